What follows belongs to an exercise in optimizing a design on an open flow for a short achievable clock period and few clock cycles; a production flow would make more cautious choices.
RTL that was checked went through simulation tests only; none was proved equivalent to the original.
Order is by start time. A run may have started before the one above it ended, and the first run may already hold edits.
The series may have gaps, and a smaller design here may also do less where the tests do not look.
Function not checked in runs 4 to 9: the RTL went through the layout flow alone.
Power and IR drop assume default switching activity.

==> design/flow/design.v <==
module lhce_parse (
    input  wire        clk,
    input  wire        rst,           
    input  wire        start,
    input  wire [3:0]  op,
    input  wire [15:0] src_addr,
    input  wire [15:0] src_len,
    input  wire [31:0] ph_src,
    input  wire [31:0] ph_dst,
    output wire        busy,
    output reg         done,
    output wire        mem_rd,
    output wire [9:0]  mem_addr,
    input  wire [31:0] mem_rdata,
    output reg  [3:0]  err_code,
    output reg  [3:0]  err_sub,
    output reg  [31:0] r_csum,
    output reg  [31:0] r_csum_field,
    output reg  [31:0] r_ip_len,
    output reg  [31:0] r_ip_misc,
    output reg  [31:0] r_ip_src,
    output reg  [31:0] r_ip_dst,
    output reg  [31:0] r_ip_hdr,
    output reg  [31:0] r_ip_chk,
    output reg  [31:0] r_tcp_ports,
    output reg  [31:0] r_tcp_seq,
    output reg  [31:0] r_tcp_ack,
    output reg  [31:0] r_tcp_ctl,
    output reg  [31:0] r_tcp_csum,
    output reg  [31:0] r_tcp_hdr,
    output reg  [31:0] r_pay,
    output reg  [31:0] r_out
);
    localparam [16:0] BUF_BYTES = 17'd4096;
    localparam [3:0] OP_CSUM_IP    = 4'h1;
    localparam [3:0] OP_CSUM_TCP   = 4'h2;
    localparam [3:0] OP_IP_PARSE   = 4'h3;
    localparam [3:0] OP_TCP_PARSE  = 4'h4;
    localparam [3:0] OP_FRAME_PARSE = 4'h7;
    localparam [3:0] E_NOT_IPV4  = 4'd1;
    localparam [3:0] E_INV_IP    = 4'd2;
    localparam [3:0] E_INV_TCP   = 4'd3;
    localparam [3:0] E_BAD_RANGE = 4'd6;
    localparam [3:0] E_ILLEGAL   = 4'd7;
    localparam [1:0] S_IDLE  = 2'd0;
    localparam [1:0] S_CHECK = 2'd1;
    localparam [1:0] S_RUN   = 2'd2;
    localparam [1:0] S_EVAL  = 2'd3;
    localparam [1:0] PH_CS  = 2'd0;    
    localparam [1:0] PH_PRE = 2'd1;    
    localparam [1:0] PH_IP  = 2'd2;    
    localparam [1:0] PH_TCP = 2'd3;    
    function [15:0] csum_final;
        input [31:0] s;
        reg   [16:0] f1;
        reg   [16:0] f2;
        begin
            f1 = {1'b0, s[15:0]} + {1'b0, s[31:16]};
            f2 = {1'b0, f1[15:0]} + {16'd0, f1[16]};
            csum_final = ~f2[15:0];
        end
    endfunction
    function [31:0] pseudo_sum;
        input [31:0] src;
        input [31:0] dst;
        input [15:0] len;
        begin
            pseudo_sum = {16'd0, src[31:16]} + {16'd0, src[15:0]}
                       + {16'd0, dst[31:16]} + {16'd0, dst[15:0]}
                       + 32'd6 + {16'd0, len};
        end
    endfunction
    reg [1:0]  state;
    reg [1:0]  phase;
    reg [3:0]  c_op;
    reg [15:0] c_addr;
    reg [15:0] c_len;
    reg [31:0] c_ph_src;
    reg [31:0] c_ph_dst;
    reg [15:0] base;       
    reg [15:0] rlen;       
    reg [15:0] req_off;    
    reg        rd_vld;     
    reg [15:0] rd_off;     
    reg [1:0]  rd_lane;    
    reg [15:0] last_off;   
    reg [31:0] acc;        
    reg [15:0] f_field;    
    reg [7:0]  f_eth_hi, f_eth_lo;
    reg [3:0]  f_ver;
    reg [3:0]  f_ihl;
    reg [15:0] f_tl;
    reg [7:0]  f_ttl;
    reg [7:0]  f_proto;
    reg [15:0] f_hcs;
    reg [31:0] f_src;
    reg [31:0] f_dst;
    reg [15:0] f_ip_calc;
    reg [15:0] f_sport;
    reg [15:0] f_dport;
    reg [31:0] f_seq;
    reg [31:0] f_ack;
    reg [3:0]  f_doff;
    reg [5:0]  f_flags;
    reg [15:0] f_win;
    reg [15:0] f_cs;
    reg [15:0] f_urg;
    assign busy = (state != S_IDLE);
    wire [15:0] req_byte = c_addr + base + req_off;
    wire        req_go   = (state == S_RUN);
    assign mem_rd   = req_go;
    assign mem_addr = req_byte[11:2];
    reg [7:0] rd_byte;
    always @(*) begin
        case (rd_lane)
            2'd0: rd_byte = mem_rdata[7:0];
            2'd1: rd_byte = mem_rdata[15:8];
            2'd2: rd_byte = mem_rdata[23:16];
            default: rd_byte = mem_rdata[31:24];
        endcase
    end
    wire [7:0]  ip_hl     = {2'b00, f_ihl, 2'b00};
    wire [15:0] avail_ip  = (c_op == OP_FRAME_PARSE) ? (c_len - 16'd4) : c_len;
    wire [15:0] seg_len   = f_tl - {8'd0, ip_hl};
    wire [7:0]  tcp_doff  = {2'b00, f_doff, 2'b00};
    reg        skip;
    always @(*) begin
        case (phase)
            PH_CS:   skip = (c_op == OP_CSUM_IP) ? (rd_off == 16'd10 || rd_off == 16'd11)
                                                 : (rd_off == 16'd16 || rd_off == 16'd17);
            PH_IP:   skip = (rd_off == 16'd10 || rd_off == 16'd11);
            PH_TCP:  skip = (rd_off == 16'd16 || rd_off == 16'd17);
            default: skip = 1'b1;
        endcase
    end
    wire [31:0] contrib = skip ? 32'd0 :
                          (rd_off[0] ? {24'd0, rd_byte} : {16'd0, rd_byte, 8'd0});
    wire [31:0] acc_next = acc + contrib;
    reg stop_here;
    always @(*) begin
        case (phase)
            PH_PRE:  stop_here = (rd_off == 16'd3);
            PH_IP:   stop_here = (rd_off == 16'd19) ||
                                 (rd_off > 16'd19 && rd_off == {8'd0, ip_hl} - 16'd1);
            default: stop_here = (rd_off == rlen - 16'd1);
        endcase
    end
    wire [15:0] calc_now = csum_final(acc);
    wire [16:0] range_end = {1'b0, src_addr} + {1'b0, src_len};
    reg [3:0] ip_fail;
    always @(*) begin
        if (ip_hl < 8'd20)                          ip_fail = 4'd2;
        else if (f_proto != 8'd6)                   ip_fail = 4'd3;
        else if (f_ver != 4'd4)                     ip_fail = 4'd4;
        else if ({8'd0, ip_hl} > f_tl)              ip_fail = 4'd5;
        else if ({8'd0, ip_hl} > avail_ip)          ip_fail = 4'd6;
        else if (c_op == OP_FRAME_PARSE && f_tl > avail_ip) ip_fail = 4'd7;
        else                                        ip_fail = 4'd0;
    end
    task finish;
        input [3:0] code;
        input [3:0] sub;
        begin
            state    <= S_IDLE;
            done     <= 1'b1;
            err_code <= code;
            err_sub  <= sub;
        end
    endtask
    task commit_ip;
        input [15:0] hdr_addr;
        input [15:0] calc;
        begin
            r_ip_len  <= {4'd0, f_ver, ip_hl, f_tl};
            r_ip_misc <= {f_hcs, f_proto, f_ttl};
            r_ip_src  <= f_src;
            r_ip_dst  <= f_dst;
            r_ip_hdr  <= {seg_len, hdr_addr};
            r_ip_chk  <= {15'd0, (calc == f_hcs), calc};
        end
    endtask
    task commit_tcp;
        input [15:0] hdr_addr;
        input [15:0] slen;
        begin
            r_tcp_ports <= {f_sport, f_dport};
            r_tcp_seq   <= f_seq;
            r_tcp_ack   <= f_ack;
            r_tcp_ctl   <= {f_win, tcp_doff, 2'b00, f_flags};
            r_tcp_csum  <= {f_urg, f_cs};
            r_tcp_hdr   <= {slen, hdr_addr};
        end
    endtask
    task begin_walk;
        input [1:0]  ph;
        input [15:0] b;
        input [15:0] len;
        input [31:0] init;
        begin
            state   <= S_RUN;
            phase   <= ph;
            base    <= b;
            rlen    <= len;
            req_off <= 16'd0;
            acc     <= init;
        end
    endtask
    always @(posedge clk) begin
        if (rst) begin
            state        <= S_IDLE;
            phase        <= PH_CS;
            done         <= 1'b0;
            rd_vld       <= 1'b0;
            err_code     <= 4'd0;
            err_sub      <= 4'd0;
            r_csum       <= 32'd0;
            r_csum_field <= 32'd0;
            r_ip_len     <= 32'd0;
            r_ip_misc    <= 32'd0;
            r_ip_src     <= 32'd0;
            r_ip_dst     <= 32'd0;
            r_ip_hdr     <= 32'd0;
            r_ip_chk     <= 32'd0;
            r_tcp_ports  <= 32'd0;
            r_tcp_seq    <= 32'd0;
            r_tcp_ack    <= 32'd0;
            r_tcp_ctl    <= 32'd0;
            r_tcp_csum   <= 32'd0;
            r_tcp_hdr    <= 32'd0;
            r_pay        <= 32'd0;
            r_out        <= 32'd0;
        end else begin
            done   <= 1'b0;
            rd_vld <= 1'b0;
            case (state)
            S_IDLE: begin
                if (start) begin
                    c_op     <= op;
                    c_addr   <= src_addr;
                    c_len    <= src_len;
                    c_ph_src <= ph_src;
                    c_ph_dst <= ph_dst;
                    f_field  <= 16'd0;
                    if (op != OP_CSUM_IP && op != OP_CSUM_TCP && op != OP_IP_PARSE &&
                        op != OP_TCP_PARSE && op != OP_FRAME_PARSE)
                        finish(E_ILLEGAL, 4'd1);
                    else if (range_end > BUF_BYTES)
                        finish(E_BAD_RANGE, 4'd1);
                    else
                        state <= S_CHECK;
                end
            end
            S_CHECK: begin
                case (c_op)
                OP_CSUM_IP: begin
                    if (c_len == 16'd0) begin
                        phase <= PH_CS;
                        acc   <= 32'd0;
                        state <= S_EVAL;
                    end else
                        begin_walk(PH_CS, 16'd0, c_len, 32'd0);
                end
                OP_CSUM_TCP: begin
                    if (c_len == 16'd0) begin
                        phase <= PH_CS;
                        acc   <= pseudo_sum(c_ph_src, c_ph_dst, c_len);
                        state <= S_EVAL;
                    end else
                        begin_walk(PH_CS, 16'd0, c_len, pseudo_sum(c_ph_src, c_ph_dst, c_len));
                end
                OP_IP_PARSE: begin
                    if (c_len < 16'd20) finish(E_INV_IP, 4'd1);
                    else begin_walk(PH_IP, 16'd0, 16'd0, 32'd0);
                end
                OP_TCP_PARSE: begin
                    if (c_len < 16'd20) finish(E_INV_TCP, 4'd1);
                    else begin_walk(PH_TCP, 16'd0, c_len, pseudo_sum(c_ph_src, c_ph_dst, c_len));
                end
                default: begin  
                    if (c_len < 16'd4) finish(E_NOT_IPV4, 4'd2);
                    else begin_walk(PH_PRE, 16'd0, 16'd4, 32'd0);
                end
                endcase
            end
            S_RUN: begin
                req_off <= req_off + 16'd1;
                rd_vld  <= 1'b1;
                rd_off  <= req_off;
                rd_lane <= req_byte[1:0];
                if (rd_vld) begin
                    acc      <= acc_next;
                    last_off <= rd_off;
                    case (phase)
                    PH_CS: begin
                        if (c_op == OP_CSUM_IP) begin
                            if (rd_off == 16'd10) f_field[15:8] <= rd_byte;
                            if (rd_off == 16'd11) f_field[7:0]  <= rd_byte;
                        end else begin
                            if (rd_off == 16'd16) f_field[15:8] <= rd_byte;
                            if (rd_off == 16'd17) f_field[7:0]  <= rd_byte;
                        end
                    end
                    PH_PRE: begin
                        if (rd_off == 16'd2) f_eth_hi <= rd_byte;
                        if (rd_off == 16'd3) f_eth_lo <= rd_byte;
                    end
                    PH_IP: begin
                        case (rd_off)
                        16'd0:  begin f_ver <= rd_byte[7:4]; f_ihl <= rd_byte[3:0]; end
                        16'd2:  f_tl[15:8]   <= rd_byte;
                        16'd3:  f_tl[7:0]    <= rd_byte;
                        16'd8:  f_ttl        <= rd_byte;
                        16'd9:  f_proto      <= rd_byte;
                        16'd10: f_hcs[15:8]  <= rd_byte;
                        16'd11: f_hcs[7:0]   <= rd_byte;
                        16'd12: f_src[31:24] <= rd_byte;
                        16'd13: f_src[23:16] <= rd_byte;
                        16'd14: f_src[15:8]  <= rd_byte;
                        16'd15: f_src[7:0]   <= rd_byte;
                        16'd16: f_dst[31:24] <= rd_byte;
                        16'd17: f_dst[23:16] <= rd_byte;
                        16'd18: f_dst[15:8]  <= rd_byte;
                        16'd19: f_dst[7:0]   <= rd_byte;
                        default: ;
                        endcase
                    end
                    default: begin  
                        case (rd_off)
                        16'd0:  f_sport[15:8] <= rd_byte;
                        16'd1:  f_sport[7:0]  <= rd_byte;
                        16'd2:  f_dport[15:8] <= rd_byte;
                        16'd3:  f_dport[7:0]  <= rd_byte;
                        16'd4:  f_seq[31:24]  <= rd_byte;
                        16'd5:  f_seq[23:16]  <= rd_byte;
                        16'd6:  f_seq[15:8]   <= rd_byte;
                        16'd7:  f_seq[7:0]    <= rd_byte;
                        16'd8:  f_ack[31:24]  <= rd_byte;
                        16'd9:  f_ack[23:16]  <= rd_byte;
                        16'd10: f_ack[15:8]   <= rd_byte;
                        16'd11: f_ack[7:0]    <= rd_byte;
                        16'd12: f_doff        <= rd_byte[7:4];
                        16'd13: f_flags       <= rd_byte[5:0];
                        16'd14: f_win[15:8]   <= rd_byte;
                        16'd15: f_win[7:0]    <= rd_byte;
                        16'd16: f_cs[15:8]    <= rd_byte;
                        16'd17: f_cs[7:0]     <= rd_byte;
                        16'd18: f_urg[15:8]   <= rd_byte;
                        16'd19: f_urg[7:0]    <= rd_byte;
                        default: ;
                        endcase
                    end
                    endcase
                    if (stop_here) begin
                        state  <= S_EVAL;
                        rd_vld <= 1'b0;
                    end
                end
            end
            S_EVAL: begin
                case (phase)
                PH_CS: begin
                    if (c_op == OP_CSUM_IP) begin
                        r_csum <= {14'd0, (c_len >= 16'd12) && (calc_now == f_field),
                                   (c_len >= 16'd12), calc_now};
                    end else begin
                        r_csum <= {14'd0, (c_len >= 16'd18) && (calc_now == f_field),
                                   (c_len >= 16'd18), calc_now};
                    end
                    if ((c_op == OP_CSUM_IP) ? (c_len >= 16'd12) : (c_len >= 16'd18))
                        r_csum_field <= {16'd0, f_field};
                    else
                        r_csum_field <= 32'd0;
                    finish(4'd0, 4'd0);
                end
                PH_PRE: begin
                    if ({f_eth_hi, f_eth_lo} != 16'h0800)
                        finish(E_NOT_IPV4, 4'd1);
                    else if (c_len - 16'd4 < 16'd20)
                        finish(E_INV_IP, 4'd1);
                    else
                        begin_walk(PH_IP, 16'd4, 16'd0, 32'd0);
                end
                PH_IP: begin
                    if (last_off == 16'd19 && ip_fail != 4'd0)
                        finish(E_INV_IP, ip_fail);
                    else if (last_off == 16'd19 && ip_hl != 8'd20) begin
                        state   <= S_RUN;
                        req_off <= 16'd20;
                    end else if (c_op == OP_IP_PARSE) begin
                        commit_ip(c_addr, calc_now);
                        finish(4'd0, 4'd0);
                    end else begin
                        f_ip_calc <= calc_now;
                        if (seg_len < 16'd20)
                            finish(E_INV_TCP, 4'd1);
                        else
                            begin_walk(PH_TCP, base + {8'd0, ip_hl}, seg_len,
                                       pseudo_sum(f_src, f_dst, seg_len));
                    end
                end
                default: begin  
                    if (calc_now != f_cs)
                        finish(E_INV_TCP, 4'd2);
                    else if (tcp_doff < 8'd20 || {8'd0, tcp_doff} > rlen)
                        finish(E_INV_TCP, 4'd3);
                    else begin
                        commit_tcp(c_addr + base, rlen);
                        if (c_op == OP_FRAME_PARSE) begin
                            commit_ip(c_addr + 16'd4, f_ip_calc);
                            r_pay <= {rlen - {8'd0, tcp_doff},
                                      c_addr + base + {8'd0, tcp_doff}};
                            r_out <= {f_tl + 16'd4, c_addr};
                        end
                        finish(4'd0, 4'd0);
                    end
                end
                endcase
            end
            endcase
        end
    end
endmodule
==> design/flow/run.sh <==
#!/bin/bash
# synth_recipe.tcl (not shown) runs the flow's synth.tcl, then flattens the netlist and writes it again
# the make line also repeats each setting of config.mk as NAME=value (left out here)
make -C /OpenROAD-flow-scripts/flow DESIGN_CONFIG=/design/flow/config.mk WORK_HOME=/design/flow/orfs CLKGATE_MAP_FILE= SYNTH_SCRIPT=/design/flow/synth_recipe.tcl finish
==> design/flow/config.mk <==
export PLATFORM = sky130hd
export DESIGN_NAME = lhce_parse
export DESIGN_NICKNAME = lhce_parse
export VERILOG_FILES = /design/flow/design.v
export SDC_FILE = /design/flow/constraint.sdc
export NUM_CORES = 4
export LEC_CHECK = 0
export CAP_MARGIN = 20
export CORE_MARGIN = 2
export CORE_UTILIZATION = 40
export PLACE_DENSITY = 0.6
export SLEW_MARGIN = 20
==> design/flow/constraint.sdc <==
create_clock -name core_clock -period 7.0 [get_ports {clk}]
set_input_delay 1.4000 -clock core_clock [delete_from_list [all_inputs] [get_ports {clk}]]
set_output_delay 1.4000 -clock core_clock [all_outputs]
set_load 0.01 [all_outputs]
==> run notes, run 1 <==
status=no timing/DRC/antenna violations; vias in the first global route=37.0k; placeable core area=123000 um^2; HP Start=r_csum_field[9]; Site Rows=129; Slew Limit Fails=0; die height=356 um; largest net degree at the start of global routing=222; Startpoint Class=register; vias per cell=5.57; CTS Sinks=995; Setup crit end kind=register; WP buf/inv=1; crit path cell chain=or4_1 > nor4b_1 > nor2b_1 > nand3_1 > o311ai_0 > nor2_1 > and2_1 > ha_1 > fa_1 > a21o_1 > a21oi_1 > o21bai_1 > a21oi_1 > o21bai_1 > a21oi_1 > o211ai_1 > a31o_2 > a311oi_1 > buf_4 > o21ai_0 > a2111o_1; Main synth FF type=edfxtp_1; Pwr Density=220 nW/um^2; TNS Setup=0 ns; Worst R2R Path Depth=21; WP data arrival=6.94 ns; # IOs=668; Leakage=0.0215 uW; cell mode on critical path=a21oi_1; Mean Syn Cell Area=10.6 um^2; maximum fanout along the worst path=13; library cells used by synthesis=103; slowest CP cell=nor4b_1; complex-gate fraction of the synthesized area=12.3%; CP max stage delay=0.90 ns; die footprint=127000 um^2; 1st-iter DRT viols=4123; maximum vdd drop=0.000194 V; post-synthesis sequential area ratio=50.9%; Synth warnings=1; H-tree depth=3; Final Skew=0.0670 ns; simple-gate area share of the yosys netlist=13.4%; post-synthesis mux area share=4.14%; Cell Area, Synth=49600 um^2; I/O Buffers=606; Max Root-Sink Buffers=3; first-pass GRT wire length=250 mm; post-synthesis xor/xnor area fraction=4.90%; Total Routing Usage GR=26.6%; Max transition margin=20.8%; Routed WL per cell=25.1 um; unrepaired setup endpoints after global routing=no; post-synthesis register bit count=995; DRT Pass-1 Iters=6; GPL Wtd Cong=0.941; worst path required time=7.45 ns; initial antenna violation count=4; Fmax achieved=0.154 GHz; post-layout min period=6.49 ns; worst hold path depth=2; Post-Route WL=174 mm; filler cell count=11.3k; CTS Buf Count=109; CTS root buf=clkbuf_16; worst reg2reg path endpoint=acc[16]; kind of critical path=reg -> reg; grt total ovfl=0; Final ANT Viol Nets=0; Crit path max-delay family=compound AO/OA/AOI/OAI gates; hold crit path type=reg -> reg; setup violators final=0; ys async rst share=0%; Adder-Cell Fraction of Synth Area=9.11%; Final Hold Violating Endpoints=0; largest family of logic cells by synthesized area=simple AND/OR/NAND/NOR gates; Post-DP HPWL=125 mm; fin crit share=92.7%; Initial Util=40.2%; number of synthesized flops with an enable pin=534; Area Overhead vs Synth=23.2%; MaxCap Viol Count=0; final-stage net count=5623; worst-margin pin slew=1.19 ns; vias post-DR=38.6k; Power Total=13500 uW; Post-Syn Instances=4663; drt drc=0; R2R Path Start=rd_off[13]; TritonCTS clock tree=built; Register-to-Register Setup Slack=0.51 ns; Worst-Skew Late Latency=0.74 ns; clock-pin transition on the worst setup and hold timing paths=0.06 ns; Worst Hold Path EP=r_csum_field[9]; Die Wd=356 um; ratio of cells with drive above 1 in the final layout=6.98%
-- logic make-up after synthesis --
logic type,Yosys count
compound gates,1003
xor+xnor,259
flops,995
simple gates,1364
mux,188
other cells,1
fa+ha+maj,298
buf+inv,555
-- report_power, final --
part / total, uW / switching [uW] / internal, uW
clock: 6090 / 2530 / 3560
combinational: 1150 / 724 / 425
sequential: 6220 / 41.0 / 6170
total: 13500 / 3300 / 10200
-- area by class of cell --
cell class | instances | area (um^2) | area share, %
sequential | 995 | 25300 | 41.3
multi-input combinational | 3174 | 22200 | 36.3
timing repair buffer | 705 | 7020 | 11.5
clock buffer | 163 | 3190 | 5.22
tap | 1637 | 2050 | 3.35
inverter | 205 | 777 | 1.27
clock inverter | 45 | 653 | 1.07
antenna | 1 | 2.50 | 0.00409
-- cells in the mapped netlist (9+ instances only) --
| master | number | share of area (%) |
|---|---|---|
| nor2b_1 | 54 | 0.68 |
| clkbuf_1 | 202 | 1.5 |
| buf_6 | 13 | 0.30 |
| and2_1 | 48 | 0.61 |
| buf_2 | 28 | 0.28 |
| xor2_1 | 92 | 1.6 |
| a2111oi_0 | 10 | 0.18 |
| edfxtp_1 | 534 | 32 |
| a21oi_1 | 366 | 3.7 |
| a211oi_1 | 66 | 1.0 |
| buf_1 | 16 | 0.12 |
| nor4_1 | 33 | 0.42 |
| mux2_4 | 10 | 0.30 |
| o21a_1 | 16 | 0.24 |
| a22oi_1 | 10 | 0.15 |
| or3_1 | 25 | 0.32 |
| inv_1 | 204 | 1.5 |
| o31ai_1 | 51 | 0.77 |
| nand4_1 | 71 | 0.90 |
| nand4b_1 | 10 | 0.18 |
| nor2_1 | 223 | 1.7 |
| or4_1 | 16 | 0.24 |
| fa_1 | 105 | 4.2 |
| o211ai_1 | 12 | 0.18 |
| o21bai_1 | 14 | 0.21 |
| nand2_1 | 445 | 3.4 |
| or2_2 | 13 | 0.16 |
| mux2i_1 | 155 | 3.1 |
| ha_1 | 193 | 4.9 |
| a31o_2 | 9 | 0.16 |
| a31oi_1 | 20 | 0.25 |
| nand3_1 | 261 | 2.6 |
| xnor2_1 | 155 | 2.7 |
| a211o_1 | 9 | 0.16 |
| o21ai_0 | 277 | 2.8 |
| buf_4 | 91 | 1.4 |
| and3_1 | 26 | 0.33 |
| dfxtp_1 | 461 | 19 |
| nand2b_1 | 16 | 0.20 |
| a21o_1 | 42 | 0.64 |
| nor3_1 | 73 | 0.74 |
-- layout by cell type, fill, tap and decap left out, types with 68 or more instances in the layout --
master,instances
buf_4,81
nor3_1,68
nor2_1,222
inv_1,204
o21ai_0,277
nand2_1,444
mux2i_1,155
ha_1,193
edfxtp_1,534
nand4_1,71
nand3_1,260
a21oi_1,365
xor2_1,92
xnor2_1,155
dfxtp_1,461
clkdlybuf4s50_1,605
fa_1,105
clkbuf_16,114
-- per-stage QoR --
step | setup slack (ns) | hold WS [ns] | std cells | area [um^2] | utilization, %
CTS | 0.327 | 0.451 | 6921 | 61000 | 49.5
global placement | 0.425 | 0.439 | 6713 | 57200 | 46.4
detailed placement | 0.365 | 0.443 | 6713 | 57200 | 46.4
floorplan | 0.889 | 0.424 | 4723 | 49800 | -
finish | 0.508 | 0.450 | 6925 | 61100 | 49.6
global route | 0.0717 | 0.463 | 6924 | 61100 | 49.6
-- repair_timing --
| action | CTS | global route |
|---|---|---|
| setup buffers | 0 | 2 |
| setup endpoints to repair | 0 | 120 |
| resized for setup | 0 | 3 |
| hold buffers | 0 | 0 |
-- worst max-delay path by stage --
stage / startpoint / to / slack, ns / cells past startpoint
6_report: rd_off[13] / acc[16] / 0.51 / 21
5_1_grt: acc[16] / r_ip_len[9] / 0.07 / 25
4_1_cts: acc[16] / r_ip_hdr[13] / 0.33 / 24
3_5_place_dp: acc[16] / r_ip_hdr[11] / 0.37 / 24
3_3_place_gp: acc[16] / r_ip_hdr[14] / 0.43 / 24
2_1_floorplan: c_len[2] / acc[0] / 0.89 / 16
-- tightest hold or removal path, stage by stage, from the launching register on --
cell,delay (ns)
dfxtp_1,0.31
nand2_1,0.05
a21oi_1,0.05
-- routing by layer --
layer / global-route usage (%) / vias to the layer above / part of all wire (%)
met2: 43.5 / 1518 / 47
met1: 35.7 / 19100 / 42
met3: 5.21 / 236 / 7.7
met5: 0 / - / 0.0075
met4: 7.89 / 2 / 3.1
li1: - / 17700 / -
Testbench counts, summed over its fixed seeds: cycles 154,112.
==> inputs of run 2 (changes only) <==
==> design/flow/design.v (replaced) <==
module lhce_parse (
    input  wire        clk,
    input  wire        rst,           
    input  wire        start,
    input  wire [3:0]  op,
    input  wire [15:0] src_addr,
    input  wire [15:0] src_len,
    input  wire [31:0] ph_src,
    input  wire [31:0] ph_dst,
    output wire        busy,
    output reg         done,
    output wire        mem_rd,
    output wire [9:0]  mem_addr,
    input  wire [31:0] mem_rdata,
    output reg  [3:0]  err_code,
    output reg  [3:0]  err_sub,
    output reg  [31:0] r_csum,
    output reg  [31:0] r_csum_field,
    output reg  [31:0] r_ip_len,
    output reg  [31:0] r_ip_misc,
    output reg  [31:0] r_ip_src,
    output reg  [31:0] r_ip_dst,
    output reg  [31:0] r_ip_hdr,
    output reg  [31:0] r_ip_chk,
    output reg  [31:0] r_tcp_ports,
    output reg  [31:0] r_tcp_seq,
    output reg  [31:0] r_tcp_ack,
    output reg  [31:0] r_tcp_ctl,
    output reg  [31:0] r_tcp_csum,
    output reg  [31:0] r_tcp_hdr,
    output reg  [31:0] r_pay,
    output reg  [31:0] r_out
);
    localparam [3:0] E_NOT_IPV4  = 4'd1;
    localparam [3:0] E_INV_IP    = 4'd2;
    localparam [3:0] E_INV_TCP   = 4'd3;
    localparam [3:0] E_BAD_RANGE = 4'd6;
    localparam [3:0] E_ILLEGAL   = 4'd7;
    reg        busy_r;
    reg        is_cip, is_ctcp, is_ipp, is_tcpp, is_frm;
    reg [15:0] c_a;
    reg [15:0] c_n;
    reg [31:0] c_phs;
    reg [31:0] c_phd;
    assign busy    = busy_r;
    assign mem_rd  = busy_r;
    reg  [9:0] maddr;
    assign mem_addr = maddr;
    reg  [4:0]  cyc;       
    reg  [11:0] kin;       
    wire        vin = (cyc >= 5'd2);
    wire [1:0]  r    = c_a[1:0];
    wire        rodd = c_a[0];
    reg [31:0] hw0, hw1, hw2, hw3, hw4, hw5, hw6;
    reg [31:0] tr0, tr1, tr2, tr3, tr4, tr5;
    wire [223:0] hwflat = {hw6, hw5, hw4, hw3, hw2, hw1, hw0};
    wire [191:0] trflat = {tr5, tr4, tr3, tr2, tr1, tr0};
    wire [223:0] ah = hwflat >> {r, 3'b000};
    wire [191:0] tb = trflat >> {r, 3'b000};
    wire [159:0] ipb = is_frm ? ah[191:32] : ah[159:0];
    wire [7:0]  ip_b0   = ipb[7:0];
    wire [3:0]  ip_ver  = ip_b0[7:4];
    wire [7:0]  ip_hl   = {2'b00, ip_b0[3:0], 2'b00};
    wire [15:0] ip_tl   = {ipb[23:16], ipb[31:24]};
    wire [7:0]  ip_ttl  = ipb[71:64];
    wire [7:0]  ip_proto= ipb[79:72];
    wire [15:0] ip_hcs  = {ipb[87:80], ipb[95:88]};
    wire [31:0] ip_src  = {ipb[103:96], ipb[111:104], ipb[119:112], ipb[127:120]};
    wire [31:0] ip_dst  = {ipb[135:128], ipb[143:136], ipb[151:144], ipb[159:152]};
    wire [15:0] eth     = {ah[23:16], ah[31:24]};
    wire [15:0] fld_ip  = {ah[87:80], ah[95:88]};        
    wire [15:0] fld_tcp = {ah[135:128], ah[143:136]};    
    wire [15:0] t_sport = {tb[7:0], tb[15:8]};
    wire [15:0] t_dport = {tb[23:16], tb[31:24]};
    wire [31:0] t_seq   = {tb[39:32], tb[47:40], tb[55:48], tb[63:56]};
    wire [31:0] t_ack   = {tb[71:64], tb[79:72], tb[87:80], tb[95:88]};
    wire [7:0]  t_doff  = {2'b00, tb[103:100], 2'b00};
    wire [5:0]  t_flags = tb[109:104];
    wire [15:0] t_win   = {tb[119:112], tb[127:120]};
    wire [15:0] t_cs    = {tb[135:128], tb[143:136]};
    wire [15:0] t_urg   = {tb[151:144], tb[159:152]};
    wire [7:0]  hl_c    = (ip_hl < 8'd20) ? 8'd20 : ip_hl;
    reg [17:0] ipS, ipE, ipK;        
    reg [17:0] tS, tE, tK;           
    reg [15:0] kend;                 
    reg [3:0]  kmin;                 
    reg [11:0] tsw;                  
    wire [17:0] ipS_n = {16'd0, r} + (is_frm ? 18'd4 : 18'd0);
    wire [17:0] ipE_n = is_cip ? ({16'd0, r} + {2'b00, c_n}) :
                        (is_ipp | is_frm) ? (ipS_n + {10'd0, hl_c}) : 18'd0;
    wire [17:0] tS_n  = is_frm ? (ipS_n + {10'd0, hl_c}) : {16'd0, r};
    wire [17:0] tE_n  = is_frm ? ({16'd0, r} + 18'd4 + {2'b00, ip_tl}) :
                        (is_ctcp | is_tcpp) ? ({16'd0, r} + {2'b00, c_n}) : 18'd0;
    reg  [17:0] eoff;
    always @(*) begin
        if (is_cip)       eoff = (c_n == 16'd0) ? 18'd1 : {2'b00, c_n};
        else if (is_ctcp) eoff = (c_n < 16'd18) ? 18'd18 : {2'b00, c_n};
        else if (is_tcpp) eoff = {2'b00, c_n};
        else if (is_ipp)  eoff = {10'd0, hl_c};
        else              eoff = 18'd4 + {2'b00, ip_tl};
    end
    wire [17:0] elast = {16'd0, r} + eoff - 18'd1;
    always @(posedge clk) begin
        ipS  <= ipS_n;
        ipE  <= ipE_n;
        ipK  <= ipS_n + 18'd10;
        tS   <= tS_n;
        tE   <= tE_n;
        tK   <= tS_n + 18'd16;
        kend <= elast[17:2];
        kmin <= is_frm ? 4'd5 : is_ipp ? 4'd4 : 4'd0;
        tsw  <= {2'b00, tS_n[11:2]};
    end
    reg [3:0] m_ip, m_tc, m_ih, m_il;
    integer l;
    reg [17:0] p;
    always @(*) begin
        for (l = 0; l < 4; l = l + 1) begin
            p = {4'd0, kin, l[1:0]};
            m_ip[l] = vin && (p >= ipS) && (p < ipE) && (p != ipK) && (p != ipK + 18'd1);
            m_tc[l] = vin && (p >= tS) && (p < tE) && (p != tK) && (p != tK + 18'd1);
            m_ih[l] = vin && (p == tK);
            m_il[l] = vin && (p == tK + 18'd1);
        end
    end
    wire m_last = vin && ({4'd0, kin} == kend) && (kin >= {8'd0, kmin});
    reg [31:0] R;
    reg [3:0]  R_ip, R_tc, R_ih, R_il;
    reg        R_last;
    reg [6:0]  R_hwe;
    reg [5:0]  R_tre;
    reg        Fv;
    wire [31:0] ps_src = is_frm ? ip_src : c_phs;
    wire [31:0] ps_dst = is_frm ? ip_dst : c_phd;
    wire [15:0] ps_len = is_frm ? (ip_tl - {8'd0, ip_hl}) : c_n;
    reg  [17:0] pa, pb;
    reg  [18:0] psum;
    reg  [15:0] pf;
    wire [16:0] pfold1 = {1'b0, psum[15:0]} + {14'd0, psum[18:16]};
    always @(posedge clk) begin
        pa   <= {2'b00, ps_src[31:16]} + {2'b00, ps_src[15:0]} + {2'b00, ps_dst[31:16]};
        pb   <= {2'b00, ps_dst[15:0]} + {2'b00, ps_len} + 18'd6;
        psum <= {1'b0, pa} + {1'b0, pb};
        pf   <= pfold1[15:0] + {15'd0, pfold1[16]};
    end
    wire [7:0] rb0 = R[7:0];
    wire [7:0] rb1 = R[15:8];
    wire [7:0] rb2 = R[23:16];
    wire [7:0] rb3 = R[31:24];
    function [7:0] tsel;
        input       m, ih, il;
        input [7:0] b;
        input [15:0] p;
        tsel = m ? b : ih ? p[15:8] : il ? p[7:0] : 8'd0;
    endfunction
    wire [15:0] xi01 = {(R_ip[0] ? rb0 : 8'd0), (R_ip[1] ? rb1 : 8'd0)};
    wire [15:0] xi23 = {(R_ip[2] ? rb2 : 8'd0), (R_ip[3] ? rb3 : 8'd0)};
    wire [15:0] xt01 = {tsel(R_tc[0], R_ih[0], R_il[0], rb0, pf),
                        tsel(R_tc[1], R_ih[1], R_il[1], rb1, pf)};
    wire [15:0] xt23 = {tsel(R_tc[2], R_ih[2], R_il[2], rb2, pf),
                        tsel(R_tc[3], R_ih[3], R_il[3], rb3, pf)};
    reg [15:0] acc_ip, acc_tc;
    reg        cy_ip, cy_tc;
    wire [15:0] si_s = acc_ip ^ xi01 ^ xi23;
    wire [15:0] si_c = (acc_ip & xi01) | (acc_ip & xi23) | (xi01 & xi23);
    wire [16:0] si_n = {1'b0, si_s} + {1'b0, si_c[14:0], si_c[15]} + {16'd0, cy_ip};
    wire [15:0] st_s = acc_tc ^ xt01 ^ xt23;
    wire [15:0] st_c = (acc_tc & xt01) | (acc_tc & xt23) | (xt01 & xt23);
    wire [16:0] st_n = {1'b0, st_s} + {1'b0, st_c[14:0], st_c[15]} + {16'd0, cy_tc};
    reg        hc_fail;
    reg [3:0]  hc_code, hc_sub;
    wire [15:0] np = is_frm ? (c_n - 16'd4) : c_n;
    always @(posedge clk) begin
        hc_fail <= 1'b1;
        hc_code <= E_INV_IP;
        hc_sub  <= 4'd0;
        if (is_frm && eth != 16'h0800)               begin hc_code <= E_NOT_IPV4; hc_sub <= 4'd1; end
        else if (is_frm && np < 16'd20)              hc_sub <= 4'd1;
        else if (ip_hl < 8'd20)                      hc_sub <= 4'd2;
        else if (ip_proto != 8'd6)                   hc_sub <= 4'd3;
        else if (ip_ver != 4'd4)                     hc_sub <= 4'd4;
        else if ({8'd0, ip_hl} > ip_tl)              hc_sub <= 4'd5;
        else if ({8'd0, ip_hl} > np)                 hc_sub <= 4'd6;
        else if (is_frm && ip_tl > np)               hc_sub <= 4'd7;
        else if (is_frm && (ip_tl - {8'd0, ip_hl}) < 16'd20) begin hc_code <= E_INV_TCP; hc_sub <= 4'd1; end
        else                                         hc_fail <= 1'b0;
    end
    reg [15:0] d_seg;       
    reg [15:0] d_ipa;       
    reg [15:0] d_L;         
    reg [15:0] d_tca;       
    reg [15:0] d_tl4;       
    reg        d_doff_bad;
    reg [31:0] d_pay;
    reg        d_pres;
    wire [15:0] tca_n = is_frm ? (c_a + 16'd4 + {8'd0, ip_hl}) : c_a;
    wire [15:0] L_n   = is_frm ? (ip_tl - {8'd0, ip_hl}) : c_n;
    always @(posedge clk) begin
        d_seg      <= ip_tl - {8'd0, ip_hl};
        d_ipa      <= is_frm ? (c_a + 16'd4) : c_a;
        d_L        <= L_n;
        d_tca      <= tca_n;
        d_tl4      <= ip_tl + 16'd4;
        d_doff_bad <= (t_doff < 8'd20) || ({8'd0, t_doff} > L_n);
        d_pay      <= {L_n - {8'd0, t_doff}, tca_n + {8'd0, t_doff}};
        d_pres     <= is_cip ? (c_n >= 16'd12) : (c_n >= 16'd18);
    end
    function [15:0] calc;
        input [15:0] acc;
        input        cy;
        input        sw;
        reg   [15:0] f;
        begin
            f = (acc == 16'hFFFF && cy) ? 16'h0001 : acc + {15'd0, cy};
            calc = ~(sw ? {f[7:0], f[15:8]} : f);
        end
    endfunction
    wire [15:0] calc_ip = calc(acc_ip, cy_ip, rodd);
    wire [15:0] calc_tc = calc(acc_tc, cy_tc, rodd);
    wire        tc_ok   = (calc_tc == t_cs) && !d_doff_bad;
    wire [16:0] rend   = {1'b0, c_a} + {1'b0, c_n};
    wire        legal  = is_cip | is_ctcp | is_ipp | is_tcpp | is_frm;
    reg         e1;
    reg [3:0]   e1_code, e1_sub;
    always @(*) begin
        e1 = 1'b1; e1_code = 4'd0; e1_sub = 4'd1;
        if (!legal)                        e1_code = E_ILLEGAL;
        else if (rend > 17'd4096)          e1_code = E_BAD_RANGE;
        else if (is_ipp && c_n < 16'd20)   e1_code = E_INV_IP;
        else if (is_tcpp && c_n < 16'd20)  e1_code = E_INV_TCP;
        else if (is_frm && c_n < 16'd4)    begin e1_code = E_NOT_IPV4; e1_sub = 4'd2; end
        else                               e1 = 1'b0;
    end
    wire fin_e1 = (cyc == 5'd1) && e1;
    wire fin_hc = (cyc == 5'd9) && is_frm && hc_fail;
    wire fin    = fin_e1 | fin_hc | Fv;
    always @(posedge clk) begin
        if (!busy_r) begin
            is_cip  <= (op == 4'h1);
            is_ctcp <= (op == 4'h2);
            is_ipp  <= (op == 4'h3);
            is_tcpp <= (op == 4'h4);
            is_frm  <= (op == 4'h7);
            c_a     <= src_addr;
            c_n     <= src_len;
            c_phs   <= ph_src;
            c_phd   <= ph_dst;
            maddr   <= src_addr[11:2];
            cyc     <= 5'd1;
            kin     <= 12'hFFF;
            acc_ip  <= 16'd0;
            acc_tc  <= 16'd0;
            cy_ip   <= 1'b0;
            cy_tc   <= 1'b0;
            R_ip    <= 4'd0;
            R_tc    <= 4'd0;
            R_ih    <= 4'd0;
            R_il    <= 4'd0;
            R_last  <= 1'b0;
            R_hwe   <= 7'd0;
            R_tre   <= 6'd0;
            Fv      <= 1'b0;
        end else begin
            maddr   <= maddr + 10'd1;
            if (cyc != 5'd31) cyc <= cyc + 5'd1;
            kin     <= kin + 12'd1;
            R       <= mem_rdata;
            R_ip    <= m_ip;
            R_tc    <= m_tc;
            R_ih    <= m_ih;
            R_il    <= m_il;
            R_last  <= m_last;
            R_hwe   <= {7{vin}} & {kin == 12'd6, kin == 12'd5, kin == 12'd4, kin == 12'd3,
                                   kin == 12'd2, kin == 12'd1, kin == 12'd0};
            R_tre   <= {6{vin}} & {kin == tsw + 12'd5, kin == tsw + 12'd4, kin == tsw + 12'd3,
                                   kin == tsw + 12'd2, kin == tsw + 12'd1, kin == tsw};
            acc_ip  <= si_n[15:0];
            cy_ip   <= si_n[16];
            acc_tc  <= st_n[15:0];
            cy_tc   <= st_n[16];
            if (R_hwe[0]) hw0 <= R;
            if (R_hwe[1]) hw1 <= R;
            if (R_hwe[2]) hw2 <= R;
            if (R_hwe[3]) hw3 <= R;
            if (R_hwe[4]) hw4 <= R;
            if (R_hwe[5]) hw5 <= R;
            if (R_hwe[6]) hw6 <= R;
            if (R_tre[0]) tr0 <= R;
            if (R_tre[1]) tr1 <= R;
            if (R_tre[2]) tr2 <= R;
            if (R_tre[3]) tr3 <= R;
            if (R_tre[4]) tr4 <= R;
            if (R_tre[5]) tr5 <= R;
            Fv      <= R_last;
        end
    end
    always @(posedge clk) begin
        if (rst) begin
            busy_r       <= 1'b0;
            done         <= 1'b0;
            err_code     <= 4'd0;
            err_sub      <= 4'd0;
            r_csum       <= 32'd0;
            r_csum_field <= 32'd0;
            r_ip_len     <= 32'd0;
            r_ip_misc    <= 32'd0;
            r_ip_src     <= 32'd0;
            r_ip_dst     <= 32'd0;
            r_ip_hdr     <= 32'd0;
            r_ip_chk     <= 32'd0;
            r_tcp_ports  <= 32'd0;
            r_tcp_seq    <= 32'd0;
            r_tcp_ack    <= 32'd0;
            r_tcp_ctl    <= 32'd0;
            r_tcp_csum   <= 32'd0;
            r_tcp_hdr    <= 32'd0;
            r_pay        <= 32'd0;
            r_out        <= 32'd0;
        end else begin
            done <= 1'b0;
            if (!busy_r) begin
                if (start) busy_r <= 1'b1;
            end else if (fin) begin
                busy_r <= 1'b0;
                done   <= 1'b1;
                if (fin_e1) begin
                    err_code <= e1_code;
                    err_sub  <= e1_sub;
                end else if ((is_ipp | is_frm) && hc_fail) begin
                    err_code <= hc_code;
                    err_sub  <= hc_sub;
                end else if (is_cip | is_ctcp) begin
                    err_code <= 4'd0;
                    err_sub  <= 4'd0;
                    if (is_cip) begin
                        r_csum       <= {14'd0, d_pres && (calc_ip == fld_ip), d_pres, calc_ip};
                        r_csum_field <= d_pres ? {16'd0, fld_ip} : 32'd0;
                    end else begin
                        r_csum       <= {14'd0, d_pres && (calc_tc == fld_tcp), d_pres, calc_tc};
                        r_csum_field <= d_pres ? {16'd0, fld_tcp} : 32'd0;
                    end
                end else if ((is_tcpp | is_frm) && calc_tc != t_cs) begin
                    err_code <= E_INV_TCP;
                    err_sub  <= 4'd2;
                end else if ((is_tcpp | is_frm) && d_doff_bad) begin
                    err_code <= E_INV_TCP;
                    err_sub  <= 4'd3;
                end else begin
                    err_code <= 4'd0;
                    err_sub  <= 4'd0;
                    if (is_ipp | is_frm) begin
                        r_ip_len  <= {4'd0, ip_ver, ip_hl, ip_tl};
                        r_ip_misc <= {ip_hcs, ip_proto, ip_ttl};
                        r_ip_src  <= ip_src;
                        r_ip_dst  <= ip_dst;
                        r_ip_hdr  <= {d_seg, d_ipa};
                        r_ip_chk  <= {15'd0, (calc_ip == ip_hcs), calc_ip};
                    end
                    if (is_tcpp | is_frm) begin
                        r_tcp_ports <= {t_sport, t_dport};
                        r_tcp_seq   <= t_seq;
                        r_tcp_ack   <= t_ack;
                        r_tcp_ctl   <= {t_win, t_doff, 2'b00, t_flags};
                        r_tcp_csum  <= {t_urg, t_cs};
                        r_tcp_hdr   <= {d_L, d_tca};
                    end
                    if (is_frm) begin
                        r_pay <= d_pay;
                        r_out <= {d_tl4, c_a};
                    end
                end
            end
        end
    end
endmodule
==> run notes, run 2 <==
status=no timing/DRC/antenna violations; fin crit share=93.2% (+0.45 points); 1st-iter DRT viols=6610 (+60%); Setup Buffers After CTS=0 (unchanged); most common cell after layout, fill and taps aside=dfxtp_1; Leakage=0.0296 uW (+38%); WP data arrival=7.23 ns (+0.29 ns); vias post-DR=59.2k (+54%); initial antenna violation count=21 (+17); Die Wd=422 um (+19%); Mean Syn Cell Area=10.3 um^2 (-2.7%); CTS Buf Count=152 (+39%); pre-CTS setup slack=0.493 ns (+0.128 ns); met1 WL=119 mm (+63%); # IOs=668 (unchanged); clock-pin transition on the worst setup and hold timing paths=0.06 ns (about the same); final core occ=48.0% (-1.6 points); worst reg2reg path endpoint=pb[16]; top cells by area, synth=dfxtp_1 (23%), edfxtp_1 (23%), mux4_2 (5.9%); Post-DP Area=78200 um^2 (+37%); vias per cell=6.13 (+10%); worst-margin pin slew=1.29 ns (+0.103 ns); top-count cell post-synth=dfxtp_1; GPL Wtd Cong=1.03 (+9.3%); Site Rows=153 (+19%); Synth warnings=1 (unchanged); met3 WL post-DR=27.3 mm (+100%); met2 wire len=133 mm (+63%); MaxCap Viol Count=0 (unchanged); R2R Path Start=c_a[0]; maximum vdd drop=0.000227 V (+17%); Fmax achieved=0.153 GHz (-0.48%); post-synthesis sequential area ratio=45.8% (-5.1 points); Cell Area, Synth=69900 um^2 (+41%); Worst-Skew Late Latency=0.84 ns (+0.10 ns); CTS Sinks=1335 (+34%); first-pass GRT wire length=423 mm (+69%); H-tree depth=4 (+1); Area Overhead vs Synth=19.3%; final cell count without fillers=9664 (+40%); Post-Syn Instances=6761 (+45%); Slew Limit Fails=0 (unchanged); Initial Util=40.2% (about the same); unrepaired setup endpoints after global routing=no; cell taking the most area after synthesis=dfxtp_1; hold crit path type=reg -> reg; Final Hold Violating Endpoints=0 (unchanged); final-stage net count=7638 (+36%); Worst setup startpoint=c_a[0]; post-layout min period=6.52 ns (+0.0314 ns); TNS Setup=0 ns (unchanged); placeable core area=174000 um^2 (+41%); library cells used by synthesis=97 (-5.8%); Final ANT Viol Nets=0 (unchanged); maximum fanout along the worst path=15 (+2); Worst R2R Path Depth=20 (-4.8%); Yosys top cell area share=23.0% (-9.4 points); number of synthesized flops with an enable pin=533 (-0.19%); design area=83400 um^2 (+36%); die footprint=178000 um^2 (+41%); Pwr Density=283 nW/um^2 (+29%); DR top layer=met5; Total Routing Usage GR=32.8% (+6.2 points); CTS root buf=clkbuf_16; most frequent cells in the layout=dfxtp_1 (801), a21oi_1 (627), clkdlybuf4s50_1 (605), edfxtp_1 (533), nand2_1 (426); Final Skew=0.0482 ns (-0.0188 ns); CTS Hold Bufs=0 (unchanged); Main synth FF type=dfxtp_1; Post-Route WL=302 mm (+74%); DP Cell Count=9374 (+40%); setup violators final=0 (unchanged); Max transition margin=13.6% (-7.2 points); Startpoint Class=register; setup ws final=0.477 ns (-0.0314 ns); Register-to-Register Setup Slack=0.48 ns (-0.03 ns); largest net degree at the start of global routing=128 (-42%); grt total ovfl=0 (unchanged); TritonCTS clock tree=built; ratio of cells with drive above 1 in the final layout=10.9% (+3.9 points); Max Root-Sink Buffers=3 (unchanged); CP endpoint=pb[16]; vias in the first global route=56.1k (+52%); DRT Pass-1 Iters=6 (unchanged); worst path required time=7.71 ns (+0.26 ns); I/O Buffers=606 (unchanged); CTS-repair resized insts=0 (unchanged); die height=422 um (+19%); post-synthesis register bit count=1335 (+34%); Post-DP HPWL=225 mm (+80%); Routed WL per cell=31.3 um (+25%); kind of critical path=reg -> reg; Setup crit end kind=register; drt drc=0 (unchanged); Commonest cells post-synth=dfxtp_1 (802), a21oi_1 (629), edfxtp_1 (533); ys async rst share=0% (unchanged)
-- run 2: area by class of cell --
cell class,instances,area (um^2)
fill,16200,90400
antenna,4,10.0
timing repair buffer,809,7860
tap,2325,2910
clock buffer,204,4240
sequential,1335,32100
clock inverter,80,908
multi-input combinational,4650,34400
inverter,257,973
-- run 2: metrics by stage --
step / total power [uW] / hold slack, ns
4_1_cts: 23600 / 0.445
3_3_place_gp: 15300 / 0.431
3_5_place_dp: 15300 / 0.432
6_report: 23600 / 0.440
5_1_grt: 24500 / 0.462
2_1_floorplan: 13000 / 0.403
-- run 2: power breakdown --
group	total (uW)	switching, uW	leakage (uW)	internal, uW
logic	5960	3800	0.0156	2160
registers	9350	635	0.0115	8710
clock network	8290	3480	0.00252	4810
-- run 2: routing by layer --
layer / up-vias / global-route usage (%)
met2: 3298 / 50.2
met5: - / 0
li1: 26000 / -
met4: 8 / 20.9
met3: 668 / 7.07
met1: 29300 / 42.1
-- run 2: cells by family (layout without fill, tap and decap cells) --
family,count (synthesis),count (layout),synth area share [%]
and+or+nand+nor,1740,1740,12.5
buffers and inverters,837,1350,5.38
xor gates and xnor gates,353,353,4.42
other,1,66,0.00536
AOI/OAI and AO/OA,1735,1735,15.8
adders and majority gates,299,299,6.02
DFF,1335,1335,45.8
muxes,461,461,10.0
-- run 2: critical path, cell delays in order, from the launching register on --
cell and delay (ns):
edfxtp_1 0.98, mux4_2 0.62, nand2_1 0.08, o21ai_0 0.15, inv_1 0.13, ha_1 0.17
inv_1 0.05, fa_1 0.40, a21o_1 0.18, a21oi_1 0.34, o21ai_0 0.31, or4_1 0.56
nor2_1 0.17, xnor2_1 0.08, a21oi_1 0.60, ha_1 0.35, ha_1 0.34, o311a_1 0.15
o21a_1 0.19, o21a_1 0.20, o311ai_0 0.33
-- run 2: how the worst min path moves through the flow --
stage                      start  endpoint  slack (ns)  cells after the start
final                     R_last        Fv        0.44                      1
after global routing      R_last        Fv        0.46                      1
after CTS                 R_last        Fv        0.44                      1
after detailed placement  R_last        Fv        0.43                      1
after global placement    R_last        Fv        0.43                      1
after floorplan           c_a[0]     tK[0]        0.40                      0
Testbench counts for the RTL of run 2, summed over its fixed seeds: cycles 39,732.
==> inputs of run 3 (changes only) <==
--- a/design/flow/config.mk
+++ b/design/flow/config.mk
@@ -6,7 +6,10 @@
 export NUM_CORES = 4
 export LEC_CHECK = 0
+export ABC_CLOCK_PERIOD_IN_PS = 2500
 export CAP_MARGIN = 20
 export CORE_MARGIN = 2
 export CORE_UTILIZATION = 40
 export PLACE_DENSITY = 0.6
+export SETUP_SLACK_MARGIN = 4.5
 export SLEW_MARGIN = 20
+export TNS_END_PERCENT = 100
==> run notes, run 3 <==
post-synthesis register bit count=1335 (unchanged); GPL Wtd Cong=0.995 (-3.2%); Mean Syn Cell Area=10.3 um^2 (unchanged); Area Overhead vs Synth=44.1%; top cells by area, synth=dfxtp_1 (23%), edfxtp_1 (23%), mux4_2 (5.9%); Yosys top cell area share=23.0% (unchanged); CTS Sinks=1335 (unchanged); Flop pwr share=35.5% (-4.1 points); Leakage=0.0375 uW (+26%); NetSw=8880 uW (+12%); final-stage net count=8380 (+9.7%); setup violators final=0 (unchanged); final cell count without fillers=10.4k (+7.7%); TritonCTS clock tree=built; library cells used by synthesis=97 (unchanged); Post-Syn Instances=6761 (unchanged); WP buf/inv=12 (+10); cell mode on critical path=buf_6; crit path cell chain=buf_6 > buf_6 > buf_16 > buf_8 > ha_4 > fa_2 > buf_6 > a21o_1 > a221o_2 > buf_4 > a2111oi_4 > nor3_2 > xor2_1 > o31ai_4 > buf_6 > and3_4 > buf_6 > buf_6 > o211ai_4 > nor2_4 > buf_12 > buf_16 > buf_16 > a211oi_4; Final Skew=0.0384 ns (-0.00987 ns); Main synth FF type=dfxtp_1; DP Cell Count=9326 (-0.51%); Commonest cells post-synth=dfxtp_1 (802), a21oi_1 (629), edfxtp_1 (533); maximum vdd drop=0.000290 V (+28%); Initial Util=40.2% (unchanged); Startpoint Class=register; unrepaired setup endpoints after global routing=yes; final core occ=58.0% (+10 points); MaxCap Viol Count=0 (unchanged); worst-margin pin slew=1.45 ns (+0.157 ns); most frequent cells in the layout=buf_6 (637), buf_4 (546), edfxtp_1 (533), a21oi_1 (502), nand2_1 (394); CP max stage delay=0.41 ns (-0.57 ns); Max Root-Sink Buffers=3 (unchanged); Crit path max-delay family=buffers and inverters; CTS Hold Bufs=0 (unchanged); initial antenna violation count=15 (-29%); Final Hold Violating Endpoints=0 (unchanged); Final ANT Viol Nets=0 (unchanged); CTS root buf=clkbuf_16; pre-CTS setup slack=1.03 ns (+0.539 ns); Routed WL per cell=31.8 um (+1.8%); kind of critical path=reg -> reg; CTS Buf Count=149 (-2.0%); fin crit share=73.0% (-20 points); slowest CP cell=a221o_2; power share of the clock group=31.6% (-3.5 points); post-synthesis sequential area ratio=45.8% (unchanged); Worst-Skew Late Latency=0.83 ns (about the same); Post-Route WL=331 mm (+9.6%); first-pass GRT wire length=449 mm (+6.2%); grt total ovfl=0 (unchanged); ratio of cells with drive above 1 in the final layout=42.0% (+31 points); status=no timing/DRC/antenna violations; WP data arrival=5.79 ns (-1.44 ns); Fmax achieved=0.196 GHz (+28%); vias post-DR=65.7k (+11%); Setup crit end kind=register; Cell Area, Synth=69900 um^2 (unchanged); P_int=16900 uW (+7.7%); top-count cell post-synth=dfxtp_1; DRT Pass-1 Iters=8 (+2); clock-pin transition on the worst setup and hold timing paths=0.06 ns (about the same); ys async rst share=0% (unchanged); Die Wd=422 um (unchanged); vias in the first global route=60.9k (+8.6%); number of synthesized flops with an enable pin=533 (unchanged); Max transition margin=3.45% (-10 points); cell taking the most area after synthesis=dfxtp_1; maximum fanout along the worst path=8 (-7); post-layout min period=5.11 ns (-1.41 ns); worst path required time=7.68 ns (-0.03 ns); 1st-iter DRT viols=8225 (+24%); # IOs=668 (unchanged); Comb pwr share=33.0% (+7.7 points); die height=422 um (unchanged); Slew Limit Fails=0 (unchanged); Total Routing Usage GR=34.5% (+1.7 points); largest net degree at the start of global routing=177 (+38%); die footprint=178000 um^2 (unchanged); Pwr Density=256 nW/um^2 (-9.6%); setup ws final=1.89 ns (+1.41 ns); H-tree depth=4 (unchanged); Post-DP HPWL=202 mm (-10%); I/O Buffers=606 (unchanged); vias per cell=6.32 (+3.1%); TNS Setup=0 ns (unchanged); Synth warnings=1 (unchanged); most common cell after layout, fill and taps aside=buf_6; Switching Fraction=34.4% (+0.93 points); placeable core area=174000 um^2 (unchanged); hold crit path type=reg -> reg; drt drc=0 (unchanged); Site Rows=153 (unchanged)
run 3: cell counts after synthesis:
Identical to the previous run, type by type.
run 3: path summary, 6_finish.rpt:
| kind | start | endpoint | slack [ns] | depth (start not counted) |
|---|---|---|---|---|
| setup / recovery | c_a[0] | r_ip_chk[6] | 1.89 | 24 |
| hold / removal | R_last | Fv | 0.43 | 1 |
| hold reg to reg | R_last | Fv | 0.43 | 1 |
| setup reg to reg | c_a[0] | r_ip_chk[6] | 1.89 | 24 |
run 3: cell type report:
class | count | area, um^2
antenna | 6 | 15.0
clock buffer | 220 | 4340
clock inverter | 58 | 634
fill | 13900 | 73100
inverter | 257 | 1060
multi-input combinational | 4653 | 40500
sequential | 1335 | 33100
tap | 2325 | 2910
timing repair buffer | 1551 | 18200
run 3: logic make-up (layout without fill, tap and decap cells):
family	count (synthesis)	in the layout	synth area share (%)
simple gates	1740	1742	12.5
compound gates	1735	1736	15.8
flops	1335	1335	45.8
buf+inv	837	2086	5.38
mux	461	461	10.0
xor+xnor	353	353	4.42
fa+ha+maj	299	299	6.02
other cells	1	68	0.00536
run 3: routing by layer:
layer	GRT usage [%]	vias to the layer above	wire length (um)
met5	0	-	28
li1	-	27500	-
met3	7.11	1141	33600
met4	22.3	4	28200
met2	53.7	4554	147000
met1	43.7	32500	122000
run 3: timing repair:
| item | CTS | global route |
|---|---|---|
| pin swaps | 394 | 455 |
| setup buffers | 462 | 220 |
| cloned | 87 | 26 |
| endpoints found under the setup margin | 1464 | 1224 |
| endpoints found under the hold margin | 0 | 0 |
| gates resized for setup | 3976 | 645 |
run 3: per-stage QoR:
step / power (uW) / instance area, um^2 / hold slack, ns
after detailed placement: 15400 / 78700 / 0.420
after global placement: 15300 / 78700 / 0.422
after floorplan: 13300 / 71500 / 0.412
final: 25800 / 101000 / 0.434
after global routing: 26600 / 101000 / 0.446
after CTS: 24900 / 95400 / 0.433
run 3: power groups by stage:
| stage | Combinational, uW | Clock [uW] | Sequential [uW] |
|---|---|---|---|
| finish | 8500 | 8130 | 9140 |
| global route | 8910 | 8460 | 9190 |
| CTS | 7600 | 8130 | 9140 |
| detailed placement | 5980 | 0 | 9380 |
| global placement | 5940 | 0 | 9380 |
| floorplan | 4150 | 0 | 9140 |
==> inputs of run 4 (changes only) <==
==> design/flow/design.v (replaced) <==
module lhce_parse (
    input  wire        clk,
    input  wire        rst,           
    input  wire        start,
    input  wire [3:0]  op,
    input  wire [15:0] src_addr,
    input  wire [15:0] src_len,
    input  wire [31:0] ph_src,
    input  wire [31:0] ph_dst,
    output wire        busy,
    output reg         done,
    output wire        mem_rd,
    output wire [9:0]  mem_addr,
    input  wire [31:0] mem_rdata,
    output reg  [3:0]  err_code,
    output reg  [3:0]  err_sub,
    output reg  [31:0] r_csum,
    output reg  [31:0] r_csum_field,
    output reg  [31:0] r_ip_len,
    output reg  [31:0] r_ip_misc,
    output reg  [31:0] r_ip_src,
    output reg  [31:0] r_ip_dst,
    output reg  [31:0] r_ip_hdr,
    output reg  [31:0] r_ip_chk,
    output reg  [31:0] r_tcp_ports,
    output reg  [31:0] r_tcp_seq,
    output reg  [31:0] r_tcp_ack,
    output reg  [31:0] r_tcp_ctl,
    output reg  [31:0] r_tcp_csum,
    output reg  [31:0] r_tcp_hdr,
    output reg  [31:0] r_pay,
    output reg  [31:0] r_out
);
    localparam [3:0] E_NOT_IPV4  = 4'd1;
    localparam [3:0] E_INV_IP    = 4'd2;
    localparam [3:0] E_INV_TCP   = 4'd3;
    localparam [3:0] E_BAD_RANGE = 4'd6;
    localparam [3:0] E_ILLEGAL   = 4'd7;
    reg        busy_r;
    reg        is_cip, is_ctcp, is_ipp, is_tcpp, is_frm;
    reg [15:0] c_a;
    reg [15:0] c_n;
    reg [31:0] c_phs;
    reg [31:0] c_phd;
    assign busy    = busy_r;
    assign mem_rd  = busy_r;
    reg  [9:0] maddr;
    assign mem_addr = maddr;
    reg  [4:0]  cyc;       
    reg  [11:0] kin;       
    reg         vin;       
    wire [1:0]  r    = c_a[1:0];
    wire        rodd = c_a[0];
    reg [31:0] hw0, hw1, hw2, hw3, hw4, hw5, hw6;
    reg [31:0] tr0, tr1, tr2, tr3, tr4, tr5;
    reg [6:0]  hwe;        
    reg [5:0]  tre;
    wire [223:0] hwflat = {hw6, hw5, hw4, hw3, hw2, hw1, hw0};
    wire [191:0] trflat = {tr5, tr4, tr3, tr2, tr1, tr0};
    wire [223:0] ah = hwflat >> {r, 3'b000};
    wire [191:0] tb = trflat >> {r, 3'b000};
    wire [159:0] ipb_n = is_frm ? ah[191:32] : ah[159:0];
    reg [159:0] ipb;       
    reg [159:0] tcb;       
    reg [15:0]  eth;       
    reg [15:0]  fld_ip;    
    reg [15:0]  fld_tcp;   
    always @(posedge clk) begin
        ipb     <= ipb_n;
        tcb     <= tb[159:0];
        eth     <= {ah[23:16], ah[31:24]};
        fld_ip  <= {ah[87:80], ah[95:88]};
        fld_tcp <= {ah[135:128], ah[143:136]};
    end
    wire [7:0]  ip_b0   = ipb[7:0];
    wire [3:0]  ip_ver  = ip_b0[7:4];
    wire [3:0]  ip_ihl  = ip_b0[3:0];
    wire [7:0]  ip_hl   = {2'b00, ip_ihl, 2'b00};
    wire [15:0] ip_tl   = {ipb[23:16], ipb[31:24]};
    wire [7:0]  ip_ttl  = ipb[71:64];
    wire [7:0]  ip_proto= ipb[79:72];
    wire [15:0] ip_hcs  = {ipb[87:80], ipb[95:88]};
    wire [31:0] ip_src  = {ipb[103:96], ipb[111:104], ipb[119:112], ipb[127:120]};
    wire [31:0] ip_dst  = {ipb[135:128], ipb[143:136], ipb[151:144], ipb[159:152]};
    wire [15:0] t_sport = {tcb[7:0], tcb[15:8]};
    wire [15:0] t_dport = {tcb[23:16], tcb[31:24]};
    wire [31:0] t_seq   = {tcb[39:32], tcb[47:40], tcb[55:48], tcb[63:56]};
    wire [31:0] t_ack   = {tcb[71:64], tcb[79:72], tcb[87:80], tcb[95:88]};
    wire [7:0]  t_doff  = {2'b00, tcb[103:100], 2'b00};
    wire [5:0]  t_flags = tcb[109:104];
    wire [15:0] t_win   = {tcb[119:112], tcb[127:120]};
    wire [15:0] t_cs    = {tcb[135:128], tcb[143:136]};
    wire [15:0] t_urg   = {tcb[151:144], tcb[159:152]};
    wire [3:0]  ihl_c   = (ip_ihl < 4'd5) ? 4'd5 : ip_ihl;
    wire [7:0]  hl_c    = {2'b00, ihl_c, 2'b00};
    reg [17:0] ipS, ipE, ipK, ipK1;    
    reg [17:0] tS, tE, tK, tK1;        
    reg signed [17:0] kend;            
    reg [3:0]  kmin;                   
    reg [11:0] tq0, tq1, tq2, tq3, tq4, tq5;   
    wire [17:0] r18   = {16'd0, r};
    wire [17:0] ipS_n = r18 + (is_frm ? 18'd4 : 18'd0);
    wire [17:0] hlE_n = ipS_n + {10'd0, hl_c};
    wire [17:0] ipE_n = is_cip ? (r18 + {2'b00, c_n}) : (is_ipp | is_frm) ? hlE_n : 18'd0;
    wire [17:0] tS_n  = is_frm ? hlE_n : r18;
    wire [17:0] tE_n  = is_frm ? (r18 + 18'd4 + {2'b00, ip_tl}) :
                        (is_ctcp | is_tcpp) ? (r18 + {2'b00, c_n}) : 18'd0;
    wire [17:0] k_n   = r18 + {2'b00, c_n} - 18'd1;
    wire [17:0] k_ip  = r18 + {10'd0, hl_c} - 18'd1;
    wire [17:0] k_fr  = r18 + 18'd3 + {2'b00, ip_tl};
    wire [17:0] k_sel = is_ipp ? k_ip : is_frm ? k_fr : k_n;
    always @(posedge clk) begin
        ipS  <= ipS_n;
        ipE  <= ipE_n;
        ipK  <= ipS_n + 18'd10;
        ipK1 <= ipS_n + 18'd11;
        tS   <= tS_n;
        tE   <= tE_n;
        tK   <= tS_n + 18'd16;
        tK1  <= tS_n + 18'd17;
        kend <= $signed(k_sel) >>> 2;
        kmin <= is_cip  ? 4'd0 :
                is_ctcp ? ((r == 2'd3) ? 4'd5 : 4'd4) :
                is_tcpp ? 4'd0 :
                is_ipp  ? 4'd4 : 4'd6;
        tq0  <= {8'd0, ihl_c};
        tq1  <= {8'd0, ihl_c} + 12'd1;
        tq2  <= {8'd0, ihl_c} + 12'd2;
        tq3  <= {8'd0, ihl_c} + 12'd3;
        tq4  <= {8'd0, ihl_c} + 12'd4;
        tq5  <= {8'd0, ihl_c} + 12'd5;
    end
    reg [3:0] m_ip, m_tc, m_ih, m_il;
    integer l;
    reg [17:0] p;
    always @(*) begin
        for (l = 0; l < 4; l = l + 1) begin
            p = {4'd0, kin, l[1:0]};
            m_ip[l] = vin && (p >= ipS) && (p < ipE) && (p != ipK) && (p != ipK1);
            m_tc[l] = vin && (p >= tS) && (p < tE) && (p != tK) && (p != tK1);
            m_ih[l] = vin && (p == tK);
            m_il[l] = vin && (p == tK1);
        end
    end
    wire m_last = vin && ($signed({6'd0, kin}) >= kend) && (kin >= {8'd0, kmin});
    reg [31:0] R;
    reg [3:0]  R_ip, R_tc, R_ih, R_il;
    reg        R_last;
    reg        Fv;
    reg  [15:0] d_L;
    wire [31:0] ps_src = is_frm ? ip_src : c_phs;
    wire [31:0] ps_dst = is_frm ? ip_dst : c_phd;
    wire [15:0] ps_len = is_frm ? d_L : c_n;
    reg  [17:0] pa, pb;
    reg  [18:0] psum;
    reg  [15:0] pf;
    wire [16:0] pfold1 = {1'b0, psum[15:0]} + {14'd0, psum[18:16]};
    always @(posedge clk) begin
        pa   <= {2'b00, ps_src[31:16]} + {2'b00, ps_src[15:0]} + {2'b00, ps_dst[31:16]};
        pb   <= {2'b00, ps_dst[15:0]} + {2'b00, ps_len} + 18'd6;
        psum <= {1'b0, pa} + {1'b0, pb};
        pf   <= pfold1[15:0] + {15'd0, pfold1[16]};
    end
    wire [7:0] rb0 = R[7:0];
    wire [7:0] rb1 = R[15:8];
    wire [7:0] rb2 = R[23:16];
    wire [7:0] rb3 = R[31:24];
    function [7:0] tsel;
        input        m, ih, il;
        input [7:0]  b;
        input [15:0] v;
        tsel = (m ? b : 8'd0) | (ih ? v[15:8] : 8'd0) | (il ? v[7:0] : 8'd0);
    endfunction
    wire [15:0] xi01 = {(R_ip[0] ? rb0 : 8'd0), (R_ip[1] ? rb1 : 8'd0)};
    wire [15:0] xi23 = {(R_ip[2] ? rb2 : 8'd0), (R_ip[3] ? rb3 : 8'd0)};
    wire [15:0] xt01 = {tsel(R_tc[0], R_ih[0], R_il[0], rb0, pf),
                        tsel(R_tc[1], R_ih[1], R_il[1], rb1, pf)};
    wire [15:0] xt23 = {tsel(R_tc[2], R_ih[2], R_il[2], rb2, pf),
                        tsel(R_tc[3], R_ih[3], R_il[3], rb3, pf)};
    reg [15:0] acc_ip, acc_tc;
    reg        cy_ip, cy_tc;
    wire [15:0] si_s = acc_ip ^ xi01 ^ xi23;
    wire [15:0] si_c = (acc_ip & xi01) | (acc_ip & xi23) | (xi01 & xi23);
    wire [16:0] si_n = {1'b0, si_s} + {1'b0, si_c[14:0], si_c[15]} + {16'd0, cy_ip};
    wire [15:0] st_s = acc_tc ^ xt01 ^ xt23;
    wire [15:0] st_c = (acc_tc & xt01) | (acc_tc & xt23) | (xt01 & xt23);
    wire [16:0] st_n = {1'b0, st_s} + {1'b0, st_c[14:0], st_c[15]} + {16'd0, cy_tc};
    wire [7:0]  kic_hi = is_frm ? ah[119:112] : ah[87:80];     
    wire [7:0]  kic_lo = is_frm ? ah[127:120] : ah[95:88];     
    wire [15:0] kip_n  = rodd ? {~kic_lo, ~kic_hi} : {~kic_hi, ~kic_lo};
    wire [15:0] ktc_n  = rodd ? {~tb[143:136], ~tb[135:128]} : {~tb[135:128], ~tb[143:136]};
    reg  [15:0] kip, kipm1, ktc, ktcm1;
    reg         kip_nz, kip_1, ktc_nz, ktc_1;
    always @(posedge clk) begin
        kip    <= kip_n;
        kipm1  <= kip_n - 16'd1;
        kip_nz <= (kip_n != 16'd0);
        kip_1  <= (kip_n == 16'd1);
        ktc    <= ktc_n;
        ktcm1  <= ktc_n - 16'd1;
        ktc_nz <= (ktc_n != 16'd0);
        ktc_1  <= (ktc_n == 16'd1);
    end
    function match;
        input [15:0] acc;
        input        cy;
        input [15:0] k, km1;
        input        knz, k1;
        match = cy ? (((acc == km1) && knz) || ((acc == 16'hFFFF) && k1)) : (acc == k);
    endfunction
    reg [15:0] d_seg;       
    reg [15:0] d_ipa;       
    reg [15:0] d_tca;       
    reg [15:0] d_tl4;       
    reg [15:0] d_np;        
    reg        d_doff_bad;
    reg [31:0] d_pay;
    reg        d_pres;
    always @(posedge clk) begin
        d_seg      <= ip_tl - {8'd0, ip_hl};
        d_ipa      <= is_frm ? (c_a + 16'd4) : c_a;
        d_L        <= is_frm ? (ip_tl - {8'd0, ip_hl}) : c_n;
        d_tca      <= is_frm ? (c_a + 16'd4 + {8'd0, ip_hl}) : c_a;
        d_tl4      <= ip_tl + 16'd4;
        d_np       <= is_frm ? (c_n - 16'd4) : c_n;
        d_doff_bad <= (t_doff < 8'd20) || ({8'd0, t_doff} > d_L);
        d_pay      <= {d_L - {8'd0, t_doff}, d_tca + {8'd0, t_doff}};
        d_pres     <= is_cip ? (c_n >= 16'd12) : (c_n >= 16'd18);
    end
    reg [8:0] hc;
    always @(posedge clk) begin
        hc[0] <= is_frm && (eth != 16'h0800);           
        hc[1] <= is_frm && (c_n < 16'd24);              
        hc[2] <= (ip_hl < 8'd20);                       
        hc[3] <= (ip_proto != 8'd6);                    
        hc[4] <= (ip_ver != 4'd4);                      
        hc[5] <= ({8'd0, ip_hl} > ip_tl);               
        hc[6] <= ({8'd0, ip_hl} > d_np);                
        hc[7] <= is_frm && (ip_tl > d_np);              
        hc[8] <= is_frm && (d_seg < 16'd20);            
    end
    wire      hc_any = |hc;
    reg [3:0] hc_code, hc_sub;
    always @(*) begin
        hc_code = E_INV_IP;
        if (hc[0])      begin hc_code = E_NOT_IPV4; hc_sub = 4'd1; end
        else if (hc[1]) hc_sub = 4'd1;
        else if (hc[2]) hc_sub = 4'd2;
        else if (hc[3]) hc_sub = 4'd3;
        else if (hc[4]) hc_sub = 4'd4;
        else if (hc[5]) hc_sub = 4'd5;
        else if (hc[6]) hc_sub = 4'd6;
        else if (hc[7]) hc_sub = 4'd7;
        else            begin hc_code = E_INV_TCP; hc_sub = 4'd1; end
    end
    wire [16:0] rend   = {1'b0, c_a} + {1'b0, c_n};
    wire        legal  = is_cip | is_ctcp | is_ipp | is_tcpp | is_frm;
    reg         e1;
    reg [3:0]   e1_code, e1_sub;
    always @(posedge clk) begin
        e1 <= 1'b1; e1_code <= 4'd0; e1_sub <= 4'd1;
        if (!legal)                        e1_code <= E_ILLEGAL;
        else if (rend > 17'd4096)          e1_code <= E_BAD_RANGE;
        else if (is_ipp && c_n < 16'd20)   e1_code <= E_INV_IP;
        else if (is_tcpp && c_n < 16'd20)  e1_code <= E_INV_TCP;
        else if (is_frm && c_n < 16'd4)    begin e1_code <= E_NOT_IPV4; e1_sub <= 4'd2; end
        else                               e1 <= 1'b0;
    end
    function [15:0] calc;
        input [15:0] acc;
        input        cy;
        input        sw;
        reg   [15:0] f;
        begin
            f = (acc == 16'hFFFF && cy) ? 16'h0001 : acc + {15'd0, cy};
            calc = ~(sw ? {f[7:0], f[15:8]} : f);
        end
    endfunction
    wire [15:0] calc_ip = calc(acc_ip, cy_ip, rodd);
    wire [15:0] calc_tc = calc(acc_tc, cy_tc, rodd);
    wire        ip_match = match(acc_ip, cy_ip, kip, kipm1, kip_nz, kip_1);
    wire        tc_match = match(acc_tc, cy_tc, ktc, ktcm1, ktc_nz, ktc_1);
    wire fin_e1 = (cyc == 5'd2) && e1;
    wire fin_hc = (cyc == 5'd9) && is_frm && hc_any;
    wire fin    = fin_e1 | fin_hc | Fv;
    wire hdr_ok = !(is_ipp | is_frm) || !hc_any;
    wire tcp_ok = tc_match && !d_doff_bad;
    wire w_csum = Fv && (is_cip | is_ctcp);
    wire w_ip   = Fv && hdr_ok && (is_ipp || (is_frm && tcp_ok));
    wire w_tcp  = Fv && hdr_ok && (is_tcpp | is_frm) && tcp_ok;
    wire w_frm  = Fv && hdr_ok && is_frm && tcp_ok;
    always @(posedge clk) begin
        if (!busy_r) begin
            is_cip  <= (op == 4'h1);
            is_ctcp <= (op == 4'h2);
            is_ipp  <= (op == 4'h3);
            is_tcpp <= (op == 4'h4);
            is_frm  <= (op == 4'h7);
            c_a     <= src_addr;
            c_n     <= src_len;
            c_phs   <= ph_src;
            c_phd   <= ph_dst;
            maddr   <= src_addr[11:2];
            cyc     <= 5'd1;
            kin     <= 12'hFFF;
            vin     <= 1'b0;
            hwe     <= 7'd0;
            tre     <= 6'd0;
            acc_ip  <= 16'd0;
            acc_tc  <= 16'd0;
            cy_ip   <= 1'b0;
            cy_tc   <= 1'b0;
            R_ip    <= 4'd0;
            R_tc    <= 4'd0;
            R_ih    <= 4'd0;
            R_il    <= 4'd0;
            R_last  <= 1'b0;
            Fv      <= 1'b0;
        end else begin
            maddr   <= maddr + 10'd1;
            if (cyc != 5'd31) cyc <= cyc + 5'd1;
            kin     <= kin + 12'd1;
            vin     <= 1'b1;
            hwe     <= {kin == 12'd5, kin == 12'd4, kin == 12'd3, kin == 12'd2,
                        kin == 12'd1, kin == 12'd0, kin == 12'hFFF};
            if (is_frm)
                tre <= {kin == tq5, kin == tq4, kin == tq3, kin == tq2, kin == tq1, kin == tq0};
            else
                tre <= {kin == 12'd4, kin == 12'd3, kin == 12'd2, kin == 12'd1,
                        kin == 12'd0, kin == 12'hFFF};
            if (hwe[0]) hw0 <= mem_rdata;
            if (hwe[1]) hw1 <= mem_rdata;
            if (hwe[2]) hw2 <= mem_rdata;
            if (hwe[3]) hw3 <= mem_rdata;
            if (hwe[4]) hw4 <= mem_rdata;
            if (hwe[5]) hw5 <= mem_rdata;
            if (hwe[6]) hw6 <= mem_rdata;
            if (tre[0]) tr0 <= mem_rdata;
            if (tre[1]) tr1 <= mem_rdata;
            if (tre[2]) tr2 <= mem_rdata;
            if (tre[3]) tr3 <= mem_rdata;
            if (tre[4]) tr4 <= mem_rdata;
            if (tre[5]) tr5 <= mem_rdata;
            R       <= mem_rdata;
            R_ip    <= m_ip;
            R_tc    <= m_tc;
            R_ih    <= m_ih;
            R_il    <= m_il;
            R_last  <= m_last;
            acc_ip  <= si_n[15:0];
            cy_ip   <= si_n[16];
            acc_tc  <= st_n[15:0];
            cy_tc   <= st_n[16];
            Fv      <= R_last;
        end
    end
    always @(posedge clk) begin
        if (rst) begin
            busy_r       <= 1'b0;
            done         <= 1'b0;
            err_code     <= 4'd0;
            err_sub      <= 4'd0;
            r_csum       <= 32'd0;
            r_csum_field <= 32'd0;
            r_ip_len     <= 32'd0;
            r_ip_misc    <= 32'd0;
            r_ip_src     <= 32'd0;
            r_ip_dst     <= 32'd0;
            r_ip_hdr     <= 32'd0;
            r_ip_chk     <= 32'd0;
            r_tcp_ports  <= 32'd0;
            r_tcp_seq    <= 32'd0;
            r_tcp_ack    <= 32'd0;
            r_tcp_ctl    <= 32'd0;
            r_tcp_csum   <= 32'd0;
            r_tcp_hdr    <= 32'd0;
            r_pay        <= 32'd0;
            r_out        <= 32'd0;
        end else begin
            done <= 1'b0;
            if (!busy_r) begin
                if (start) busy_r <= 1'b1;
            end else begin
                if (fin) begin
                    busy_r <= 1'b0;
                    done   <= 1'b1;
                    if (fin_e1) begin
                        err_code <= e1_code;
                        err_sub  <= e1_sub;
                    end else if ((is_ipp | is_frm) && hc_any) begin
                        err_code <= hc_code;
                        err_sub  <= hc_sub;
                    end else if ((is_tcpp | is_frm) && !tc_match) begin
                        err_code <= E_INV_TCP;
                        err_sub  <= 4'd2;
                    end else if ((is_tcpp | is_frm) && d_doff_bad) begin
                        err_code <= E_INV_TCP;
                        err_sub  <= 4'd3;
                    end else begin
                        err_code <= 4'd0;
                        err_sub  <= 4'd0;
                    end
                end
                if (w_csum) begin
                    if (is_cip) begin
                        r_csum       <= {14'd0, d_pres && ip_match, d_pres, calc_ip};
                        r_csum_field <= d_pres ? {16'd0, fld_ip} : 32'd0;
                    end else begin
                        r_csum       <= {14'd0, d_pres && tc_match, d_pres, calc_tc};
                        r_csum_field <= d_pres ? {16'd0, fld_tcp} : 32'd0;
                    end
                end
                if (w_ip) begin
                    r_ip_len  <= {4'd0, ip_ver, ip_hl, ip_tl};
                    r_ip_misc <= {ip_hcs, ip_proto, ip_ttl};
                    r_ip_src  <= ip_src;
                    r_ip_dst  <= ip_dst;
                    r_ip_hdr  <= {d_seg, d_ipa};
                    r_ip_chk  <= {15'd0, ip_match, calc_ip};
                end
                if (w_tcp) begin
                    r_tcp_ports <= {t_sport, t_dport};
                    r_tcp_seq   <= t_seq;
                    r_tcp_ack   <= t_ack;
                    r_tcp_ctl   <= {t_win, t_doff, 2'b00, t_flags};
                    r_tcp_csum  <= {t_urg, t_cs};
                    r_tcp_hdr   <= {d_L, d_tca};
                end
                if (w_frm) begin
                    r_pay <= d_pay;
                    r_out <= {d_tl4, c_a};
                end
            end
        end
    end
endmodule
==> run notes, run 4 <==
Final ANT Viol Nets=0 (unchanged); worst reg2reg path endpoint=pa[15]; CTS root buf=clkbuf_16; grt total ovfl=0 (unchanged); top cells by area, synth=dfxtp_1 (33%), edfxtp_1 (21%), nand2_1 (5.5%); top-count cell post-synth=dfxtp_1; I/O Buffers=606 (unchanged); Slew Limit Fails=0 (unchanged); HP Start=tcb[86]; Comb pwr share=20.7% (-12 points); worst-margin pin slew=1.42 ns (-0.0247 ns); max reg flops=154; H-tree depth=4 (unchanged); register with the most flip-flops=tcb; NetSw=8660 uW (-2.5%); initial antenna violation count=23 (+8); largest net degree at the start of global routing=167 (-5.6%); number of synthesized flops with an enable pin=533 (unchanged); Die Wd=442 um (+4.8%); DRT Pass-1 Iters=9 (+1); final core occ=58.0% (about the same); cell taking the most area after synthesis=dfxtp_1; Site Rows=160 (+4.6%); post-layout min period=3.67 ns (-1.44 ns); Max Root-Sink Buffers=3 (unchanged); Worst Hold Path EP=r_tcp_ack[14]; hold crit path type=reg -> reg; Leakage=0.0437 uW (+17%); maximum vdd drop=0.000253 V (-12%); largest registers=tcb x154, ipb x120; fin crit share=52.4% (-21 points); DP Cell Count=9905 (+6.2%); first-pass GRT wire length=421 mm (-6.3%); GPL Wtd Cong=0.914 (-8.2%); post-synthesis sequential area ratio=53.6% (+7.8 points); status=no timing/DRC/antenna violations; Startpoint Class=register; # IOs=668 (unchanged); ratio of cells with drive above 1 in the final layout=44.8% (+2.8 points); CTS Sinks=1791 (+34%); Total Routing Usage GR=29.4% (-5.1 points); MaxCap Viol Count=0 (unchanged); Final Hold Violating Endpoints=0 (unchanged); power share of the clock group=36.6% (+5.0 points); kind of critical path=reg -> reg; R2R Path Start=is_frm; vias post-DR=63.2k (-3.8%); Initial Util=40.3% (+0.075 points); TritonCTS clock tree=built; maximum fanout along the worst path=7 (-1); Max transition margin=5.10% (+1.6 points); vias per cell=5.73 (-9.3%); Fmax achieved=0.273 GHz (+39%); Main synth FF type=dfxtp_1; Cell Area, Synth=76800 um^2 (+9.8%); Routed WL per cell=28.9 um (-9.2%); final-stage net count=8782 (+4.8%); Worst R2R Path Depth=14 (-42%); Final Skew=0.0440 ns (+0.00559 ns); die footprint=196000 um^2 (+9.8%); Post-Route WL=319 mm (-3.7%); P_int=20100 uW (+19%); most common cell after layout, fill and taps aside=dfxtp_1; Register-to-Register Setup Slack=3.33 ns (+1.44 ns); TNS Setup=0 ns (unchanged); worst path required time=7.76 ns (+0.08 ns); Yosys top cell area share=32.8% (+9.8 points); unrepaired setup endpoints after global routing=yes; CTS Buf Count=188 (+26%); setup violators final=0 (unchanged); clock-pin transition on the worst setup and hold timing paths=0.06 ns (about the same); Worst-Skew Late Latency=0.89 ns (+0.06 ns); die height=442 um (+4.8%); Switching Fraction=30.1% (-4.3 points); placeable core area=191000 um^2 (+9.6%); WP data arrival=4.43 ns (-1.36 ns); Post-DP HPWL=188 mm (-7.0%); Pwr Density=260 nW/um^2 (+1.7%); Area Overhead vs Synth=43.9%; library cells used by synthesis=82 (-15%); worst hold path depth=2 (+1); Power Total=28800 uW (+12%); drt drc=0 (unchanged); vias in the first global route=58.9k (-3.3%); Commonest cells post-synth=dfxtp_1 (1258), nand2_1 (1122), a21oi_1 (624); Synth warnings=1 (unchanged); post-synthesis register bit count=1791 (+34%); Flop pwr share=42.7% (+7.2 points); ys async rst share=0% (unchanged); WHS=0.423 ns (-0.0111 ns); Post-Syn Instances=7111 (+5.2%); Mean Syn Cell Area=10.8 um^2 (+4.4%); filler cell count=15.2k (+8.8%); most frequent cells in the layout=dfxtp_1 (717), nand2_1 (712), buf_6 (590), edfxtp_1 (533), buf_4 (458); 1st-iter DRT viols=7220 (-12%); Setup crit end kind=register; final cell count without fillers=11.0k (+6.0%)
-- run 4: logic make-up (layout without fill, tap and decap cells) --
logic type               after synthesis  count (layout)  share of synthesized area [%]
AND/OR/NAND/NOR                     2144            2150                           12.3
flip-flops                          1791            1791                           53.6
AO/OA/AOI/OAI                       1151            1153                           8.81
buffers and inverters                706            2030                           4.07
multiplexers                         592             592                           10.8
XOR/XNOR                             417             417                           4.75
adder cells (fa/ha/maj)              309             309                           5.65
other                                  1              80                        0.00488
-- run 4: worst max-delay path by stage --
stage               startpoint           end  cells past startpoint
finish                  is_frm        pa[15]                     14
global route            is_frm        pa[15]                     14
CTS                     is_frm        pb[15]                     16
detailed placement   acc_tc[6]  r_ip_src[12]                     11
global placement        c_n[3]        pb[15]                     12
floorplan               is_frm        pa[15]                     18
-- run 4: layout make-up --
class	instances	area [um^2]	area share, %
Sequential cell	1791	42100	38.1
Multi-Input combinational cell	4683	40400	36.5
Timing Repair Buffer	1437	17400	15.7
Clock buffer	263	5410	4.89
Tap cell	2511	3140	2.84
Clock inverter	93	1060	0.960
Inverter	236	968	0.876
Antenna cell	18	45.0	0.0408
Timing Repair inverter	1	8.76	0.00792
-- run 4: repair_timing --
| item | in CTS | in global routing |
|---|---|---|
| gates resized for setup | 3950 | 1348 |
| hold endpoints to repair | 0 | 0 |
| hold buffers | 0 | 0 |
| endpoints found under the setup margin | 1883 | 1174 |
| pin swaps | 344 | 695 |
| gates cloned | 83 | 54 |
| setup buffers | 350 | 267 |
-- run 4: worst max-delay path, stage by stage, from the launching register on --
cell      delay (ns)
edfxtp_1        0.42
buf_12          0.18
buf_16          0.16
mux2_4          0.32
fa_1            0.52
ha_4            0.19
fa_2            0.36
a21o_1          0.18
a21oi_2         0.18
o21ai_2         0.12
o31ai_4         0.26
a31oi_2         0.14
a21o_1          0.20
a21oi_2         0.13
xnor2_1         0.17
-- run 4: per-stage QoR --
step                cell area (um^2)  setup WS, ns
detailed placement             85300          2.81
global route                  110000          3.25
global placement               85300          2.94
CTS                           102000          3.38
finish                        111000          3.33
floorplan                      77700          3.03
-- run 4: power by group through the flow --
| stage | combinational [uW] | clock [uW] | sequential (uW) |
|---|---|---|---|
| after floorplan | 3070 | 0 | 12000 |
| after global placement | 4310 | 0 | 12400 |
| after detailed placement | 4360 | 0 | 12400 |
| after CTS | 5280 | 10600 | 12200 |
| after global routing | 6280 | 11000 | 12300 |
| final | 5970 | 10500 | 12300 |
-- run 4: per-layer routing --
layer	global-route usage, %	vias to the layer above	routed length, um
met5	0	-	13
met2	46.1	3364	144000
li1	-	27300	-
met1	39.9	31800	129000
met4	13.8	2	18300
met3	4.80	713	27100
==> inputs of run 5 (changes only) <==
--- a/design/flow/design.v
+++ b/design/flow/design.v
@@ -37,4 +37,44 @@
     localparam [3:0] E_BAD_RANGE = 4'd6;
     localparam [3:0] E_ILLEGAL   = 4'd7;
+    function [16:0] add16;
+        input [15:0] a;
+        input [15:0] b;
+        input        ci;
+        reg   [16:0] g, p, gn, pn;
+        integer      i, d;
+        begin
+            g[0] = ci;
+            p[0] = 1'b0;
+            for (i = 0; i < 16; i = i + 1) begin
+                g[i+1] = a[i] & b[i];
+                p[i+1] = a[i] ^ b[i];
+            end
+            for (d = 1; d < 17; d = d * 2) begin
+                gn = g;
+                pn = p;
+                for (i = d; i < 17; i = i + 1) begin
+                    gn[i] = g[i] | (p[i] & g[i-d]);
+                    pn[i] = p[i] & p[i-d];
+                end
+                g = gn;
+                p = pn;
+            end
+            for (i = 0; i < 16; i = i + 1)
+                add16[i] = a[i] ^ b[i] ^ g[i];
+            add16[16] = g[16];
+        end
+    endfunction
+    function sum_is;
+        input [15:0] a;
+        input [15:0] b;
+        input        ci;
+        input [16:0] t;
+        reg   [15:0] cin, cout;
+        begin
+            cin  = a ^ b ^ t[15:0];
+            cout = (a & b) | ((a ^ b) & ~t[15:0]);
+            sum_is = (cin[0] == ci) && (cin[15:1] == cout[14:0]) && (t[16] == cout[15]);
+        end
+    endfunction
     reg        busy_r;
     reg        is_cip, is_ctcp, is_ipp, is_tcpp, is_frm;
@@ -48,8 +88,13 @@
     assign mem_addr = maddr;
     reg  [4:0]  cyc;       
-    reg  [11:0] kin;       
-    reg         vin;       
+    reg  [11:0] kn;        
     wire [1:0]  r    = c_a[1:0];
     wire        rodd = c_a[0];
+    wire        o_cip  = (op == 4'h1);
+    wire        o_ctcp = (op == 4'h2);
+    wire        o_ipp  = (op == 4'h3);
+    wire        o_tcpp = (op == 4'h4);
+    wire        o_frm  = (op == 4'h7);
+    wire [1:0]  o_r    = src_addr[1:0];
     reg [31:0] hw0, hw1, hw2, hw3, hw4, hw5, hw6;
     reg [31:0] tr0, tr1, tr2, tr3, tr4, tr5;
@@ -58,7 +103,10 @@
     wire [223:0] hwflat = {hw6, hw5, hw4, hw3, hw2, hw1, hw0};
     wire [191:0] trflat = {tr5, tr4, tr3, tr2, tr1, tr0};
-    wire [223:0] ah = hwflat >> {r, 3'b000};
-    wire [191:0] tb = trflat >> {r, 3'b000};
-    wire [159:0] ipb_n = is_frm ? ah[191:32] : ah[159:0];
+    wire [223:0] ah  = hwflat >> {r, 3'b000};
+    wire [191:0] tb  = trflat >> {r, 3'b000};
+    wire [159:0] ipn = is_frm ? ah[191:32] : ah[159:0];
+    wire [3:0]  h_ihl   = ipn[3:0];
+    wire [3:0]  h_ihl_c = (h_ihl < 4'd5) ? 4'd5 : h_ihl;
+    wire [15:0] h_tl    = {ipn[23:16], ipn[31:24]};
     reg [159:0] ipb;       
     reg [159:0] tcb;       
@@ -67,5 +115,5 @@
     reg [15:0]  fld_tcp;   
     always @(posedge clk) begin
-        ipb     <= ipb_n;
+        ipb     <= ipn;
         tcb     <= tb[159:0];
         eth     <= {ah[23:16], ah[31:24]};
@@ -92,42 +140,49 @@
     wire [15:0] t_cs    = {tcb[135:128], tcb[143:136]};
     wire [15:0] t_urg   = {tcb[151:144], tcb[159:152]};
-    wire [3:0]  ihl_c   = (ip_ihl < 4'd5) ? 4'd5 : ip_ihl;
-    wire [7:0]  hl_c    = {2'b00, ihl_c, 2'b00};
     reg [17:0] ipS, ipE, ipK, ipK1;    
     reg [17:0] tS, tE, tK, tK1;        
+    reg [17:0] phS, phE;               
     reg signed [17:0] kend;            
     reg [3:0]  kmin;                   
-    reg [11:0] tq0, tq1, tq2, tq3, tq4, tq5;   
-    wire [17:0] r18   = {16'd0, r};
-    wire [17:0] ipS_n = r18 + (is_frm ? 18'd4 : 18'd0);
-    wire [17:0] hlE_n = ipS_n + {10'd0, hl_c};
-    wire [17:0] ipE_n = is_cip ? (r18 + {2'b00, c_n}) : (is_ipp | is_frm) ? hlE_n : 18'd0;
-    wire [17:0] tS_n  = is_frm ? hlE_n : r18;
-    wire [17:0] tE_n  = is_frm ? (r18 + 18'd4 + {2'b00, ip_tl}) :
-                        (is_ctcp | is_tcpp) ? (r18 + {2'b00, c_n}) : 18'd0;
-    wire [17:0] k_n   = r18 + {2'b00, c_n} - 18'd1;
-    wire [17:0] k_ip  = r18 + {10'd0, hl_c} - 18'd1;
-    wire [17:0] k_fr  = r18 + 18'd3 + {2'b00, ip_tl};
-    wire [17:0] k_sel = is_ipp ? k_ip : is_frm ? k_fr : k_n;
+    reg [11:0] kcs_ip, kcs_tc;         
+    reg [11:0] tq0;                    
+    wire [17:0] o_r18 = {16'd0, o_r};
+    wire [17:0] o_rn  = o_r18 + {2'b00, src_len};
+    wire [17:0] o_ipS = o_frm ? (o_r18 + 18'd4) : o_r18;
+    wire [17:0] o_tS  = o_frm ? (o_r18 + 18'd24) : o_r18;
+    wire [4:0]  fr_w  = {1'b0, h_ihl_c} + 5'd1;      
     always @(posedge clk) begin
-        ipS  <= ipS_n;
-        ipE  <= ipE_n;
-        ipK  <= ipS_n + 18'd10;
-        ipK1 <= ipS_n + 18'd11;
-        tS   <= tS_n;
-        tE   <= tE_n;
-        tK   <= tS_n + 18'd16;
-        tK1  <= tS_n + 18'd17;
-        kend <= $signed(k_sel) >>> 2;
-        kmin <= is_cip  ? 4'd0 :
-                is_ctcp ? ((r == 2'd3) ? 4'd5 : 4'd4) :
-                is_tcpp ? 4'd0 :
-                is_ipp  ? 4'd4 : 4'd6;
-        tq0  <= {8'd0, ihl_c};
-        tq1  <= {8'd0, ihl_c} + 12'd1;
-        tq2  <= {8'd0, ihl_c} + 12'd2;
-        tq3  <= {8'd0, ihl_c} + 12'd3;
-        tq4  <= {8'd0, ihl_c} + 12'd4;
-        tq5  <= {8'd0, ihl_c} + 12'd5;
+        if (!busy_r) begin
+            ipS    <= o_ipS;
+            ipE    <= o_cip ? o_rn : o_ipp ? (o_r18 + 18'd20) : o_frm ? (o_r18 + 18'd24) : 18'd0;
+            ipK    <= o_ipS + 18'd10;
+            ipK1   <= o_ipS + 18'd11;
+            tS     <= o_tS;
+            tE     <= (o_ctcp | o_tcpp) ? o_rn : 18'd0;
+            tK     <= o_tS + 18'd16;
+            tK1    <= o_tS + 18'd17;
+            phS    <= o_frm ? (o_r18 + 18'd16) : 18'd0;
+            phE    <= o_frm ? (o_r18 + 18'd24) : 18'd0;
+            kend   <= (o_ipp | o_frm) ? 18'sh1FFFF : ($signed(o_rn - 18'd1) >>> 2);
+            kmin   <= o_cip  ? 4'd0 :
+                      o_ctcp ? ((o_r == 2'd3) ? 4'd5 : 4'd4) :
+                      o_tcpp ? 4'd0 :
+                      o_ipp  ? 4'd4 : 4'd6;
+            kcs_ip <= (o_r == 2'd0) ? 12'd2 : 12'd3;
+            kcs_tc <= o_frm ? ((o_r == 2'd3) ? 12'd11 : 12'd10) : ((o_r == 2'd3) ? 12'd5 : 12'd4);
+            tq0    <= o_frm ? 12'd6 : 12'd0;
+        end else if (is_ipp) begin
+            ipE    <= {12'd0, h_ihl_c, r};
+            kend   <= {14'd0, h_ihl_c} - ((r == 2'd0) ? 18'd1 : 18'd0);
+        end else if (is_frm) begin
+            ipE    <= {11'd0, fr_w, r};
+            tS     <= {11'd0, fr_w, r};
+            tE     <= {2'b00, h_tl} + {16'd0, r} + 18'd4;
+            tK     <= {11'd0, fr_w + 5'd4, r};
+            tK1    <= {11'd0, fr_w + 5'd4, r} + 18'd1;
+            kend   <= ({2'b00, h_tl} + {16'd0, r} + 18'd3) >>> 2;
+            kcs_tc <= {7'd0, fr_w} + ((r == 2'd3) ? 12'd5 : 12'd4);
+            tq0    <= {7'd0, fr_w};
+        end
     end
     reg [3:0] m_ip, m_tc, m_ih, m_il;
@@ -136,20 +191,19 @@
     always @(*) begin
         for (l = 0; l < 4; l = l + 1) begin
-            p = {4'd0, kin, l[1:0]};
-            m_ip[l] = vin && (p >= ipS) && (p < ipE) && (p != ipK) && (p != ipK1);
-            m_tc[l] = vin && (p >= tS) && (p < tE) && (p != tK) && (p != tK1);
-            m_ih[l] = vin && (p == tK);
-            m_il[l] = vin && (p == tK1);
+            p = {4'd0, kn, l[1:0]};
+            m_ip[l] = (p >= ipS) && (p < ipE) && (p != ipK) && (p != ipK1);
+            m_tc[l] = ((p >= tS) && (p < tE) && (p != tK) && (p != tK1)) ||
+                      ((p >= phS) && (p < phE));
+            m_ih[l] = (p == tK);
+            m_il[l] = (p == tK1);
         end
     end
-    wire m_last = vin && ($signed({6'd0, kin}) >= kend) && (kin >= {8'd0, kmin});
-    reg [31:0] R;
-    reg [3:0]  R_ip, R_tc, R_ih, R_il;
-    reg        R_last;
+    wire m_last = ($signed({6'd0, kn}) >= kend) && (kn >= {8'd0, kmin});
+    wire m_late = (is_cip && (kn == kcs_ip)) || ((is_ctcp | is_tcpp | is_frm) && (kn == kcs_tc));
+    reg [3:0]  X_ip, X_tc, X_ih, X_il;
+    reg        X_last, X_late;
+    reg        A_last, A_late;
     reg        Fv;
     reg  [15:0] d_L;
-    wire [31:0] ps_src = is_frm ? ip_src : c_phs;
-    wire [31:0] ps_dst = is_frm ? ip_dst : c_phd;
-    wire [15:0] ps_len = is_frm ? d_L : c_n;
     reg  [17:0] pa, pb;
     reg  [18:0] psum;
@@ -157,13 +211,18 @@
     wire [16:0] pfold1 = {1'b0, psum[15:0]} + {14'd0, psum[18:16]};
     always @(posedge clk) begin
-        pa   <= {2'b00, ps_src[31:16]} + {2'b00, ps_src[15:0]} + {2'b00, ps_dst[31:16]};
-        pb   <= {2'b00, ps_dst[15:0]} + {2'b00, ps_len} + 18'd6;
+        if (is_frm) begin
+            pa <= 18'd0;
+            pb <= {2'b00, d_L} + 18'd6;
+        end else begin
+            pa <= {2'b00, c_phs[31:16]} + {2'b00, c_phs[15:0]} + {2'b00, c_phd[31:16]};
+            pb <= {2'b00, c_phd[15:0]} + {2'b00, c_n} + 18'd6;
+        end
         psum <= {1'b0, pa} + {1'b0, pb};
         pf   <= pfold1[15:0] + {15'd0, pfold1[16]};
     end
-    wire [7:0] rb0 = R[7:0];
-    wire [7:0] rb1 = R[15:8];
-    wire [7:0] rb2 = R[23:16];
-    wire [7:0] rb3 = R[31:24];
+    wire [7:0] rb0 = mem_rdata[7:0];
+    wire [7:0] rb1 = mem_rdata[15:8];
+    wire [7:0] rb2 = mem_rdata[23:16];
+    wire [7:0] rb3 = mem_rdata[31:24];
     function [7:0] tsel;
         input        m, ih, il;
@@ -172,41 +231,38 @@
         tsel = (m ? b : 8'd0) | (ih ? v[15:8] : 8'd0) | (il ? v[7:0] : 8'd0);
     endfunction
-    wire [15:0] xi01 = {(R_ip[0] ? rb0 : 8'd0), (R_ip[1] ? rb1 : 8'd0)};
-    wire [15:0] xi23 = {(R_ip[2] ? rb2 : 8'd0), (R_ip[3] ? rb3 : 8'd0)};
-    wire [15:0] xt01 = {tsel(R_tc[0], R_ih[0], R_il[0], rb0, pf),
-                        tsel(R_tc[1], R_ih[1], R_il[1], rb1, pf)};
-    wire [15:0] xt23 = {tsel(R_tc[2], R_ih[2], R_il[2], rb2, pf),
-                        tsel(R_tc[3], R_ih[3], R_il[3], rb3, pf)};
+    wire [15:0] xi01 = {(X_ip[0] ? rb0 : 8'd0), (X_ip[1] ? rb1 : 8'd0)};
+    wire [15:0] xi23 = {(X_ip[2] ? rb2 : 8'd0), (X_ip[3] ? rb3 : 8'd0)};
+    wire [15:0] xt01 = {tsel(X_tc[0], X_ih[0], X_il[0], rb0, pf),
+                        tsel(X_tc[1], X_ih[1], X_il[1], rb1, pf)};
+    wire [15:0] xt23 = {tsel(X_tc[2], X_ih[2], X_il[2], rb2, pf),
+                        tsel(X_tc[3], X_ih[3], X_il[3], rb3, pf)};
+    wire [16:0] xi_0 = add16(xi01, xi23, 1'b0);
+    wire [16:0] xi_1 = add16(xi01, xi23, 1'b1);
+    wire [16:0] xt_0 = add16(xt01, xt23, 1'b0);
+    wire [16:0] xt_1 = add16(xt01, xt23, 1'b1);
+    reg  [15:0] sx_ip, sx_tc;
     reg [15:0] acc_ip, acc_tc;
     reg        cy_ip, cy_tc;
-    wire [15:0] si_s = acc_ip ^ xi01 ^ xi23;
-    wire [15:0] si_c = (acc_ip & xi01) | (acc_ip & xi23) | (xi01 & xi23);
-    wire [16:0] si_n = {1'b0, si_s} + {1'b0, si_c[14:0], si_c[15]} + {16'd0, cy_ip};
-    wire [15:0] st_s = acc_tc ^ xt01 ^ xt23;
-    wire [15:0] st_c = (acc_tc & xt01) | (acc_tc & xt23) | (xt01 & xt23);
-    wire [16:0] st_n = {1'b0, st_s} + {1'b0, st_c[14:0], st_c[15]} + {16'd0, cy_tc};
+    wire [16:0] si_n = add16(acc_ip, sx_ip, cy_ip);
+    wire [16:0] st_n = add16(acc_tc, sx_tc, cy_tc);
     wire [7:0]  kic_hi = is_frm ? ah[119:112] : ah[87:80];     
     wire [7:0]  kic_lo = is_frm ? ah[127:120] : ah[95:88];     
     wire [15:0] kip_n  = rodd ? {~kic_lo, ~kic_hi} : {~kic_hi, ~kic_lo};
     wire [15:0] ktc_n  = rodd ? {~tb[143:136], ~tb[135:128]} : {~tb[135:128], ~tb[143:136]};
-    reg  [15:0] kip, kipm1, ktc, ktcm1;
-    reg         kip_nz, kip_1, ktc_nz, ktc_1;
+    reg  [16:0] kip_a, kip_b, ktc_a, ktc_b;
+    reg         kip_1, ktc_1;
     always @(posedge clk) begin
-        kip    <= kip_n;
-        kipm1  <= kip_n - 16'd1;
-        kip_nz <= (kip_n != 16'd0);
-        kip_1  <= (kip_n == 16'd1);
-        ktc    <= ktc_n;
-        ktcm1  <= ktc_n - 16'd1;
-        ktc_nz <= (ktc_n != 16'd0);
-        ktc_1  <= (ktc_n == 16'd1);
+        kip_a <= {1'b0, kip_n};
+        kip_b <= (kip_n == 16'd0) ? 17'h0FFFF : {1'b1, kip_n - 16'd1};
+        kip_1 <= (kip_n == 16'd1);
+        ktc_a <= {1'b0, ktc_n};
+        ktc_b <= (ktc_n == 16'd0) ? 17'h0FFFF : {1'b1, ktc_n - 16'd1};
+        ktc_1 <= (ktc_n == 16'd1);
     end
-    function match;
-        input [15:0] acc;
-        input        cy;
-        input [15:0] k, km1;
-        input        knz, k1;
-        match = cy ? (((acc == km1) && knz) || ((acc == 16'hFFFF) && k1)) : (acc == k);
-    endfunction
+    wire ip_match_n = sum_is(acc_ip, sx_ip, cy_ip, kip_a) || sum_is(acc_ip, sx_ip, cy_ip, kip_b) ||
+                      (kip_1 && (&acc_ip) && (&sx_ip) && cy_ip);
+    wire tc_match_n = sum_is(acc_tc, sx_tc, cy_tc, ktc_a) || sum_is(acc_tc, sx_tc, cy_tc, ktc_b) ||
+                      (ktc_1 && (&acc_tc) && (&sx_tc) && cy_tc);
+    reg  ip_match, tc_match;
     reg [15:0] d_seg;       
     reg [15:0] d_ipa;       
@@ -254,16 +310,17 @@
         else            begin hc_code = E_INV_TCP; hc_sub = 4'd1; end
     end
-    wire [16:0] rend   = {1'b0, c_a} + {1'b0, c_n};
-    wire        legal  = is_cip | is_ctcp | is_ipp | is_tcpp | is_frm;
+    wire [16:0] o_rend = {1'b0, src_addr} + {1'b0, src_len};
     reg         e1;
     reg [3:0]   e1_code, e1_sub;
     always @(posedge clk) begin
-        e1 <= 1'b1; e1_code <= 4'd0; e1_sub <= 4'd1;
-        if (!legal)                        e1_code <= E_ILLEGAL;
-        else if (rend > 17'd4096)          e1_code <= E_BAD_RANGE;
-        else if (is_ipp && c_n < 16'd20)   e1_code <= E_INV_IP;
-        else if (is_tcpp && c_n < 16'd20)  e1_code <= E_INV_TCP;
-        else if (is_frm && c_n < 16'd4)    begin e1_code <= E_NOT_IPV4; e1_sub <= 4'd2; end
-        else                               e1 <= 1'b0;
+        if (!busy_r) begin
+            e1 <= 1'b1; e1_code <= 4'd0; e1_sub <= 4'd1;
+            if (!(o_cip | o_ctcp | o_ipp | o_tcpp | o_frm)) e1_code <= E_ILLEGAL;
+            else if (o_rend > 17'd4096)                       e1_code <= E_BAD_RANGE;
+            else if (o_ipp && src_len < 16'd20)               e1_code <= E_INV_IP;
+            else if (o_tcpp && src_len < 16'd20)              e1_code <= E_INV_TCP;
+            else if (o_frm && src_len < 16'd4)                begin e1_code <= E_NOT_IPV4; e1_sub <= 4'd2; end
+            else                                              e1 <= 1'b0;
+        end
     end
     function [15:0] calc;
@@ -279,7 +336,5 @@
     wire [15:0] calc_ip = calc(acc_ip, cy_ip, rodd);
     wire [15:0] calc_tc = calc(acc_tc, cy_tc, rodd);
-    wire        ip_match = match(acc_ip, cy_ip, kip, kipm1, kip_nz, kip_1);
-    wire        tc_match = match(acc_tc, cy_tc, ktc, ktcm1, ktc_nz, ktc_1);
-    wire fin_e1 = (cyc == 5'd2) && e1;
+    wire fin_e1 = (cyc == 5'd1) && e1;
     wire fin_hc = (cyc == 5'd9) && is_frm && hc_any;
     wire fin    = fin_e1 | fin_hc | Fv;
@@ -292,9 +347,9 @@
     always @(posedge clk) begin
         if (!busy_r) begin
-            is_cip  <= (op == 4'h1);
-            is_ctcp <= (op == 4'h2);
-            is_ipp  <= (op == 4'h3);
-            is_tcpp <= (op == 4'h4);
-            is_frm  <= (op == 4'h7);
+            is_cip  <= o_cip;
+            is_ctcp <= o_ctcp;
+            is_ipp  <= o_ipp;
+            is_tcpp <= o_tcpp;
+            is_frm  <= o_frm;
             c_a     <= src_addr;
             c_n     <= src_len;
@@ -303,30 +358,36 @@
             maddr   <= src_addr[11:2];
             cyc     <= 5'd1;
-            kin     <= 12'hFFF;
-            vin     <= 1'b0;
+            kn      <= 12'd0;
             hwe     <= 7'd0;
             tre     <= 6'd0;
+            X_ip    <= 4'd0;
+            X_tc    <= 4'd0;
+            X_ih    <= 4'd0;
+            X_il    <= 4'd0;
+            X_last  <= 1'b0;
+            X_late  <= 1'b0;
+            sx_ip   <= 16'd0;
+            sx_tc   <= 16'd0;
+            A_last  <= 1'b0;
+            A_late  <= 1'b0;
             acc_ip  <= 16'd0;
             acc_tc  <= 16'd0;
             cy_ip   <= 1'b0;
             cy_tc   <= 1'b0;
-            R_ip    <= 4'd0;
-            R_tc    <= 4'd0;
-            R_ih    <= 4'd0;
-            R_il    <= 4'd0;
-            R_last  <= 1'b0;
             Fv      <= 1'b0;
         end else begin
             maddr   <= maddr + 10'd1;
             if (cyc != 5'd31) cyc <= cyc + 5'd1;
-            kin     <= kin + 12'd1;
-            vin     <= 1'b1;
-            hwe     <= {kin == 12'd5, kin == 12'd4, kin == 12'd3, kin == 12'd2,
-                        kin == 12'd1, kin == 12'd0, kin == 12'hFFF};
-            if (is_frm)
-                tre <= {kin == tq5, kin == tq4, kin == tq3, kin == tq2, kin == tq1, kin == tq0};
-            else
-                tre <= {kin == 12'd4, kin == 12'd3, kin == 12'd2, kin == 12'd1,
-                        kin == 12'd0, kin == 12'hFFF};
+            kn      <= kn + 12'd1;
+            X_ip    <= m_ip;
+            X_tc    <= m_tc;
+            X_ih    <= m_ih;
+            X_il    <= m_il;
+            X_last  <= m_last;
+            X_late  <= m_late;
+            hwe     <= {kn == 12'd6, kn == 12'd5, kn == 12'd4, kn == 12'd3,
+                        kn == 12'd2, kn == 12'd1, kn == 12'd0};
+            tre     <= {kn == tq0 + 12'd5, kn == tq0 + 12'd4, kn == tq0 + 12'd3,
+                        kn == tq0 + 12'd2, kn == tq0 + 12'd1, kn == tq0};
             if (hwe[0]) hw0 <= mem_rdata;
             if (hwe[1]) hw1 <= mem_rdata;
@@ -342,15 +403,15 @@
             if (tre[4]) tr4 <= mem_rdata;
             if (tre[5]) tr5 <= mem_rdata;
-            R       <= mem_rdata;
-            R_ip    <= m_ip;
-            R_tc    <= m_tc;
-            R_ih    <= m_ih;
-            R_il    <= m_il;
-            R_last  <= m_last;
+            sx_ip   <= xi_0[16] ? xi_1[15:0] : xi_0[15:0];
+            sx_tc   <= xt_0[16] ? xt_1[15:0] : xt_0[15:0];
+            A_last  <= X_last;
+            A_late  <= X_late;
             acc_ip  <= si_n[15:0];
             cy_ip   <= si_n[16];
             acc_tc  <= st_n[15:0];
             cy_tc   <= st_n[16];
-            Fv      <= R_last;
+            ip_match <= ip_match_n;
+            tc_match <= tc_match_n;
+            Fv      <= A_last && !A_late;
         end
     end
==> run notes, run 5 <==
maximum fanout along the worst path=6 (-1); largest registers=tcb x154, ipb x120; top cells by area, synth=dfxtp_1 (30%), edfxtp_1 (23%), nand2_1 (5.9%); die footprint=204000 um^2 (+4.5%); initial antenna violation count=21 (-8.7%); Startpoint Class=register; crit path cell chain=buf_12 > mux4_2 > mux2_4 > ha_4 > a21o_4 > buf_4 > and2_1 > a31oi_1 > o2bb2ai_1 > a21o_1 > and3_4 > and2b_1 > buf_6 > a31oi_4 > o21a_1 > a21oi_2; Cell Area, Synth=80300 um^2 (+4.5%); Flop pwr share=43.5% (+0.8 points); worst-margin pin slew=1.06 ns (-0.359 ns); CTS Buf Count=186 (-1.1%); Post-DP Area=89800 um^2 (+5.3%); slowest CP cell=mux4_2; final core occ=60.3% (+2.3 points); Synth warnings=1 (unchanged); Total Routing Usage GR=30.8% (+1.4 points); status=no timing/DRC/antenna violations; first-pass GRT wire length=460 mm (+9.2%); post-layout min period=3.83 ns (+0.160 ns); Pwr Density=234 nW/um^2 (-10%); vias per cell=5.76 (+0.48%); Switching Fraction=30.5% (+0.42 points); maximum vdd drop=0.000268 V (+5.9%); post-synthesis register bit count=1786 (-0.28%); Final Skew=0.0577 ns (+0.0137 ns); Fmax achieved=0.261 GHz (-4.2%); number of synthesized flops with an enable pin=602 (+13%); cell taking the most area after synthesis=dfxtp_1; vias in the first global route=65.2k (+11%); Main synth FF type=dfxtp_1; 1st-iter DRT viols=7664 (+6.1%); most frequent cells in the layout=buf_4 (724), dfxtp_1 (653), buf_6 (634), nand2_1 (624), edfxtp_1 (602); Post-DP HPWL=202 mm (+7.2%); Commonest cells post-synth=nand2_1 (1271), dfxtp_1 (1184), a21oi_1 (712); Max transition margin=27.0% (+22 points); max reg flops=154 (unchanged); Initial Util=40.2% (-0.10 points); H-tree depth=4 (unchanged); TritonCTS clock tree=built; Final ANT Viol Nets=0 (unchanged); Slew Limit Fails=0 (unchanged); # IOs=668 (unchanged); Max Root-Sink Buffers=3 (unchanged); largest net degree at the start of global routing=168 (+0.60%); vias post-DR=69.3k (+9.6%); final-stage net count=9734 (+11%); Leakage=0.0483 uW (+10%); P_int=19600 uW (-2.6%); placeable core area=200000 um^2 (+4.8%); CTS Sinks=1786 (-0.28%); NetSw=8610 uW (-0.59%); die height=452 um (+2.2%); WP buf/inv=3 (+1); Final Hold Violating Endpoints=0 (unchanged); setup violators final=0 (unchanged); Site Rows=164 (+2.5%); ys async rst share=0% (unchanged); TNS Setup=0 ns (unchanged); drt drc=0 (unchanged); Die Wd=452 um (+2.2%); Routed WL per cell=29.1 um (+0.59%); CTS root buf=clkbuf_16; grt total ovfl=0 (unchanged); power share of the clock group=36.1% (-0.5 points); worst path required time=7.59 ns (-0.17 ns); WP data arrival=4.42 ns (about the same); WHS=0.373 ns (-0.0503 ns); Post-Syn Instances=7606 (+7.0%); fin crit share=54.7% (+2.3 points); library cells used by synthesis=104 (+27%); MaxCap Viol Count=0 (unchanged); unrepaired setup endpoints after global routing=yes; hold crit path type=reg -> reg; CP max stage delay=0.53 ns (about the same); design area=120000 um^2 (+8.9%); kind of critical path=reg -> reg; Worst-Skew Late Latency=0.88 ns (about the same); Crit path max-delay family=compound AO/OA/AOI/OAI gates; top-count cell post-synth=nand2_1; Setup crit end kind=register; most common cell after layout, fill and taps aside=buf_4; ratio of cells with drive above 1 in the final layout=48.2% (+3.4 points); GPL Wtd Cong=0.919 (+0.63%); I/O Buffers=606 (unchanged); Post-Route WL=350 mm (+9.8%); CTS Hold Bufs=0 (unchanged); Yosys top cell area share=29.5% (-3.3 points); Comb pwr share=20.5% (-0.2 points); Area Overhead vs Synth=50.0%; DRT Pass-1 Iters=7 (-2); post-synthesis sequential area ratio=52.0% (-1.6 points); register with the most flip-flops=tcb; Mean Syn Cell Area=10.6 um^2 (-2.3%); clock-pin transition on the worst setup and hold timing paths=0.07 ns (about the same)
run 5: changes by cell type in the layout (fill, tap and decap cells not counted), sizes merged, moves of 65 or more:
cell / before / now
mux2i: 245 / 180
mux2: 176 / 94
inv: 242 / 318
buf: 1260 / 1642
edfxtp: 533 / 602
a21oi: 626 / 713
dfxtp: 1258 / 1184
nand2: 1122 / 1274
run 5: final cells by class:
type | count | area [um^2]
well taps | 2656 | 3320
repair buffers | 1796 | 21200
clock buffers | 270 | 5330
fillers | 15000 | 79300
diodes | 11 | 27.5
multi-input cells | 5128 | 45700
flip-flops and latches | 1786 | 42800
clock inverters | 75 | 830
inverters | 314 | 1260
repair inverters | 2 | 32.5
run 5: kinds of logic (layout without fill, tap and decap cells):
group | after synthesis | count (layout) | share of synthesized area [%]
AND/OR/NAND/NOR | 2433 | 2441 | 13.5
flip-flops | 1786 | 1786 | 52.0
AO/OA/AOI/OAI | 1322 | 1325 | 9.65
buffers and inverters | 764 | 2457 | 4.24
XOR/XNOR | 463 | 463 | 5.07
multiplexers | 452 | 452 | 8.61
adder cells (fa/ha/maj) | 385 | 385 | 6.86
other | 1 | 73 | 0.00467
run 5: worst register-to-register path, delay by kind of cell (launching register included):
| family | cells | cell delay [ns] |
|---|---|---|
| and+or+nand+nor | 3 | 0.53 |
| AOI/OAI and AO/OA | 7 | 1.05 |
| DFF | 1 | 0.44 |
| muxes | 2 | 0.87 |
| adders and majority gates | 1 | 0.22 |
| buffers and inverters | 3 | 0.47 |
run 5: metal layers:
metal / GRT usage, % / part of all wire [%] / vias to the layer above
li1: - / - / 29800
met2: 47.4 / 45 / 3903
met3: 5.23 / 9.5 / 971
met1: 41.2 / 39 / 34600
met4: 17.5 / 7.0 / 6
met5: 0 / 0.018 / -
run 5: final timing paths:
path / start / slack [ns] / endpoint / cells after the start
worst min register to register: d_tca[1] / 0.37 / d_pay[1] / 0
worst min-delay path: d_tca[1] / 0.37 / d_pay[1] / 0
worst max register to register: c_a[0] / 3.17 / kend[14] / 16
worst max-delay path: c_a[0] / 3.17 / kend[14] / 16
run 5: through the flow:
stage / std cells / setup slack [ns] / power (uW)
2_1_floorplan: 7667 / 2.28 / 14800
5_1_grt: 12000 / 3.06 / 29000
6_report: 12000 / 3.17 / 28200
3_3_place_gp: 10600 / 1.28 / 16400
4_1_cts: 11700 / 3.20 / 27400
3_5_place_dp: 10600 / 1.25 / 16400
run 5: power groups by stage:
stage	combinational (uW)	clock [uW]	sequential, uW
2_1_floorplan	2850	0	12000
5_1_grt	6070	10600	12300
4_1_cts	5070	10100	12200
3_5_place_dp	4080	0	12400
3_3_place_gp	4030	0	12400
6_report	5780	10200	12300
run 5: what timing repair did:
action	4_1_cts	5_1_grt
setup endpoints to repair	1586	1567
cloned	123	43
gates resized for setup	4770	1384
setup buffers	660	288
pin swaps	844	721
hold endpoints to repair	0	0
==> inputs of run 6 (changes only) <==
--- a/design/flow/design.v
+++ b/design/flow/design.v
@@ -37,32 +37,4 @@
     localparam [3:0] E_BAD_RANGE = 4'd6;
     localparam [3:0] E_ILLEGAL   = 4'd7;
-    function [16:0] add16;
-        input [15:0] a;
-        input [15:0] b;
-        input        ci;
-        reg   [16:0] g, p, gn, pn;
-        integer      i, d;
-        begin
-            g[0] = ci;
-            p[0] = 1'b0;
-            for (i = 0; i < 16; i = i + 1) begin
-                g[i+1] = a[i] & b[i];
-                p[i+1] = a[i] ^ b[i];
-            end
-            for (d = 1; d < 17; d = d * 2) begin
-                gn = g;
-                pn = p;
-                for (i = d; i < 17; i = i + 1) begin
-                    gn[i] = g[i] | (p[i] & g[i-d]);
-                    pn[i] = p[i] & p[i-d];
-                end
-                g = gn;
-                p = pn;
-            end
-            for (i = 0; i < 16; i = i + 1)
-                add16[i] = a[i] ^ b[i] ^ g[i];
-            add16[16] = g[16];
-        end
-    endfunction
     function sum_is;
         input [15:0] a;
@@ -77,5 +49,13 @@
         end
     endfunction
-    reg        busy_r;
+    function [7:0] lane;
+        input [31:0] w;
+        input [1:0]  i;
+        lane = w[8*i +: 8];
+    endfunction
+    reg        busy_r;         
+    reg        busy_o;         
+    reg        mrd_o;
+    reg [9:0]  maddr_o;
     reg        is_cip, is_ctcp, is_ipp, is_tcpp, is_frm;
     reg [15:0] c_a;
@@ -83,8 +63,8 @@
     reg [31:0] c_phs;
     reg [31:0] c_phd;
-    assign busy    = busy_r;
-    assign mem_rd  = busy_r;
-    reg  [9:0] maddr;
-    assign mem_addr = maddr;
+    reg [3:0]  ro;             
+    assign busy     = busy_o;
+    assign mem_rd   = mrd_o;
+    assign mem_addr = maddr_o;
     reg  [4:0]  cyc;       
     reg  [11:0] kn;        
@@ -103,21 +83,15 @@
     wire [223:0] hwflat = {hw6, hw5, hw4, hw3, hw2, hw1, hw0};
     wire [191:0] trflat = {tr5, tr4, tr3, tr2, tr1, tr0};
-    wire [223:0] ah  = hwflat >> {r, 3'b000};
-    wire [191:0] tb  = trflat >> {r, 3'b000};
-    wire [159:0] ipn = is_frm ? ah[191:32] : ah[159:0];
-    wire [3:0]  h_ihl   = ipn[3:0];
-    wire [3:0]  h_ihl_c = (h_ihl < 4'd5) ? 4'd5 : h_ihl;
-    wire [15:0] h_tl    = {ipn[23:16], ipn[31:24]};
+    wire [223:0] ah = ({224{ro[0]}} & hwflat) | ({224{ro[1]}} & (hwflat >> 8)) |
+                      ({224{ro[2]}} & (hwflat >> 16)) | ({224{ro[3]}} & (hwflat >> 24));
+    wire [191:0] tb = ({192{ro[0]}} & trflat) | ({192{ro[1]}} & (trflat >> 8)) |
+                      ({192{ro[2]}} & (trflat >> 16)) | ({192{ro[3]}} & (trflat >> 24));
     reg [159:0] ipb;       
     reg [159:0] tcb;       
     reg [15:0]  eth;       
-    reg [15:0]  fld_ip;    
-    reg [15:0]  fld_tcp;   
     always @(posedge clk) begin
-        ipb     <= ipn;
-        tcb     <= tb[159:0];
-        eth     <= {ah[23:16], ah[31:24]};
-        fld_ip  <= {ah[87:80], ah[95:88]};
-        fld_tcp <= {ah[135:128], ah[143:136]};
+        ipb <= is_frm ? ah[191:32] : ah[159:0];
+        tcb <= tb[159:0];
+        eth <= {ah[23:16], ah[31:24]};
     end
     wire [7:0]  ip_b0   = ipb[7:0];
@@ -140,4 +114,16 @@
     wire [15:0] t_cs    = {tcb[135:128], tcb[143:136]};
     wire [15:0] t_urg   = {tcb[151:144], tcb[159:152]};
+    reg  [3:0]  e_ihl;
+    reg  [15:0] e_tl;
+    wire [1:0]  rp2 = r + 2'd2;
+    wire [1:0]  rp3 = r + 2'd3;
+    wire [31:0] tl_w2 = is_frm ? hw1 : hw0;      
+    wire [31:0] tl_w3 = is_frm ? hw2 : hw1;      
+    always @(posedge clk) begin
+        e_ihl <= is_frm ? lane(hw1, r) : lane(hw0, r);
+        e_tl  <= {lane((r >= 2'd2) ? tl_w3 : tl_w2, rp2),
+                  lane((r >= 2'd1) ? tl_w3 : tl_w2, rp3)};
+    end
+    wire [3:0]  e_ihl_c = (e_ihl < 4'd5) ? 4'd5 : e_ihl;
     reg [17:0] ipS, ipE, ipK, ipK1;    
     reg [17:0] tS, tE, tK, tK1;        
@@ -151,5 +137,5 @@
     wire [17:0] o_ipS = o_frm ? (o_r18 + 18'd4) : o_r18;
     wire [17:0] o_tS  = o_frm ? (o_r18 + 18'd24) : o_r18;
-    wire [4:0]  fr_w  = {1'b0, h_ihl_c} + 5'd1;      
+    wire [4:0]  fr_w  = {1'b0, e_ihl_c} + 5'd1;      
     always @(posedge clk) begin
         if (!busy_r) begin
@@ -173,13 +159,13 @@
             tq0    <= o_frm ? 12'd6 : 12'd0;
         end else if (is_ipp) begin
-            ipE    <= {12'd0, h_ihl_c, r};
-            kend   <= {14'd0, h_ihl_c} - ((r == 2'd0) ? 18'd1 : 18'd0);
+            ipE    <= {12'd0, e_ihl_c, r};
+            kend   <= {14'd0, e_ihl_c} - ((r == 2'd0) ? 18'd1 : 18'd0);
         end else if (is_frm) begin
             ipE    <= {11'd0, fr_w, r};
             tS     <= {11'd0, fr_w, r};
-            tE     <= {2'b00, h_tl} + {16'd0, r} + 18'd4;
+            tE     <= {2'b00, e_tl} + {16'd0, r} + 18'd4;
             tK     <= {11'd0, fr_w + 5'd4, r};
             tK1    <= {11'd0, fr_w + 5'd4, r} + 18'd1;
-            kend   <= ({2'b00, h_tl} + {16'd0, r} + 18'd3) >>> 2;
+            kend   <= ({2'b00, e_tl} + {16'd0, r} + 18'd3) >>> 2;
             kcs_tc <= {7'd0, fr_w} + ((r == 2'd3) ? 12'd5 : 12'd4);
             tq0    <= {7'd0, fr_w};
@@ -203,4 +189,5 @@
     reg [3:0]  X_ip, X_tc, X_ih, X_il;
     reg        X_last, X_late;
+    reg        X_ipk, X_ipk1, X_tk, X_tk1;      
     reg        A_last, A_late;
     reg        Fv;
@@ -208,6 +195,6 @@
     reg  [17:0] pa, pb;
     reg  [18:0] psum;
+    reg  [16:0] pf1;
     reg  [15:0] pf;
-    wire [16:0] pfold1 = {1'b0, psum[15:0]} + {14'd0, psum[18:16]};
     always @(posedge clk) begin
         if (is_frm) begin
@@ -219,5 +206,6 @@
         end
         psum <= {1'b0, pa} + {1'b0, pb};
-        pf   <= pfold1[15:0] + {15'd0, pfold1[16]};
+        pf1  <= {1'b0, psum[15:0]} + {14'd0, psum[18:16]};
+        pf   <= pf1[15:0] + {15'd0, pf1[16]};
     end
     wire [7:0] rb0 = mem_rdata[7:0];
@@ -237,31 +225,49 @@
     wire [15:0] xt23 = {tsel(X_tc[2], X_ih[2], X_il[2], rb2, pf),
                         tsel(X_tc[3], X_ih[3], X_il[3], rb3, pf)};
-    wire [16:0] xi_0 = add16(xi01, xi23, 1'b0);
-    wire [16:0] xi_1 = add16(xi01, xi23, 1'b1);
-    wire [16:0] xt_0 = add16(xt01, xt23, 1'b0);
-    wire [16:0] xt_1 = add16(xt01, xt23, 1'b1);
     reg  [15:0] sx_ip, sx_tc;
+    reg         cx_ip, cx_tc;
+    wire [16:0] xi_n = {1'b0, xi01} + {1'b0, xi23} + {16'd0, cx_ip};
+    wire [16:0] xt_n = {1'b0, xt01} + {1'b0, xt23} + {16'd0, cx_tc};
+    reg [7:0]  f_ip_hi, f_ip_lo, f_tc_hi, f_tc_lo;
     reg [15:0] acc_ip, acc_tc;
-    reg        cy_ip, cy_tc;
-    wire [16:0] si_n = add16(acc_ip, sx_ip, cy_ip);
-    wire [16:0] st_n = add16(acc_tc, sx_tc, cy_tc);
-    wire [7:0]  kic_hi = is_frm ? ah[119:112] : ah[87:80];     
-    wire [7:0]  kic_lo = is_frm ? ah[127:120] : ah[95:88];     
-    wire [15:0] kip_n  = rodd ? {~kic_lo, ~kic_hi} : {~kic_hi, ~kic_lo};
-    wire [15:0] ktc_n  = rodd ? {~tb[143:136], ~tb[135:128]} : {~tb[135:128], ~tb[143:136]};
-    reg  [16:0] kip_a, kip_b, ktc_a, ktc_b;
-    reg         kip_1, ktc_1;
-    always @(posedge clk) begin
-        kip_a <= {1'b0, kip_n};
-        kip_b <= (kip_n == 16'd0) ? 17'h0FFFF : {1'b1, kip_n - 16'd1};
-        kip_1 <= (kip_n == 16'd1);
-        ktc_a <= {1'b0, ktc_n};
-        ktc_b <= (ktc_n == 16'd0) ? 17'h0FFFF : {1'b1, ktc_n - 16'd1};
-        ktc_1 <= (ktc_n == 16'd1);
-    end
-    wire ip_match_n = sum_is(acc_ip, sx_ip, cy_ip, kip_a) || sum_is(acc_ip, sx_ip, cy_ip, kip_b) ||
-                      (kip_1 && (&acc_ip) && (&sx_ip) && cy_ip);
-    wire tc_match_n = sum_is(acc_tc, sx_tc, cy_tc, ktc_a) || sum_is(acc_tc, sx_tc, cy_tc, ktc_b) ||
-                      (ktc_1 && (&acc_tc) && (&sx_tc) && cy_tc);
+    reg        ca_ip, ca_tc;
+    wire [16:0] si_n = {1'b0, acc_ip} + {1'b0, sx_ip} + {16'd0, ca_ip};
+    wire [16:0] st_n = {1'b0, acc_tc} + {1'b0, sx_tc} + {16'd0, ca_tc};
+    reg [16:0] k0a_ip, k0b_ip, k1a_ip, k1b_ip, k0a_tc, k0b_tc, k1a_tc, k1b_tc;
+    reg        knz_ip, k1_ip, k2_ip, knz_tc, k1_tc, k2_tc;
+    wire [15:0] xip  = rodd ? {f_ip_lo, f_ip_hi} : {f_ip_hi, f_ip_lo};
+    wire [15:0] xtc  = rodd ? {f_tc_lo, f_tc_hi} : {f_tc_hi, f_tc_lo};
+    wire [15:0] xip1 = xip + 16'd1;
+    wire [15:0] xip2 = xip + 16'd2;
+    wire [15:0] xtc1 = xtc + 16'd1;
+    wire [15:0] xtc2 = xtc + 16'd2;
+    always @(posedge clk) begin
+        k0a_ip <= {1'b0, ~xip};
+        k0b_ip <= {1'b1, ~xip1};
+        k1a_ip <= {1'b0, ~xip1};
+        k1b_ip <= (xip == 16'hFFFE) ? 17'h0FFFF : {1'b1, ~xip2};
+        knz_ip <= (xip != 16'hFFFF);
+        k1_ip  <= (xip == 16'hFFFE);
+        k2_ip  <= (xip == 16'hFFFD);
+        k0a_tc <= {1'b0, ~xtc};
+        k0b_tc <= {1'b1, ~xtc1};
+        k1a_tc <= {1'b0, ~xtc1};
+        k1b_tc <= (xtc == 16'hFFFE) ? 17'h0FFFF : {1'b1, ~xtc2};
+        knz_tc <= (xtc != 16'hFFFF);
+        k1_tc  <= (xtc == 16'hFFFE);
+        k2_tc  <= (xtc == 16'hFFFD);
+    end
+    wire u_ip_max = (&acc_ip) && (&sx_ip) && ca_ip;
+    wire u_tc_max = (&acc_tc) && (&sx_tc) && ca_tc;
+    wire ip_match_n = cx_ip ?
+        (knz_ip && (sum_is(acc_ip, sx_ip, ca_ip, k1a_ip) || sum_is(acc_ip, sx_ip, ca_ip, k1b_ip)) ||
+         (k2_ip && u_ip_max)) :
+        (sum_is(acc_ip, sx_ip, ca_ip, k0a_ip) || (knz_ip && sum_is(acc_ip, sx_ip, ca_ip, k0b_ip)) ||
+         (k1_ip && u_ip_max));
+    wire tc_match_n = cx_tc ?
+        (knz_tc && (sum_is(acc_tc, sx_tc, ca_tc, k1a_tc) || sum_is(acc_tc, sx_tc, ca_tc, k1b_tc)) ||
+         (k2_tc && u_tc_max)) :
+        (sum_is(acc_tc, sx_tc, ca_tc, k0a_tc) || (knz_tc && sum_is(acc_tc, sx_tc, ca_tc, k0b_tc)) ||
+         (k1_tc && u_tc_max));
     reg  ip_match, tc_match;
     reg [15:0] d_seg;       
@@ -284,17 +290,20 @@
         d_pres     <= is_cip ? (c_n >= 16'd12) : (c_n >= 16'd18);
     end
+    wire [8:0] hc_n;
+    assign hc_n[0] = is_frm && (eth != 16'h0800);           
+    assign hc_n[1] = is_frm && (c_n < 16'd24);              
+    assign hc_n[2] = (ip_hl < 8'd20);                       
+    assign hc_n[3] = (ip_proto != 8'd6);                    
+    assign hc_n[4] = (ip_ver != 4'd4);                      
+    assign hc_n[5] = ({8'd0, ip_hl} > ip_tl);               
+    assign hc_n[6] = ({8'd0, ip_hl} > d_np);                
+    assign hc_n[7] = is_frm && (ip_tl > d_np);              
+    assign hc_n[8] = is_frm && (d_seg < 16'd20);            
     reg [8:0] hc;
+    reg       hc_any;
     always @(posedge clk) begin
-        hc[0] <= is_frm && (eth != 16'h0800);           
-        hc[1] <= is_frm && (c_n < 16'd24);              
-        hc[2] <= (ip_hl < 8'd20);                       
-        hc[3] <= (ip_proto != 8'd6);                    
-        hc[4] <= (ip_ver != 4'd4);                      
-        hc[5] <= ({8'd0, ip_hl} > ip_tl);               
-        hc[6] <= ({8'd0, ip_hl} > d_np);                
-        hc[7] <= is_frm && (ip_tl > d_np);              
-        hc[8] <= is_frm && (d_seg < 16'd20);            
+        hc     <= hc_n;
+        hc_any <= (|hc_n) && (is_ipp | is_frm);
     end
-    wire      hc_any = |hc;
     reg [3:0] hc_code, hc_sub;
     always @(*) begin
@@ -310,39 +319,44 @@
         else            begin hc_code = E_INV_TCP; hc_sub = 4'd1; end
     end
-    wire [16:0] o_rend = {1'b0, src_addr} + {1'b0, src_len};
+    reg         o_bad;           
+    reg         n_lt4, n_lt20;
     reg         e1;
     reg [3:0]   e1_code, e1_sub;
     always @(posedge clk) begin
         if (!busy_r) begin
-            e1 <= 1'b1; e1_code <= 4'd0; e1_sub <= 4'd1;
-            if (!(o_cip | o_ctcp | o_ipp | o_tcpp | o_frm)) e1_code <= E_ILLEGAL;
-            else if (o_rend > 17'd4096)                       e1_code <= E_BAD_RANGE;
-            else if (o_ipp && src_len < 16'd20)               e1_code <= E_INV_IP;
-            else if (o_tcpp && src_len < 16'd20)              e1_code <= E_INV_TCP;
-            else if (o_frm && src_len < 16'd4)                begin e1_code <= E_NOT_IPV4; e1_sub <= 4'd2; end
-            else                                              e1 <= 1'b0;
+            o_bad  <= ({1'b0, src_addr} + {1'b0, src_len}) > 17'd4096;
+            n_lt4  <= (src_len < 16'd4);
+            n_lt20 <= (src_len < 16'd20);
         end
+        e1 <= 1'b1; e1_code <= 4'd0; e1_sub <= 4'd1;
+        if (!(is_cip | is_ctcp | is_ipp | is_tcpp | is_frm)) e1_code <= E_ILLEGAL;
+        else if (o_bad)                                     e1_code <= E_BAD_RANGE;
+        else if (is_ipp && n_lt20)                          e1_code <= E_INV_IP;
+        else if (is_tcpp && n_lt20)                         e1_code <= E_INV_TCP;
+        else if (is_frm && n_lt4)                           begin e1_code <= E_NOT_IPV4; e1_sub <= 4'd2; end
+        else                                                e1 <= 1'b0;
     end
     function [15:0] calc;
         input [15:0] acc;
-        input        cy;
+        input        c1, c2;
         input        sw;
+        reg   [16:0] s;
         reg   [15:0] f;
         begin
-            f = (acc == 16'hFFFF && cy) ? 16'h0001 : acc + {15'd0, cy};
+            s = {1'b0, acc} + {16'd0, c1} + {16'd0, c2};
+            f = s[15:0] + {15'd0, s[16]};
             calc = ~(sw ? {f[7:0], f[15:8]} : f);
         end
     endfunction
-    wire [15:0] calc_ip = calc(acc_ip, cy_ip, rodd);
-    wire [15:0] calc_tc = calc(acc_tc, cy_tc, rodd);
-    wire fin_e1 = (cyc == 5'd1) && e1;
+    wire [15:0] calc_ip = calc(acc_ip, ca_ip, sx_ip[0], rodd);
+    wire [15:0] calc_tc = calc(acc_tc, ca_tc, sx_tc[0], rodd);
+    wire fin_e1 = (cyc == 5'd2) && e1;
     wire fin_hc = (cyc == 5'd9) && is_frm && hc_any;
     wire fin    = fin_e1 | fin_hc | Fv;
-    wire hdr_ok = !(is_ipp | is_frm) || !hc_any;
     wire tcp_ok = tc_match && !d_doff_bad;
     wire w_csum = Fv && (is_cip | is_ctcp);
-    wire w_ip   = Fv && hdr_ok && (is_ipp || (is_frm && tcp_ok));
-    wire w_tcp  = Fv && hdr_ok && (is_tcpp | is_frm) && tcp_ok;
-    wire w_frm  = Fv && hdr_ok && is_frm && tcp_ok;
+    wire w_ip   = Fv && !hc_any && (is_ipp || (is_frm && tcp_ok));
+    wire w_tcp  = Fv && !hc_any && (is_tcpp | is_frm) && tcp_ok;
+    wire w_frm  = Fv && !hc_any && is_frm && tcp_ok;
     always @(posedge clk) begin
         if (!busy_r) begin
@@ -356,5 +370,5 @@
             c_phs   <= ph_src;
             c_phd   <= ph_dst;
-            maddr   <= src_addr[11:2];
+            ro      <= {o_r == 2'd3, o_r == 2'd2, o_r == 2'd1, o_r == 2'd0};
             cyc     <= 5'd1;
             kn      <= 12'd0;
@@ -367,15 +381,20 @@
             X_last  <= 1'b0;
             X_late  <= 1'b0;
+            X_ipk   <= 1'b0;
+            X_ipk1  <= 1'b0;
+            X_tk    <= 1'b0;
+            X_tk1   <= 1'b0;
             sx_ip   <= 16'd0;
             sx_tc   <= 16'd0;
+            cx_ip   <= 1'b0;
+            cx_tc   <= 1'b0;
             A_last  <= 1'b0;
             A_late  <= 1'b0;
             acc_ip  <= 16'd0;
             acc_tc  <= 16'd0;
-            cy_ip   <= 1'b0;
-            cy_tc   <= 1'b0;
+            ca_ip   <= 1'b0;
+            ca_tc   <= 1'b0;
             Fv      <= 1'b0;
         end else begin
-            maddr   <= maddr + 10'd1;
             if (cyc != 5'd31) cyc <= cyc + 5'd1;
             kn      <= kn + 12'd1;
@@ -386,4 +405,8 @@
             X_last  <= m_last;
             X_late  <= m_late;
+            X_ipk   <= (kn == ipK[13:2]);
+            X_ipk1  <= (kn == ipK1[13:2]);
+            X_tk    <= (kn == tK[13:2]);
+            X_tk1   <= (kn == tK1[13:2]);
             hwe     <= {kn == 12'd6, kn == 12'd5, kn == 12'd4, kn == 12'd3,
                         kn == 12'd2, kn == 12'd1, kn == 12'd0};
@@ -403,12 +426,18 @@
             if (tre[4]) tr4 <= mem_rdata;
             if (tre[5]) tr5 <= mem_rdata;
-            sx_ip   <= xi_0[16] ? xi_1[15:0] : xi_0[15:0];
-            sx_tc   <= xt_0[16] ? xt_1[15:0] : xt_0[15:0];
+            if (X_ipk)  f_ip_hi <= lane(mem_rdata, ipK[1:0]);
+            if (X_ipk1) f_ip_lo <= lane(mem_rdata, ipK1[1:0]);
+            if (X_tk)   f_tc_hi <= lane(mem_rdata, tK[1:0]);
+            if (X_tk1)  f_tc_lo <= lane(mem_rdata, tK1[1:0]);
+            sx_ip   <= xi_n[15:0];
+            cx_ip   <= xi_n[16];
+            sx_tc   <= xt_n[15:0];
+            cx_tc   <= xt_n[16];
             A_last  <= X_last;
             A_late  <= X_late;
             acc_ip  <= si_n[15:0];
-            cy_ip   <= si_n[16];
+            ca_ip   <= si_n[16];
             acc_tc  <= st_n[15:0];
-            cy_tc   <= st_n[16];
+            ca_tc   <= st_n[16];
             ip_match <= ip_match_n;
             tc_match <= tc_match_n;
@@ -419,4 +448,6 @@
         if (rst) begin
             busy_r       <= 1'b0;
+            busy_o       <= 1'b0;
+            mrd_o        <= 1'b0;
             done         <= 1'b0;
             err_code     <= 4'd0;
@@ -440,4 +471,10 @@
         end else begin
             done <= 1'b0;
+            if (!busy_o) begin
+                if (start) busy_o <= 1'b1;
+            end else if (fin) busy_o <= 1'b0;
+            if (!mrd_o) begin
+                if (start) mrd_o <= 1'b1;
+            end else if (fin) mrd_o <= 1'b0;
             if (!busy_r) begin
                 if (start) busy_r <= 1'b1;
@@ -449,5 +486,5 @@
                         err_code <= e1_code;
                         err_sub  <= e1_sub;
-                    end else if ((is_ipp | is_frm) && hc_any) begin
+                    end else if (hc_any) begin
                         err_code <= hc_code;
                         err_sub  <= hc_sub;
@@ -466,8 +503,8 @@
                     if (is_cip) begin
                         r_csum       <= {14'd0, d_pres && ip_match, d_pres, calc_ip};
-                        r_csum_field <= d_pres ? {16'd0, fld_ip} : 32'd0;
+                        r_csum_field <= d_pres ? {16'd0, f_ip_hi, f_ip_lo} : 32'd0;
                     end else begin
                         r_csum       <= {14'd0, d_pres && tc_match, d_pres, calc_tc};
-                        r_csum_field <= d_pres ? {16'd0, fld_tcp} : 32'd0;
+                        r_csum_field <= d_pres ? {16'd0, f_tc_hi, f_tc_lo} : 32'd0;
                     end
                 end
@@ -495,3 +532,7 @@
         end
     end
+    always @(posedge clk) begin
+        if (!busy_o) maddr_o <= src_addr[11:2];
+        else         maddr_o <= maddr_o + 10'd1;
+    end
 endmodule
==> run notes, run 6 <==
Comb pwr share=18.0% (-2.5 points); Worst-Skew Late Latency=0.87 ns (about the same); drt drc=0 (unchanged); Area Overhead vs Synth=31.1%; die height=469 um (+3.8%); ratio of cells with drive above 1 in the final layout=29.2% (-19 points); Pwr Density=259 nW/um^2 (+10%); R2R Path Start=e_tl[0]; design area=113000 um^2 (-5.9%); TritonCTS clock tree=built; Startpoint Class=register; hold crit path type=reg -> reg; register with the most flip-flops=tcb; Leakage=0.0443 uW (-8.3%); Post-DP Area=95600 um^2 (+6.5%); largest net degree at the start of global routing=236 (+40%); number of synthesized flops with an enable pin=635 (+5.5%); placeable core area=215000 um^2 (+7.6%); CP max stage delay=0.50 ns (-0.03 ns); crit path cell chain=ha_4 > fa_2 > nand3_1 > xnor2_2 > o211ai_1 > a2111oi_4 > and4_4 > a21oi_2 > o21bai_1 > o21ai_1; Final ANT Viol Nets=0 (unchanged); status=no timing/DRC/antenna violations; top cells by area, synth=dfxtp_1 (29%), edfxtp_1 (22%), nand2_1 (5.9%); ys async rst share=0% (unchanged); CTS Buf Count=200 (+7.5%); max reg flops=154 (unchanged); WHS=0.368 ns (-0.00488 ns); setup violators final=0 (unchanged); Mean Syn Cell Area=10.1 um^2 (-3.9%); Power Total=29300 uW (+3.9%); complex-gate fraction of the synthesized area=14.5% (+4.9 points); largest family of logic cells by synthesized area=compound AO/OA/AOI/OAI gates; Initial Util=40.2% (+0.044 points); Post-DP HPWL=210 mm (+4.0%); NetSw=8560 uW (-0.58%); post-layout min period=3.42 ns (-0.408 ns); Switching Fraction=29.2% (-1.3 points); Fmax achieved=0.292 GHz (+12%); H-tree depth=4 (unchanged); Yosys top cell area share=28.7% (-0.84 points); I/O Buffers=606 (unchanged); worst-margin pin slew=1.07 ns (+0.00994 ns); TNS Setup=0 ns (unchanged); slowest CP cell=dfxtp_1; Site Rows=170 (+3.7%); worst path required time=7.59 ns (about the same); top-count cell post-synth=nand2_1; initial antenna violation count=34 (+62%); Worst setup startpoint=e_tl[0]; most common cell after layout, fill and taps aside=nand2_1; MaxCap Viol Count=0 (unchanged); Commonest cells post-synth=nand2_1 (1363), dfxtp_1 (1239), a22oi_1 (650); Main synth FF type=dfxtp_1; # IOs=668 (unchanged); Flop pwr share=44.3% (+0.8 points); Die Wd=469 um (+3.8%); WP data arrival=4.01 ns (-0.41 ns); Slew Limit Fails=0 (unchanged); Crit path max-delay family=compound AO/OA/AOI/OAI gates; kind of critical path=reg -> reg; maximum vdd drop=0.000280 V (+4.2%); Final Skew=0.0650 ns (+0.00736 ns); Total Routing Usage GR=27.6% (-3.2 points); Cell Area, Synth=86500 um^2 (+7.7%); WP buf/inv=0 (-3); Setup crit end kind=register; final-stage net count=10.0k (+3.2%); maximum fanout along the worst path=5 (-1); fin crit share=48.9% (-5.8 points); DRT Pass-1 Iters=9 (+2); power share of the clock group=37.7% (+1.6 points); P_int=20700 uW (+5.8%); unrepaired setup endpoints after global routing=yes; grt total ovfl=0 (unchanged); GPL Wtd Cong=0.911 (-0.90%); simple-gate area share of the yosys netlist=13.7% (+0.15 points); 1st-iter DRT viols=8306 (+8.4%); Post-Syn Instances=8528 (+12%); Max transition margin=28.4% (+1.4 points); largest registers=tcb x154, ipb x120; CTS root buf=clkbuf_16; library cells used by synthesis=97 (-6.7%); filler cell count=18.7k (+24%); die footprint=220000 um^2 (+7.6%); pre-CTS setup slack=1.99 ns (+0.738 ns); clock-pin transition on the worst setup and hold timing paths=0.06 ns (about the same); most frequent cells in the layout=nand2_1 (1301), dfxtp_1 (691), a22oi_1 (647), edfxtp_1 (635), buf_6 (555); vias post-DR=71.7k (+3.4%); cell taking the most area after synthesis=dfxtp_1; post-synthesis xor/xnor area fraction=5.50% (+0.43 points); Adder-Cell Fraction of Synth Area=7.31% (+0.45 points); post-synthesis sequential area ratio=50.7% (-1.3 points); HP Start=d_tca[1]; setup ws final=3.58 ns (+0.408 ns); vias in the first global route=67.7k (+3.9%); first-pass GRT wire length=454 mm (-1.2%); CTS Sinks=1874 (+4.9%); Routed WL per cell=25.6 um (-12%); Final Hold Violating Endpoints=0 (unchanged); Synth warnings=1 (unchanged); post-synthesis mux area share=4.07% (-4.5 points); Post-Route WL=320 mm (-8.5%); vias per cell=5.73 (-0.42%); Max Root-Sink Buffers=3 (unchanged); post-synthesis register bit count=1874 (+4.9%)
-- run 6: cell types whose count changed after synthesis, moves of 62 or more --
cell,previous run,this run
a22oi_1,3,650
clkbuf_1,233,421
mux4_2,168,61
a21oi_1,712,606
o21ai_0,232,138
a31oi_1,24,117
nand2_1,1271,1363
xnor2_1,252,327
buf_2,79,17
-- run 6: through the flow --
| step | utilization [%] | cells |
|---|---|---|
| floorplan | - | 8589 |
| global placement | 44.5 | 11600 |
| detailed placement | 44.5 | 11600 |
| CTS | 51.3 | 12300 |
| global route | 52.7 | 12500 |
| finish | 52.8 | 12500 |
-- run 6: final timing paths --
check / cells after the start / slack [ns] / endpoint
min: 0 / 0.37 / d_pay[1]
max reg2reg: 10 / 3.58 / kend[12]
min reg2reg: 0 / 0.37 / d_pay[1]
max: 10 / 3.58 / kend[12]
-- run 6: kinds of logic (layout without fill, tap and decap cells) --
logic type | count (synthesis) | in the layout
AND/OR/NAND/NOR | 2621 | 2628
AO/OA/AOI/OAI | 1906 | 1907
flip-flops | 1874 | 1874
buffers and inverters | 890 | 1949
XOR/XNOR | 541 | 541
adder cells (fa/ha/maj) | 428 | 428
multiplexers | 267 | 267
other | 1 | 72
-- run 6: final cells by class --
class                      instances  area [um^2]  share of cell area, %
timing repair buffer            1238        13000                   11.5
multi-input combinational       5833        43700                   38.6
tap                             2838         3550                   3.13
sequential                      1874        44800                   39.5
inverter                         334         1330                   1.17
antenna                           10         25.0                 0.0221
clock buffer                     274         5760                   5.08
clock inverter                   101         1190                   1.05
timing repair inverter             2         32.5                 0.0287
-- run 6: power groups by stage --
stage                     Clock, uW  Combinational, uW  Sequential [uW]
after floorplan                   0               3080            12700
after global placement            0               4160            13200
after detailed placement          0               4200            13200
after CTS                     11200               4860            13000
after global routing          11600               5660            13000
final                         11000               5270            13000
-- run 6: what timing repair did --
action	in CTS	in global routing
resized for setup	3815	377
hold buffers	0	0
cloned	19	10
setup buffers	343	169
endpoints found under the setup margin	1473	924
pin swaps	247	226
-- run 6: per-layer routing --
layer | wire length, um | track usage (%) | share of wire [%]
met5 | 286 | 0 | 0.089
met4 | 13900 | 10.7 | 4.3
met3 | 28000 | 5.88 | 8.7
met2 | 144000 | 43.0 | 45
met1 | 134000 | 37.6 | 42
==> inputs of run 7 (changes only) <==
--- a/design/flow/design.v
+++ b/design/flow/design.v
@@ -37,4 +37,32 @@
     localparam [3:0] E_BAD_RANGE = 4'd6;
     localparam [3:0] E_ILLEGAL   = 4'd7;
+    function [16:0] add16;
+        input [15:0] a;
+        input [15:0] b;
+        input        ci;
+        reg   [16:0] g, p, gn, pn;
+        integer      i, d;
+        begin
+            g[0] = ci;
+            p[0] = 1'b0;
+            for (i = 0; i < 16; i = i + 1) begin
+                g[i+1] = a[i] & b[i];
+                p[i+1] = a[i] ^ b[i];
+            end
+            for (d = 1; d < 17; d = d * 2) begin
+                gn = g;
+                pn = p;
+                for (i = d; i < 17; i = i + 1) begin
+                    gn[i] = g[i] | (p[i] & g[i-d]);
+                    pn[i] = p[i] & p[i-d];
+                end
+                g = gn;
+                p = pn;
+            end
+            for (i = 0; i < 16; i = i + 1)
+                add16[i] = a[i] ^ b[i] ^ g[i];
+            add16[16] = g[16];
+        end
+    endfunction
     function sum_is;
         input [15:0] a;
@@ -87,12 +115,7 @@
     wire [191:0] tb = ({192{ro[0]}} & trflat) | ({192{ro[1]}} & (trflat >> 8)) |
                       ({192{ro[2]}} & (trflat >> 16)) | ({192{ro[3]}} & (trflat >> 24));
-    reg [159:0] ipb;       
-    reg [159:0] tcb;       
-    reg [15:0]  eth;       
-    always @(posedge clk) begin
-        ipb <= is_frm ? ah[191:32] : ah[159:0];
-        tcb <= tb[159:0];
-        eth <= {ah[23:16], ah[31:24]};
-    end
+    wire [159:0] ipb = is_frm ? ah[191:32] : ah[159:0];    
+    wire [159:0] tcb = tb[159:0];                           
+    wire [15:0]  eth = {ah[23:16], ah[31:24]};              
     wire [7:0]  ip_b0   = ipb[7:0];
     wire [3:0]  ip_ver  = ip_b0[7:4];
@@ -126,4 +149,7 @@
     end
     wire [3:0]  e_ihl_c = (e_ihl < 4'd5) ? 4'd5 : e_ihl;
+    reg  [16:0] e_tl3;       
+    always @(posedge clk)
+        e_tl3 <= {1'b0, e_tl} + {15'd0, r} + 17'd3;
     reg [17:0] ipS, ipE, ipK, ipK1;    
     reg [17:0] tS, tE, tK, tK1;        
@@ -132,4 +158,5 @@
     reg [3:0]  kmin;                   
     reg [11:0] kcs_ip, kcs_tc;         
+    reg [17:0] ipKh, ipKl, tKh, tKl;   
     reg [11:0] tq0;                    
     wire [17:0] o_r18 = {16'd0, o_r};
@@ -144,6 +171,10 @@
             ipK    <= o_ipS + 18'd10;
             ipK1   <= o_ipS + 18'd11;
+            ipKh   <= o_ipS + (o_r[0] ? 18'd11 : 18'd10);
+            ipKl   <= o_ipS + (o_r[0] ? 18'd10 : 18'd11);
+            tKh    <= o_tS + (o_r[0] ? 18'd17 : 18'd16);
+            tKl    <= o_tS + (o_r[0] ? 18'd16 : 18'd17);
             tS     <= o_tS;
-            tE     <= (o_ctcp | o_tcpp) ? o_rn : 18'd0;
+            tE     <= (o_ctcp | o_tcpp) ? o_rn : o_frm ? 18'h3FFFF : 18'd0;
             tK     <= o_tS + 18'd16;
             tK1    <= o_tS + 18'd17;
@@ -154,5 +185,5 @@
                       o_ctcp ? ((o_r == 2'd3) ? 4'd5 : 4'd4) :
                       o_tcpp ? 4'd0 :
-                      o_ipp  ? 4'd4 : 4'd6;
+                      o_ipp  ? 4'd4 : 4'd7;
             kcs_ip <= (o_r == 2'd0) ? 12'd2 : 12'd3;
             kcs_tc <= o_frm ? ((o_r == 2'd3) ? 12'd11 : 12'd10) : ((o_r == 2'd3) ? 12'd5 : 12'd4);
@@ -164,8 +195,10 @@
             ipE    <= {11'd0, fr_w, r};
             tS     <= {11'd0, fr_w, r};
-            tE     <= {2'b00, e_tl} + {16'd0, r} + 18'd4;
+            tE     <= {1'b0, e_tl3} + 18'd1;
             tK     <= {11'd0, fr_w + 5'd4, r};
             tK1    <= {11'd0, fr_w + 5'd4, r} + 18'd1;
-            kend   <= ({2'b00, e_tl} + {16'd0, r} + 18'd3) >>> 2;
+            tKh    <= {11'd0, fr_w + 5'd4, r} + (rodd ? 18'd1 : 18'd0);
+            tKl    <= {11'd0, fr_w + 5'd4, r} + (rodd ? 18'd0 : 18'd1);
+            kend   <= {3'd0, e_tl3[16:2]};
             kcs_tc <= {7'd0, fr_w} + ((r == 2'd3) ? 12'd5 : 12'd4);
             tq0    <= {7'd0, fr_w};
@@ -225,49 +258,36 @@
     wire [15:0] xt23 = {tsel(X_tc[2], X_ih[2], X_il[2], rb2, pf),
                         tsel(X_tc[3], X_ih[3], X_il[3], rb3, pf)};
-    reg  [15:0] sx_ip, sx_tc;
-    reg         cx_ip, cx_tc;
-    wire [16:0] xi_n = {1'b0, xi01} + {1'b0, xi23} + {16'd0, cx_ip};
-    wire [16:0] xt_n = {1'b0, xt01} + {1'b0, xt23} + {16'd0, cx_tc};
-    reg [7:0]  f_ip_hi, f_ip_lo, f_tc_hi, f_tc_lo;
+    reg  [15:0] xa_ip, xb_ip, xa_tc, xb_tc;
+    reg [15:0] x_ip, x_tc;         
     reg [15:0] acc_ip, acc_tc;
     reg        ca_ip, ca_tc;
-    wire [16:0] si_n = {1'b0, acc_ip} + {1'b0, sx_ip} + {16'd0, ca_ip};
-    wire [16:0] st_n = {1'b0, acc_tc} + {1'b0, sx_tc} + {16'd0, ca_tc};
-    reg [16:0] k0a_ip, k0b_ip, k1a_ip, k1b_ip, k0a_tc, k0b_tc, k1a_tc, k1b_tc;
-    reg        knz_ip, k1_ip, k2_ip, knz_tc, k1_tc, k2_tc;
-    wire [15:0] xip  = rodd ? {f_ip_lo, f_ip_hi} : {f_ip_hi, f_ip_lo};
-    wire [15:0] xtc  = rodd ? {f_tc_lo, f_tc_hi} : {f_tc_hi, f_tc_lo};
+    wire [15:0] ci_s = acc_ip ^ xa_ip ^ xb_ip;
+    wire [15:0] ci_c = (acc_ip & xa_ip) | (acc_ip & xb_ip) | (xa_ip & xb_ip);
+    wire [15:0] ci_r = {ci_c[14:0], ci_c[15]};
+    wire [15:0] ct_s = acc_tc ^ xa_tc ^ xb_tc;
+    wire [15:0] ct_c = (acc_tc & xa_tc) | (acc_tc & xb_tc) | (xa_tc & xb_tc);
+    wire [15:0] ct_r = {ct_c[14:0], ct_c[15]};
+    wire [16:0] si_n = add16(ci_s, ci_r, ca_ip);
+    wire [16:0] st_n = add16(ct_s, ct_r, ca_tc);
+    reg [16:0] k0a_ip, k0b_ip, k0a_tc, k0b_tc;
+    reg        knz_ip, k1_ip, knz_tc, k1_tc;
+    wire [15:0] xip  = x_ip;
+    wire [15:0] xtc  = x_tc;
     wire [15:0] xip1 = xip + 16'd1;
-    wire [15:0] xip2 = xip + 16'd2;
     wire [15:0] xtc1 = xtc + 16'd1;
-    wire [15:0] xtc2 = xtc + 16'd2;
     always @(posedge clk) begin
         k0a_ip <= {1'b0, ~xip};
         k0b_ip <= {1'b1, ~xip1};
-        k1a_ip <= {1'b0, ~xip1};
-        k1b_ip <= (xip == 16'hFFFE) ? 17'h0FFFF : {1'b1, ~xip2};
         knz_ip <= (xip != 16'hFFFF);
         k1_ip  <= (xip == 16'hFFFE);
-        k2_ip  <= (xip == 16'hFFFD);
         k0a_tc <= {1'b0, ~xtc};
         k0b_tc <= {1'b1, ~xtc1};
-        k1a_tc <= {1'b0, ~xtc1};
-        k1b_tc <= (xtc == 16'hFFFE) ? 17'h0FFFF : {1'b1, ~xtc2};
         knz_tc <= (xtc != 16'hFFFF);
         k1_tc  <= (xtc == 16'hFFFE);
-        k2_tc  <= (xtc == 16'hFFFD);
     end
-    wire u_ip_max = (&acc_ip) && (&sx_ip) && ca_ip;
-    wire u_tc_max = (&acc_tc) && (&sx_tc) && ca_tc;
-    wire ip_match_n = cx_ip ?
-        (knz_ip && (sum_is(acc_ip, sx_ip, ca_ip, k1a_ip) || sum_is(acc_ip, sx_ip, ca_ip, k1b_ip)) ||
-         (k2_ip && u_ip_max)) :
-        (sum_is(acc_ip, sx_ip, ca_ip, k0a_ip) || (knz_ip && sum_is(acc_ip, sx_ip, ca_ip, k0b_ip)) ||
-         (k1_ip && u_ip_max));
-    wire tc_match_n = cx_tc ?
-        (knz_tc && (sum_is(acc_tc, sx_tc, ca_tc, k1a_tc) || sum_is(acc_tc, sx_tc, ca_tc, k1b_tc)) ||
-         (k2_tc && u_tc_max)) :
-        (sum_is(acc_tc, sx_tc, ca_tc, k0a_tc) || (knz_tc && sum_is(acc_tc, sx_tc, ca_tc, k0b_tc)) ||
-         (k1_tc && u_tc_max));
+    wire ip_match_n = sum_is(ci_s, ci_r, ca_ip, k0a_ip) || (knz_ip && sum_is(ci_s, ci_r, ca_ip, k0b_ip)) ||
+                      (k1_ip && (&ci_s) && (&ci_r) && ca_ip);
+    wire tc_match_n = sum_is(ct_s, ct_r, ca_tc, k0a_tc) || (knz_tc && sum_is(ct_s, ct_r, ca_tc, k0b_tc)) ||
+                      (k1_tc && (&ct_s) && (&ct_r) && ca_tc);
     reg  ip_match, tc_match;
     reg [15:0] d_seg;       
@@ -324,9 +344,7 @@
     reg [3:0]   e1_code, e1_sub;
     always @(posedge clk) begin
-        if (!busy_r) begin
-            o_bad  <= ({1'b0, src_addr} + {1'b0, src_len}) > 17'd4096;
-            n_lt4  <= (src_len < 16'd4);
-            n_lt20 <= (src_len < 16'd20);
-        end
+        o_bad  <= ({1'b0, c_a} + {1'b0, c_n}) > 17'd4096;
+        n_lt4  <= (c_n < 16'd4);
+        n_lt20 <= (c_n < 16'd20);
         e1 <= 1'b1; e1_code <= 4'd0; e1_sub <= 4'd1;
         if (!(is_cip | is_ctcp | is_ipp | is_tcpp | is_frm)) e1_code <= E_ILLEGAL;
@@ -349,7 +367,7 @@
         end
     endfunction
-    wire [15:0] calc_ip = calc(acc_ip, ca_ip, sx_ip[0], rodd);
-    wire [15:0] calc_tc = calc(acc_tc, ca_tc, sx_tc[0], rodd);
-    wire fin_e1 = (cyc == 5'd2) && e1;
+    wire [15:0] calc_ip = calc(acc_ip, ca_ip, 1'b0, rodd);
+    wire [15:0] calc_tc = calc(acc_tc, ca_tc, 1'b0, rodd);
+    wire fin_e1 = (cyc == 5'd3) && e1;
     wire fin_hc = (cyc == 5'd9) && is_frm && hc_any;
     wire fin    = fin_e1 | fin_hc | Fv;
@@ -385,8 +403,8 @@
             X_tk    <= 1'b0;
             X_tk1   <= 1'b0;
-            sx_ip   <= 16'd0;
-            sx_tc   <= 16'd0;
-            cx_ip   <= 1'b0;
-            cx_tc   <= 1'b0;
+            xa_ip   <= 16'd0;
+            xb_ip   <= 16'd0;
+            xa_tc   <= 16'd0;
+            xb_tc   <= 16'd0;
             A_last  <= 1'b0;
             A_late  <= 1'b0;
@@ -405,8 +423,8 @@
             X_last  <= m_last;
             X_late  <= m_late;
-            X_ipk   <= (kn == ipK[13:2]);
-            X_ipk1  <= (kn == ipK1[13:2]);
-            X_tk    <= (kn == tK[13:2]);
-            X_tk1   <= (kn == tK1[13:2]);
+            X_ipk   <= (kn == ipKh[13:2]);
+            X_ipk1  <= (kn == ipKl[13:2]);
+            X_tk    <= (kn == tKh[13:2]);
+            X_tk1   <= (kn == tKl[13:2]);
             hwe     <= {kn == 12'd6, kn == 12'd5, kn == 12'd4, kn == 12'd3,
                         kn == 12'd2, kn == 12'd1, kn == 12'd0};
@@ -426,12 +444,12 @@
             if (tre[4]) tr4 <= mem_rdata;
             if (tre[5]) tr5 <= mem_rdata;
-            if (X_ipk)  f_ip_hi <= lane(mem_rdata, ipK[1:0]);
-            if (X_ipk1) f_ip_lo <= lane(mem_rdata, ipK1[1:0]);
-            if (X_tk)   f_tc_hi <= lane(mem_rdata, tK[1:0]);
-            if (X_tk1)  f_tc_lo <= lane(mem_rdata, tK1[1:0]);
-            sx_ip   <= xi_n[15:0];
-            cx_ip   <= xi_n[16];
-            sx_tc   <= xt_n[15:0];
-            cx_tc   <= xt_n[16];
+            if (X_ipk)  x_ip[15:8] <= lane(mem_rdata, ipKh[1:0]);
+            if (X_ipk1) x_ip[7:0]  <= lane(mem_rdata, ipKl[1:0]);
+            if (X_tk)   x_tc[15:8] <= lane(mem_rdata, tKh[1:0]);
+            if (X_tk1)  x_tc[7:0]  <= lane(mem_rdata, tKl[1:0]);
+            xa_ip   <= xi01;
+            xb_ip   <= xi23;
+            xa_tc   <= xt01;
+            xb_tc   <= xt23;
             A_last  <= X_last;
             A_late  <= X_late;
@@ -503,8 +521,8 @@
                     if (is_cip) begin
                         r_csum       <= {14'd0, d_pres && ip_match, d_pres, calc_ip};
-                        r_csum_field <= d_pres ? {16'd0, f_ip_hi, f_ip_lo} : 32'd0;
+                        r_csum_field <= d_pres ? {16'd0, rodd ? {x_ip[7:0], x_ip[15:8]} : x_ip} : 32'd0;
                     end else begin
                         r_csum       <= {14'd0, d_pres && tc_match, d_pres, calc_tc};
-                        r_csum_field <= d_pres ? {16'd0, f_tc_hi, f_tc_lo} : 32'd0;
+                        r_csum_field <= d_pres ? {16'd0, rodd ? {x_tc[7:0], x_tc[15:8]} : x_tc} : 32'd0;
                     end
                 end
==> run notes, run 7 <==
Routed WL per cell=28.6 um (+12%); hold crit path type=reg -> reg; Sequential Area=39000 um^2 (-13%); Worst Hold Path EP=d_pay[1]; CTS Buf Count=174 (-13%); placeable core area=192000 um^2 (-11%); Max Root-Sink Buffers=3 (unchanged); H-tree depth=4 (unchanged); library cells used by synthesis=96 (-1.0%); DRT Pass-1 Iters=12 (+3); 1st-iter DRT viols=8640 (+4.0%); Main synth FF type=dfxtp_1; Power Total=26200 uW (-11%); Pwr Density=254 nW/um^2 (-1.6%); top cells by area, synth=dfxtp_1 (25%), edfxtp_1 (25%), a22oi_1 (6.3%); ratio of cells with drive above 1 in the final layout=31.8% (+2.7 points); kind of critical path=reg -> reg; grt total ovfl=0 (unchanged); TNS Setup=0 ns (unchanged); TritonCTS clock tree=built; Final ANT Viol Nets=0 (unchanged); Max transition margin=33.7% (+5.3 points); Worst setup startpoint=ro[1]; maximum vdd drop=0.000278 V (-0.48%); Worst-Skew Late Latency=0.86 ns (about the same); cell taking the most area after synthesis=dfxtp_1; Post-Route WL=318 mm (-0.75%); HP Start=d_tca[1]; Post-DP HPWL=204 mm (-2.8%); MaxCap Viol Count=0 (unchanged); worst-margin pin slew=0.995 ns (-0.0792 ns); Fmax achieved=0.297 GHz (+1.7%); Startpoint Class=register; CTS Sinks=1594 (-15%); vias post-DR=67.0k (-6.5%); most common cell after layout, fill and taps aside=a22oi_1; CP max stage delay=0.51 ns (about the same); Total Routing Usage GR=30.5% (+2.8 points); worst hold path depth=0 (unchanged); Worst R2R Path Depth=14 (+4); Slew Limit Fails=0 (unchanged); first-pass GRT wire length=441 mm (-2.9%); post-synthesis sequential area ratio=49.6% (-1.2 points); slowest CP cell=edfxtp_1; unrepaired setup endpoints after global routing=yes; top-count cell post-synth=dfxtp_1; ys async rst share=0% (unchanged); Post-DP Area=86200 um^2 (-9.9%); clock-pin transition on the worst setup and hold timing paths=0.06 ns (about the same); Setup crit end kind=register; # IOs=668 (unchanged); status=no timing/DRC/antenna violations; Yosys top cell area share=25.0% (-3.7 points); I/O Buffers=606 (unchanged); Commonest cells post-synth=dfxtp_1 (963), a22oi_1 (648), nor2_1 (644); DP Cell Count=10.2k (-12%); Die Wd=443 um (-5.5%); post-synthesis register bit count=1594 (-15%); setup violators final=0 (unchanged); Area Overhead vs Synth=33.6%; die height=443 um (-5.5%); worst reg2reg path endpoint=d_L[15]; filler cell count=16.5k (-12%); R2R Path Start=ro[1]; design area=103000 um^2 (-9.1%); GPL Wtd Cong=0.955 (+4.8%); worst path required time=7.74 ns (+0.15 ns); WP data arrival=4.10 ns (+0.09 ns); Synth warnings=1 (unchanged); maximum fanout along the worst path=6 (+1); Mean Syn Cell Area=10.4 um^2 (+2.3%); Post-Syn Instances=7435 (-13%); Leakage=0.0396 uW (-11%); cell mode on critical path=nand2_2; crit path cell chain=buf_12 > buf_4 > a22oi_2 > nand2_2 > o21ai_4 > inv_2 > ha_4 > a21o_1 > a21oi_4 > o211a_1 > nand2_2 > or3_4 > xnor2_2 > mux2_4; final cell count without fillers=11.1k (-11%); area taken by multi-input logic gates=39700 um^2 (-9.1%); vias per cell=6.03 (+5.2%); most frequent cells in the layout=a22oi_1 (633), edfxtp_1 (631), nor2_1 (602), nand2_1 (597), buf_6 (549); CTS root buf=clkbuf_16; final core occ=53.6% (+0.89 points); Site Rows=161 (-5.3%); fin crit share=48.1% (-0.80 points); Register-to-Register Setup Slack=3.63 ns (+0.06 ns); final-stage net count=8944 (-11%); CTS Hold Bufs=0 (unchanged); die footprint=196000 um^2 (-11%); number of synthesized flops with an enable pin=631 (-0.63%); post-layout min period=3.37 ns (-0.0558 ns); drt drc=0 (unchanged); Final Hold Violating Endpoints=0 (unchanged); Cell Area, Synth=77100 um^2 (-11%); Initial Util=40.2% (-0.093 points); Final Skew=0.0452 ns (-0.0198 ns); initial antenna violation count=22 (-35%); largest net degree at the start of global routing=168 (-29%); vias in the first global route=62.3k (-8.0%)
run 7: cell count changes in the layout (fill, tap and decap cells not counted), sizes merged, moves of 33 or more:
| cell | delta |
|---|---|
| a31oi | -92 |
| dfxtp | -276 |
| o21a | -36 |
| nand2 | -737 |
| a311oi | +172 |
| and2 | -33 |
| xnor2 | -64 |
| a21oi | -114 |
| nor2 | +208 |
run 7: per-layer routing:
metal  wire length (um)  part of all wire [%]  vias up  track usage, %
met5                 54                 0.017        -               0
met4              22300                   7.0        8            18.0
met3              32200                    10      863            7.36
met2             141000                    44     3937            46.6
met1             122000                    38    33100            39.1
li1                   -                     -    29100               -
run 7: worst max-delay path by stage:
stage | end | cells past startpoint
after floorplan | kend[14] | 11
after CTS | r_csum[6] | 14
after detailed placement | kend[14] | 10
final | d_L[15] | 14
after global routing | r_csum[10] | 14
after global placement | kend[14] | 10
run 7: layout make-up:
type	count	share of cell area, %
clock inverters	83	0.954
flip-flops and latches	1594	37.9
inverters	315	1.24
repair inverters	3	0.0279
diodes	17	0.0413
clock buffers	245	4.86
well taps	2526	3.07
multi-input cells	5057	38.6
repair buffers	1271	13.3
run 7: kinds of logic (layout without fill, tap and decap cells):
kind of cell    count (synthesis)  after routing  share of synthesized area (%)
buf+inv                       846           1917                           4.61
other cells                     1             78                        0.00486
mux                           267            267                           4.48
xor+xnor                      446            446                           5.07
fa+ha+maj                     394            394                           7.61
flops                        1594           1594                           49.6
simple gates                 2036           2038                           12.2
compound gates               1851           1851                           16.5
run 7: stage by stage:
step	hold WS (ns)	setup WS, ns
after CTS	0.374	3.71
after global placement	0.366	2.23
final	0.382	3.63
after detailed placement	0.369	2.20
after global routing	0.390	3.55
after floorplan	0.346	3.36
run 7: report_power, final:
part	switching [uW]	internal, uW	leakage (uW)
Combinational	3160	2400	0.0226
Clock	4080	5560	0.00295
Sequential	667	10300	0.0141
run 7: worst max-delay path: cells and delay by family (launching register included):
kind / cells / cell delay, ns
flip-flops: 1 / 0.51
buffers and inverters: 3 / 0.45
XOR/XNOR: 1 / 0.15
adder cells (fa/ha/maj): 1 / 0.22
AND/OR/NAND/NOR: 3 / 0.58
multiplexers: 1 / 0.26
AO/OA/AOI/OAI: 5 / 1.09
run 7: repair_timing:
item / 4_1_cts / 5_1_grt
endpoints found under the setup margin: 1299 / 1016
gates cloned: 29 / 17
gates resized for setup: 3842 / 310
setup buffers: 356 / 154
pin swaps: 254 / 190
==> inputs of run 8 (changes only) <==
--- a/design/flow/config.mk
+++ b/design/flow/config.mk
@@ -9,6 +9,6 @@
 export CAP_MARGIN = 20
 export CORE_MARGIN = 2
-export CORE_UTILIZATION = 40
-export PLACE_DENSITY = 0.6
+export CORE_UTILIZATION = 60
+export PLACE_DENSITY = 0.7
 export SETUP_SLACK_MARGIN = 4.5
 export SLEW_MARGIN = 20
==> run notes, run 8 <==
top cells by area, synth=dfxtp_1 (25%), edfxtp_1 (25%), a22oi_1 (6.3%); H-tree depth=4 (unchanged); clock-pin transition on the worst setup and hold timing paths=0.06 ns (about the same); Max transition margin=23.9% (-9.8 points); worst hold path depth=1 (+1); grt total ovfl=0 (unchanged); Final Skew=0.0411 ns (-0.00404 ns); Power Total=25800 uW (-1.3%); Crit path max-delay family=compound AO/OA/AOI/OAI gates; WP buf/inv=4 (+1); Routed WL per cell=30.1 um (+5.2%); Startpoint Class=register; Die Wd=362 um (-18%); maximum vdd drop=0.000265 V (-4.6%); CTS Sinks=1594 (unchanged); area taken by multi-input logic gates=40500 um^2 (+1.9%); Worst setup startpoint=phE[3]; status=no timing/DRC/antenna violations; setup violators final=0 (unchanged); Post-Syn Instances=7435 (unchanged); Final Hold Violating Endpoints=0 (unchanged); Cell Area, Synth=77100 um^2 (unchanged); unrepaired setup endpoints after global routing=yes; vias per cell=6.78 (+12%); post-synthesis mux area share=4.48% (unchanged); top-count cell post-synth=dfxtp_1; Worst Hold Path EP=pf[15]; TNS Setup=0 ns (unchanged); placeable core area=128000 um^2 (-34%); maximum fanout along the worst path=7 (+1); Post-Route WL=310 mm (-2.4%); largest family of logic cells by synthesized area=compound AO/OA/AOI/OAI gates; Site Rows=131 (-19%); I/O Buffers=606 (unchanged); library cells used by synthesis=96 (unchanged); kind of critical path=reg -> reg; DP Cell Count=9339 (-8.5%); post-layout min period=3.38 ns (+0.0196 ns); post-synthesis xor/xnor area fraction=5.07% (unchanged); simple-gate area share of the yosys netlist=12.2% (unchanged); ys async rst share=0% (unchanged); Total Routing Usage GR=44.2% (+14 points); met3 WL post-DR=44.3 mm (+38%); most frequent cells in the layout=a22oi_1 (638), edfxtp_1 (631), buf_6 (591), nor2_1 (587), nand2_1 (583); worst reg2reg path endpoint=d_tca[15]; Max Root-Sink Buffers=3 (unchanged); drt drc=0 (unchanged); R2R Path Start=phE[3]; number of synthesized flops with an enable pin=631 (unchanged); final cell count without fillers=10.3k (-7.2%); vias post-DR=69.9k (+4.2%); Register-to-Register Setup Slack=3.62 ns (-0.02 ns); slowest CP cell=edfxtp_1; met2 wire len=133 mm (-5.3%); largest net degree at the start of global routing=217 (+29%); vias in the first global route=64.5k (+3.5%); worst path required time=7.69 ns (-0.05 ns); Main synth FF type=dfxtp_1; Pwr Density=250 nW/um^2 (-1.7%); WP data arrival=4.08 ns (-0.02 ns); final core occ=81.1% (+27 points); DR top layer=met5; Worst-Skew Late Latency=0.84 ns (-0.02 ns); filler cell count=7553 (-54%); # IOs=668 (unchanged); DRT Pass-1 Iters=13 (+1); Area Overhead vs Synth=34.1%; worst-margin pin slew=1.14 ns (+0.147 ns); CTS root buf=clkbuf_16; complex-gate fraction of the synthesized area=16.5% (unchanged); Sequential Area=39100 um^2 (+0.10%); Adder-Cell Fraction of Synth Area=7.61% (unchanged); Yosys top cell area share=25.0% (unchanged); CP max stage delay=0.47 ns (-0.04 ns); post-synthesis sequential area ratio=49.6% (unchanged); TritonCTS clock tree=built; WHS=0.432 ns (+0.0500 ns); die height=362 um (-18%); CTS Hold Bufs=0 (unchanged); met1 WL=108 mm (-12%); hold crit path type=reg -> reg; ratio of cells with drive above 1 in the final layout=33.4% (+1.6 points); Setup crit end kind=register; GPL Wtd Cong=0.982 (+2.8%); die footprint=131000 um^2 (-33%); most common cell after layout, fill and taps aside=a22oi_1; Synth warnings=1 (unchanged); 1st-iter DRT viols=11.4k (+31%); HP Start=pf1[15]; Initial Util=60.5% (+20 points); Mean Syn Cell Area=10.4 um^2 (unchanged); Post-DP HPWL=185 mm (-9.2%); Final ANT Viol Nets=0 (unchanged); CTS Buf Count=168 (-3.4%); Worst R2R Path Depth=14 (unchanged); post-synthesis register bit count=1594 (unchanged); Leakage=0.0402 uW (+1.5%); MaxCap Viol Count=0 (unchanged); final-stage net count=9011 (+0.75%); first-pass GRT wire length=430 mm (-2.6%); cell taking the most area after synthesis=dfxtp_1; Slew Limit Fails=0 (unchanged); initial antenna violation count=18 (-18%); Commonest cells post-synth=dfxtp_1 (963), a22oi_1 (648), nor2_1 (644); crit path cell chain=buf_12 > buf_16 > mux2_4 > a22o_1 > a221oi_4 > inv_2 > ha_4 > nor2b_1 > o211ai_1 > buf_4 > a2111oi_4 > and3_4 > a21boi_1 > xnor2_1; fin crit share=48.4% (+0.28 points); Fmax achieved=0.295 GHz (-0.58%)
run 8: cell types whose count changed in the layout (fill, tap and decap cells not counted), moves of 9 or more:
cell      previous run  this run
a21oi_1            448       406
a21oi_2             33        73
buf_6              549       591
clkinv_2            35        26
dfxtp_2            451       438
dfxtp_4             62        77
nand2_1            597       583
nand2_2             20        30
nor2_1             602       587
nor2_4              23        33
run 8: worst reg2reg max path: stages, from the launching register on:
cell       delay [ns]
edfxtp_1         0.47
buf_12           0.20
buf_16           0.16
mux2_4           0.32
a22o_1           0.26
a221oi_4         0.31
inv_2            0.18
ha_4             0.33
nor2b_1          0.12
o211ai_1         0.08
buf_4            0.17
a2111oi_4        0.23
and3_4           0.24
a21boi_1         0.07
xnor2_1          0.12
run 8: how the worst max path moves through the flow:
stage	end	cells after the start
floorplan	kend[14]	11
detailed placement	kend[14]	11
CTS	hc_any	12
global route	d_L[15]	15
finish	d_tca[15]	14
global placement	kend[14]	11
run 8: cell families (layout without fill, tap and decap cells):
group | Yosys count | count (layout)
and+or+nand+nor | 2036 | 2038
AOI/OAI and AO/OA | 1851 | 1852
DFF | 1594 | 1594
buffers and inverters | 846 | 1976
xor gates and xnor gates | 446 | 446
adders and majority gates | 394 | 394
muxes | 267 | 267
other | 1 | 79
run 8: what timing repair did:
item / CTS / global route
setup endpoints to repair: 1606 / 990
gates resized for setup: 3712 / 454
pin swaps: 267 / 234
setup buffers: 389 / 182
gates cloned: 44 / 20
run 8: final cells by class:
class | count | area share (%)
clock buffers | 244 | 4.74
clock inverters | 71 | 0.685
well taps | 1662 | 2.01
multi-input cells | 5058 | 39.2
repair inverters | 3 | 0.0375
diodes | 18 | 0.0436
flip-flops and latches | 1594 | 37.8
inverters | 315 | 1.22
repair buffers | 1343 | 14.3
run 8: metal layers:
layer | up-vias | global-route usage (%)
met5 | - | 0
met4 | 14 | 29.4
met3 | 1240 | 13.4
met2 | 5658 | 64.7
met1 | 33700 | 56.5
li1 | 29300 | -
run 8: report_power, final:
group / internal, uW / total, uW / switching [uW] / leakage [uW]
Clock: 5200 / 9150 / 3940 / 0.00275
Sequential: 10300 / 11000 / 655 / 0.0141
Combinational: 2480 / 5720 / 3240 / 0.0234
run 8: through the flow:
| stage | setup WS [ns] | instance area (um^2) |
|---|---|---|
| floorplan | 3.36 | 78800 |
| global placement | 2.36 | 85000 |
| detailed placement | 2.27 | 85000 |
| CTS | 3.70 | 99400 |
| global route | 3.55 | 103000 |
| finish | 3.62 | 103000 |
==> inputs of run 9 (changes only) <==
--- a/design/flow/design.v
+++ b/design/flow/design.v
@@ -137,15 +137,23 @@
     wire [15:0] t_cs    = {tcb[135:128], tcb[143:136]};
     wire [15:0] t_urg   = {tcb[151:144], tcb[159:152]};
-    reg  [3:0]  e_ihl;
+    wire [4:0]  ib    = {2'b00, is_frm, 2'b00} + {3'd0, r};    
+    wire [223:0] hsh  = hwflat >> {ib, 3'b000};
+    wire [4:0]  r12   = 5'd12 + {3'd0, r};
+    wire [191:0] tsh  = trflat >> {r12, 3'b000};
+    reg  [3:0]  e_ver, e_ihl;
     reg  [15:0] e_tl;
-    wire [1:0]  rp2 = r + 2'd2;
-    wire [1:0]  rp3 = r + 2'd3;
-    wire [31:0] tl_w2 = is_frm ? hw1 : hw0;      
-    wire [31:0] tl_w3 = is_frm ? hw2 : hw1;      
+    reg  [7:0]  e_proto;
+    reg  [15:0] e_eth;
+    reg  [3:0]  e_doff;
     always @(posedge clk) begin
-        e_ihl <= is_frm ? lane(hw1, r) : lane(hw0, r);
-        e_tl  <= {lane((r >= 2'd2) ? tl_w3 : tl_w2, rp2),
-                  lane((r >= 2'd1) ? tl_w3 : tl_w2, rp3)};
+        e_ver   <= hsh[7:4];
+        e_ihl   <= hsh[3:0];
+        e_tl    <= {hsh[23:16], hsh[31:24]};
+        e_proto <= hsh[79:72];
+        e_eth   <= {ah[23:16], ah[31:24]};
+        e_doff  <= tsh[7:4];
     end
+    wire [7:0]  e_hl   = {2'b00, e_ihl, 2'b00};
+    wire [7:0]  e_dof8 = {2'b00, e_doff, 2'b00};
     wire [3:0]  e_ihl_c = (e_ihl < 4'd5) ? 4'd5 : e_ihl;
     reg  [16:0] e_tl3;       
@@ -224,5 +232,5 @@
     reg        X_ipk, X_ipk1, X_tk, X_tk1;      
     reg        A_last, A_late;
-    reg        Fv;
+    reg        seen, F2, Fv;
     reg  [15:0] d_L;
     reg  [17:0] pa, pb;
@@ -300,23 +308,23 @@
     reg        d_pres;
     always @(posedge clk) begin
-        d_seg      <= ip_tl - {8'd0, ip_hl};
+        d_seg      <= e_tl - {8'd0, e_hl};
         d_ipa      <= is_frm ? (c_a + 16'd4) : c_a;
-        d_L        <= is_frm ? (ip_tl - {8'd0, ip_hl}) : c_n;
-        d_tca      <= is_frm ? (c_a + 16'd4 + {8'd0, ip_hl}) : c_a;
-        d_tl4      <= ip_tl + 16'd4;
+        d_L        <= is_frm ? (e_tl - {8'd0, e_hl}) : c_n;
+        d_tca      <= is_frm ? (c_a + 16'd4 + {8'd0, e_hl}) : c_a;
+        d_tl4      <= e_tl + 16'd4;
         d_np       <= is_frm ? (c_n - 16'd4) : c_n;
-        d_doff_bad <= (t_doff < 8'd20) || ({8'd0, t_doff} > d_L);
-        d_pay      <= {d_L - {8'd0, t_doff}, d_tca + {8'd0, t_doff}};
+        d_doff_bad <= (e_dof8 < 8'd20) || ({8'd0, e_dof8} > d_L);
+        d_pay      <= {d_L - {8'd0, e_dof8}, d_tca + {8'd0, e_dof8}};
         d_pres     <= is_cip ? (c_n >= 16'd12) : (c_n >= 16'd18);
     end
     wire [8:0] hc_n;
-    assign hc_n[0] = is_frm && (eth != 16'h0800);           
+    assign hc_n[0] = is_frm && (e_eth != 16'h0800);         
     assign hc_n[1] = is_frm && (c_n < 16'd24);              
-    assign hc_n[2] = (ip_hl < 8'd20);                       
-    assign hc_n[3] = (ip_proto != 8'd6);                    
-    assign hc_n[4] = (ip_ver != 4'd4);                      
-    assign hc_n[5] = ({8'd0, ip_hl} > ip_tl);               
-    assign hc_n[6] = ({8'd0, ip_hl} > d_np);                
-    assign hc_n[7] = is_frm && (ip_tl > d_np);              
+    assign hc_n[2] = (e_ihl < 4'd5);                        
+    assign hc_n[3] = (e_proto != 8'd6);                     
+    assign hc_n[4] = (e_ver != 4'd4);                       
+    assign hc_n[5] = ({8'd0, e_hl} > e_tl);                 
+    assign hc_n[6] = ({8'd0, e_hl} > d_np);                 
+    assign hc_n[7] = is_frm && (e_tl > d_np);               
     assign hc_n[8] = is_frm && (d_seg < 16'd20);            
     reg [8:0] hc;
@@ -367,8 +375,11 @@
         end
     endfunction
-    wire [15:0] calc_ip = calc(acc_ip, ca_ip, 1'b0, rodd);
-    wire [15:0] calc_tc = calc(acc_tc, ca_tc, 1'b0, rodd);
+    reg  [15:0] calc_ip, calc_tc;
+    always @(posedge clk) begin
+        calc_ip <= calc(acc_ip, ca_ip, 1'b0, rodd);
+        calc_tc <= calc(acc_tc, ca_tc, 1'b0, rodd);
+    end
     wire fin_e1 = (cyc == 5'd3) && e1;
-    wire fin_hc = (cyc == 5'd9) && is_frm && hc_any;
+    wire fin_hc = (cyc == 5'd10) && is_frm && hc_any;
     wire fin    = fin_e1 | fin_hc | Fv;
     wire tcp_ok = tc_match && !d_doff_bad;
@@ -409,4 +420,6 @@
             A_last  <= 1'b0;
             A_late  <= 1'b0;
+            seen    <= 1'b0;
+            F2      <= 1'b0;
             acc_ip  <= 16'd0;
             acc_tc  <= 16'd0;
@@ -460,5 +473,7 @@
             ip_match <= ip_match_n;
             tc_match <= tc_match_n;
-            Fv      <= A_last && !A_late;
+            seen    <= seen | A_last;
+            F2      <= A_last && !seen && (A_late || is_cip || is_ctcp || is_ipp);
+            Fv      <= F2 || (A_last && !seen && !(A_late || is_cip || is_ctcp || is_ipp));
         end
     end
--- a/design/flow/config.mk
+++ b/design/flow/config.mk
@@ -9,6 +9,6 @@
 export CAP_MARGIN = 20
 export CORE_MARGIN = 2
-export CORE_UTILIZATION = 60
-export PLACE_DENSITY = 0.7
+export CORE_UTILIZATION = 40
+export PLACE_DENSITY = 0.6
 export SETUP_SLACK_MARGIN = 4.5
 export SLEW_MARGIN = 20
==> run notes, run 9 <==
vias in the first global route=60.4k (-6.3%); Die Wd=444 um (+23%); Mean Syn Cell Area=10.4 um^2 (+0.35%); unrepaired setup endpoints after global routing=yes; post-synthesis mux area share=3.17% (-1.3 points); CTS Sinks=1660 (+4.1%); largest family of logic cells by synthesized area=compound AO/OA/AOI/OAI gates; most frequent cells in the layout=a22oi_1 (682), nand2_1 (635), edfxtp_1 (631), nor2_1 (627), buf_6 (509); CP max stage delay=0.43 ns (-0.04 ns); vias per cell=5.88 (-13%); Crit path max-delay family=simple AND/OR/NAND/NOR gates; post-synthesis register bit count=1660 (+4.1%); top cells by area, synth=dfxtp_1 (27%), edfxtp_1 (24%), a22oi_1 (6.6%); Startpoint Class=primary input; hold crit path type=reg -> reg; Total Routing Usage GR=27.8% (-16 points); Adder-Cell Fraction of Synth Area=7.53% (-0.084 points); cell taking the most area after synthesis=dfxtp_1; 1st-iter DRT viols=7721 (-32%); Cell Area, Synth=77600 um^2 (+0.68%); ratio of cells with drive above 1 in the final layout=28.1% (-5.3 points); CTS Buf Count=179 (+6.5%); crit path cell chain=buf_12 > clkinvlp_4 > fa_2 > nand3b_1 > xor2_2 > nand4_4 > or2_4 > or4_4 > o21ai_2 > xnor2_1 > a31oi_1; Routed WL per cell=26.5 um (-12%); kind of critical path=in -> reg; Final Hold Violating Endpoints=0 (unchanged); GPL Wtd Cong=0.932 (-5.2%); Final ANT Viol Nets=0 (unchanged); worst path required time=7.50 ns (-0.19 ns); Max Root-Sink Buffers=3 (unchanged); post-synthesis sequential area ratio=51.0% (+1.4 points); Commonest cells post-synth=dfxtp_1 (1029), a22oi_1 (683), nor2_1 (658); Worst-Skew Late Latency=0.84 ns (about the same); Area Overhead vs Synth=29.1%; library cells used by synthesis=100 (+4.2%); maximum vdd drop=0.000214 V (-20%); post-synthesis xor/xnor area fraction=5.08% (+0.0094 points); Fmax achieved=0.316 GHz (+6.9%); TNS Setup=0 ns (unchanged); Synth warnings=1 (unchanged); ys async rst share=0% (unchanged); Yosys top cell area share=26.5% (+1.5 points); Site Rows=161 (+23%); CTS Hold Bufs=0 (unchanged); Post-DP HPWL=188 mm (+1.8%); clock-pin transition on the worst setup and hold timing paths=0.06 ns (about the same); worst-margin pin slew=1.18 ns (+0.0386 ns); Max transition margin=21.3% (-2.6 points); drt drc=0 (unchanged); WP data arrival=3.67 ns (-0.41 ns); top-count cell post-synth=dfxtp_1; maximum fanout along the worst path=4 (-3); first-pass GRT wire length=411 mm (-4.3%); final core occ=52.0% (-29 points); fin crit share=45.2% (-3.1 points); Main synth FF type=dfxtp_1; vias post-DR=64.4k (-7.9%); Setup crit end kind=register; CTS root buf=clkbuf_16; slowest CP cell=fa_2; post-layout min period=3.17 ns (-0.218 ns); TritonCTS clock tree=built; Post-Syn Instances=7459 (+0.32%); Initial Util=40.3% (-20 points); final-stage net count=8787 (-2.5%); filler cell count=16.9k (+120%); Pwr Density=259 nW/um^2 (+3.7%); placeable core area=193000 um^2 (+51%); simple-gate area share of the yosys netlist=12.2% (about the same); WP buf/inv=2 (-2); die height=444 um (+23%); Post-Route WL=291 mm (-6.2%); initial antenna violation count=21 (+3); complex-gate fraction of the synthesized area=16.8% (+0.31 points); die footprint=198000 um^2 (+50%); # IOs=668 (unchanged); H-tree depth=4 (unchanged); Leakage=0.0385 uW (-4.4%); grt total ovfl=0 (unchanged); DRT Pass-1 Iters=10 (-3); setup violators final=0 (unchanged); Final Skew=0.0501 ns (+0.00894 ns); most common cell after layout, fill and taps aside=a22oi_1; status=no timing/DRC/antenna violations; I/O Buffers=606 (unchanged); Slew Limit Fails=0 (unchanged); Sequential Area=40500 um^2 (+3.7%); largest net degree at the start of global routing=199 (-8.3%); area taken by multi-input logic gates=37600 um^2 (-7.0%); MaxCap Viol Count=0 (unchanged); number of synthesized flops with an enable pin=631 (unchanged)
[run 9: cell types whose count changed in the layout (fill, tap and decap cells not counted), sizes merged, moves of 26 or more]
cell,change
a21oi,+33
a22oi,+35
buf,-229
dfxtp,+66
inv,-26
mux2,-32
mux2i,-43
[run 9: report_power, final]
| group | switching (uW) | total (uW) | leakage [uW] | internal [uW] |
|---|---|---|---|---|
| combinational | 2710 | 4650 | 0.0208 | 1940 |
| clock | 4150 | 9930 | 0.00304 | 5780 |
| sequential | 698 | 11400 | 0.0147 | 10700 |
[run 9: repair_timing]
item / 4_1_cts / 5_1_grt
gates cloned: 15 / 9
pin swaps: 149 / 153
resized for setup: 3517 / 239
setup endpoints to repair: 1189 / 892
setup buffers: 228 / 145
[run 9: path summary, 6_finish.rpt]
kind	end	depth (start not counted)	slack [ns]	from
setup / recovery	kend[6]	11	3.83	src_addr[1]
hold / removal	d_pay[0]	0	0.39	d_tca[0]
setup reg to reg	pa[13]	11	3.93	c_phs[1]
hold reg to reg	d_pay[0]	0	0.39	d_tca[0]
[run 9: routing by layer]
layer  up-vias  share of wire [%]  GRT usage (%)
li1      28800                  -              -
met1     31700                 41           37.2
met2      3326                 46           44.0
met3       560                8.5           4.51
met4         0                5.2           13.1
met5         -                  0              0
[run 9: cell type report]
cell class / instances / share of cell area [%]
diodes: 8 / 0.0200
repair buffers: 1096 / 11.5
well taps: 2526 / 3.15
clock inverters: 90 / 1.02
multi-input cells: 5036 / 37.6
flip-flops and latches: 1660 / 40.4
inverters: 288 / 1.16
clock buffers: 248 / 5.15
[run 9: cell families (layout without fill, tap and decap cells)]
family                   after synthesis  in the layout
AND/OR/NAND/NOR                     2043           2045
AO/OA/AOI/OAI                       1906           1906
flip-flops                          1660           1660
buffers and inverters                825           1722
XOR/XNOR                             449            449
adder cells (fa/ha/maj)              392            392
multiplexers                         183            183
other                                  1             69
[run 9: metrics by stage]
stage,area (um^2),cells,worst slack [ns],hold slack [ns],total power [uW]
after floorplan,78600,7519,3.20,0.346,14100
after global placement,86300,10200,1.98,0.365,15500
after detailed placement,86300,10200,1.93,0.369,15500
after CTS,97800,10800,3.82,0.384,25700
after global routing,100000,10900,3.74,0.398,26900
final,100000,11000,3.83,0.387,26000
==> inputs of run 10 (changes only) <==
--- a/design/flow/design.v
+++ b/design/flow/design.v
@@ -137,23 +137,15 @@
     wire [15:0] t_cs    = {tcb[135:128], tcb[143:136]};
     wire [15:0] t_urg   = {tcb[151:144], tcb[159:152]};
-    wire [4:0]  ib    = {2'b00, is_frm, 2'b00} + {3'd0, r};    
-    wire [223:0] hsh  = hwflat >> {ib, 3'b000};
-    wire [4:0]  r12   = 5'd12 + {3'd0, r};
-    wire [191:0] tsh  = trflat >> {r12, 3'b000};
-    reg  [3:0]  e_ver, e_ihl;
+    reg  [3:0]  e_ihl;
     reg  [15:0] e_tl;
-    reg  [7:0]  e_proto;
-    reg  [15:0] e_eth;
-    reg  [3:0]  e_doff;
+    wire [1:0]  rp2 = r + 2'd2;
+    wire [1:0]  rp3 = r + 2'd3;
+    wire [31:0] tl_w2 = is_frm ? hw1 : hw0;      
+    wire [31:0] tl_w3 = is_frm ? hw2 : hw1;      
     always @(posedge clk) begin
-        e_ver   <= hsh[7:4];
-        e_ihl   <= hsh[3:0];
-        e_tl    <= {hsh[23:16], hsh[31:24]};
-        e_proto <= hsh[79:72];
-        e_eth   <= {ah[23:16], ah[31:24]};
-        e_doff  <= tsh[7:4];
+        e_ihl <= is_frm ? lane(hw1, r) : lane(hw0, r);
+        e_tl  <= {lane((r >= 2'd2) ? tl_w3 : tl_w2, rp2),
+                  lane((r >= 2'd1) ? tl_w3 : tl_w2, rp3)};
     end
-    wire [7:0]  e_hl   = {2'b00, e_ihl, 2'b00};
-    wire [7:0]  e_dof8 = {2'b00, e_doff, 2'b00};
     wire [3:0]  e_ihl_c = (e_ihl < 4'd5) ? 4'd5 : e_ihl;
     reg  [16:0] e_tl3;       
@@ -163,5 +155,5 @@
     reg [17:0] tS, tE, tK, tK1;        
     reg [17:0] phS, phE;               
-    reg signed [17:0] kend;            
+    reg [17:0] kend;                   
     reg [3:0]  kmin;                   
     reg [11:0] kcs_ip, kcs_tc;         
@@ -170,4 +162,5 @@
     wire [17:0] o_r18 = {16'd0, o_r};
     wire [17:0] o_rn  = o_r18 + {2'b00, src_len};
+    wire [17:0] o_rn1 = o_rn - 18'd1;
     wire [17:0] o_ipS = o_frm ? (o_r18 + 18'd4) : o_r18;
     wire [17:0] o_tS  = o_frm ? (o_r18 + 18'd24) : o_r18;
@@ -189,5 +182,5 @@
             phS    <= o_frm ? (o_r18 + 18'd16) : 18'd0;
             phE    <= o_frm ? (o_r18 + 18'd24) : 18'd0;
-            kend   <= (o_ipp | o_frm) ? 18'sh1FFFF : ($signed(o_rn - 18'd1) >>> 2);
+            kend   <= (o_ipp | o_frm) ? 18'h1FFFF : {o_rn1[17], o_rn1[17], o_rn1[17:2]};
             kmin   <= o_cip  ? 4'd0 :
                       o_ctcp ? ((o_r == 2'd3) ? 4'd5 : 4'd4) :
@@ -203,10 +196,12 @@
             ipE    <= {11'd0, fr_w, r};
             tS     <= {11'd0, fr_w, r};
-            tE     <= {1'b0, e_tl3} + 18'd1;
+            if (cyc >= 5'd7) begin           
+                tE     <= {1'b0, e_tl3} + 18'd1;
+                kend   <= {3'd0, e_tl3[16:2]};
+            end
             tK     <= {11'd0, fr_w + 5'd4, r};
             tK1    <= {11'd0, fr_w + 5'd4, r} + 18'd1;
             tKh    <= {11'd0, fr_w + 5'd4, r} + (rodd ? 18'd1 : 18'd0);
             tKl    <= {11'd0, fr_w + 5'd4, r} + (rodd ? 18'd0 : 18'd1);
-            kend   <= {3'd0, e_tl3[16:2]};
             kcs_tc <= {7'd0, fr_w} + ((r == 2'd3) ? 12'd5 : 12'd4);
             tq0    <= {7'd0, fr_w};
@@ -226,5 +221,5 @@
         end
     end
-    wire m_last = ($signed({6'd0, kn}) >= kend) && (kn >= {8'd0, kmin});
+    wire m_last = (kend[17] || ({6'd0, kn} >= kend)) && (kn >= {8'd0, kmin});
     wire m_late = (is_cip && (kn == kcs_ip)) || ((is_ctcp | is_tcpp | is_frm) && (kn == kcs_tc));
     reg [3:0]  X_ip, X_tc, X_ih, X_il;
@@ -232,5 +227,5 @@
     reg        X_ipk, X_ipk1, X_tk, X_tk1;      
     reg        A_last, A_late;
-    reg        seen, F2, Fv;
+    reg        Fv;
     reg  [15:0] d_L;
     reg  [17:0] pa, pb;
@@ -308,23 +303,23 @@
     reg        d_pres;
     always @(posedge clk) begin
-        d_seg      <= e_tl - {8'd0, e_hl};
+        d_seg      <= ip_tl - {8'd0, ip_hl};
         d_ipa      <= is_frm ? (c_a + 16'd4) : c_a;
-        d_L        <= is_frm ? (e_tl - {8'd0, e_hl}) : c_n;
-        d_tca      <= is_frm ? (c_a + 16'd4 + {8'd0, e_hl}) : c_a;
-        d_tl4      <= e_tl + 16'd4;
+        d_L        <= is_frm ? (ip_tl - {8'd0, ip_hl}) : c_n;
+        d_tca      <= is_frm ? (c_a + 16'd4 + {8'd0, ip_hl}) : c_a;
+        d_tl4      <= ip_tl + 16'd4;
         d_np       <= is_frm ? (c_n - 16'd4) : c_n;
-        d_doff_bad <= (e_dof8 < 8'd20) || ({8'd0, e_dof8} > d_L);
-        d_pay      <= {d_L - {8'd0, e_dof8}, d_tca + {8'd0, e_dof8}};
+        d_doff_bad <= (t_doff < 8'd20) || ({8'd0, t_doff} > d_L);
+        d_pay      <= {d_L - {8'd0, t_doff}, d_tca + {8'd0, t_doff}};
         d_pres     <= is_cip ? (c_n >= 16'd12) : (c_n >= 16'd18);
     end
     wire [8:0] hc_n;
-    assign hc_n[0] = is_frm && (e_eth != 16'h0800);         
+    assign hc_n[0] = is_frm && (eth != 16'h0800);           
     assign hc_n[1] = is_frm && (c_n < 16'd24);              
-    assign hc_n[2] = (e_ihl < 4'd5);                        
-    assign hc_n[3] = (e_proto != 8'd6);                     
-    assign hc_n[4] = (e_ver != 4'd4);                       
-    assign hc_n[5] = ({8'd0, e_hl} > e_tl);                 
-    assign hc_n[6] = ({8'd0, e_hl} > d_np);                 
-    assign hc_n[7] = is_frm && (e_tl > d_np);               
+    assign hc_n[2] = (ip_hl < 8'd20);                       
+    assign hc_n[3] = (ip_proto != 8'd6);                    
+    assign hc_n[4] = (ip_ver != 4'd4);                      
+    assign hc_n[5] = ({8'd0, ip_hl} > ip_tl);               
+    assign hc_n[6] = ({8'd0, ip_hl} > d_np);                
+    assign hc_n[7] = is_frm && (ip_tl > d_np);              
     assign hc_n[8] = is_frm && (d_seg < 16'd20);            
     reg [8:0] hc;
@@ -375,11 +370,8 @@
         end
     endfunction
-    reg  [15:0] calc_ip, calc_tc;
-    always @(posedge clk) begin
-        calc_ip <= calc(acc_ip, ca_ip, 1'b0, rodd);
-        calc_tc <= calc(acc_tc, ca_tc, 1'b0, rodd);
-    end
+    wire [15:0] calc_ip = calc(acc_ip, ca_ip, 1'b0, rodd);
+    wire [15:0] calc_tc = calc(acc_tc, ca_tc, 1'b0, rodd);
     wire fin_e1 = (cyc == 5'd3) && e1;
-    wire fin_hc = (cyc == 5'd10) && is_frm && hc_any;
+    wire fin_hc = (cyc == 5'd9) && is_frm && hc_any;
     wire fin    = fin_e1 | fin_hc | Fv;
     wire tcp_ok = tc_match && !d_doff_bad;
@@ -420,6 +412,4 @@
             A_last  <= 1'b0;
             A_late  <= 1'b0;
-            seen    <= 1'b0;
-            F2      <= 1'b0;
             acc_ip  <= 16'd0;
             acc_tc  <= 16'd0;
@@ -473,7 +463,5 @@
             ip_match <= ip_match_n;
             tc_match <= tc_match_n;
-            seen    <= seen | A_last;
-            F2      <= A_last && !seen && (A_late || is_cip || is_ctcp || is_ipp);
-            Fv      <= F2 || (A_last && !seen && !(A_late || is_cip || is_ctcp || is_ipp));
+            Fv      <= A_last && !A_late;
         end
     end
==> run notes, run 10 <==
Register-to-Register Setup Slack=3.26 ns (-0.67 ns); most common cell after layout, fill and taps aside=a22oi_1; most frequent cells in the layout=a22oi_1 (647), edfxtp_1 (631), nor2_1 (589), buf_6 (581), nand2_1 (524); # IOs=668 (unchanged); Main synth FF type=dfxtp_1; setup ws final=3.26 ns (-0.569 ns); maximum vdd drop=0.000186 V (-13%); met2 wire len=141 mm (+5.7%); Post-Syn Instances=7412 (-0.63%); Startpoint Class=register; drt drc=0 (unchanged); die footprint=197000 um^2 (-0.31%); worst path required time=7.74 ns (+0.24 ns); fin crit share=53.4% (+8.1 points); top-count cell post-synth=dfxtp_1; DRT Pass-1 Iters=9 (-1); Final ANT Viol Nets=0 (unchanged); vias post-DR=66.8k (+3.8%); vias in the first global route=62.0k (+2.6%); post-synthesis register bit count=1594 (-4.0%); Worst R2R Path Depth=14 (+3); Max Root-Sink Buffers=3 (unchanged); Crit path max-delay family=simple AND/OR/NAND/NOR gates; Slew Limit Fails=0 (unchanged); largest net degree at the start of global routing=175 (-12%); pre-CTS setup slack=1.81 ns (-0.127 ns); Post-DP HPWL=194 mm (+2.8%); Cell Area, Synth=77400 um^2 (-0.32%); final-stage net count=8975 (+2.1%); Mean Syn Cell Area=10.4 um^2 (+0.32%); Worst-Skew Late Latency=0.88 ns (+0.04 ns); hold crit path type=reg -> reg; library cells used by synthesis=109 (+9.0%); ys async rst share=0% (unchanged); P_int=18200 uW (-1.2%); TNS Setup=0 ns (unchanged); CTS Hold Bufs=0 (unchanged); ratio of cells with drive above 1 in the final layout=34.3% (+6.2 points); Fmax achieved=0.268 GHz (-15%); Final Skew=0.0650 ns (+0.0150 ns); die height=444 um (-0.16%); CTS Sinks=1594 (-4.0%); maximum fanout along the worst path=27 (+23); Routed WL per cell=27.8 um (+4.7%); Max transition margin=30.4% (+9.1 points); CP max stage delay=0.51 ns (+0.08 ns); final core occ=54.6% (+2.6 points); CTS Buf Count=174 (-2.8%); vias per cell=6.00 (+2.1%); TritonCTS clock tree=built; worst hold path depth=0 (unchanged); Area Overhead vs Synth=35.9%; GPL Wtd Cong=0.926 (-0.60%); WHS=0.416 ns (+0.0294 ns); Post-Route WL=310 mm (+6.5%); Sequential Area=39200 um^2 (-3.2%); WP data arrival=4.48 ns (+0.81 ns); H-tree depth=4 (unchanged); HP Start=d_tca[1]; WP buf/inv=2 (unchanged); crit path cell chain=buf_12 > a22oi_1 > nand2_1 > o21ai_2 > inv_1 > ha_1 > a21oi_2 > o21bai_2 > a221o_1 > nand3b_4 > or3_4 > or3_4 > xnor2_2 > mux2_2; top cells by area, synth=dfxtp_1 (25%), edfxtp_1 (24%), a22oi_1 (6.4%); Comb pwr share=20.6% (+2.7 points); filler cell count=16.3k (-3.7%); post-layout min period=3.74 ns (+0.569 ns); NetSw=7880 uW (+4.3%); status=no timing/DRC/antenna violations; Leakage=0.0408 uW (+5.9%); Final Hold Violating Endpoints=0 (unchanged); MaxCap Viol Count=0 (unchanged); worst reg2reg path endpoint=d_L[14]; 1st-iter DRT viols=8717 (+13%); Switching Fraction=30.2% (+1.1 points); cell mode on critical path=or3_4; clock-pin transition on the worst setup and hold timing paths=0.06 ns (about the same); Power Total=26100 uW (+0.42%); kind of critical path=reg -> reg; I/O Buffers=606 (unchanged); post-synthesis sequential area ratio=49.4% (-1.5 points); placeable core area=192000 um^2 (-0.10%); grt total ovfl=0 (unchanged); power share of the clock group=37.3% (-0.9 points); Pwr Density=248 nW/um^2 (-4.3%); worst-margin pin slew=1.04 ns (-0.136 ns); Site Rows=161 (unchanged); DR top layer=met5; area taken by multi-input logic gates=40600 um^2 (+7.9%); first-pass GRT wire length=429 mm (+4.4%); setup violators final=0 (unchanged); cell taking the most area after synthesis=dfxtp_1; Flop pwr share=42.1% (-1.8 points); Die Wd=444 um (-0.16%); slowest CP cell=edfxtp_1; number of synthesized flops with an enable pin=631 (unchanged); Initial Util=40.2% (-0.085 points); CTS root buf=clkbuf_16; met3 WL post-DR=28.8 mm (+17%); Commonest cells post-synth=dfxtp_1 (963), a22oi_1 (659), nor2_1 (646); R2R Path Start=ro[1]; unrepaired setup endpoints after global routing=yes; Setup crit end kind=register; Yosys top cell area share=24.9% (-1.6 points); Total Routing Usage GR=29.3% (+1.5 points); met1 WL=122 mm (+3.6%); Worst Hold Path EP=d_pay[1]; initial antenna violation count=37 (+76%); Synth warnings=1 (unchanged)
run 10: cell types whose count changed in the layout (fill, tap and decap cells not counted), moves of 35 or more:
cell     previous run  this run
buf_6             509       581
and3_1            115       160
nand2_1           635       524
a21oi_2            28       104
dfxtp_2           421       380
nor2_1            627       589
a22oi_1           682       647
dfxtp_1           494       447
a21oi_1           491       339
buf_4             387       467
o21ai_0           115        68
run 10: routing by layer:
| layer | track usage [%] | up-vias |
|---|---|---|
| met1 | 38.6 | 33000 |
| met2 | 46.1 | 3729 |
| met5 | 0 | - |
| met4 | 13.8 | 12 |
| met3 | 6.01 | 755 |
| li1 | - | 29300 |
run 10: how the worst max path moves through the flow:
stage / cells after the start / start / endpoint
6_report: 14 / ro[1] / d_L[14]
2_1_floorplan: 10 / src_addr[1] / kend[14]
5_1_grt: 14 / ro[3] / d_L[14]
3_5_place_dp: 11 / src_addr[1] / kend[14]
3_3_place_gp: 11 / src_addr[1] / kend[14]
4_1_cts: 17 / ro[2] / d_L[14]
run 10: area by class of cell:
cell class | count | area share, %
clock inverter | 90 | 1.00
sequential | 1594 | 37.3
timing repair buffer | 1326 | 14.0
multi-input combinational | 5042 | 38.6
timing repair inverter | 3 | 0.0250
clock buffer | 239 | 4.80
inverter | 306 | 1.16
tap | 2526 | 3.01
antenna | 12 | 0.0286
run 10: repair_timing:
action	4_1_cts	5_1_grt
gates cloned	43	32
gates resized for setup	3644	584
setup buffers	352	188
endpoints found under the setup margin	1718	1081
pin swaps	252	231
run 10: kinds of logic (layout without fill, tap and decap cells):
kind of cell / Yosys count / after routing / share of synthesized area, %
compound gates: 1850 / 1850 / 16.7
xor+xnor: 455 / 455 / 5.17
fa+ha+maj: 395 / 395 / 7.59
buf+inv: 840 / 1964 / 4.63
flops: 1594 / 1594 / 49.4
mux: 232 / 232 / 3.93
other cells: 1 / 73 / 0.00485
simple gates: 2045 / 2049 / 12.5
run 10: through the flow:
stage          cells  area [um^2]
4_1_cts        10900       100000
5_1_grt        11100       105000
2_1_floorplan   7472        79100
3_3_place_gp   10200        86400
3_5_place_dp   10200        86400
6_report       11100       105000
run 10: power groups by stage:
stage	registers, uW	logic [uW]	clock network (uW)
after detailed placement	11200	4200	0
final	11000	5370	9740
after global placement	11200	4150	0
after global routing	11000	5720	10200
after floorplan	10900	3060	0
after CTS	11000	4850	9830
Testbench counts for the RTL of run 10, summed over its fixed seeds: cycles 39,733.
==> inputs of run 11 (changes only) <==
--- a/design/flow/design.v
+++ b/design/flow/design.v
@@ -137,15 +137,23 @@
     wire [15:0] t_cs    = {tcb[135:128], tcb[143:136]};
     wire [15:0] t_urg   = {tcb[151:144], tcb[159:152]};
-    reg  [3:0]  e_ihl;
+    wire [4:0]  ib    = {2'b00, is_frm, 2'b00} + {3'd0, r};    
+    wire [223:0] hsh  = hwflat >> {ib, 3'b000};
+    wire [4:0]  r12   = 5'd12 + {3'd0, r};
+    wire [191:0] tsh  = trflat >> {r12, 3'b000};
+    reg  [3:0]  e_ver, e_ihl;
     reg  [15:0] e_tl;
-    wire [1:0]  rp2 = r + 2'd2;
-    wire [1:0]  rp3 = r + 2'd3;
-    wire [31:0] tl_w2 = is_frm ? hw1 : hw0;      
-    wire [31:0] tl_w3 = is_frm ? hw2 : hw1;      
+    reg  [7:0]  e_proto;
+    reg  [15:0] e_eth;
+    reg  [3:0]  e_doff;
     always @(posedge clk) begin
-        e_ihl <= is_frm ? lane(hw1, r) : lane(hw0, r);
-        e_tl  <= {lane((r >= 2'd2) ? tl_w3 : tl_w2, rp2),
-                  lane((r >= 2'd1) ? tl_w3 : tl_w2, rp3)};
+        e_ver   <= hsh[7:4];
+        e_ihl   <= hsh[3:0];
+        e_tl    <= {hsh[23:16], hsh[31:24]};
+        e_proto <= hsh[79:72];
+        e_eth   <= {ah[23:16], ah[31:24]};
+        e_doff  <= tsh[7:4];
     end
+    wire [7:0]  e_hl   = {2'b00, e_ihl, 2'b00};
+    wire [7:0]  e_dof8 = {2'b00, e_doff, 2'b00};
     wire [3:0]  e_ihl_c = (e_ihl < 4'd5) ? 4'd5 : e_ihl;
     reg  [16:0] e_tl3;       
@@ -156,4 +164,5 @@
     reg [17:0] phS, phE;               
     reg [17:0] kend;                   
+    reg        one_w;                  
     reg [3:0]  kmin;                   
     reg [11:0] kcs_ip, kcs_tc;         
@@ -162,8 +171,8 @@
     wire [17:0] o_r18 = {16'd0, o_r};
     wire [17:0] o_rn  = o_r18 + {2'b00, src_len};
-    wire [17:0] o_rn1 = o_rn - 18'd1;
     wire [17:0] o_ipS = o_frm ? (o_r18 + 18'd4) : o_r18;
     wire [17:0] o_tS  = o_frm ? (o_r18 + 18'd24) : o_r18;
     wire [4:0]  fr_w  = {1'b0, e_ihl_c} + 5'd1;      
+    wire [17:0] c_rn1 = {16'd0, r} + {2'b00, c_n} - 18'd1;
     always @(posedge clk) begin
         if (!busy_r) begin
@@ -182,5 +191,6 @@
             phS    <= o_frm ? (o_r18 + 18'd16) : 18'd0;
             phE    <= o_frm ? (o_r18 + 18'd24) : 18'd0;
-            kend   <= (o_ipp | o_frm) ? 18'h1FFFF : {o_rn1[17], o_rn1[17], o_rn1[17:2]};
+            kend   <= 18'h1FFFF;
+            one_w  <= o_cip && ({2'b00, src_len} <= 18'd4 - o_r18);
             kmin   <= o_cip  ? 4'd0 :
                       o_ctcp ? ((o_r == 2'd3) ? 4'd5 : 4'd4) :
@@ -190,4 +200,6 @@
             kcs_tc <= o_frm ? ((o_r == 2'd3) ? 12'd11 : 12'd10) : ((o_r == 2'd3) ? 12'd5 : 12'd4);
             tq0    <= o_frm ? 12'd6 : 12'd0;
+        end else if (is_cip | is_ctcp | is_tcpp) begin
+            kend   <= {c_rn1[17], c_rn1[17], c_rn1[17:2]};
         end else if (is_ipp) begin
             ipE    <= {12'd0, e_ihl_c, r};
@@ -221,5 +233,6 @@
         end
     end
-    wire m_last = (kend[17] || ({6'd0, kn} >= kend)) && (kn >= {8'd0, kmin});
+    wire m_last = ((kend[17] || ({6'd0, kn} >= kend)) && (kn >= {8'd0, kmin})) ||
+                  (one_w && (kn == 12'd0));
     wire m_late = (is_cip && (kn == kcs_ip)) || ((is_ctcp | is_tcpp | is_frm) && (kn == kcs_tc));
     reg [3:0]  X_ip, X_tc, X_ih, X_il;
@@ -227,19 +240,23 @@
     reg        X_ipk, X_ipk1, X_tk, X_tk1;      
     reg        A_last, A_late;
-    reg        Fv;
+    reg        seen, F2, Fv;
     reg  [15:0] d_L;
-    reg  [17:0] pa, pb;
+    reg  [16:0] ps_s, ps_d;      
+    reg  [16:0] pt1, pt2, pt3;
+    reg  [17:0] pt4, pt5;
     reg  [18:0] psum;
     reg  [16:0] pf1;
     reg  [15:0] pf;
     always @(posedge clk) begin
-        if (is_frm) begin
-            pa <= 18'd0;
-            pb <= {2'b00, d_L} + 18'd6;
-        end else begin
-            pa <= {2'b00, c_phs[31:16]} + {2'b00, c_phs[15:0]} + {2'b00, c_phd[31:16]};
-            pb <= {2'b00, c_phd[15:0]} + {2'b00, c_n} + 18'd6;
+        if (!busy_r) begin
+            ps_s <= {1'b0, ph_src[31:16]} + {1'b0, ph_src[15:0]};
+            ps_d <= {1'b0, ph_dst[31:16]} + {1'b0, ph_dst[15:0]};
         end
-        psum <= {1'b0, pa} + {1'b0, pb};
+        pt1  <= is_frm ? 17'd0 : ps_s;
+        pt2  <= is_frm ? 17'd0 : ps_d;
+        pt3  <= {1'b0, is_frm ? d_L : c_n} + 17'd6;
+        pt4  <= {1'b0, pt1} + {1'b0, pt2};
+        pt5  <= {1'b0, pt3};
+        psum <= {1'b0, pt4} + {1'b0, pt5};
         pf1  <= {1'b0, psum[15:0]} + {14'd0, psum[18:16]};
         pf   <= pf1[15:0] + {15'd0, pf1[16]};
@@ -261,13 +278,13 @@
     wire [15:0] xt23 = {tsel(X_tc[2], X_ih[2], X_il[2], rb2, pf),
                         tsel(X_tc[3], X_ih[3], X_il[3], rb3, pf)};
-    reg  [15:0] xa_ip, xb_ip, xa_tc, xb_tc;
+    reg  [15:0] xp_ip, xg_ip, xo_ip, xp_tc, xg_tc, xo_tc;
     reg [15:0] x_ip, x_tc;         
     reg [15:0] acc_ip, acc_tc;
     reg        ca_ip, ca_tc;
-    wire [15:0] ci_s = acc_ip ^ xa_ip ^ xb_ip;
-    wire [15:0] ci_c = (acc_ip & xa_ip) | (acc_ip & xb_ip) | (xa_ip & xb_ip);
+    wire [15:0] ci_s = acc_ip ^ xp_ip;
+    wire [15:0] ci_c = xg_ip | (acc_ip & xo_ip);
     wire [15:0] ci_r = {ci_c[14:0], ci_c[15]};
-    wire [15:0] ct_s = acc_tc ^ xa_tc ^ xb_tc;
-    wire [15:0] ct_c = (acc_tc & xa_tc) | (acc_tc & xb_tc) | (xa_tc & xb_tc);
+    wire [15:0] ct_s = acc_tc ^ xp_tc;
+    wire [15:0] ct_c = xg_tc | (acc_tc & xo_tc);
     wire [15:0] ct_r = {ct_c[14:0], ct_c[15]};
     wire [16:0] si_n = add16(ci_s, ci_r, ca_ip);
@@ -303,23 +320,23 @@
     reg        d_pres;
     always @(posedge clk) begin
-        d_seg      <= ip_tl - {8'd0, ip_hl};
+        d_seg      <= e_tl - {8'd0, e_hl};
         d_ipa      <= is_frm ? (c_a + 16'd4) : c_a;
-        d_L        <= is_frm ? (ip_tl - {8'd0, ip_hl}) : c_n;
-        d_tca      <= is_frm ? (c_a + 16'd4 + {8'd0, ip_hl}) : c_a;
-        d_tl4      <= ip_tl + 16'd4;
+        d_L        <= is_frm ? (e_tl - {8'd0, e_hl}) : c_n;
+        d_tca      <= is_frm ? (c_a + 16'd4 + {8'd0, e_hl}) : c_a;
+        d_tl4      <= e_tl + 16'd4;
         d_np       <= is_frm ? (c_n - 16'd4) : c_n;
-        d_doff_bad <= (t_doff < 8'd20) || ({8'd0, t_doff} > d_L);
-        d_pay      <= {d_L - {8'd0, t_doff}, d_tca + {8'd0, t_doff}};
+        d_doff_bad <= (e_dof8 < 8'd20) || ({8'd0, e_dof8} > d_L);
+        d_pay      <= {d_L - {8'd0, e_dof8}, d_tca + {8'd0, e_dof8}};
         d_pres     <= is_cip ? (c_n >= 16'd12) : (c_n >= 16'd18);
     end
     wire [8:0] hc_n;
-    assign hc_n[0] = is_frm && (eth != 16'h0800);           
+    assign hc_n[0] = is_frm && (e_eth != 16'h0800);         
     assign hc_n[1] = is_frm && (c_n < 16'd24);              
-    assign hc_n[2] = (ip_hl < 8'd20);                       
-    assign hc_n[3] = (ip_proto != 8'd6);                    
-    assign hc_n[4] = (ip_ver != 4'd4);                      
-    assign hc_n[5] = ({8'd0, ip_hl} > ip_tl);               
-    assign hc_n[6] = ({8'd0, ip_hl} > d_np);                
-    assign hc_n[7] = is_frm && (ip_tl > d_np);              
+    assign hc_n[2] = (e_ihl < 4'd5);                        
+    assign hc_n[3] = (e_proto != 8'd6);                     
+    assign hc_n[4] = (e_ver != 4'd4);                       
+    assign hc_n[5] = ({8'd0, e_hl} > e_tl);                 
+    assign hc_n[6] = ({8'd0, e_hl} > d_np);                 
+    assign hc_n[7] = is_frm && (e_tl > d_np);               
     assign hc_n[8] = is_frm && (d_seg < 16'd20);            
     reg [8:0] hc;
@@ -342,15 +359,15 @@
         else            begin hc_code = E_INV_TCP; hc_sub = 4'd1; end
     end
-    reg         o_bad;           
+    reg  [16:0] o_sum;           
     reg         n_lt4, n_lt20;
     reg         e1;
     reg [3:0]   e1_code, e1_sub;
     always @(posedge clk) begin
-        o_bad  <= ({1'b0, c_a} + {1'b0, c_n}) > 17'd4096;
+        o_sum  <= {1'b0, c_a} + {1'b0, c_n};
         n_lt4  <= (c_n < 16'd4);
         n_lt20 <= (c_n < 16'd20);
         e1 <= 1'b1; e1_code <= 4'd0; e1_sub <= 4'd1;
         if (!(is_cip | is_ctcp | is_ipp | is_tcpp | is_frm)) e1_code <= E_ILLEGAL;
-        else if (o_bad)                                     e1_code <= E_BAD_RANGE;
+        else if (o_sum > 17'd4096)                          e1_code <= E_BAD_RANGE;
         else if (is_ipp && n_lt20)                          e1_code <= E_INV_IP;
         else if (is_tcpp && n_lt20)                         e1_code <= E_INV_TCP;
@@ -370,8 +387,11 @@
         end
     endfunction
-    wire [15:0] calc_ip = calc(acc_ip, ca_ip, 1'b0, rodd);
-    wire [15:0] calc_tc = calc(acc_tc, ca_tc, 1'b0, rodd);
+    reg  [15:0] calc_ip, calc_tc;
+    always @(posedge clk) begin
+        calc_ip <= calc(acc_ip, ca_ip, 1'b0, rodd);
+        calc_tc <= calc(acc_tc, ca_tc, 1'b0, rodd);
+    end
     wire fin_e1 = (cyc == 5'd3) && e1;
-    wire fin_hc = (cyc == 5'd9) && is_frm && hc_any;
+    wire fin_hc = (cyc == 5'd10) && is_frm && hc_any;
     wire fin    = fin_e1 | fin_hc | Fv;
     wire tcp_ok = tc_match && !d_doff_bad;
@@ -406,10 +426,14 @@
             X_tk    <= 1'b0;
             X_tk1   <= 1'b0;
-            xa_ip   <= 16'd0;
-            xb_ip   <= 16'd0;
-            xa_tc   <= 16'd0;
-            xb_tc   <= 16'd0;
+            xp_ip   <= 16'd0;
+            xg_ip   <= 16'd0;
+            xo_ip   <= 16'd0;
+            xp_tc   <= 16'd0;
+            xg_tc   <= 16'd0;
+            xo_tc   <= 16'd0;
             A_last  <= 1'b0;
             A_late  <= 1'b0;
+            seen    <= 1'b0;
+            F2      <= 1'b0;
             acc_ip  <= 16'd0;
             acc_tc  <= 16'd0;
@@ -451,8 +475,10 @@
             if (X_tk)   x_tc[15:8] <= lane(mem_rdata, tKh[1:0]);
             if (X_tk1)  x_tc[7:0]  <= lane(mem_rdata, tKl[1:0]);
-            xa_ip   <= xi01;
-            xb_ip   <= xi23;
-            xa_tc   <= xt01;
-            xb_tc   <= xt23;
+            xp_ip   <= xi01 ^ xi23;
+            xg_ip   <= xi01 & xi23;
+            xo_ip   <= xi01 | xi23;
+            xp_tc   <= xt01 ^ xt23;
+            xg_tc   <= xt01 & xt23;
+            xo_tc   <= xt01 | xt23;
             A_last  <= X_last;
             A_late  <= X_late;
@@ -463,5 +489,7 @@
             ip_match <= ip_match_n;
             tc_match <= tc_match_n;
-            Fv      <= A_last && !A_late;
+            seen    <= seen | A_last;
+            F2      <= A_last && !seen && (A_late || is_cip || is_ctcp || is_ipp);
+            Fv      <= F2 || (A_last && !seen && !(A_late || is_cip || is_ctcp || is_ipp));
         end
     end
--- a/design/flow/config.mk
+++ b/design/flow/config.mk
@@ -9,6 +9,6 @@
 export CAP_MARGIN = 20
 export CORE_MARGIN = 2
-export CORE_UTILIZATION = 40
-export PLACE_DENSITY = 0.6
+export CORE_UTILIZATION = 65
+export PLACE_DENSITY = 0.75
 export SETUP_SLACK_MARGIN = 4.5
 export SLEW_MARGIN = 20
==> run notes, run 11 <==
Die Wd=359 um (-19%); library cells used by synthesis=104 (-4.6%); TNS Setup=0 ns (unchanged); post-synthesis sequential area ratio=49.5% (+0.054 points); slowest CP cell=edfxtp_1; placeable core area=125000 um^2 (-35%); WP buf/inv=3 (+1); Crit path max-delay family=compound AO/OA/AOI/OAI gates; crit path cell chain=buf_12 > inv_16 > ha_4 > or2_4 > fa_2 > o21bai_1 > a21oi_2 > buf_4 > nor2_2 > nor2_1 > o21ai_1 > xor2_1 > o221ai_2; GPL Wtd Cong=0.997 (+7.7%); Leakage=0.0415 uW (+1.7%); hold crit path type=reg -> reg; vias per cell=6.78 (+13%); CTS Hold Bufs=0 (unchanged); fin crit share=40.5% (-13 points); # IOs=668 (unchanged); Post-Syn Instances=8055 (+8.7%); most common cell after layout, fill and taps aside=nand2_1; Fmax achieved=0.353 GHz (+32%); Power Total=26500 uW (+1.4%); CTS root buf=clkbuf_16; Max Root-Sink Buffers=3 (unchanged); largest net degree at the start of global routing=200 (+14%); drt drc=0 (unchanged); first-pass GRT wire length=421 mm (-2.0%); Final ANT Viol Nets=0 (unchanged); number of synthesized flops with an enable pin=585 (-7.3%); cell taking the most area after synthesis=dfxtp_1; Final Skew=0.0322 ns (-0.0329 ns); status=no timing/DRC/antenna violations; area taken by multi-input logic gates=40600 um^2 (about the same); post-synthesis register bit count=1729 (+8.5%); design area=103000 um^2 (-1.8%); MaxCap Viol Count=0 (unchanged); Synth warnings=1 (unchanged); die footprint=129000 um^2 (-35%); Mean Syn Cell Area=10.2 um^2 (-2.7%); Sequential Area=41300 um^2 (+5.3%); Total Routing Usage GR=43.7% (+14 points); Main synth FF type=dfxtp_1; TritonCTS clock tree=built; Slew Limit Fails=0 (unchanged); CTS Buf Count=174 (unchanged); filler cell count=7132 (-56%); Post-Route WL=304 mm (-1.9%); final-stage net count=9480 (+5.6%); CTS Sinks=1729 (+8.5%); initial antenna violation count=22 (-41%); CP max stage delay=0.43 ns (-0.08 ns); Cell Area, Synth=81800 um^2 (+5.7%); Area Overhead vs Synth=26.2%; unrepaired setup endpoints after global routing=yes; Yosys top cell area share=28.0% (+3.1 points); ys async rst share=0% (unchanged); Routed WL per cell=28.3 um (+1.9%); post-layout min period=2.83 ns (-0.902 ns); Site Rows=130 (-19%); Worst-Skew Late Latency=0.84 ns (-0.04 ns); Commonest cells post-synth=dfxtp_1 (1144), nand2_1 (736), a22oi_1 (678); WP data arrival=3.50 ns (-0.98 ns); vias post-DR=72.7k (+8.8%); I/O Buffers=606 (unchanged); H-tree depth=4 (unchanged); top cells by area, synth=dfxtp_1 (28%), edfxtp_1 (21%), a22oi_1 (6.2%); Post-DP Area=88800 um^2 (+2.8%); clock-pin transition on the worst setup and hold timing paths=0.07 ns (about the same); DRT Pass-1 Iters=10 (+1); top-count cell post-synth=dfxtp_1; die height=359 um (-19%); most frequent cells in the layout=nand2_1 (723), a22oi_1 (677), dfxtp_1 (623), edfxtp_1 (585), buf_6 (505); Initial Util=65.3% (+25 points); Final Hold Violating Endpoints=0 (unchanged); grt total ovfl=0 (unchanged); maximum vdd drop=0.000285 V (+54%); Post-DP HPWL=183 mm (-5.4%); Setup crit end kind=register; worst-margin pin slew=1.24 ns (+0.194 ns); 1st-iter DRT viols=11.7k (+34%); vias in the first global route=67.0k (+8.1%); Startpoint Class=register; Max transition margin=17.5% (-13 points); setup violators final=0 (unchanged); ratio of cells with drive above 1 in the final layout=26.5% (-7.8 points); kind of critical path=reg -> reg; maximum fanout along the worst path=2 (-93%); Pwr Density=256 nW/um^2 (+3.3%); worst path required time=7.66 ns (-0.08 ns)
==> run 11: cell count changes in the layout (fill, tap and decap cells not counted), moves of 52 or more <==
cell	delta
dfxtp_1	+176
o21ai_0	+52
nor2b_1	+53
buf_6	-76
nand3_1	+317
dfxtp_2	+70
a21oi_1	+139
nand2_1	+199
inv_1	+72
dfxtp_4	-65
a21oi_2	-80
nor2_1	-114
and3_1	-123
ha_1	+103
==> run 11: worst paths after layout <==
path         startpoint  slack (ns)       to  depth (start not counted)
max              c_a[1]        4.17  kend[5]                         13
min              pt3[1]        0.33   pt5[1]                          0
min reg2reg      pt3[1]        0.33   pt5[1]                          0
max reg2reg      c_a[1]        4.17  kend[5]                         13
==> run 11: per-layer routing <==
metal | routed length (um) | vias to the layer above | track usage [%] | share of wire [%]
li1 | - | 30800 | - | -
met1 | 105000 | 34700 | 55.3 | 35
met2 | 132000 | 5812 | 65.3 | 44
met3 | 40100 | 1435 | 11.8 | 13
met4 | 26200 | 14 | 30.7 | 8.6
met5 | 86 | - | 0 | 0.028
==> run 11: cell families (layout without fill, tap and decap cells) <==
group	count (synthesis)	after routing	synth area share, %
buffers and inverters	937	1868	4.80
and+or+nand+nor	2298	2302	13.3
AOI/OAI and AO/OA	1922	1923	16.1
muxes	212	212	3.36
other	1	81	0.00458
xor gates and xnor gates	509	509	5.46
adders and majority gates	447	447	7.56
DFF	1729	1729	49.5
==> run 11: per-stage QoR <==
step / utilization [%] / std cells / hold slack (ns) / setup slack, ns
after floorplan: - / 8115 / 0.310 / 3.84
after global routing: 82.4 / 10700 / 0.330 / 4.11
after detailed placement: 70.9 / 9892 / 0.312 / 2.62
after global placement: 70.9 / 9890 / 0.313 / 2.66
after CTS: 79.7 / 10500 / 0.328 / 4.20
final: 82.4 / 10700 / 0.328 / 4.17
==> run 11: report_power, final <==
group,leakage (uW),switching (uW),total [uW],internal [uW]
Sequential,0.0151,700,11900,11200
Combinational,0.0234,2990,4970,1980
Clock,0.00292,4180,9630,5450
==> run 11: cell type report <==
cell class                 instances  share of cell area [%]
timing repair buffer            1166                    11.5
antenna                           20                  0.0485
timing repair inverter             4                  0.0339
clock buffer                     231                    4.82
clock inverter                    97                   0.875
multi-input combinational       5454                    39.3
sequential                      1729                    40.0
inverter                         370                    1.42
tap                             1650                    2.00
==> run 11: timing repair <==
item | 4_1_cts | 5_1_grt
setup buffers | 217 | 237
endpoints found under the setup margin | 1279 | 1003
pin swaps | 119 | 150
resized for setup | 3465 | 310
cloned | 20 | 7
==> run 11: worst reg2reg max path, cell delays in order (launching register included) <==
cell	delay [ns]
edfxtp_1	0.43
buf_12	0.17
inv_16	0.06
ha_4	0.20
or2_4	0.23
fa_2	0.35
o21bai_1	0.19
a21oi_2	0.10
buf_4	0.16
nor2_2	0.10
nor2_1	0.06
o21ai_1	0.15
xor2_1	0.30
o221ai_2	0.17
Testbench counts for the RTL of run 11, summed over its fixed seeds: cycles 39,859.
==> inputs of run 12 (changes only) <==
--- a/design/flow/config.mk
+++ b/design/flow/config.mk
@@ -9,6 +9,8 @@
 export CAP_MARGIN = 20
 export CORE_MARGIN = 2
-export CORE_UTILIZATION = 65
-export PLACE_DENSITY = 0.75
+export CORE_UTILIZATION = 40
+export CTS_CLUSTER_DIAMETER = 100
+export CTS_CLUSTER_SIZE = 20
+export PLACE_DENSITY = 0.6
 export SETUP_SLACK_MARGIN = 4.5
 export SLEW_MARGIN = 20
==> run notes, run 12 <==
status=no timing/DRC/antenna violations; first-pass GRT wire length=438 mm (+4.0%); kind of critical path=reg -> reg; WHS=0.322 ns (-0.00632 ns); CTS Hold Bufs=0 (unchanged); worst reg2reg path endpoint=kend[9]; initial antenna violation count=36 (+64%); CTS root buf=clkbuf_16; clock-pin transition on the worst setup and hold timing paths=0.09 ns (+0.02 ns); largest net degree at the start of global routing=211 (+5.5%); I/O Buffers=606 (unchanged); Synth warnings=1 (unchanged); top cells by area, synth=dfxtp_1 (28%), edfxtp_1 (21%), a22oi_1 (6.2%); DRT Pass-1 Iters=12 (+2); CTS Buf Count=100 (-43%); Worst R2R Path Depth=11 (-2); final-stage net count=9308 (-1.8%); hold crit path type=reg -> reg; Die Wd=456 um (+27%); CP max stage delay=0.53 ns (+0.10 ns); # IOs=668 (unchanged); placeable core area=204000 um^2 (+63%); fin crit share=39.5% (-1.0 points); Max Root-Sink Buffers=3 (unchanged); vias post-DR=68.1k (-6.4%); Pwr Density=228 nW/um^2 (-11%); maximum fanout along the worst path=3 (+1); Fmax achieved=0.362 GHz (+2.6%); Post-DP HPWL=200 mm (+9.5%); worst-margin pin slew=1.13 ns (-0.109 ns); most common cell after layout, fill and taps aside=nand2_1; worst hold path depth=0 (unchanged); Slew Limit Fails=0 (unchanged); Register-to-Register Setup Slack=4.24 ns (+0.07 ns); CTS Sinks=1729 (unchanged); setup violators final=0 (unchanged); cell taking the most area after synthesis=dfxtp_1; post-layout min period=2.76 ns (-0.0722 ns); Area Overhead vs Synth=23.5%; most frequent cells in the layout=nand2_1 (723), a22oi_1 (677), dfxtp_1 (620), edfxtp_1 (585), buf_6 (511); Leakage=0.0394 uW (-4.9%); post-synthesis register bit count=1729 (unchanged); crit path cell chain=inv_2 > ha_4 > or2_4 > fa_2 > o21bai_1 > a21oi_2 > nand3b_1 > a21oi_2 > o21bai_1 > mux2i_1 > a311o_1; drt drc=0 (unchanged); Post-Syn Instances=8055 (unchanged); library cells used by synthesis=104 (unchanged); vias in the first global route=63.7k (-5.0%); Yosys top cell area share=28.0% (unchanged); Main synth FF type=dfxtp_1; number of synthesized flops with an enable pin=585 (unchanged); TNS Setup=0 ns (unchanged); Final Hold Violating Endpoints=0 (unchanged); Routed WL per cell=26.8 um (-5.4%); Cell Area, Synth=81800 um^2 (unchanged); filler cell count=18.5k (+160%); maximum vdd drop=0.000220 V (-23%); 1st-iter DRT viols=8895 (-24%); post-synthesis sequential area ratio=49.5% (unchanged); H-tree depth=3 (-1); area taken by multi-input logic gates=40600 um^2 (about the same); vias per cell=5.92 (-13%); Post-Route WL=308 mm (+1.5%); Total Routing Usage GR=28.0% (-16 points); Worst-Skew Late Latency=0.79 ns (-0.05 ns); Worst Hold Path EP=pt5[4]; R2R Path Start=c_n[1]; Mean Syn Cell Area=10.2 um^2 (unchanged); Initial Util=40.1% (-25 points); grt total ovfl=0 (unchanged); TritonCTS clock tree=built; ratio of cells with drive above 1 in the final layout=24.2% (-2.2 points); Sequential Area=41400 um^2 (+0.23%); Site Rows=166 (+28%); MaxCap Viol Count=0 (unchanged); Final ANT Viol Nets=0 (unchanged); Max transition margin=24.8% (+7.3 points); die height=456 um (+27%); slowest CP cell=edfxtp_1; Commonest cells post-synth=dfxtp_1 (1144), nand2_1 (736), a22oi_1 (678); worst path required time=7.65 ns (about the same); HP Start=pt3[4]; GPL Wtd Cong=0.931 (-6.7%); unrepaired setup endpoints after global routing=yes; Setup crit end kind=register; WP data arrival=3.42 ns (-0.08 ns); die footprint=208000 um^2 (+62%); Final Skew=0.0424 ns (+0.0103 ns); ys async rst share=0% (unchanged); top-count cell post-synth=dfxtp_1; Startpoint Class=register
[run 12: layout make-up]
cell class              count  share of cell area, %
flip-flops and latches   1729                   41.0
multi-input cells        5454                   40.2
repair buffers           1069                   11.1
well taps                2688                   3.33
clock buffers             156                   2.73
inverters                 370                   1.45
clock inverters            15                  0.186
diodes                     15                 0.0371
repair inverters            3                 0.0260
[run 12: kinds of logic after synthesis]
family / Yosys count / share of synthesized area (%)
muxes: 212 / 3.36
and+or+nand+nor: 2298 / 13.3
adders and majority gates: 447 / 7.56
AOI/OAI and AO/OA: 1922 / 16.1
DFF: 1729 / 49.5
other: 1 / 0.00458
buffers and inverters: 937 / 4.80
xor gates and xnor gates: 509 / 5.46
[run 12: how the worst max path moves through the flow]
stage                              from            end  slack (ns)  depth (start not counted)
after floorplan               ph_src[0]       ps_s[16]        3.84                         10
after global placement      src_addr[1]         tE[10]        2.47                          9
after detailed placement    src_addr[1]         tE[10]        2.58                          9
after CTS                 r_ip_misc[18]  r_ip_misc[18]        4.21                          1
after global routing             c_a[1]        kend[9]        4.18                         12
final                            c_n[1]        kend[9]        4.24                         11
[run 12: repair_timing]
item,CTS,global route
pin swaps,107,174
setup endpoints to repair,1175,1024
endpoints found under the hold margin,0,0
setup buffers,208,142
gates resized for setup,3501,356
cloned,20,7
[run 12: routing by layer]
metal	part of all wire [%]	GRT usage, %
met5	0.027	0
met4	5.2	12.8
met3	9.6	5.54
met2	45	44.1
met1	40	37.1
[run 12: metrics by stage]
stage / util [%] / cell area (um^2) / power (uW) / setup slack, ns / std cells
after CTS: 48.2 / 98300 / 22800 / 4.21 / 11300
final: 49.6 / 101000 / 23100 / 4.24 / 11500
after detailed placement: 44.2 / 90200 / 16300 / 2.58 / 10900
after floorplan: - / 82500 / 14700 / 3.84 / 8115
after global routing: 49.5 / 101000 / 23900 / 4.18 / 11500
after global placement: 44.2 / 90200 / 16200 / 2.47 / 10900
[run 12: power by group]
| part | switching [uW] | total (uW) | internal (uW) |
|---|---|---|---|
| logic | 2930 | 4880 | 1950 |
| registers | 700 | 11800 | 11100 |
| clock network | 3550 | 6340 | 2790 |
[run 12: worst max-delay path, delay by kind of cell (launching register included)]
kind,cells,cell delay (ns)
AO/OA/AOI/OAI,5,0.84
adder cells (fa/ha/maj),2,0.55
buffers and inverters,1,0.14
flip-flops,1,0.53
multiplexers,1,0.12
AND/OR/NAND/NOR,2,0.47
==> inputs of run 13 (changes only) <==
--- a/design/flow/config.mk
+++ b/design/flow/config.mk
@@ -9,9 +9,9 @@
 export CAP_MARGIN = 20
 export CORE_MARGIN = 2
-export CORE_UTILIZATION = 40
+export CORE_UTILIZATION = 50
 export CTS_CLUSTER_DIAMETER = 100
 export CTS_CLUSTER_SIZE = 20
-export PLACE_DENSITY = 0.6
-export SETUP_SLACK_MARGIN = 4.5
+export PLACE_DENSITY = 0.65
+export SETUP_SLACK_MARGIN = 4.7
 export SLEW_MARGIN = 20
 export TNS_END_PERCENT = 100
==> run notes, run 13 <==
Setup crit end kind=register; post-synthesis register bit count=1729 (unchanged); WP depth=11 (unchanged); final cell count without fillers=11.2k (-2.6%); post-synthesis sequential area ratio=49.5% (unchanged); CTS Buf Count=97 (-3.0%); pre-CTS setup slack=2.75 ns (+0.171 ns); Startpoint Class=register; final-stage net count=9520 (+2.3%); WP data arrival=3.42 ns (about the same); unrepaired setup endpoints after global routing=yes; Synth warnings=1 (unchanged); library cells used by synthesis=104 (unchanged); Routed WL per cell=27.7 um (+3.5%); top-count cell post-synth=dfxtp_1; Post-Syn Instances=8055 (unchanged); Final Hold Violating Endpoints=0 (unchanged); ys async rst share=0% (unchanged); Power Total=23200 uW (+0.49%); Final ANT Viol Nets=0 (unchanged); CP endpoint=kend[11]; Crit path max-delay family=adder cells; Worst setup startpoint=c_n[1]; CP max stage delay=0.51 ns (-0.02 ns); maximum fanout along the worst path=3 (unchanged); most frequent cells in the layout=nand2_1 (716), a22oi_1 (676), dfxtp_1 (607), edfxtp_1 (585), buf_6 (542); number of synthesized flops with an enable pin=585 (unchanged); first-pass GRT wire length=439 mm (+0.37%); met3 WL post-DR=31.5 mm (+6.7%); grt total ovfl=0 (unchanged); most common cell after layout, fill and taps aside=nand2_1; filler cell count=13.1k (-29%); worst-margin pin slew=1.11 ns (-0.0191 ns); Final Skew=0.0439 ns (+0.00141 ns); Main synth FF type=dfxtp_1; vias in the first global route=65.1k (+2.2%); R2R Path Start=c_n[1]; hold crit path type=reg -> reg; Post-Route WL=311 mm (+0.80%); placeable core area=163000 um^2 (-20%); Mean Syn Cell Area=10.2 um^2 (unchanged); Die Wd=409 um (-10%); H-tree depth=3 (unchanged); Worst-Skew Late Latency=0.77 ns (-0.02 ns); GPL Wtd Cong=0.957 (+2.8%); Yosys top cell area share=28.0% (unchanged); Total Routing Usage GR=35.2% (+7.2 points); MaxCap Viol Count=0 (unchanged); fin crit share=40.1% (+0.66 points); Area Overhead vs Synth=26.6%; WHS=0.325 ns (+0.00379 ns); ratio of cells with drive above 1 in the final layout=28.3% (+4.1 points); initial antenna violation count=22 (-39%); slowest CP cell=edfxtp_1; TNS Setup=0 ns (unchanged); Cell Area, Synth=81800 um^2 (unchanged); setup violators final=0 (unchanged); post-layout min period=2.81 ns (+0.0459 ns); Commonest cells post-synth=dfxtp_1 (1144), nand2_1 (736), a22oi_1 (678); Register-to-Register Setup Slack=4.19 ns (-0.05 ns); DRT Pass-1 Iters=13 (+1); cell taking the most area after synthesis=dfxtp_1; CTS Sinks=1729 (unchanged); setup ws final=4.19 ns (-0.0459 ns); Slew Limit Fails=0 (unchanged); met2 wire len=139 mm (+0.29%); kind of critical path=reg -> reg; Initial Util=50.3% (+10 points); maximum vdd drop=0.000239 V (+8.7%); DR top layer=met5; status=no timing/DRC/antenna violations; Leakage=0.0407 uW (+3.3%); Max Root-Sink Buffers=3 (unchanged); WP buf/inv=1 (unchanged); Post-DP HPWL=195 mm (-2.6%); CTS Hold Bufs=0 (unchanged); drt drc=0 (unchanged); die height=409 um (-10%); worst reg2reg path endpoint=kend[11]; worst path required time=7.61 ns (-0.04 ns); Fmax achieved=0.356 GHz (-1.6%); die footprint=167000 um^2 (-20%); # IOs=668 (unchanged); DP Cell Count=10.4k (-4.8%); largest net degree at the start of global routing=205 (-2.8%); Worst R2R Path Depth=11 (unchanged); clock-pin transition on the worst setup and hold timing paths=0.09 ns (about the same); vias per cell=6.22 (+5.1%); Site Rows=148 (-11%); TritonCTS clock tree=built; 1st-iter DRT viols=9225 (+3.7%); met1 WL=118 mm (-4.8%); CTS root buf=clkbuf_16; I/O Buffers=606 (unchanged); vias post-DR=69.7k (+2.3%); Pwr Density=224 nW/um^2 (-2.0%); Max transition margin=26.1% (+1.3 points); crit path cell chain=clkinvlp_4 > ha_4 > or2_4 > fa_2 > o21bai_4 > a21oi_2 > nand3b_1 > a21boi_2 > nor2_1 > xnor2_1 > o221ai_1; top cells by area, synth=dfxtp_1 (28%), edfxtp_1 (21%), a22oi_1 (6.2%)
-- run 13: cell counts after synthesis --
Identical to the previous run, type by type.
-- run 13: logic make-up (layout without fill, tap and decap cells) --
logic type      Yosys count  after routing  share of synthesized area, %
fa+ha+maj               447            447                          7.56
mux                     212            212                          3.36
compound gates         1922           1924                          16.1
xor+xnor                509            509                          5.46
simple gates           2298           2307                          13.3
flops                  1729           1729                          49.5
other cells               1             74                       0.00458
buf+inv                 937           1822                          4.80
-- run 13: area by class of cell --
cell class	instances	area [um^2]	share of cell area, %
clock buffers	162	2710	2.62
repair buffers	1278	13200	12.8
inverters	370	1480	1.42
well taps	2175	2720	2.63
repair inverters	3	26.3	0.0254
clock inverters	9	113	0.109
multi-input cells	5460	41900	40.4
diodes	13	32.5	0.0314
flip-flops and latches	1729	41400	40.0
-- run 13: repair_timing --
| item | CTS | global route |
|---|---|---|
| pin swaps | 257 | 239 |
| setup buffers | 364 | 202 |
| setup endpoints to repair | 1806 | 1009 |
| resized for setup | 3812 | 453 |
| gates cloned | 25 | 8 |
-- run 13: per-stage QoR --
step	utilization, %	instance area [um^2]
after global routing	63.7	104000
after CTS	61.6	100000
after floorplan	-	82900
final	63.7	104000
after global placement	55.2	89800
after detailed placement	55.2	89800
-- run 13: routing by layer --
layer,GRT usage (%),up-vias
met4,21.8,6
met2,54.2,4129
li1,-,30700
met1,45.4,33900
met3,7.22,840
met5,0,-
-- run 13: worst min-delay path by stage --
| stage | from | endpoint | slack (ns) | cells after the start |
|---|---|---|---|---|
| 3_5_place_dp | pt3[0] | pt5[0] | 0.31 | 0 |
| 6_report | pt3[1] | pt5[1] | 0.33 | 0 |
| 5_1_grt | pt3[1] | pt5[1] | 0.33 | 0 |
| 4_1_cts | pt3[1] | pt5[1] | 0.33 | 0 |
| 2_1_floorplan | pt3[0] | pt5[0] | 0.31 | 0 |
| 3_3_place_gp | pt3[0] | pt5[0] | 0.31 | 0 |
-- run 13: worst register-to-register path: cells and delay by family (launching register included) --
family,cells,cell delay (ns)
AOI/OAI and AO/OA,4,0.57
xor gates and xnor gates,1,0.24
adders and majority gates,2,0.61
buffers and inverters,1,0.21
DFF,1,0.51
and+or+nand+nor,3,0.51
-- run 13: report_power, final --
part / internal (uW) / switching, uW
Sequential: 11100 / 704
Clock: 2680 / 3460
Combinational: 2180 / 3020
Total: 16000 / 7180
==> inputs of run 14 (changes only) <==
==> design/flow/config.mk (replaced) <==
export PLATFORM = sky130hd
export DESIGN_NAME = lhce_parse
export DESIGN_NICKNAME = lhce_parse
export VERILOG_FILES = /design/flow/design.v
export SDC_FILE = /design/flow/constraint.sdc
export NUM_CORES = 4
export LEC_CHECK = 0
export ABC_CLOCK_PERIOD_IN_PS = 2000
export CAP_MARGIN = 20
export CORE_MARGIN = 2
export CORE_UTILIZATION = 45
export CTS_CLUSTER_DIAMETER = 100
export CTS_CLUSTER_SIZE = 20
export PLACE_DENSITY = 0.6
export SETUP_SLACK_MARGIN = 4.6
export SLEW_MARGIN = 20
export TNS_END_PERCENT = 100
==> run notes, run 14 <==
hold crit path type=reg -> reg; top cells by area, synth=dfxtp_1 (28%), edfxtp_1 (21%), a22oi_1 (6.2%); CTS Buf Count=97 (unchanged); first-pass GRT wire length=439 mm (-0.12%); TritonCTS clock tree=built; post-synthesis sequential area ratio=49.5% (unchanged); maximum fanout along the worst path=3 (unchanged); initial antenna violation count=27 (+23%); Die Wd=430 um (+5.4%); clock-pin transition on the worst setup and hold timing paths=0.09 ns (about the same); Total Routing Usage GR=31.8% (-3.4 points); Mean Syn Cell Area=10.2 um^2 (unchanged); Slew Limit Fails=0 (unchanged); largest net degree at the start of global routing=157 (-23%); Yosys top cell area share=28.0% (unchanged); Startpoint Class=register; Routed WL per cell=27.8 um (about the same); most frequent cells in the layout=nand2_1 (717), a22oi_1 (676), dfxtp_1 (616), edfxtp_1 (585), buf_6 (549); kind of critical path=reg -> reg; Site Rows=156 (+5.4%); Worst-Skew Late Latency=0.80 ns (+0.03 ns); Post-Syn Instances=8055 (unchanged); number of synthesized flops with an enable pin=585 (unchanged); grt total ovfl=0 (unchanged); Final Skew=0.0577 ns (+0.0138 ns); unrepaired setup endpoints after global routing=yes; post-synthesis register bit count=1729 (unchanged); WP data arrival=3.46 ns (+0.04 ns); worst-margin pin slew=1.05 ns (-0.0544 ns); Max Root-Sink Buffers=3 (unchanged); Area Overhead vs Synth=26.1%; die height=430 um (+5.4%); Cell Area, Synth=81800 um^2 (unchanged); Final ANT Viol Nets=0 (unchanged); GPL Wtd Cong=0.936 (-2.2%); Post-DP HPWL=201 mm (+3.2%); design area=103000 um^2 (-0.41%); die footprint=185000 um^2 (+11%); vias per cell=6.08 (-2.2%); most common cell after layout, fill and taps aside=nand2_1; Main synth FF type=dfxtp_1; WHS=0.331 ns (+0.00531 ns); maximum vdd drop=0.000217 V (-9.5%); Max transition margin=29.7% (+3.6 points); library cells used by synthesis=104 (unchanged); worst path required time=7.65 ns (+0.04 ns); setup violators final=0 (unchanged); CTS Hold Bufs=0 (unchanged); Setup crit end kind=register; # IOs=668 (unchanged); cell taking the most area after synthesis=dfxtp_1; Commonest cells post-synth=dfxtp_1 (1144), nand2_1 (736), a22oi_1 (678); CTS root buf=clkbuf_16; H-tree depth=3 (unchanged); placeable core area=181000 um^2 (+11%); Post-DP Area=90000 um^2 (+0.22%); status=no timing/DRC/antenna violations; Final Hold Violating Endpoints=0 (unchanged); I/O Buffers=606 (unchanged); Leakage=0.0404 uW (-0.72%); DRT Pass-1 Iters=8 (-5); post-layout min period=2.81 ns (+0.00568 ns); Fmax achieved=0.355 GHz (-0.20%); final-stage net count=9455 (-0.68%); top-count cell post-synth=dfxtp_1; Initial Util=45.3% (-5.1 points); Synth warnings=1 (unchanged); fin crit share=40.2% (+0.081 points); Pwr Density=225 nW/um^2 (+0.43%); 1st-iter DRT viols=8090 (-12%); vias in the first global route=64.4k (-1.1%); drt drc=0 (unchanged); ys async rst share=0% (unchanged); TNS Setup=0 ns (unchanged); ratio of cells with drive above 1 in the final layout=26.9% (-1.4 points); CTS Sinks=1729 (unchanged); vias post-DR=68.9k (-1.1%); MaxCap Viol Count=0 (unchanged); Post-Route WL=314 mm (+1.1%)
==> run 14: changes by cell type in the layout (fill, tap and decap cells not counted), sizes merged, moves of 2 or more <==
cell           previous run  this run
buf                    1150      1076
bufbuf                   10        13
clkdlybuf4s15            18         8
dlymetal6s2s             16         8
clkdlybuf4s50            33        50
diode                    13         9
dlygate4sd2              28        37
clkbuf                  185       182
nand3                   470       468
==> run 14: final cells by class <==
cell class              instances  area, um^2
clock inverters                10         156
fillers                     15500       77600
repair inverters                2        17.5
flip-flops and latches       1729       41400
clock buffers                 155        2710
inverters                     370        1480
repair buffers               1219       12900
well taps                    2370        2970
diodes                          9        22.5
multi-input cells            5455       41500
==> run 14: worst max-delay path, cell delays in order, from the launching register on <==
cell      delay, ns
edfxtp_1       0.47
buf_12         0.18
inv_16         0.06
ha_4           0.19
or2_4          0.24
fa_2           0.35
o21bai_1       0.18
a21oi_2        0.09
nand3b_1       0.24
a21oi_2        0.20
o21bai_1       0.10
mux2i_1        0.13
a311o_1        0.27
==> run 14: report_power, final <==
| group | switching, uW | total, uW | internal (uW) |
|---|---|---|---|
| logic | 3010 | 5140 | 2140 |
| registers | 702 | 11800 | 11100 |
| clock network | 3500 | 6190 | 2690 |
==> run 14: cell families after synthesis <==
| kind of cell | share of synthesized area [%] |
|---|---|
| and+or+nand+nor | 13.3 |
| AOI/OAI and AO/OA | 16.1 |
| DFF | 49.5 |
| buffers and inverters | 4.80 |
| xor gates and xnor gates | 5.46 |
| adders and majority gates | 7.56 |
| muxes | 3.36 |
| other | 0.00458 |
==> run 14: path summary, 6_finish.rpt <==
| kind | start | endpoint | slack [ns] | cells past startpoint |
|---|---|---|---|---|
| setup reg to reg | c_a[1] | kend[9] | 4.19 | 12 |
| hold reg to reg | pt3[3] | pt5[3] | 0.33 | 0 |
| hold / removal | pt3[3] | pt5[3] | 0.33 | 0 |
| setup / recovery | c_a[1] | kend[9] | 4.19 | 12 |
==> run 14: metrics by stage <==
stage	util, %	setup slack [ns]	total power, uW	instances
after floorplan	-	3.84	14700	8115
after global placement	49.8	2.70	16200	10600
after detailed placement	49.8	2.69	16300	10600
after CTS	55.1	4.19	22800	11100
after global routing	57.1	4.10	24000	11300
final	57.1	4.19	23200	11300
==> run 14: timing repair <==
item                                    4_1_cts  5_1_grt
gates cloned                                 23       14
resized for setup                          3737      418
setup buffers                               280      207
endpoints found under the setup margin     1584     1082
pin swaps                                   182      235
==> run 14: per-layer routing <==
metal | wire (um) | track usage, % | up-vias
li1 | - | - | 30600
met1 | 124000 | 41.5 | 33900
met5 | 0 | 0 | -
met3 | 29100 | 5.79 | 671
met2 | 142000 | 50.1 | 3675
met4 | 19600 | 17.1 | 0
==> inputs of run 15 (changes only) <==
--- a/design/flow/design.v
+++ b/design/flow/design.v
@@ -377,19 +377,20 @@
     function [15:0] calc;
         input [15:0] acc;
-        input        c1, c2;
+        input        cy;
         input        sw;
-        reg   [16:0] s;
-        reg   [15:0] f;
+        reg   [15:0] t, f;
+        integer      i;
         begin
-            s = {1'b0, acc} + {16'd0, c1} + {16'd0, c2};
-            f = s[15:0] + {15'd0, s[16]};
+            t[0] = 1'b1;
+            for (i = 1; i < 16; i = i + 1)
+                t[i] = &(acc | ~((16'd1 << i) - 16'd1));
+            if (!cy)             f = acc;
+            else if (&acc)       f = 16'h0001;
+            else                 f = acc ^ t;
             calc = ~(sw ? {f[7:0], f[15:8]} : f);
         end
     endfunction
-    reg  [15:0] calc_ip, calc_tc;
-    always @(posedge clk) begin
-        calc_ip <= calc(acc_ip, ca_ip, 1'b0, rodd);
-        calc_tc <= calc(acc_tc, ca_tc, 1'b0, rodd);
-    end
+    wire [15:0] calc_ip = calc(acc_ip, ca_ip, rodd);
+    wire [15:0] calc_tc = calc(acc_tc, ca_tc, rodd);
     wire fin_e1 = (cyc == 5'd3) && e1;
     wire fin_hc = (cyc == 5'd10) && is_frm && hc_any;
@@ -490,6 +491,6 @@
             tc_match <= tc_match_n;
             seen    <= seen | A_last;
-            F2      <= A_last && !seen && (A_late || is_cip || is_ctcp || is_ipp);
-            Fv      <= F2 || (A_last && !seen && !(A_late || is_cip || is_ctcp || is_ipp));
+            F2      <= A_last && !seen && A_late;
+            Fv      <= F2 || (A_last && !seen && !A_late);
         end
     end
==> design/flow/config.mk (replaced) <==
export PLATFORM = sky130hd
export DESIGN_NAME = lhce_parse
export DESIGN_NICKNAME = lhce_parse
export VERILOG_FILES = /design/flow/design.v
export SDC_FILE = /design/flow/constraint.sdc
export NUM_CORES = 4
export LEC_CHECK = 0
export ABC_CLOCK_PERIOD_IN_PS = 2500
export CAP_MARGIN = 20
export CORE_MARGIN = 2
export CORE_UTILIZATION = 40
export CTS_CLUSTER_DIAMETER = 100
export CTS_CLUSTER_SIZE = 20
export PLACE_DENSITY = 0.6
export SETUP_SLACK_MARGIN = 4.5
export SLEW_MARGIN = 20
export TNS_END_PERCENT = 100
==> run notes, run 15 <==
Worst-Skew Late Latency=0.78 ns (-0.02 ns); 1st-iter DRT viols=8188 (+1.2%); Setup crit end kind=register; # IOs=668 (unchanged); post-synthesis sequential area ratio=49.9% (+0.43 points); final cell count without fillers=11.2k (-1.1%); GPL Wtd Cong=0.940 (+0.43%); clock-pin transition on the worst setup and hold timing paths=0.09 ns (about the same); CTS root buf=clkbuf_16; status=no timing/DRC/antenna violations; first-pass GRT wire length=427 mm (-2.6%); post-synthesis register bit count=1697 (-1.9%); vias post-DR=66.1k (-4.0%); Power Total=22400 uW (-3.4%); CTS Buf Count=97 (unchanged); filler cell count=17.9k (+15%); Post-DP HPWL=197 mm (-2.3%); initial antenna violation count=20 (-26%); Final Skew=0.0359 ns (-0.0218 ns); TritonCTS clock tree=built; die height=451 um (+4.7%); Commonest cells post-synth=dfxtp_1 (1112), a22oi_1 (680), nand2_1 (608); Routed WL per cell=26.9 um (-2.9%); largest family of logic cells by synthesized area=compound AO/OA/AOI/OAI gates; unrepaired setup endpoints after global routing=yes; I/O Buffers=606 (unchanged); Final Hold Violating Endpoints=0 (unchanged); design area=99200 um^2 (-3.9%); largest net degree at the start of global routing=194 (+24%); most frequent cells in the layout=a22oi_1 (678), nand2_1 (601), dfxtp_1 (589), edfxtp_1 (585), nor2_1 (580); top cells by area, synth=dfxtp_1 (28%), edfxtp_1 (22%), a22oi_1 (6.4%); Leakage=0.0393 uW (-2.9%); Post-Route WL=302 mm (-4.0%); number of synthesized flops with an enable pin=585 (unchanged); simple-gate area share of the yosys netlist=12.1% (-1.2 points); library cells used by synthesis=87 (-16%); fin crit share=40.7% (+0.49 points); Slew Limit Fails=0 (unchanged); WP buf/inv=2 (unchanged); DP Cell Count=10.6k (+0.18%); most common cell after layout, fill and taps aside=a22oi_1; Site Rows=163 (+4.5%); post-synthesis xor/xnor area fraction=5.29% (-0.17 points); drt drc=0 (unchanged); hold crit path type=reg -> reg; DRT Pass-1 Iters=9 (+1); Crit path max-delay family=simple AND/OR/NAND/NOR gates; Cell Area, Synth=79800 um^2 (-2.4%); Max transition margin=25.3% (-4.4 points); kind of critical path=in -> reg; CP max stage delay=0.35 ns (-0.12 ns); Main synth FF type=dfxtp_1; Synth warnings=1 (unchanged); WP data arrival=3.34 ns (-0.12 ns); worst-margin pin slew=1.12 ns (+0.0658 ns); TNS Setup=0 ns (unchanged); slowest CP cell=fa_2; Post-DP Area=88600 um^2 (-1.5%); Area Overhead vs Synth=24.2%; MaxCap Viol Count=0 (unchanged); vias in the first global route=62.4k (-3.2%); Adder-Cell Fraction of Synth Area=7.73% (+0.18 points); Mean Syn Cell Area=10.3 um^2 (+1.1%); setup violators final=0 (unchanged); crit path cell chain=buf_8 > ha_4 > inv_2 > fa_2 > nand3b_1 > nor2_2 > and3_4 > nor2b_4 > nand3_2 > xnor2_2 > a211oi_2 > a21oi_1; vias per cell=5.91 (-2.9%); Post-Syn Instances=7772 (-3.5%); H-tree depth=3 (unchanged); top-count cell post-synth=dfxtp_1; grt total ovfl=0 (unchanged); post-synthesis mux area share=2.90% (-0.46 points); Total Routing Usage GR=28.1% (-3.7 points); post-layout min period=2.85 ns (+0.0346 ns); Max Root-Sink Buffers=3 (unchanged); pre-CTS setup slack=2.61 ns (-0.0840 ns); maximum vdd drop=0.000220 V (+1.5%); worst path required time=7.49 ns (-0.16 ns); CTS Sinks=1697 (-1.9%); Pwr Density=226 nW/um^2 (+0.51%); setup ws final=4.15 ns (-0.0346 ns); placeable core area=198000 um^2 (+9.5%); complex-gate fraction of the synthesized area=17.5% (+1.4 points); Initial Util=40.4% (-4.9 points); maximum fanout along the worst path=3 (unchanged); Die Wd=451 um (+4.7%); Startpoint Class=primary input; CTS Hold Bufs=0 (unchanged); ys async rst share=0% (unchanged); cell taking the most area after synthesis=dfxtp_1; ratio of cells with drive above 1 in the final layout=24.8% (-2.1 points); Fmax achieved=0.351 GHz (-1.2%); Yosys top cell area share=27.9% (-0.11 points); die footprint=203000 um^2 (+9.7%); final-stage net count=9060 (-4.2%); Final ANT Viol Nets=0 (unchanged)
[run 15: cell types whose count changed after synthesis, sizes merged, moves of 15 or more]
cell,delta
a21oi,-21
a311oi,+103
and3,+108
buf,-53
clkbuf,+31
dfxtp,-32
mux2i,-43
nand2,-129
nand3,-322
nor2,+105
o21ai,+15
xor2,-17
[run 15: area by class of cell]
class | count | area [um^2] | area share [%]
sequential | 1697 | 40700 | 41.1
multi-input combinational | 5221 | 39300 | 39.6
timing repair buffer | 1090 | 11500 | 11.6
tap | 2640 | 3300 | 3.33
clock buffer | 160 | 2720 | 2.74
inverter | 371 | 1430 | 1.44
clock inverter | 12 | 146 | 0.148
antenna | 6 | 15.0 | 0.0151
timing repair inverter | 1 | 8.76 | 0.00883
[run 15: routing by layer]
layer	vias to the layer above	track usage (%)	part of all wire, %
li1	29500	-	-
met1	32600	36.6	40
met2	3413	44.7	46
met3	616	5.52	8.8
met4	8	13.5	5.5
met5	-	0	0.019
[run 15: logic make-up (layout without fill, tap and decap cells)]
group | Yosys count | count (layout)
AOI/OAI and AO/OA | 2009 | 2009
xor gates and xnor gates | 482 | 482
adders and majority gates | 446 | 446
buffers and inverters | 916 | 1634
DFF | 1697 | 1697
muxes | 169 | 169
other | 1 | 67
and+or+nand+nor | 2052 | 2054
[run 15: metrics by stage]
stage               hold slack (ns)  utilization, %
finish                        0.327            50.1
floorplan                     0.310               -
global route                  0.336            50.1
global placement              0.311            44.8
CTS                           0.330            49.1
detailed placement            0.313            44.8
[run 15: what timing repair did]
item / in CTS / in global routing
gates resized for setup: 3624 / 248
gates cloned: 18 / 7
setup buffers: 226 / 129
pin swaps: 128 / 149
endpoints found under the setup margin: 1355 / 854
[run 15: path summary, 6_finish.rpt]
kind                            startpoint    endpoint  slack [ns]  cells past startpoint
worst min-delay path                pt3[2]      pt5[2]        0.33                      0
worst min register to register      pt3[2]      pt5[2]        0.33                      0
worst max register to register  acc_tc[15]  acc_tc[12]        4.22                     10
worst max-delay path            src_len[0]      tE[14]        4.15                     12
[run 15: power breakdown]
part	switching, uW	total (uW)	internal, uW	leakage, uW
sequential	687	11600	10900	0.0149
clock	3490	6180	2700	0.00137
combinational	2680	4580	1890	0.0230
total	6860	22400	15500	0.0393
Testbench counts for the RTL of run 15, summed over its fixed seeds: cycles 39,733.

## separate check: timing with driven ports
Ports are ideal in the flow. The routed layouts listed here were re-timed in OpenROAD. Step 1, drivers: a clkbuf_16 drives clk and a buf_2 each remaining input, both assumed. Step 2 times the ports against the registers' clock, not the clock port: input delays grow and output delays shrink by t, the midpoint of the rising clock arrivals with the driver on. Three values: no drivers, after step 1, after step 2; two values: the first two.
run	t, ns	setup slack, ns	hold WS [ns]	worst setup path at the end	worst register clock-pin slew, ns
run 1	0.786	0.508 / 0.508 / 0.508	0.450 / 0.450 / 0.450	register to register	0.07 / 0.07
run 2	0.907	0.477 / 0.477 / 0.477	0.440 / 0.440 / 0.440	register to register	0.07 / 0.07
run 3	0.896	1.887 / 1.887 / 1.887	0.434 / 0.434 / 0.434	register to register	0.07 / 0.07
run 4	0.944	3.331 / 3.331 / 3.331	0.423 / 0.423 / 0.423	register to register	0.07 / 0.07
run 5	0.939	3.171 / 3.171 / 2.417	0.373 / 0.373 / 0.373	input to register	0.08 / 0.08
run 6	0.925	3.579 / 3.579 / 2.937	0.368 / 0.368 / 0.368	input to register	0.07 / 0.07
run 7	0.937	3.635 / 3.635 / 2.961	0.382 / 0.382 / 0.382	input to register	0.07 / 0.07
run 8	0.903	3.615 / 3.615 / 2.746	0.432 / 0.432 / 0.432	input to register	0.07 / 0.07
run 9	0.904	3.833 / 3.855 / 2.951	0.387 / 0.387 / 0.387	input to register	0.07 / 0.07
run 10	0.928	3.264 / 3.264 / 2.634	0.416 / 0.416 / 0.416	input to register	0.07 / 0.07
run 11	0.912	4.166 / 4.166 / 3.501	0.328 / 0.328 / 0.328	input to register	0.07 / 0.07
run 12	0.865	4.238 / 4.169 / 3.428	0.322 / 0.322 / 0.322	input to register	0.10 / 0.10
run 13	0.846	4.192 / 4.180 / 3.452	0.325 / 0.325 / 0.325	input to register	0.11 / 0.11
run 14	0.858	4.187 / 4.154 / 3.463	0.331 / 0.331 / 0.331	input to register	0.10 / 0.10
run 15	0.864	4.152 / 4.119 / 3.255	0.327 / 0.327 / 0.327	input to register	0.10 / 0.10
After both steps every run listed still meets setup and hold. The setup slack of run 15, which loses most, moves by -0.033 ns with the drivers and by -0.897 ns with both steps.
